Context: an optimization exercise on an open-source flow, tuned for small area, a short achievable clock period and few clock cycles per item. The choices shown serve that exercise and are no tape-out recipe. RTL that was checked went through simulation tests only; none was proved equivalent to the original. Order is by start time. A run may have started before the one above it ended, and the first run may already hold edits. Not every run is shown, and edits may drop behaviour that the tests do not exercise. The RTL of runs 2 to 9 was laid out without a check of its function.

## constraint.sdc

```tcl
create_clock -name core_clock -period 10.0 [get_ports {clk}]
set_input_delay 2.0000 -clock core_clock [delete_from_list [all_inputs] [get_ports {clk}]]
set_output_delay 2.0000 -clock core_clock [all_outputs]
set_load 0.01 [all_outputs]
```

## run.sh

```bash
#!/bin/bash
# synth_recipe.tcl (not shown) runs the flow's synth.tcl, then flattens the netlist and writes it again
# the make line also repeats each setting of config.mk as NAME=value (left out here)
make -C /OpenROAD-flow-scripts/flow DESIGN_CONFIG=/design/flow/config.mk WORK_HOME=/design/flow/orfs CLKGATE_MAP_FILE= SYNTH_SCRIPT=/design/flow/synth_recipe.tcl finish
```

## config.mk

```make
export PLATFORM = sky130hd
export DESIGN_NAME = hb_rx
export DESIGN_NICKNAME = hb_rx
export VERILOG_FILES = /design/flow/design.v
export SDC_FILE = /design/flow/constraint.sdc
export NUM_CORES = 4
export LEC_CHECK = 0
export CAP_MARGIN = 20
export CORE_MARGIN = 2
export CORE_UTILIZATION = 40
export SLEW_MARGIN = 20
```

## design.v

```verilog
module hb_rx (
    input  wire       clk,
    input  wire       rst,         
    input  wire       in_valid,
    output wire       in_ready,
    input  wire [7:0] in_data,
    output wire       ev_valid,
    input  wire       ev_ready,
    output wire [7:0] ev_data
);
    localparam [8:0] RX_CAP = 9'd256;
    localparam [1:0] S_IN  = 2'd0,     
                     S_FIN = 2'd1,     
                     S_EV  = 2'd2;     
    localparam [2:0] P_SEARCH = 3'd0,    
                     P_LINK   = 3'd1,
                     P_LEN    = 3'd2,
                     P_METH   = 3'd3,    
                     P_PATH   = 3'd4,
                     P_SKIP   = 3'd5;    
    localparam [7:0] M_GET = 8'd0, M_POST = 8'd1, M_OTHER = 8'd2;
    localparam [7:0] CH_LF = 8'h0A, CH_CR = 8'h0D, CH_SP = 8'h20;
    reg [1:0]  state;
    reg [2:0]  pstate;
    reg [8:0]  rx_len;        
    reg [2:0]  mpos;          
    reg [9:0]  link;
    reg [1:0]  link_n;
    reg [16:0] lenv;
    reg [2:0]  len_n;
    reg [2:0]  mi;            
    reg        g_ok, p_ok;
    reg [7:0]  method;
    reg        pend_v;        
    reg [7:0]  pend;
    reg [7:0]  plen;          
    reg [7:0]  pbuf [0:255];
    reg        f_files;       
    reg        f_card;        
    reg        f_qm;          
    reg [3:0]  mk;            
    reg        f_mf;          
    reg [23:0] last3;         
    reg        ev_drop;       
    reg [7:0]  ev_reason;
    reg [8:0]  eidx;          
    wire take = in_valid && in_ready;
    wire [7:0] b = in_data;
    assign in_ready = (state == S_IN);
    function [7:0] marker_ch(input [2:0] i);
        case (i)
            3'd0: marker_ch = "+";
            3'd1: marker_ch = "I";
            3'd2: marker_ch = "P";
            3'd3: marker_ch = "D";
            default: marker_ch = ",";
        endcase
    endfunction
    function [7:0] get_ch(input [2:0] i);
        case (i)
            3'd0: get_ch = "G";
            3'd1: get_ch = "E";
            3'd2: get_ch = "T";
            default: get_ch = " ";
        endcase
    endfunction
    function [7:0] post_ch(input [2:0] i);
        case (i)
            3'd0: post_ch = "P";
            3'd1: post_ch = "O";
            3'd2: post_ch = "S";
            3'd3: post_ch = "T";
            default: post_ch = " ";
        endcase
    endfunction
    function [7:0] files_ch(input [7:0] i);
        case (i)
            8'd0: files_ch = "/";
            8'd1: files_ch = "f";
            8'd2: files_ch = "i";
            8'd3: files_ch = "l";
            8'd4: files_ch = "e";
            default: files_ch = "s";
        endcase
    endfunction
    function [7:0] card_ch(input [7:0] i);
        case (i)
            8'd0: card_ch = "/";
            8'd1: card_ch = "c";
            8'd2: card_ch = "a";
            8'd3: card_ch = "r";
            8'd4: card_ch = "d";
            8'd5: card_ch = "d";
            8'd6: card_ch = "a";
            8'd7: card_ch = "t";
            default: card_ch = "a";
        endcase
    endfunction
    function [7:0] mf_ch(input [3:0] i);
        case (i)
            4'd0:  mf_ch = "a";
            4'd1:  mf_ch = "c";
            4'd2:  mf_ch = "t";
            4'd3:  mf_ch = "i";
            4'd4:  mf_ch = "o";
            4'd5:  mf_ch = "n";
            4'd6:  mf_ch = "=";
            4'd7:  mf_ch = "m";
            4'd8:  mf_ch = "f";
            4'd9:  mf_ch = "k";
            4'd10: mf_ch = "e";
            4'd11: mf_ch = "y";
            4'd12: mf_ch = "3";
            default: mf_ch = "2";
        endcase
    endfunction
    wire is_digit = (b >= "0") && (b <= "9");
    wire [3:0] dval = b[3:0];
    reg [7:0] route;
    always @(*) begin
        if (method == M_OTHER)
            route = 8'd0;
        else if (f_files && plen == 8'd6)
            route = 8'd1;                                    
        else if (plen >= 8'd3 && last3 == {".", "j", "s"})
            route = 8'd2;                                    
        else if (f_mf)
            route = 8'd3;                                    
        else if ((plen == 8'd1 && last3[7:0] == "/") || f_qm)
            route = 8'd4;                                    
        else if (f_card && plen == 8'd9)
            route = 8'd5;                                    
        else
            route = 8'd0;                                    
    end
    reg [7:0] ev_byte;
    wire [8:0] pidx = eidx - 9'd10;    
    always @(*) begin
        if (ev_drop)
            ev_byte = (eidx == 9'd0) ? 8'h83 : ev_reason;
        else begin
            case (eidx)
                9'd0: ev_byte = 8'h82;
                9'd1: ev_byte = link[7:0];
                9'd2: ev_byte = lenv[7:0];
                9'd3: ev_byte = lenv[15:8];
                9'd4: ev_byte = {7'd0, lenv[16]};
                9'd5: ev_byte = 8'd0;
                9'd6: ev_byte = method;
                9'd7: ev_byte = route;
                9'd8: ev_byte = plen;
                9'd9: ev_byte = 8'd0;
                default: ev_byte = pbuf[pidx[7:0]];
            endcase
        end
    end
    assign ev_valid = (state == S_EV);
    assign ev_data  = ev_byte;
    wire ev_last = ev_drop ? (eidx == 9'd1) : (eidx == {1'b0, plen} + 9'd9);
    task commit_path(input [7:0] c);
        begin
            pbuf[plen] <= c;
            plen       <= plen + 8'd1;
            last3      <= {last3[15:0], c};
            f_files    <= f_files && (plen < 8'd6) && (c == files_ch(plen));
            f_card     <= f_card  && (plen < 8'd9) && (c == card_ch(plen));
            if (plen == 8'd1 && last3[7:0] == "/" && c == "?")
                f_qm <= 1'b1;
            if (!f_mf) begin
                if (c == mf_ch(mk)) begin
                    mk <= mk + 4'd1;
                    if (mk == 4'd13)
                        f_mf <= 1'b1;
                end else
                    mk <= (c == "a") ? 4'd1 : 4'd0;
            end
        end
    endtask
    wire ovf = (rx_len == RX_CAP);
    always @(posedge clk) begin
        if (rst) begin
            state  <= S_IN;
            pstate <= P_SEARCH;
            rx_len <= 9'd0;
            mpos   <= 3'd0;
            eidx   <= 9'd0;
        end else begin
            case (state)
                S_IN: if (take) begin
                    if (ovf) begin
                        ev_drop   <= 1'b1;
                        ev_reason <= 8'd1;
                        eidx      <= 9'd0;
                        state     <= S_EV;
                        rx_len    <= 9'd1;
                        pstate    <= P_SEARCH;
                        mpos      <= (b == "+") ? 3'd1 : 3'd0;
                    end else begin
                        rx_len <= rx_len + 9'd1;
                        case (pstate)
                            P_SEARCH: begin
                                if (b == marker_ch(mpos)) begin
                                    if (mpos == 3'd4) begin
                                        pstate <= P_LINK;
                                        link   <= 10'd0;
                                        link_n <= 2'd0;
                                        mpos   <= 3'd0;
                                    end else
                                        mpos <= mpos + 3'd1;
                                end else
                                    mpos <= (b == "+") ? 3'd1 : 3'd0;
                            end
                            P_LINK: begin
                                if (is_digit && link_n != 2'd3) begin
                                    link   <= link * 10'd10 + {6'd0, dval};
                                    link_n <= link_n + 2'd1;
                                end else if (b == "," && link_n != 2'd0 && link <= 10'd255) begin
                                    pstate <= P_LEN;
                                    lenv   <= 17'd0;
                                    len_n  <= 3'd0;
                                end else begin
                                    ev_drop   <= 1'b1;
                                    ev_reason <= 8'd0;
                                    eidx      <= 9'd0;
                                    state     <= S_EV;
                                    rx_len    <= 9'd0;
                                    pstate    <= P_SEARCH;
                                end
                            end
                            P_LEN: begin
                                if (is_digit && len_n != 3'd5) begin
                                    lenv  <= lenv * 17'd10 + {13'd0, dval};
                                    len_n <= len_n + 3'd1;
                                end else if (b == ":" && len_n != 3'd0) begin
                                    pstate  <= P_METH;
                                    mi      <= 3'd0;
                                    g_ok    <= 1'b1;
                                    p_ok    <= 1'b1;
                                    method  <= M_OTHER;
                                    pend_v  <= 1'b0;
                                    plen    <= 8'd0;
                                    last3   <= 24'd0;
                                    f_files <= 1'b1;
                                    f_card  <= 1'b1;
                                    f_qm    <= 1'b0;
                                    mk      <= 4'd0;
                                    f_mf    <= 1'b0;
                                end else begin
                                    ev_drop   <= 1'b1;
                                    ev_reason <= 8'd0;
                                    eidx      <= 9'd0;
                                    state     <= S_EV;
                                    rx_len    <= 9'd0;
                                    pstate    <= P_SEARCH;
                                end
                            end
                            P_METH: begin
                                if (b == CH_LF)
                                    state <= S_FIN;
                                else begin
                                    mi   <= mi + 3'd1;
                                    g_ok <= g_ok && (mi < 3'd4) && (b == get_ch(mi));
                                    p_ok <= p_ok && (b == post_ch(mi));
                                    if (g_ok && mi == 3'd3 && b == " ") begin
                                        method <= M_GET;
                                        pstate <= P_PATH;
                                    end else if (p_ok && mi == 3'd4 && b == " ") begin
                                        method <= M_POST;
                                        pstate <= P_PATH;
                                    end else if (!(g_ok && mi < 3'd4 && b == get_ch(mi)) &&
                                                 !(p_ok && b == post_ch(mi)))
                                        pstate <= P_SKIP;
                                end
                            end
                            P_PATH: begin
                                if (b == CH_LF)
                                    state <= S_FIN;
                                else begin
                                    if (pend_v)
                                        commit_path(pend);
                                    if (b == CH_SP) begin
                                        pend_v <= 1'b0;
                                        pstate <= P_SKIP;
                                    end else begin
                                        pend_v <= 1'b1;
                                        pend   <= b;
                                    end
                                end
                            end
                            P_SKIP: begin
                                if (b == CH_LF)
                                    state <= S_FIN;
                            end
                            default: pstate <= P_SEARCH;
                        endcase
                    end
                end
                S_FIN: begin
                    if (pstate == P_PATH && pend_v && pend != CH_CR)
                        commit_path(pend);
                    pend_v  <= 1'b0;
                    ev_drop <= 1'b0;
                    eidx    <= 9'd0;
                    rx_len  <= 9'd0;
                    pstate  <= P_SEARCH;
                    state   <= S_EV;
                end
                S_EV: if (ev_ready) begin
                    eidx <= eidx + 9'd1;
                    if (ev_last) begin
                        eidx  <= 9'd0;
                        state <= S_IN;
                    end
                end
                default: state <= S_IN;
            endcase
        end
    end
endmodule
```

==> out/metrics.csv, run 1 <==
metric;value;unit
critPathLaunchType;flip-flop;
nFillCells;18900;
synthTopCellsByArea;edfxtp_1, mux4_2, mux2i_1;
crit_fanout;40;
rows;173;
slew_viol_final;0;
syn2layout_area_growth;11.8;%
routed_via_density;5.98;
clock_skew;55.1;ps
slowest_delay;890;ps
ant_nets;0;
fin_ws;1140;ps
max_freq;113;MHz
crit_slowest_cell;ha_4;
end_kind;output pin;
ios;22;
ys_seq_elements;2176;
hpwlAfterDp;151000;um
core;0.223;mm^2
r2r_slack;4280;ps
numPortBuffers;21;
cts_tree;built;
die_y;478;um
min_to;rx_len[8];
synth_top_area_share;0.715;
synth.avg_cell_area;18.2;um^2
vias;48700;
start_util;0.403;
drc;0;
synth_edf_count;2138;
clkTransAtPathRegs;60;ps
fin_cells;8151;
slew_headroom;0.221;
worst_pin_slew;1150;ps
finalNetCount;5077;
syn-num-nets;5014;
cts.htree.levels;4;
crit_path_frequent_cell;nor3_1;
overflow;0;
drv_cap;0;
ys_seq_area_frac;0.724;
rr_endpoint;pbuf[19][5];
async_reset_ff_frac;0;
drtIter0Drc;6242;
synthTopCellsByCount;edfxtp_1, mux4_2, nor2_1;
r2r_start;pend[6];
tns;0;ps
setup-violations-final;0;
arrival;6860;ps
synth.distinct_cells;89;
clock-sinks;2176;
postCtsSetupBuffers;0;
cts.root.buffer_cell;clkbuf_16;
fin_crit_sh;0.886;
cts_hold_buffers;0;
status;complete, no violations;
rr_worst_depth;11;
syn-cell-area;0.0897;mm^2
synth_ff_type;edfxtp_1;
die_w;478;um
hold_depth;1;
min_from;rx_len[8];
hp-class;flip-flop to flip-flop;
cp_data_required_time;8000;ps
cts_resized;0;
worst-setup-path-type;flip-flop to output pin;
ys_warn_count;1;
crit_path_cell_trace;inv_2, ha_4, nor2_4, buf_8, a221oi_1, nor3_1, o311ai_0, a311oi_1, a2111oi_2, nor2_1, nor3_1, clkdlybuf4s50_1;
cts_made_buffers;217;
rsz0062_at_grt;no;
place.gp.congestion;0.848;
wire_per_inst;30.5;um
grt_pass1_wl;357000;um
placedCellCount;7746;
finalHoldViolations;0;
antenna_found_initial;12;
routed_wirelength;249000;um
syn_inst;4927;
yosys.cell_count.top_type;edfxtp_1;
grt_pass1_vias;47800;
dieArea;0.228;mm^2
grt_use_total;0.215;
dr.pass1.iters;6;
synth_area_leader_cell;edfxtp_1;
drive_gt1_frac;0.180;
dp_slack;1990;ps
cts.path.max_buffers;3;
insertion_delay;860;ps
period_needed;8860;ps
grt_max_degree;195;
[sequential cells by signal (all words and copies together), names as in the netlist, 2 cells and up, named ones only]
signal,flops
state,2
lenv,17
last3,24
len_n,3
pstate,3
link,10
pbuf,2048
method,2
rx_len,9
mk,4
plen,8
mi,3
mpos,3
link_n,2
eidx,9
pend,8
[worst max-delay path, delay by kind of cell, from the launching register on]
kind | cells | cell delay [ps]
AOI/OAI and AO/OA | 4 | 2050
adders and majority gates | 1 | 890
buffers and inverters | 3 | 1270
DFF | 1 | 660
and+or+nand+nor | 4 | 1030
[logic make-up after synthesis]
logic type	after synthesis	share of synthesized area
fa+ha+maj	75	0.0108
xor+xnor	70	0.00692
buf+inv	359	0.0216
simple gates	936	0.0503
flops	2176	0.724
compound gates	599	0.0484
mux	712	0.138
[worst max path at each step]
| stage | startpoint | to | slack, ps | depth (start not counted) |
|---|---|---|---|---|
| after floorplan | pend[6] | pbuf[0][0] | 3450 | 9 |
| after global placement | eidx[1] | ev_data[6] | 1920 | 11 |
| after detailed placement | eidx[1] | ev_data[6] | 1990 | 12 |
| after CTS | eidx[1] | ev_data[6] | 1060 | 12 |
| after global routing | eidx[1] | ev_data[6] | 1040 | 12 |
| final | eidx[1] | ev_data[6] | 1140 | 12 |
[stage by stage]
step	hold slack (ps)	area, um^2	utilization
after floorplan	448	89700	-
after global placement	479	93200	0.419
after detailed placement	484	93300	0.419
after CTS	500	100000	0.450
after global routing	528	100000	0.451
final	499	100000	0.451
[cells in the final DEF (no fill, tap or decap), types with 54 or more instances in the layout]
cell and instances:
edfxtp_1 2138, mux4_2 420, nor2_1 387, mux2i_1 281, clkbuf_16 218, nand2_1 135
a221oi_1 111, buf_4 101, a21oi_1 98, o21ai_0 93, nor3_1 77, ha_1 70
nand3_1 60, inv_1 58, clkinv_2 54
[per-layer routing]
layer	routed length (um)	track usage
met1	102000	0.304
met2	115000	0.330
met3	22500	0.0452
met4	8970	0.0767
met5	60	0
[area by class of cell]
class / count / area [um^2] / share of cell area
clock inverters: 145 / 1450 / 0.0144
repair buffers: 143 / 1360 / 0.0135
flip-flops and latches: 2176 / 65000 / 0.647
well taps: 2975 / 3720 / 0.0371
clock buffers: 257 / 5620 / 0.0560
diodes: 3 / 7.51 / 0.0000748
inverters: 60 / 225 / 0.00224
multi-input cells: 2392 / 23000 / 0.229
Testbench counts, summed over its fixed seeds: cycles 36,506, items 480.
Power of run 1 is not shown: the default activity estimate is doubtful for this run.
==> run 2: changes to the inputs <==
==> design.v (replaced) <==
module hb_rx (
    input  wire       clk,
    input  wire       rst,         
    input  wire       in_valid,
    output wire       in_ready,
    input  wire [7:0] in_data,
    output wire       ev_valid,
    input  wire       ev_ready,
    output wire [7:0] ev_data
);
    localparam integer PMAX = 242;
    localparam [2:0] P_SEARCH = 3'd0,    
                     P_LINK   = 3'd1,
                     P_LEN    = 3'd2,
                     P_METH   = 3'd3,    
                     P_PATH   = 3'd4,
                     P_SKIP   = 3'd5;    
    localparam [1:0] M_GET = 2'd0, M_POST = 2'd1, M_OTHER = 2'd2;
    localparam [7:0] CH_LF = 8'h0A, CH_CR = 8'h0D, CH_SP = 8'h20;
    reg  [7:0] xb;            
    reg        xv;
    reg  [7:0] sb;            
    reg        sv;
    wire       proc;          
    assign in_ready = !sv;
    wire take = in_valid && !sv;
    always @(posedge clk) begin
        if (rst) begin
            xv <= 1'b0;
            sv <= 1'b0;
        end else if (sv) begin
            if (proc) begin
                xb <= sb;
                sv <= 1'b0;
            end
        end else if (take) begin
            if (!xv || proc) begin
                xb <= in_data;
                xv <= 1'b1;
            end else begin
                sb <= in_data;
                sv <= 1'b1;
            end
        end else if (proc)
            xv <= 1'b0;
    end
    reg [2:0]  pstate;
    reg [8:0]  rx_len;        
    reg [2:0]  mpos;          
    reg [9:0]  link;
    reg [1:0]  link_n;
    reg [16:0] lenv;
    reg [2:0]  len_n;
    reg [2:0]  mi;            
    reg        g_ok, p_ok;
    reg [1:0]  method;
    reg        pend_v;        
    reg [7:0]  pend;
    reg [7:0]  plen;          
    reg [7:0]  pbuf [0:PMAX-1];
    reg        f_files;       
    reg        f_card;        
    reg        f_qm;          
    reg [3:0]  mk;            
    reg        f_mf;          
    reg [1:0]  js;            
    function [7:0] marker_ch(input [2:0] i);
        case (i)
            3'd0: marker_ch = "+";
            3'd1: marker_ch = "I";
            3'd2: marker_ch = "P";
            3'd3: marker_ch = "D";
            default: marker_ch = ",";
        endcase
    endfunction
    function [7:0] get_ch(input [2:0] i);
        case (i)
            3'd0: get_ch = "G";
            3'd1: get_ch = "E";
            3'd2: get_ch = "T";
            default: get_ch = " ";
        endcase
    endfunction
    function [7:0] post_ch(input [2:0] i);
        case (i)
            3'd0: post_ch = "P";
            3'd1: post_ch = "O";
            3'd2: post_ch = "S";
            3'd3: post_ch = "T";
            default: post_ch = " ";
        endcase
    endfunction
    function [7:0] files_ch(input [7:0] i);
        case (i)
            8'd0: files_ch = "/";
            8'd1: files_ch = "f";
            8'd2: files_ch = "i";
            8'd3: files_ch = "l";
            8'd4: files_ch = "e";
            default: files_ch = "s";
        endcase
    endfunction
    function [7:0] card_ch(input [7:0] i);
        case (i)
            8'd0: card_ch = "/";
            8'd1: card_ch = "c";
            8'd2: card_ch = "a";
            8'd3: card_ch = "r";
            8'd4: card_ch = "d";
            8'd5: card_ch = "d";
            8'd6: card_ch = "a";
            8'd7: card_ch = "t";
            default: card_ch = "a";
        endcase
    endfunction
    function [7:0] mf_ch(input [3:0] i);
        case (i)
            4'd0:  mf_ch = "a";
            4'd1:  mf_ch = "c";
            4'd2:  mf_ch = "t";
            4'd3:  mf_ch = "i";
            4'd4:  mf_ch = "o";
            4'd5:  mf_ch = "n";
            4'd6:  mf_ch = "=";
            4'd7:  mf_ch = "m";
            4'd8:  mf_ch = "f";
            4'd9:  mf_ch = "k";
            4'd10: mf_ch = "e";
            4'd11: mf_ch = "y";
            4'd12: mf_ch = "3";
            default: mf_ch = "2";
        endcase
    endfunction
    wire [7:0] b = xb;
    wire is_digit = (b >= "0") && (b <= "9");
    wire [3:0] dval = b[3:0];
    wire is_lf = (b == CH_LF);
    wire       c_files = f_files && (plen < 8'd6) && (pend == files_ch(plen));
    wire       c_card  = f_card  && (plen < 8'd9) && (pend == card_ch(plen));
    wire       c_qm    = f_qm || (plen == 8'd1 && f_files && pend == "?");
    wire       mk_hit  = (pend == mf_ch(mk));
    wire [3:0] c_mk    = f_mf ? mk : (mk_hit ? mk + 4'd1 : ((pend == "a") ? 4'd1 : 4'd0));
    wire       c_mf    = f_mf || (mk_hit && mk == 4'd13);
    wire [1:0] c_js    = (pend == ".") ? 2'd1 :
                         (js == 2'd1 && pend == "j") ? 2'd2 :
                         (js == 2'd2 && pend == "s") ? 2'd3 : 2'd0;
    wire [7:0] c_plen  = plen + 8'd1;
    function [2:0] route_of(input [1:0] m, input [7:0] n, input fi, input ca, input qm,
                            input mf, input [1:0] j);
        if (m == M_OTHER)                 route_of = 3'd0;
        else if (fi && n == 8'd6)         route_of = 3'd1;    
        else if (j == 2'd3)               route_of = 3'd2;    
        else if (mf)                      route_of = 3'd3;    
        else if ((fi && n == 8'd1) || qm) route_of = 3'd4;    
        else if (ca && n == 8'd9)         route_of = 3'd5;    
        else                              route_of = 3'd0;    
    endfunction
    wire       fin_add   = (pstate == P_PATH) && pend_v && (pend != CH_CR);
    wire [7:0] fin_plen  = fin_add ? c_plen : plen;
    wire [2:0] fin_route = fin_add ? route_of(method, c_plen, c_files, c_card, c_qm, c_mf, c_js)
                                   : route_of(method, plen, f_files, f_card, f_qm, f_mf, js);
    wire ovf = rx_len[8];      
    wire link_dig = is_digit && link_n != 2'd3;
    wire link_end = (b == ",") && link_n != 2'd0 && link <= 10'd255;
    wire len_dig  = is_digit && len_n != 3'd5;
    wire len_end  = (b == ":") && len_n != 3'd0;
    wire ev_mal = (pstate == P_LINK && !link_dig && !link_end) ||
                  (pstate == P_LEN  && !len_dig  && !len_end);
    wire ev_fin = is_lf && (pstate == P_METH || pstate == P_PATH || pstate == P_SKIP);
    wire ev_new = ovf || ev_mal || ev_fin;
    reg        ev_v;
    reg [7:0]  ev_b;
    reg [7:0]  ecnt;          
    reg        e_drop;
    reg        e_reason;
    reg [7:0]  e_link;
    reg [16:0] e_len;
    reg [1:0]  e_method;
    reg [2:0]  e_route;
    reg [7:0]  e_plen;
    reg [7:0]  fa;            
    reg [7:0]  rq [0:3];      
    reg [1:0]  rg;            
    wire hazard = ev_v && !e_drop && (plen < e_plen) && ({1'b0, plen} + 9'd8 >= {1'b0, ecnt});
    wire stall = (ev_new && ev_v) || ((pstate == P_PATH) && hazard);
    assign proc = xv && !stall;
    wire launch = proc && ev_new;
    always @(posedge clk) begin
        if (xv && pstate == P_PATH && pend_v && !hazard && plen < PMAX)
            pbuf[plen] <= pend;
    end
    always @(posedge clk) begin
        if (rst) begin
            pstate <= P_SEARCH;
            rx_len <= 9'd0;
            mpos   <= 3'd0;
        end else if (proc) begin
            if (ovf) begin
                rx_len <= 9'd1;
                pstate <= P_SEARCH;
                mpos   <= (b == "+") ? 3'd1 : 3'd0;
            end else begin
                rx_len <= rx_len + 9'd1;
                case (pstate)
                    P_SEARCH: begin
                        if (b == marker_ch(mpos)) begin
                            if (mpos == 3'd4) begin
                                pstate <= P_LINK;
                                link   <= 10'd0;
                                link_n <= 2'd0;
                                mpos   <= 3'd0;
                            end else
                                mpos <= mpos + 3'd1;
                        end else
                            mpos <= (b == "+") ? 3'd1 : 3'd0;
                    end
                    P_LINK: begin
                        if (link_dig) begin
                            link   <= link * 10'd10 + {6'd0, dval};
                            link_n <= link_n + 2'd1;
                        end else if (link_end) begin
                            pstate <= P_LEN;
                            lenv   <= 17'd0;
                            len_n  <= 3'd0;
                        end else begin
                            rx_len <= 9'd0;
                            pstate <= P_SEARCH;
                        end
                    end
                    P_LEN: begin
                        if (len_dig) begin
                            lenv  <= lenv * 17'd10 + {13'd0, dval};
                            len_n <= len_n + 3'd1;
                        end else if (len_end) begin
                            pstate  <= P_METH;
                            mi      <= 3'd0;
                            g_ok    <= 1'b1;
                            p_ok    <= 1'b1;
                            method  <= M_OTHER;
                            pend_v  <= 1'b0;
                            plen    <= 8'd0;
                            js      <= 2'd0;
                            f_files <= 1'b1;
                            f_card  <= 1'b1;
                            f_qm    <= 1'b0;
                            mk      <= 4'd0;
                            f_mf    <= 1'b0;
                        end else begin
                            rx_len <= 9'd0;
                            pstate <= P_SEARCH;
                        end
                    end
                    P_METH: begin
                        if (is_lf) begin
                            rx_len <= 9'd0;
                            pstate <= P_SEARCH;
                        end else begin
                            mi   <= mi + 3'd1;
                            g_ok <= g_ok && (mi < 3'd4) && (b == get_ch(mi));
                            p_ok <= p_ok && (b == post_ch(mi));
                            if (g_ok && mi == 3'd3 && b == " ") begin
                                method <= M_GET;
                                pstate <= P_PATH;
                            end else if (p_ok && mi == 3'd4 && b == " ") begin
                                method <= M_POST;
                                pstate <= P_PATH;
                            end else if (!(g_ok && mi < 3'd4 && b == get_ch(mi)) &&
                                         !(p_ok && b == post_ch(mi)))
                                pstate <= P_SKIP;
                        end
                    end
                    P_PATH: begin
                        if (is_lf) begin
                            rx_len <= 9'd0;
                            pstate <= P_SEARCH;
                        end else begin
                            if (pend_v) begin
                                plen    <= c_plen;
                                f_files <= c_files;
                                f_card  <= c_card;
                                f_qm    <= c_qm;
                                mk      <= c_mk;
                                f_mf    <= c_mf;
                                js      <= c_js;
                            end
                            if (b == CH_SP) begin
                                pend_v <= 1'b0;
                                pstate <= P_SKIP;
                            end else begin
                                pend_v <= 1'b1;
                                pend   <= b;
                            end
                        end
                    end
                    P_SKIP: begin
                        if (is_lf) begin
                            rx_len <= 9'd0;
                            pstate <= P_SEARCH;
                        end
                    end
                    default: pstate <= P_SEARCH;
                endcase
            end
        end
    end
    wire       e_last = e_drop ? (ecnt == 8'd1) : (ecnt == e_plen + 8'd9);
    wire       e_step = ev_v && ev_ready;
    wire [7:0] e_nx   = ecnt + 8'd1;
    reg [7:0] e_byte;         
    always @(*) begin
        if (e_drop)
            e_byte = {7'd0, e_reason};
        else begin
            case (e_nx)
                8'd1: e_byte = e_link;
                8'd2: e_byte = e_len[7:0];
                8'd3: e_byte = e_len[15:8];
                8'd4: e_byte = {7'd0, e_len[16]};
                8'd5: e_byte = 8'd0;
                8'd6: e_byte = {6'd0, e_method};
                8'd7: e_byte = {5'd0, e_route};
                8'd8: e_byte = e_plen;
                8'd9: e_byte = 8'd0;
                default: e_byte = rq[rg];
            endcase
        end
    end
    integer g;
    always @(posedge clk) begin
        if (e_step) begin
            for (g = 0; g < 4; g = g + 1)
                rq[g] <= ((g * 64) + fa[5:0] < PMAX) ? pbuf[(g * 64) + fa[5:0]] : 8'd0;
            rg <= fa[7:6];
            fa <= fa + 8'd1;
        end
        if (launch)
            fa <= 8'd248;
    end
    always @(posedge clk) begin
        if (rst) begin
            ev_v <= 1'b0;
        end else if (launch) begin
            ev_v     <= 1'b1;
            ev_b     <= ovf ? 8'h83 : (ev_mal ? 8'h83 : 8'h82);
            ecnt     <= 8'd0;
            e_drop   <= ovf || ev_mal;
            e_reason <= ovf;
            e_link   <= link[7:0];
            e_len    <= lenv;
            e_method <= method;
            e_route  <= fin_route;
            e_plen   <= fin_plen;
        end else if (e_step) begin
            if (e_last)
                ev_v <= 1'b0;
            ecnt <= e_nx;
            ev_b <= e_byte;
        end
    end
    assign ev_valid = ev_v;
    assign ev_data  = ev_b;
endmodule
==> out/metrics.csv, run 2 <==
metric;value;unit;change
status;complete, no violations;;unchanged
worst_pin_slew;1200;ps;was 1150 ps
numPortBuffers;21;;unchanged
clock-sinks;2146;;was 2176
slowest_delay;820;ps;was 890 ps
core;0.217;mm^2;was 0.223 mm^2
grt_pass1_wl;324000;um;was 357000 um
final_area;0.0979;mm^2;was 0.100 mm^2
wire_per_inst;29.7;um;was 30.5 um
drv_cap;0;;unchanged
max_freq;163;MHz;was 113 MHz
critPathLaunch;plen[3];;was eidx[1]
synth_area_leader_cell;edfxtp_1;;unchanged
place.gp.congestion;0.835;;was 0.848
grt_use_total;0.201;;was 0.215
crit_fanout;16;;was 40
final_cell_mix;edfxtp_1, mux4_2, nor2_1, clkbuf_16, a21oi_1;;was edfxtp_1, mux4_2, nor2_1, mux2i_1, clkbuf_16
path_buf_inv;2;;was 3
synth_top_area_share;0.726;;was 0.715
synth_ff_type;edfxtp_1;;unchanged
largest_reg_flops;1936;;was 2048
reg_top3;pbuf (1936), rq (32);;was pbuf (2048), last3 (24), lenv (17)
dieArea;0.222;mm^2;was 0.228 mm^2
antenna_found_initial;2;;was 12
synthTopCellsByCount;edfxtp_1, mux4_2, nor2_1;;unchanged
crit_slowest_cell;edfxtp_1;;was ha_4
layout.cells.most_common;edfxtp_1;;unchanged
yosys.cell_count.top_type;edfxtp_1;;unchanged
rows;171;;was 173
cts_tree;built;;unchanged
die_y;471;um;was 478 um
synth.avg_cell_area;19.6;um^2;was 18.2 um^2
utilization;0.451;;about the same
overflow;0;;unchanged
ant_nets;0;;unchanged
hpwlAfterDp;131000;um;was 151000 um
slew_viol_final;0;;unchanged
ys_seq_area_frac;0.735;;was 0.724
grt_max_degree;160;;was 195
syn2layout_area_growth;12.3;%;was 11.8%
clkTransAtPathRegs;60;ps;about the same
r2r_slack;3880;ps;was 4280 ps
r2r_start;plen[3];;was pend[6]
routed_via_density;5.85;;was 5.98
worst-setup-path-type;flip-flop to flip-flop;;was flip-flop to output pin
cts_made_buffers;214;;was 217
place_area;0.0908;mm^2;was 0.0933 mm^2
muxShareOfSynthArea;0.158;;was 0.138
critPathLaunchType;flip-flop;;unchanged
crit_path_cell_trace;clkinv_1, ha_1, ha_1, a21oi_1, o21ai_0, and2_1, o41ai_2, nor3b_2, and2_1, nand3_2, buf_4, nor2_1;;was inv_2, ha_4, nor2_4, buf_8, a221oi_1, nor3_1, o311ai_0, a311oi_1, a2111oi_2, nor2_1, nor3_1, clkdlybuf4s50_1
cts.htree.levels;4;;unchanged
syn-num-nets;4563;;was 5014
hp-class;flip-flop to flip-flop;;unchanged
synth-compound-area-share;0.0273;;was 0.0484
synthAdderAreaFrac;0.0137;;was 0.0108
clock_skew;45.5;ps;was 55.1 ps
period_needed;6120;ps;was 8860 ps
insertion_delay;870;ps;was 860 ps
finalHoldViolations;0;;unchanged
cts_hold_buffers;0;;unchanged
min_from;lenv[16];;was rx_len[8]
cts.root.buffer_cell;clkbuf_16;;unchanged
setup-violations-final;0;;unchanged
syn_inst;4458;;was 4927
cp_data_required_time;10460;ps;was 8000 ps
ys_warn_count;2;;was 1
cp_num_cells;12;;unchanged
rr_worst_depth;12;;was 11
finalNetCount;4631;;was 5077
drc;0;;unchanged
routed_wirelength;225000;um;was 249000 um
cts.path.max_buffers;3;;unchanged
ys_seq_elements;2146;;was 2176
vias;44300;;was 48700
synth_comb_area_leader;multiplexers;;unchanged
async_reset_ff_frac;0;;unchanged
critPathTopFamily;simple AND/OR/NAND/NOR gates;;was compound AO/OA/AOI/OAI gates
arrival;6580;ps;was 6860 ps
grt_pass1_vias;44200;;was 47800
ios;22;;unchanged
hold_depth;0;;was 1
largest_register;pbuf;;unchanged
synth_edf_count;2108;;was 2138
rr_endpoint;pbuf[109][5];;was pbuf[19][5]
rsz0062_at_grt;no;;unchanged
postCtsSetupBuffers;0;;unchanged
syn-cell-area;0.0872;mm^2;was 0.0897 mm^2
synthTopCellsByArea;edfxtp_1, mux4_2, nor2_1;;was edfxtp_1, mux4_2, mux2i_1
synth.distinct_cells;87;;was 89
synth-xor-area-share;0.00964;;was 0.00692
drtIter0Drc;5638;;was 6242
crit_end;pbuf[109][5];;was ev_data[6]
dr.pass1.iters;5;;was 6
end_kind;flip-flop;;was output pin
start_util;0.402;;was 0.403
cts_resized;0;;unchanged
die_w;471;um;was 478 um
slew_headroom;0.203;;was 0.221
fin_crit_sh;0.612;;was 0.886
tns;0;ps;unchanged
synthSimpleGateAreaFrac;0.0417;;was 0.0503
drive_gt1_frac;0.219;;was 0.180
==> run 2: cell type report <==
| class | instances | area, um^2 |
|---|---|---|
| multi-input combinational | 1997 | 21900 |
| fill | 18300 | 119000 |
| clock buffer | 267 | 5570 |
| antenna | 1 | 2.50 |
| timing repair buffer | 99 | 973 |
| clock inverter | 139 | 1580 |
| sequential | 2146 | 64100 |
| tap | 2854 | 3570 |
| inverter | 68 | 255 |
==> run 2: worst min path at each step <==
| stage | end |
|---|---|
| 2_1_floorplan | e_len[16] |
| 3_3_place_gp | e_len[16] |
| 3_5_place_dp | e_len[16] |
| 4_1_cts | e_len[16] |
| 5_1_grt | e_len[16] |
| 6_report | e_len[16] |
==> run 2: cells by family after synthesis <==
family / after synthesis
flip-flops: 2146
AND/OR/NAND/NOR: 773
buffers and inverters: 315
XOR/XNOR: 96
AO/OA/AOI/OAI: 359
multiplexers: 676
adder cells (fa/ha/maj): 93
==> run 2: metrics by stage <==
step | hold slack [ps] | instances | setup slack (ps)
after floorplan | 400 | 4458 | 4300
after global placement | 415 | 7161 | 4000
after detailed placement | 422 | 7163 | 4010
after CTS | 436 | 7569 | 3930
after global routing | 447 | 7570 | 3580
final | 440 | 7571 | 3880
==> run 2: metal layers <==
| layer | global-route usage | vias up | wire length, um |
|---|---|---|---|
| met1 | 0.287 | 23600 | 95500 |
| li1 | - | 18400 | - |
| met4 | 0.0493 | 2 | 5080 |
| met5 | 0 | - | 12 |
| met2 | 0.320 | 1982 | 108000 |
| met3 | 0.0344 | 311 | 16200 |
Power of run 2 is not shown: the default activity estimate is doubtful for this run.
==> run 3: changes to the inputs <==
--- a/design.v
+++ b/design.v
@@ -66,69 +66,60 @@
     reg [1:0]  js;            
-    function [7:0] marker_ch(input [2:0] i);
-        case (i)
-            3'd0: marker_ch = "+";
-            3'd1: marker_ch = "I";
-            3'd2: marker_ch = "P";
-            3'd3: marker_ch = "D";
-            default: marker_ch = ",";
+    reg [7:0] marker_c, get_c, post_c, files_c, card_c, mf_c;
+    always @(*) begin
+        case (mpos)
+            3'd0: marker_c = "+";
+            3'd1: marker_c = "I";
+            3'd2: marker_c = "P";
+            3'd3: marker_c = "D";
+            default: marker_c = ",";
         endcase
-    endfunction
-    function [7:0] get_ch(input [2:0] i);
-        case (i)
-            3'd0: get_ch = "G";
-            3'd1: get_ch = "E";
-            3'd2: get_ch = "T";
-            default: get_ch = " ";
+        case (mi)
+            3'd0: get_c = "G";
+            3'd1: get_c = "E";
+            3'd2: get_c = "T";
+            default: get_c = " ";
         endcase
-    endfunction
-    function [7:0] post_ch(input [2:0] i);
-        case (i)
-            3'd0: post_ch = "P";
-            3'd1: post_ch = "O";
-            3'd2: post_ch = "S";
-            3'd3: post_ch = "T";
-            default: post_ch = " ";
+        case (mi)
+            3'd0: post_c = "P";
+            3'd1: post_c = "O";
+            3'd2: post_c = "S";
+            3'd3: post_c = "T";
+            default: post_c = " ";
         endcase
-    endfunction
-    function [7:0] files_ch(input [7:0] i);
-        case (i)
-            8'd0: files_ch = "/";
-            8'd1: files_ch = "f";
-            8'd2: files_ch = "i";
-            8'd3: files_ch = "l";
-            8'd4: files_ch = "e";
-            default: files_ch = "s";
+        case (plen)
+            8'd0: files_c = "/";
+            8'd1: files_c = "f";
+            8'd2: files_c = "i";
+            8'd3: files_c = "l";
+            8'd4: files_c = "e";
+            default: files_c = "s";
         endcase
-    endfunction
-    function [7:0] card_ch(input [7:0] i);
-        case (i)
-            8'd0: card_ch = "/";
-            8'd1: card_ch = "c";
-            8'd2: card_ch = "a";
-            8'd3: card_ch = "r";
-            8'd4: card_ch = "d";
-            8'd5: card_ch = "d";
-            8'd6: card_ch = "a";
-            8'd7: card_ch = "t";
-            default: card_ch = "a";
+        case (plen)
+            8'd0: card_c = "/";
+            8'd1: card_c = "c";
+            8'd2: card_c = "a";
+            8'd3: card_c = "r";
+            8'd4: card_c = "d";
+            8'd5: card_c = "d";
+            8'd6: card_c = "a";
+            8'd7: card_c = "t";
+            default: card_c = "a";
         endcase
-    endfunction
-    function [7:0] mf_ch(input [3:0] i);
-        case (i)
-            4'd0:  mf_ch = "a";
-            4'd1:  mf_ch = "c";
-            4'd2:  mf_ch = "t";
-            4'd3:  mf_ch = "i";
-            4'd4:  mf_ch = "o";
-            4'd5:  mf_ch = "n";
-            4'd6:  mf_ch = "=";
-            4'd7:  mf_ch = "m";
-            4'd8:  mf_ch = "f";
-            4'd9:  mf_ch = "k";
-            4'd10: mf_ch = "e";
-            4'd11: mf_ch = "y";
-            4'd12: mf_ch = "3";
-            default: mf_ch = "2";
+        case (mk)
+            4'd0:  mf_c = "a";
+            4'd1:  mf_c = "c";
+            4'd2:  mf_c = "t";
+            4'd3:  mf_c = "i";
+            4'd4:  mf_c = "o";
+            4'd5:  mf_c = "n";
+            4'd6:  mf_c = "=";
+            4'd7:  mf_c = "m";
+            4'd8:  mf_c = "f";
+            4'd9:  mf_c = "k";
+            4'd10: mf_c = "e";
+            4'd11: mf_c = "y";
+            4'd12: mf_c = "3";
+            default: mf_c = "2";
         endcase
-    endfunction
+    end
     wire [7:0] b = xb;
@@ -137,6 +128,6 @@
     wire is_lf = (b == CH_LF);
-    wire       c_files = f_files && (plen < 8'd6) && (pend == files_ch(plen));
-    wire       c_card  = f_card  && (plen < 8'd9) && (pend == card_ch(plen));
+    wire       c_files = f_files && (plen < 8'd6) && (pend == files_c);
+    wire       c_card  = f_card  && (plen < 8'd9) && (pend == card_c);
     wire       c_qm    = f_qm || (plen == 8'd1 && f_files && pend == "?");
-    wire       mk_hit  = (pend == mf_ch(mk));
+    wire       mk_hit  = (pend == mf_c);
     wire [3:0] c_mk    = f_mf ? mk : (mk_hit ? mk + 4'd1 : ((pend == "a") ? 4'd1 : 4'd0));
@@ -147,16 +138,17 @@
     wire [7:0] c_plen  = plen + 8'd1;
-    function [2:0] route_of(input [1:0] m, input [7:0] n, input fi, input ca, input qm,
-                            input mf, input [1:0] j);
-        if (m == M_OTHER)                 route_of = 3'd0;
-        else if (fi && n == 8'd6)         route_of = 3'd1;    
-        else if (j == 2'd3)               route_of = 3'd2;    
-        else if (mf)                      route_of = 3'd3;    
-        else if ((fi && n == 8'd1) || qm) route_of = 3'd4;    
-        else if (ca && n == 8'd9)         route_of = 3'd5;    
-        else                              route_of = 3'd0;    
-    endfunction
     wire       fin_add   = (pstate == P_PATH) && pend_v && (pend != CH_CR);
     wire [7:0] fin_plen  = fin_add ? c_plen : plen;
-    wire [2:0] fin_route = fin_add ? route_of(method, c_plen, c_files, c_card, c_qm, c_mf, c_js)
-                                   : route_of(method, plen, f_files, f_card, f_qm, f_mf, js);
+    wire       r_fi = fin_add ? c_files : f_files;
+    wire       r_ca = fin_add ? c_card  : f_card;
+    wire       r_qm = fin_add ? c_qm    : f_qm;
+    wire       r_mf = fin_add ? c_mf    : f_mf;
+    wire [1:0] r_js = fin_add ? c_js    : js;
+    wire [2:0] fin_route =
+        (method == M_OTHER)                         ? 3'd0 :
+        (r_fi && fin_plen == 8'd6)                  ? 3'd1 :    
+        (r_js == 2'd3)                              ? 3'd2 :    
+        r_mf                                        ? 3'd3 :    
+        ((r_fi && fin_plen == 8'd1) || r_qm)        ? 3'd4 :    
+        (r_ca && fin_plen == 8'd9)                  ? 3'd5 :    
+                                                      3'd0;     
     wire ovf = rx_len[8];      
@@ -183,3 +175,6 @@
     reg [1:0]  rg;            
-    wire hazard = ev_v && !e_drop && (plen < e_plen) && ({1'b0, plen} + 9'd8 >= {1'b0, ecnt});
+    reg  [7:0] e_lasti;       
+    reg  hazard;
+    always @(posedge clk)
+        hazard <= ev_v && !e_drop && (plen < e_plen) && ({1'b0, plen} + 9'd9 >= {1'b0, ecnt});
     wire stall = (ev_new && ev_v) || ((pstate == P_PATH) && hazard);
@@ -205,3 +200,3 @@
                     P_SEARCH: begin
-                        if (b == marker_ch(mpos)) begin
+                        if (b == marker_c) begin
                             if (mpos == 3'd4) begin
@@ -258,4 +253,4 @@
                             mi   <= mi + 3'd1;
-                            g_ok <= g_ok && (mi < 3'd4) && (b == get_ch(mi));
-                            p_ok <= p_ok && (b == post_ch(mi));
+                            g_ok <= g_ok && (mi < 3'd4) && (b == get_c);
+                            p_ok <= p_ok && (b == post_c);
                             if (g_ok && mi == 3'd3 && b == " ") begin
@@ -266,4 +261,4 @@
                                 pstate <= P_PATH;
-                            end else if (!(g_ok && mi < 3'd4 && b == get_ch(mi)) &&
-                                         !(p_ok && b == post_ch(mi)))
+                            end else if (!(g_ok && mi < 3'd4 && b == get_c) &&
+                                         !(p_ok && b == post_c))
                                 pstate <= P_SKIP;
@@ -305,3 +300,3 @@
     end
-    wire       e_last = e_drop ? (ecnt == 8'd1) : (ecnt == e_plen + 8'd9);
+    wire       e_last = (ecnt == e_lasti);
     wire       e_step = ev_v && ev_ready;
@@ -313,12 +308,12 @@
         else begin
-            case (e_nx)
-                8'd1: e_byte = e_link;
-                8'd2: e_byte = e_len[7:0];
-                8'd3: e_byte = e_len[15:8];
-                8'd4: e_byte = {7'd0, e_len[16]};
-                8'd5: e_byte = 8'd0;
-                8'd6: e_byte = {6'd0, e_method};
-                8'd7: e_byte = {5'd0, e_route};
-                8'd8: e_byte = e_plen;
-                8'd9: e_byte = 8'd0;
+            case (ecnt)
+                8'd0: e_byte = e_link;
+                8'd1: e_byte = e_len[7:0];
+                8'd2: e_byte = e_len[15:8];
+                8'd3: e_byte = {7'd0, e_len[16]};
+                8'd4: e_byte = 8'd0;
+                8'd5: e_byte = {6'd0, e_method};
+                8'd6: e_byte = {5'd0, e_route};
+                8'd7: e_byte = e_plen;
+                8'd8: e_byte = 8'd0;
                 default: e_byte = rq[rg];
@@ -328,2 +323,12 @@
     integer g;
+    reg [7:0] rsel [0:3];
+    integer q, j;
+    always @(*) begin
+        for (q = 0; q < 4; q = q + 1) begin
+            rsel[q] = 8'd0;
+            for (j = 0; j < 64; j = j + 1)
+                if (q * 64 + j < PMAX)
+                    rsel[q] = rsel[q] | (pbuf[q * 64 + j] & {8{fa[5:0] == j}});
+        end
+    end
     always @(posedge clk) begin
@@ -331,3 +336,3 @@
             for (g = 0; g < 4; g = g + 1)
-                rq[g] <= ((g * 64) + fa[5:0] < PMAX) ? pbuf[(g * 64) + fa[5:0]] : 8'd0;
+                rq[g] <= rsel[g];
             rg <= fa[7:6];
@@ -352,2 +357,3 @@
             e_plen   <= fin_plen;
+            e_lasti  <= (ovf || ev_mal) ? 8'd1 : fin_plen + 8'd9;
         end else if (e_step) begin
==> out/metrics.csv, run 3 <==
metric;value;unit;change
antenna_found_initial;27;;was 2
clock_skew;97.2;ps;was 45.5 ps
critPathLaunchType;flip-flop;;unchanged
largest_reg_flops;1936;;unchanged
clkTransAtPathRegs;60;ps;about the same
vias;54600;;was 44300
slew_headroom;0.153;;was 0.203
finalNetCount;5090;;was 4631
drtIter0Drc;11600;;was 5638
drc;0;;unchanged
nFillCells;17300;;was 18300
syn-cell-area;0.0827;mm^2;was 0.0872 mm^2
crit_slowest_cell;nor2_1;;was edfxtp_1
core;0.205;mm^2;was 0.217 mm^2
die_w;459;um;was 471 um
synthTopCellsByCount;edfxtp_1, nor2_1, a221oi_1;;was edfxtp_1, mux4_2, nor2_1
dieArea;0.210;mm^2;was 0.222 mm^2
overflow;0;;unchanged
max_freq;221;MHz;was 163 MHz
dr.pass1.iters;7;;was 5
end_kind;flip-flop;;unchanged
slew_viol_final;0;;unchanged
cts_made_buffers;210;;was 214
slowest_delay;860;ps;was 820 ps
start_util;0.403;;was 0.402
synth_edf_count;2116;;was 2108
grt_use_total;0.303;;was 0.201
insertion_delay;900;ps;was 870 ps
crit_path_frequent_cell;nor2_1;;
routed_via_density;6.94;;was 5.85
syn2layout_area_growth;12.9;%;was 12.3%
postCtsSetupBuffers;0;;unchanged
worst-setup-path-type;flip-flop to flip-flop;;unchanged
synthTopCellsByArea;edfxtp_1, a221oi_1, a22o_1;;was edfxtp_1, mux4_2, nor2_1
cts_resized;0;;unchanged
yosys.cell_count.top_type;edfxtp_1;;unchanged
grt_pass1_vias;50100;;was 44200
hpwlAfterDp;209000;um;was 131000 um
largest_register;pbuf;;unchanged
cts.root.buffer_cell;clkbuf_16;;unchanged
routed_wirelength;326000;um;was 225000 um
synth.distinct_cells;85;;was 87
cts_tree;built;;unchanged
numPortBuffers;21;;unchanged
hp-class;flip-flop to flip-flop;;unchanged
ant_nets;0;;unchanged
rsz0062_at_grt;no;;unchanged
drive_gt1_frac;0.108;;was 0.219
ys_seq_area_frac;0.778;;was 0.735
synth.avg_cell_area;16.9;um^2;was 19.6 um^2
rows;166;;was 171
grt_max_degree;147;;was 160
arrival;4960;ps;was 6580 ps
worst_pin_slew;1270;ps;was 1200 ps
period_needed;4520;ps;was 6120 ps
syn_inst;4887;;was 4458
grt_pass1_wl;436000;um;was 324000 um
wire_per_inst;41.5;um;was 29.7 um
async_reset_ff_frac;0;;unchanged
crit_fanout;15;;was 16
ys_seq_elements;2155;;was 2146
cts.htree.levels;4;;unchanged
syn-num-nets;4994;;was 4563
drv_cap;0;;unchanged
final_cell_mix;edfxtp_1, a221oi_1, a22o_1, nor2_1, clkbuf_16;;was edfxtp_1, mux4_2, nor2_1, clkbuf_16, a21oi_1
status;complete, no violations;;unchanged
fin_crit_sh;0.452;;was 0.612
clock-sinks;2155;;was 2146
synth_ff_type;edfxtp_1;;unchanged
reg_top3;pbuf (1936), rq (32);;unchanged
layout.cells.most_common;edfxtp_1;;unchanged
place.gp.congestion;1.04;;was 0.835
setup-violations-final;0;;unchanged
tns;0;ps;unchanged
ios;22;;unchanged
cp_data_required_time;10440;ps;was 10460 ps
cts_hold_buffers;0;;unchanged
finalHoldViolations;0;;unchanged
synth_area_leader_cell;edfxtp_1;;unchanged
crit_path_cell_trace;and2_1, nand3_1, nor2_1, nor4b_1, nand2_1, nor2_1, nand2_2, nor2_1;;was clkinv_1, ha_1, ha_1, a21oi_1, o21ai_0, and2_1, o41ai_2, nor3b_2, and2_1, nand3_2, buf_4, nor2_1
r2r_slack;5480;ps;was 3880 ps
die_y;459;um;was 471 um
ys_warn_count;3;;was 2
synth_top_area_share;0.769;;was 0.726
cts.path.max_buffers;3;;unchanged
[run 3: changes by cell type after synthesis, moves of 93 or more]
cell,delta
mux4_2,-548
nand4_1,+139
a22o_1,+400
clkbuf_1,+93
a22oi_1,+167
a221oi_1,+397
[run 3: kinds of logic (layout without fill, tap and decap cells)]
family | after synthesis | count (layout) | share of synthesized area
and+or+nand+nor | 975 | 975 | 0.0580
DFF | 2155 | 2155 | 0.778
buffers and inverters | 349 | 624 | 0.0162
muxes | 24 | 24 | 0.00428
xor gates and xnor gates | 101 | 101 | 0.0107
other | 0 | 8 | 0
adders and majority gates | 95 | 95 | 0.0147
AOI/OAI and AO/OA | 1188 | 1188 | 0.118
[run 3: worst paths after layout]
kind	end	depth (start not counted)	from
max	pbuf[11][4]	8	plen[4]
min	e_len[16]	0	lenv[16]
max reg2reg	pbuf[11][4]	8	plen[4]
min reg2reg	e_len[16]	0	lenv[16]
[run 3: stage by stage]
stage	hold slack [ps]	setup WS [ps]	cell area, um^2	std cells	utilization
after CTS	455	5550	93300	7848	0.455
after global routing	457	5380	93300	7851	0.455
after global placement	429	5630	86800	7456	0.423
after floorplan	400	3780	82700	4887	-
final	466	5480	93400	7858	0.455
after detailed placement	422	5580	86800	7457	0.423
[run 3: worst max-delay path: cells and delay by family, from the launching register on]
family        cells  cell delay (ps)
simple gates      8             3520
flops             1              570
[run 3: routing by layer]
layer | vias up | routed length, um | GRT usage
met3 | 1263 | 54300 | 0.128
met1 | 27200 | 110000 | 0.381
li1 | 20400 | - | -
met5 | - | 254 | 0
met4 | 28 | 25800 | 0.183
met2 | 5690 | 136000 | 0.433
[run 3: layout make-up]
type                    count  area (um^2)  area share
clock buffers             255         5460      0.0584
repair buffers            158         1290      0.0138
clock inverters           136         1050      0.0113
well taps                2688         3360      0.0360
diodes                      8         20.0    0.000214
flip-flops and latches   2155        64300       0.689
multi-input cells        2383        17600       0.188
inverters                  75          282     0.00302
Power of run 3 is not shown: the default activity estimate is doubtful for this run.
==> run 4: changes to the inputs <==
--- a/config.mk
+++ b/config.mk
@@ -7,2 +7,3 @@
 export LEC_CHECK = 0
+export ABC_CLOCK_PERIOD_IN_PS = 3000
 export CAP_MARGIN = 20
@@ -10,2 +11,3 @@
 export CORE_UTILIZATION = 40
+export SETUP_SLACK_MARGIN = 5
 export SLEW_MARGIN = 20
==> out/metrics.csv, run 4 <==
metric;value;unit;change
slew_viol_final;0;;unchanged
final_cell_mix;edfxtp_1, a221oi_1, a22o_1, nor2_1, clkbuf_16;;unchanged
drc;0;;unchanged
grt_pass1_wl;438000;um;was 436000 um
rr_endpoint;pbuf[10][6];;was pbuf[11][4]
insertion_delay;900;ps;about the same
r2r_slack;5290;ps;was 5480 ps
synthTopCellsByCount;edfxtp_1, nor2_1, a221oi_1;;unchanged
grt_pass1_vias;49800;;was 50100
overflow;0;;unchanged
layout.cells.most_common;edfxtp_1;;unchanged
status;complete, no violations;;unchanged
fin_ws;5290;ps;was 5480 ps
hpwlAfterDp;210000;um;was 209000 um
die_w;459;um;unchanged
hp-class;flip-flop to flip-flop;;unchanged
r2r_start;plen[4];;unchanged
synth.distinct_cells;85;;unchanged
synth_ff_type;edfxtp_1;;unchanged
ys_warn_count;3;;unchanged
syn2layout_area_growth;13.4;%;was 12.9%
antenna_found_initial;21;;was 27
tns;0;ps;unchanged
numPortBuffers;21;;unchanged
drive_gt1_frac;0.111;;was 0.108
yosys.cell_count.top_type;edfxtp_1;;unchanged
finalHoldViolations;0;;unchanged
routed_wirelength;329000;um;was 326000 um
synthTopCellsByArea;edfxtp_1, a221oi_1, a22o_1;;unchanged
syn-cell-area;0.0827;mm^2;unchanged
clkTransAtPathRegs;60;ps;about the same
worst-setup-path-type;flip-flop to flip-flop;;unchanged
clock_skew;94.0;ps;was 97.2 ps
ios;22;;unchanged
cts_resized;0;;unchanged
arrival;5210;ps;was 4960 ps
rsz0062_at_grt;no;;unchanged
seqCellArea;0.0643;mm^2;unchanged
cts_tree;built;;unchanged
end_kind;flip-flop;;unchanged
nFillCells;17300;;about the same
critPathLaunch;plen[4];;unchanged
largest_reg_flops;1936;;unchanged
die_y;459;um;unchanged
synth_edf_count;2116;;unchanged
crit_fanout;15;;unchanged
syn_inst;4887;;unchanged
rows;166;;unchanged
period_needed;4710;ps;was 4520 ps
largest_register;pbuf;;unchanged
cts_hold_buffers;0;;unchanged
cts.root.buffer_cell;clkbuf_16;;unchanged
setup-violations-final;0;;unchanged
critPathLaunchType;flip-flop;;unchanged
vias;54700;;was 54600
grt_use_total;0.306;;was 0.303
dr.pass1.iters;12;;was 7
reg_top3;pbuf (1936), rq (32);;unchanged
async_reset_ff_frac;0;;unchanged
wire_per_inst;41.9;um;was 41.5 um
crit_end;pbuf[10][6];;was pbuf[11][4]
cts.path.max_buffers;3;;unchanged
utilization;0.457;;was 0.455
postCtsSetupBuffers;0;;unchanged
clock-sinks;2155;;unchanged
place.gp.congestion;1.05;;was 1.04
synth.avg_cell_area;16.9;um^2;unchanged
drv_cap;0;;unchanged
syn-num-nets;4994;;unchanged
slew_headroom;0.133;;was 0.153
finalNetCount;5083;;was 5090
drtIter0Drc;11900;;was 11600
worst_pin_slew;1300;ps;was 1270 ps
cts_made_buffers;209;;was 210
multi_input_area;0.0176;mm^2;about the same
rr_worst_depth;8;;unchanged
start_util;0.403;;unchanged
cp_data_required_time;10500;ps;was 10440 ps
ys_seq_area_frac;0.778;;unchanged
core;0.205;mm^2;unchanged
synth_area_leader_cell;edfxtp_1;;unchanged
ant_nets;0;;unchanged
routed_via_density;6.96;;was 6.94
max_freq;212;MHz;was 221 MHz
ys_seq_elements;2155;;unchanged
fin_crit_sh;0.471;;was 0.452
dieArea;0.210;mm^2;unchanged
dp_slack;5510;ps;was 5580 ps
grt_max_degree;159;;was 147
synth_top_area_share;0.769;;unchanged
cts.htree.levels;4;;unchanged
==> run 4: cell counts after synthesis <==
Identical to the previous run, type by type.
==> run 4: area by class of cell <==
| cell class | count | share of cell area |
|---|---|---|
| Tap cell | 2688 | 0.0359 |
| Antenna cell | 15 | 0.000400 |
| Multi-Input combinational cell | 2383 | 0.188 |
| Clock buffer | 263 | 0.0600 |
| Clock inverter | 116 | 0.0129 |
| Inverter | 75 | 0.00300 |
| Timing Repair Buffer | 152 | 0.0133 |
| Sequential cell | 2155 | 0.686 |
==> run 4: through the flow <==
step,cell area (um^2),hold slack (ps),instances
after floorplan,82800,400,4887
after global placement,86800,413,7450
after detailed placement,86800,410,7450
after CTS,93600,424,7829
after global routing,93700,438,7832
final,93700,423,7847
==> run 4: routing by layer <==
metal	vias to the layer above	part of all wire	track usage
li1	20300	-	-
met1	27500	0.35	0.397
met2	5601	0.42	0.432
met3	1199	0.16	0.121
met4	20	0.073	0.178
met5	-	0.00053	0
==> run 4: worst min-delay path by stage <==
stage                        start        end  cells past startpoint
after CTS                 lenv[16]  e_len[16]                      0
after global routing      lenv[16]  e_len[16]                      0
after floorplan           lenv[16]  e_len[16]                      0
after detailed placement  lenv[16]  e_len[16]                      0
final                     lenv[16]  e_len[16]                      0
after global placement    lenv[16]  e_len[16]                      0
==> run 4: critical path, stage by stage, from the launching register on <==
cell and delay, ps:
edfxtp_1 590, and2_1 330, nand3_1 290, nor2_1 140, nor4b_1 700, nand2_1 160, nor2_1 380, nand2_2 830
nor2_1 930
==> run 4: cell families (layout without fill, tap and decap cells) <==
group,Yosys count,count (layout),synth area share
AND/OR/NAND/NOR,975,975,0.0580
XOR/XNOR,101,101,0.0107
AO/OA/AOI/OAI,1188,1188,0.118
adder cells (fa/ha/maj),95,95,0.0147
flip-flops,2155,2155,0.778
buffers and inverters,349,606,0.0162
other,0,15,0
multiplexers,24,24,0.00428
Power of run 4 is not shown: the default activity estimate is doubtful for this run.
==> run 5: changes to the inputs <==
--- a/design.v
+++ b/design.v
@@ -182,5 +182,10 @@
     wire launch = proc && ev_new;
+    reg  [15:0] wlo, whi;
+    wire        wen = xv && pstate == P_PATH && pend_v && !hazard;
+    wire [15:0] wen_hi = whi & {16{wen}};
+    integer w;
     always @(posedge clk) begin
-        if (xv && pstate == P_PATH && pend_v && !hazard && plen < PMAX)
-            pbuf[plen] <= pend;
+        for (w = 0; w < PMAX; w = w + 1)
+            if (wen_hi[w / 16] && wlo[w % 16])
+                pbuf[w] <= pend;
     end
@@ -236,2 +241,4 @@
                             plen    <= 8'd0;
+                            wlo     <= 16'd1;
+                            whi     <= 16'd1;
                             js      <= 2'd0;
@@ -273,2 +280,5 @@
                                 plen    <= c_plen;
+                                wlo     <= {wlo[14:0], wlo[15]};
+                                if (wlo[15])
+                                    whi <= {whi[14:0], whi[15]};
                                 f_files <= c_files;
@@ -323,2 +333,11 @@
     integer g;
+    reg [15:0] rlo;
+    reg [3:0]  rmid;
+    wire [63:0] rs1;
+    genvar gj;
+    generate
+        for (gj = 0; gj < 64; gj = gj + 1) begin : g_rs
+            assign rs1[gj] = rlo[gj % 16] && rmid[gj / 16];
+        end
+    endgenerate
     reg [7:0] rsel [0:3];
@@ -330,3 +349,3 @@
                 if (q * 64 + j < PMAX)
-                    rsel[q] = rsel[q] | (pbuf[q * 64 + j] & {8{fa[5:0] == j}});
+                    rsel[q] = rsel[q] | (pbuf[q * 64 + j] & {8{rs1[j]}});
         end
@@ -339,5 +358,11 @@
             fa <= fa + 8'd1;
+            rlo <= {rlo[14:0], rlo[15]};
+            if (rlo[15])
+                rmid <= {rmid[2:0], rmid[3]};
+        end
+        if (launch) begin
+            fa   <= 8'd248;
+            rlo  <= 16'h0100;
+            rmid <= 4'b1000;
         end
-        if (launch)
-            fa <= 8'd248;
     end
--- a/config.mk
+++ b/config.mk
@@ -7,3 +7,2 @@
 export LEC_CHECK = 0
-export ABC_CLOCK_PERIOD_IN_PS = 3000
 export CAP_MARGIN = 20
@@ -11,3 +10,2 @@
 export CORE_UTILIZATION = 40
-export SETUP_SLACK_MARGIN = 5
 export SLEW_MARGIN = 20
==> out/metrics.csv, run 5 <==
metric;value;unit;change
crit_slowest_cell;buf_4;;was nor2_1
drtIter0Drc;11100;;was 11900
use_met3;0.0970;;was 0.121
slew_viol_final;0;;unchanged
worst-setup-path-type;flip-flop to flip-flop;;unchanged
postCtsSetupBuffers;0;;unchanged
cts.root.buffer_cell;clkbuf_16;;unchanged
largest_register;pbuf;;unchanged
cts_resized;0;;unchanged
cp_data_required_time;10500;ps;about the same
use_met1;0.374;;was 0.397
syn-cell-area;0.0853;mm^2;was 0.0827 mm^2
die_w;466;um;was 459 um
rsz0062_at_grt;no;;unchanged
setup-violations-final;0;;unchanged
dp_slack;5250;ps;was 5510 ps
grt_pass1_wl;428000;um;was 438000 um
wire_per_inst;39.6;um;was 41.9 um
end_kind;flip-flop;;unchanged
reg_top3;pbuf (1936), rq (32);;unchanged
max_freq;222;MHz;was 212 MHz
cts_made_buffers;212;;was 209
crit_path_frequent_cell;buf_4;;was nor2_1
vias;54400;;was 54700
synth_top_area_share;0.756;;was 0.769
numPortBuffers;21;;unchanged
ys_warn_count;4;;was 3
yosys.cell_count.top_type;edfxtp_1;;unchanged
ys_seq_area_frac;0.770;;was 0.778
cts_tree;built;;unchanged
async_reset_ff_frac;0;;unchanged
ios;22;;unchanged
critPathLaunchType;flip-flop;;unchanged
hp-class;flip-flop to flip-flop;;unchanged
fin_ws;5490;ps;was 5290 ps
antenna_found_initial;32;;was 21
cts_hold_buffers;0;;unchanged
place.gp.congestion;0.941;;was 1.05
hpwlAfterDp;193000;um;was 210000 um
clock_skew;88.3;ps;was 94.0 ps
syn2layout_area_growth;12.1;%;was 13.4%
finalNetCount;5149;;was 5083
dieArea;0.217;mm^2;was 0.210 mm^2
rows;169;;was 166
die_y;466;um;was 459 um
status;complete, no violations;;unchanged
grt.busiest_layer;met2;;unchanged
worst_pin_slew;1280;ps;was 1300 ps
synth_edf_count;2148;;was 2116
finalHoldViolations;0;;unchanged
clock-sinks;2207;;was 2155
start_util;0.402;;was 0.403
syn_inst;5055;;was 4887
synth.avg_cell_area;16.9;um^2;about the same
ys_seq_elements;2207;;was 2155
slew_headroom;0.150;;was 0.133
grt_max_degree;198;;was 159
synthTopCellsByArea;edfxtp_1, a221oi_1, a22o_1;;unchanged
layout.cells.most_common;edfxtp_1;;unchanged
clkTransAtPathRegs;70;ps;was 60 ps
slowest_delay;960;ps;was 930 ps
crit_fanout;88;;was 15
arrival;5010;ps;was 5210 ps
tns;0;ps;unchanged
dr.pass1.iters;25;;was 12
synthTopCellsByCount;edfxtp_1, a221oi_1, a22o_1;;was edfxtp_1, nor2_1, a221oi_1
seqCellArea;0.0657;mm^2;was 0.0643 mm^2
drive_gt1_frac;0.101;;was 0.111
synth_area_leader_cell;edfxtp_1;;unchanged
drv_cap;0;;unchanged
synth.distinct_cells;87;;was 85
period_needed;4510;ps;was 4710 ps
ant_nets;0;;unchanged
nFillCells;18000;;was 17300
cts.htree.levels;4;;unchanged
grt_use_met2;0.427;;was 0.432
core;0.212;mm^2;was 0.205 mm^2
routed_wirelength;319000;um;was 329000 um
multi_input_area;0.0180;mm^2;was 0.0176 mm^2
syn-num-nets;5159;;was 4994
drc;0;;unchanged
grt_pass1_vias;49900;;was 49800
crit_path_cell_trace;and4bb_2, and3b_4, buf_4, buf_4, and3_1;;was and2_1, nand3_1, nor2_1, nor4b_1, nand2_1, nor2_1, nand2_2, nor2_1
routed_via_density;6.74;;was 6.96
synth_ff_type;edfxtp_1;;unchanged
largest_reg_flops;1936;;unchanged
insertion_delay;900;ps;about the same
overflow;0;;unchanged
final_cell_mix;edfxtp_1, a221oi_1, a22o_1, and3_1, clkbuf_16;;was edfxtp_1, a221oi_1, a22o_1, nor2_1, clkbuf_16
fin_crit_sh;0.451;;was 0.471
grt_use_total;0.286;;was 0.306
cts.path.max_buffers;3;;unchanged
==> run 5: cell families (layout without fill, tap and decap cells) <==
logic type      after synthesis  after routing  share of synthesized area
simple gates                977            977                     0.0651
xor+xnor                     98             98                     0.0101
flops                      2207           2207                      0.770
compound gates             1209           1209                      0.116
fa+ha+maj                    92             92                     0.0138
mux                          28             28                    0.00462
other cells                   0             13                          0
buf+inv                     444            618                     0.0200
==> run 5: cell type report <==
| class | count | share of cell area |
|---|---|---|
| Clock inverter | 132 | 0.0130 |
| Inverter | 75 | 0.00294 |
| Sequential cell | 2207 | 0.687 |
| Clock buffer | 266 | 0.0579 |
| Timing Repair Buffer | 145 | 0.0135 |
| Multi-Input combinational cell | 2404 | 0.188 |
| Tap cell | 2821 | 0.0369 |
| Antenna cell | 13 | 0.000340 |
==> run 5: metrics by stage <==
| stage | area, um^2 | utilization | hold WS [ps] | instances |
|---|---|---|---|---|
| 6_report | 95600 | 0.451 | 465 | 8063 |
| 2_1_floorplan | 85300 | - | 400 | 5055 |
| 4_1_cts | 95500 | 0.450 | 466 | 8046 |
| 3_3_place_gp | 88600 | 0.418 | 456 | 7644 |
| 3_5_place_dp | 88700 | 0.418 | 447 | 7648 |
| 5_1_grt | 95600 | 0.451 | 493 | 8050 |
==> run 5: worst max-delay path: cells and delay by family, from the launching register on <==
| family | cells | cell delay [ps] |
|---|---|---|
| DFF | 1 | 520 |
| buffers and inverters | 2 | 1600 |
| and+or+nand+nor | 3 | 1900 |
==> run 5: per-layer routing <==
metal,part of all wire,routed length [um],vias to the layer above
li1,-,-,20800
met1,0.35,112000,27300
met4,0.059,18800,22
met2,0.44,140000,5208
met5,0.00097,310,-
met3,0.15,48400,972
==> run 5: path summary, 6_finish.rpt <==
| path | from | endpoint | slack, ps | depth (start not counted) |
|---|---|---|---|---|
| setup reg to reg | pstate[2] | pbuf[47][1] | 5490 | 5 |
| setup / recovery | pstate[2] | pbuf[47][1] | 5490 | 5 |
| hold / removal | fa[7] | rg[1] | 470 | 0 |
| hold reg to reg | fa[7] | rg[1] | 470 | 0 |
Power of run 5 is not shown: the default activity estimate is doubtful for this run.
==> run 6: changes to the inputs <==
--- a/design.v
+++ b/design.v
@@ -182,10 +182,5 @@
     wire launch = proc && ev_new;
-    reg  [15:0] wlo, whi;
-    wire        wen = xv && pstate == P_PATH && pend_v && !hazard;
-    wire [15:0] wen_hi = whi & {16{wen}};
-    integer w;
     always @(posedge clk) begin
-        for (w = 0; w < PMAX; w = w + 1)
-            if (wen_hi[w / 16] && wlo[w % 16])
-                pbuf[w] <= pend;
+        if (xv && pstate == P_PATH && pend_v && !hazard && plen < PMAX)
+            pbuf[plen] <= pend;
     end
@@ -241,4 +236,2 @@
                             plen    <= 8'd0;
-                            wlo     <= 16'd1;
-                            whi     <= 16'd1;
                             js      <= 2'd0;
@@ -280,5 +273,2 @@
                                 plen    <= c_plen;
-                                wlo     <= {wlo[14:0], wlo[15]};
-                                if (wlo[15])
-                                    whi <= {whi[14:0], whi[15]};
                                 f_files <= c_files;
@@ -333,11 +323,2 @@
     integer g;
-    reg [15:0] rlo;
-    reg [3:0]  rmid;
-    wire [63:0] rs1;
-    genvar gj;
-    generate
-        for (gj = 0; gj < 64; gj = gj + 1) begin : g_rs
-            assign rs1[gj] = rlo[gj % 16] && rmid[gj / 16];
-        end
-    endgenerate
     reg [7:0] rsel [0:3];
@@ -349,3 +330,3 @@
                 if (q * 64 + j < PMAX)
-                    rsel[q] = rsel[q] | (pbuf[q * 64 + j] & {8{rs1[j]}});
+                    rsel[q] = rsel[q] | (pbuf[q * 64 + j] & {8{fa[5:0] == j}});
         end
@@ -358,11 +339,5 @@
             fa <= fa + 8'd1;
-            rlo <= {rlo[14:0], rlo[15]};
-            if (rlo[15])
-                rmid <= {rmid[2:0], rmid[3]};
-        end
-        if (launch) begin
-            fa   <= 8'd248;
-            rlo  <= 16'h0100;
-            rmid <= 4'b1000;
         end
+        if (launch)
+            fa <= 8'd248;
     end
--- a/config.mk
+++ b/config.mk
@@ -10,2 +10,4 @@
 export CORE_UTILIZATION = 40
+export CTS_BUF_LIST = sky130_fd_sc_hd__clkbuf_8
+export CTS_CLUSTER_SIZE = 30
 export SLEW_MARGIN = 20
==> out/metrics.csv, run 6 <==
metric;value;unit;change
status;complete, no violations;;unchanged
setup-violations-final;0;;unchanged
nFillCells;17400;;was 18000
postCtsSetupBuffers;0;;unchanged
ios;22;;unchanged
start_util;0.403;;was 0.402
overflow;0;;unchanged
cts.root.buffer_cell;clkbuf_8;;was clkbuf_16
synth_edf_count;2116;;was 2148
slew_viol_final;0;;unchanged
critPathLaunchType;flip-flop;;unchanged
synth.avg_cell_area;16.9;um^2;about the same
drc;0;;unchanged
syn_inst;4887;;was 5055
cts.path.max_buffers;4;;was 3
fin_crit_sh;0.453;;was 0.451
cts_made_buffers;353;;was 212
wire_per_inst;40.8;um;was 39.6 um
r2r_slack;5470;ps;was 5490 ps
drv_cap;0;;unchanged
synthAdderAreaFrac;0.0147;;was 0.0138
placedCellCount;7457;;was 7648
utilization;0.454;;was 0.451
ant_nets;0;;unchanged
vias;55400;;was 54400
clock_skew;119;ps;was 88.3 ps
syn-num-nets;4994;;was 5159
period_needed;4530;ps;was 4510 ps
end_kind;flip-flop;;unchanged
routed_wirelength;329000;um;was 319000 um
numPortBuffers;21;;unchanged
fin_cells;8074;;was 8063
grt_pass1_wl;439000;um;was 428000 um
synthSimpleGateAreaFrac;0.0580;;was 0.0651
place.gp.congestion;1.04;;was 0.941
ys_warn_count;3;;was 4
clkTransAtPathRegs;60;ps;was 70 ps
syn-cell-area;0.0827;mm^2;was 0.0853 mm^2
async_reset_ff_frac;0;;unchanged
routed_via_density;6.86;;was 6.74
syn2layout_area_growth;12.6;%;was 12.1%
tns;0;ps;unchanged
cp_data_required_time;10640;ps;was 10500 ps
synthTopCellsByArea;edfxtp_1, a221oi_1, a22o_1;;unchanged
grt_pass1_vias;51500;;was 49900
cts_hold_buffers;0;;unchanged
drtIter0Drc;11800;;was 11100
insertion_delay;1130;ps;was 900 ps
synthTopCellsByCount;edfxtp_1, nor2_1, a221oi_1;;was edfxtp_1, a221oi_1, a22o_1
ys_seq_elements;2155;;was 2207
slew_headroom;0.176;;was 0.150
yosys.cell_count.top_type;edfxtp_1;;unchanged
finalNetCount;5234;;was 5149
synth_ff_type;edfxtp_1;;unchanged
worst_pin_slew;1230;ps;was 1280 ps
rsz0062_at_grt;no;;unchanged
synth-xor-area-share;0.0107;;was 0.0101
antenna_found_initial;19;;was 32
dr.pass1.iters;9;;was 25
cts.htree.levels;5;;was 4
core;0.205;mm^2;was 0.212 mm^2
dieArea;0.210;mm^2;was 0.217 mm^2
cts_resized;0;;unchanged
synth_top_area_share;0.769;;was 0.756
reg_top3;pbuf (1936), rq (32);;unchanged
largest_reg_flops;1936;;unchanged
seqCellArea;0.0643;mm^2;was 0.0657 mm^2
crit_fanout;15;;was 88
hpwlAfterDp;209000;um;was 193000 um
synth_comb_area_leader;compound AO/OA/AOI/OAI gates;;unchanged
largest_register;pbuf;;unchanged
rows;166;;was 169
clock-sinks;2155;;was 2207
synth-compound-area-share;0.118;;was 0.116
die_y;459;um;was 466 um
arrival;5160;ps;was 5010 ps
hp-class;flip-flop to flip-flop;;unchanged
max_freq;221;MHz;was 222 MHz
grt_max_degree;147;;was 198
multi_input_area;0.0176;mm^2;was 0.0180 mm^2
drive_gt1_frac;0.127;;was 0.101
muxShareOfSynthArea;0.00428;;was 0.00462
die_w;459;um;was 466 um
layout.cells.most_common;edfxtp_1;;unchanged
grt_use_total;0.304;;was 0.286
synth.distinct_cells;85;;was 87
worst-setup-path-type;flip-flop to flip-flop;;unchanged
final_cell_mix;edfxtp_1, a221oi_1, a22o_1, nor2_1, clkbuf_8;;was edfxtp_1, a221oi_1, a22o_1, and3_1, clkbuf_16
finalHoldViolations;0;;unchanged
synth_area_leader_cell;edfxtp_1;;unchanged
cts_tree;built;;unchanged
ys_seq_area_frac;0.778;;was 0.770
## run 6: cell types whose count changed in the layout (fill, tap and decap cells not counted), moves of 20 or more
cell and delta:
clkbuf_16 -213, clkbuf_8 +358, dfxtp_1 -20, nor2_4 +63, inv_1 +99, nand2_1 -20, clkbuf_1 -52, and2_2 -61
and3_1 -243, buf_4 +21, edfxtp_1 -32, nor2_1 +253, and2_1 -29, clkinv_1 +24
## run 6: area by class of cell
class,count,area share
multi-input cells,2383,0.189
well taps,2688,0.0361
inverters,75,0.00302
diodes,19,0.000511
flip-flops and latches,2155,0.691
clock inverters,236,0.0134
repair buffers,159,0.0139
clock buffers,359,0.0531
## run 6: worst max-delay path, stage by stage, from the launching register on
cell,delay [ps]
edfxtp_1,560
and2_1,310
nand3_1,210
nor2_1,110
nor4b_1,670
nand2_1,180
nor2_1,410
nand2_2,810
nor2_1,850
## run 6: cell families (layout without fill, tap and decap cells)
| family | Yosys count | in the layout |
|---|---|---|
| other | 0 | 19 |
| AO/OA/AOI/OAI | 1188 | 1188 |
| flip-flops | 2155 | 2155 |
| adder cells (fa/ha/maj) | 95 | 95 |
| buffers and inverters | 349 | 829 |
| multiplexers | 24 | 24 |
| XOR/XNOR | 101 | 101 |
| AND/OR/NAND/NOR | 975 | 975 |
## run 6: worst paths after layout
kind,cells after the start,endpoint,startpoint
worst max register to register,8,pbuf[219][1],plen[4]
worst min-delay path,0,e_len[16],lenv[16]
worst min register to register,0,e_len[16],lenv[16]
worst max-delay path,8,pbuf[219][1],plen[4]
## run 6: through the flow
step                setup slack, ps  area, um^2  hold slack (ps)
floorplan                      3780       82700              400
global placement               5630       86800              429
detailed placement             5580       86800              422
CTS                            5560       93000              459
global route                   5400       93000              462
finish                         5470       93100              452
## run 6: metal layers
metal	vias up	share of wire	track usage
li1	20700	-	-
met1	27500	0.34	0.383
met2	5837	0.42	0.433
met3	1362	0.16	0.128
met4	18	0.080	0.192
met5	-	0.00049	0
Power of run 6 is not shown: the default activity estimate is doubtful for this run.
==> run 7: changes to the inputs <==
--- a/design.v
+++ b/design.v
@@ -18,3 +18,3 @@
     localparam [1:0] M_GET = 2'd0, M_POST = 2'd1, M_OTHER = 2'd2;
-    localparam [7:0] CH_LF = 8'h0A, CH_CR = 8'h0D, CH_SP = 8'h20;
+    localparam [7:0] CH_CR = 8'h0D;
     reg  [7:0] xb;            
@@ -24,4 +24,8 @@
     wire       proc;          
+    reg  k_plus, k_i, k_p, k_d, k_comma, k_colon, k_dig, k_lf, k_sp;
+    reg  k_g, k_e, k_t, k_o, k_s;
     assign in_ready = !sv;
     wire take = in_valid && !sv;
+    wire [7:0] nb     = sv ? sb : in_data;
+    wire       load_x = sv ? proc : (take && (!xv || proc));
     always @(posedge clk) begin
@@ -31,16 +35,30 @@
         end else if (sv) begin
-            if (proc) begin
-                xb <= sb;
+            if (proc)
                 sv <= 1'b0;
-            end
         end else if (take) begin
-            if (!xv || proc) begin
-                xb <= in_data;
+            if (!xv || proc)
                 xv <= 1'b1;
-            end else begin
-                sb <= in_data;
+            else
                 sv <= 1'b1;
-            end
         end else if (proc)
             xv <= 1'b0;
+        if (take)
+            sb <= in_data;
+        if (load_x) begin
+            xb      <= nb;
+            k_plus  <= (nb == "+");
+            k_i     <= (nb == "I");
+            k_p     <= (nb == "P");
+            k_d     <= (nb == "D");
+            k_comma <= (nb == ",");
+            k_colon <= (nb == ":");
+            k_dig   <= (nb >= "0") && (nb <= "9");
+            k_lf    <= (nb == 8'h0A);
+            k_sp    <= (nb == " ");
+            k_g     <= (nb == "G");
+            k_e     <= (nb == "E");
+            k_t     <= (nb == "T");
+            k_o     <= (nb == "O");
+            k_s     <= (nb == "S");
+        end
     end
@@ -49,5 +67,5 @@
     reg [2:0]  mpos;          
-    reg [9:0]  link;
+    reg [9:0]  link;          
     reg [1:0]  link_n;
-    reg [16:0] lenv;
+    reg [16:0] lenv;          
     reg [2:0]  len_n;
@@ -55,3 +73,3 @@
     reg        g_ok, p_ok;
-    reg [1:0]  method;
+    reg [1:0]  method;        
     reg        pend_v;        
@@ -66,23 +84,25 @@
     reg [1:0]  js;            
-    reg [7:0] marker_c, get_c, post_c, files_c, card_c, mf_c;
+    reg       marker_hit, get_hit, post_hit;
+    reg [7:0] files_c, card_c, mf_c;
     always @(*) begin
         case (mpos)
-            3'd0: marker_c = "+";
-            3'd1: marker_c = "I";
-            3'd2: marker_c = "P";
-            3'd3: marker_c = "D";
-            default: marker_c = ",";
+            3'd0: marker_hit = k_plus;
+            3'd1: marker_hit = k_i;
+            3'd2: marker_hit = k_p;
+            3'd3: marker_hit = k_d;
+            default: marker_hit = k_comma;
         endcase
         case (mi)
-            3'd0: get_c = "G";
-            3'd1: get_c = "E";
-            3'd2: get_c = "T";
-            default: get_c = " ";
+            3'd0: get_hit = k_g;
+            3'd1: get_hit = k_e;
+            3'd2: get_hit = k_t;
+            3'd3: get_hit = k_sp;
+            default: get_hit = 1'b0;
         endcase
         case (mi)
-            3'd0: post_c = "P";
-            3'd1: post_c = "O";
-            3'd2: post_c = "S";
-            3'd3: post_c = "T";
-            default: post_c = " ";
+            3'd0: post_hit = k_p;
+            3'd1: post_hit = k_o;
+            3'd2: post_hit = k_s;
+            3'd3: post_hit = k_t;
+            default: post_hit = k_sp;
         endcase
@@ -124,6 +144,3 @@
     end
-    wire [7:0] b = xb;
-    wire is_digit = (b >= "0") && (b <= "9");
-    wire [3:0] dval = b[3:0];
-    wire is_lf = (b == CH_LF);
+    wire [3:0] dval = xb[3:0];
     wire       c_files = f_files && (plen < 8'd6) && (pend == files_c);
@@ -154,10 +171,11 @@
     wire ovf = rx_len[8];      
-    wire link_dig = is_digit && link_n != 2'd3;
-    wire link_end = (b == ",") && link_n != 2'd0 && link <= 10'd255;
-    wire len_dig  = is_digit && len_n != 3'd5;
-    wire len_end  = (b == ":") && len_n != 3'd0;
+    wire link_dig = k_dig && link_n != 2'd3;
+    wire link_end = k_comma && link_n != 2'd0 && link[9:8] == 2'd0;
+    wire len_dig  = k_dig && len_n != 3'd5;
+    wire len_end  = k_colon && len_n != 3'd0;
     wire ev_mal = (pstate == P_LINK && !link_dig && !link_end) ||
                   (pstate == P_LEN  && !len_dig  && !len_end);
-    wire ev_fin = is_lf && (pstate == P_METH || pstate == P_PATH || pstate == P_SKIP);
+    wire ev_fin = k_lf && (pstate == P_METH || pstate == P_PATH || pstate == P_SKIP);
     wire ev_new = ovf || ev_mal || ev_fin;
+    wire ev_drp = ovf || ev_mal;
     reg        ev_v;
@@ -167,11 +185,10 @@
     reg        e_reason;
-    reg [7:0]  e_link;
-    reg [16:0] e_len;
-    reg [1:0]  e_method;
     reg [2:0]  e_route;
     reg [7:0]  e_plen;
-    reg [7:0]  fa;            
+    reg [7:0]  e_lasti;       
     reg [7:0]  rq [0:3];      
     reg [1:0]  rg;            
-    reg  [7:0] e_lasti;       
+    reg [15:0] rlo;           
+    reg [3:0]  rmid;          
+    reg [1:0]  rhi;           
     reg  hazard;
@@ -179,8 +196,16 @@
         hazard <= ev_v && !e_drop && (plen < e_plen) && ({1'b0, plen} + 9'd9 >= {1'b0, ecnt});
-    wire stall = (ev_new && ev_v) || ((pstate == P_PATH) && hazard);
+    wire hold_hdr = ev_v && !e_drop &&
+                    ((pstate == P_LINK && ecnt == 8'd0) ||
+                     ((pstate == P_LEN || pstate == P_METH) && ecnt <= 8'd5));
+    wire stall = (ev_new && ev_v) || ((pstate == P_PATH) && hazard) || hold_hdr;
     assign proc = xv && !stall;
     wire launch = proc && ev_new;
+    reg  [15:0] wlo, whi;
+    wire        wen = xv && pstate == P_PATH && pend_v && !hazard;
+    wire [15:0] wsel_hi = whi & {16{wen}};
+    integer w;
     always @(posedge clk) begin
-        if (xv && pstate == P_PATH && pend_v && !hazard && plen < PMAX)
-            pbuf[plen] <= pend;
+        for (w = 0; w < PMAX; w = w + 1)
+            if (wsel_hi[w / 16] && wlo[w % 16])
+                pbuf[w] <= pend;
     end
@@ -195,3 +220,3 @@
                 pstate <= P_SEARCH;
-                mpos   <= (b == "+") ? 3'd1 : 3'd0;
+                mpos   <= k_plus ? 3'd1 : 3'd0;
             end else begin
@@ -200,6 +225,5 @@
                     P_SEARCH: begin
-                        if (b == marker_c) begin
+                        if (marker_hit) begin
                             if (mpos == 3'd4) begin
                                 pstate <= P_LINK;
-                                link   <= 10'd0;
                                 link_n <= 2'd0;
@@ -209,3 +233,3 @@
                         end else
-                            mpos <= (b == "+") ? 3'd1 : 3'd0;
+                            mpos <= k_plus ? 3'd1 : 3'd0;
                     end
@@ -213,3 +237,4 @@
                         if (link_dig) begin
-                            link   <= link * 10'd10 + {6'd0, dval};
+                            link   <= (link_n == 2'd0) ? {6'd0, dval}
+                                                       : link * 10'd10 + {6'd0, dval};
                             link_n <= link_n + 2'd1;
@@ -217,3 +242,2 @@
                             pstate <= P_LEN;
-                            lenv   <= 17'd0;
                             len_n  <= 3'd0;
@@ -226,3 +250,4 @@
                         if (len_dig) begin
-                            lenv  <= lenv * 17'd10 + {13'd0, dval};
+                            lenv  <= (len_n == 3'd0) ? {13'd0, dval}
+                                                     : lenv * 17'd10 + {13'd0, dval};
                             len_n <= len_n + 3'd1;
@@ -236,2 +261,4 @@
                             plen    <= 8'd0;
+                            wlo     <= 16'd1;
+                            whi     <= 16'd1;
                             js      <= 2'd0;
@@ -248,3 +275,3 @@
                     P_METH: begin
-                        if (is_lf) begin
+                        if (k_lf) begin
                             rx_len <= 9'd0;
@@ -253,12 +280,11 @@
                             mi   <= mi + 3'd1;
-                            g_ok <= g_ok && (mi < 3'd4) && (b == get_c);
-                            p_ok <= p_ok && (b == post_c);
-                            if (g_ok && mi == 3'd3 && b == " ") begin
+                            g_ok <= g_ok && get_hit;
+                            p_ok <= p_ok && post_hit;
+                            if (g_ok && mi == 3'd3 && k_sp) begin
                                 method <= M_GET;
                                 pstate <= P_PATH;
-                            end else if (p_ok && mi == 3'd4 && b == " ") begin
+                            end else if (p_ok && mi == 3'd4 && k_sp) begin
                                 method <= M_POST;
                                 pstate <= P_PATH;
-                            end else if (!(g_ok && mi < 3'd4 && b == get_c) &&
-                                         !(p_ok && b == post_c))
+                            end else if (!(g_ok && get_hit) && !(p_ok && post_hit))
                                 pstate <= P_SKIP;
@@ -267,3 +293,3 @@
                     P_PATH: begin
-                        if (is_lf) begin
+                        if (k_lf) begin
                             rx_len <= 9'd0;
@@ -273,2 +299,5 @@
                                 plen    <= c_plen;
+                                wlo     <= {wlo[14:0], wlo[15]};
+                                if (wlo[15])
+                                    whi <= {whi[14:0], whi[15]};
                                 f_files <= c_files;
@@ -280,3 +309,3 @@
                             end
-                            if (b == CH_SP) begin
+                            if (k_sp) begin
                                 pend_v <= 1'b0;
@@ -285,3 +314,3 @@
                                 pend_v <= 1'b1;
-                                pend   <= b;
+                                pend   <= xb;
                             end
@@ -290,3 +319,3 @@
                     P_SKIP: begin
-                        if (is_lf) begin
+                        if (k_lf) begin
                             rx_len <= 9'd0;
@@ -300,5 +329,3 @@
     end
-    wire       e_last = (ecnt == e_lasti);
-    wire       e_step = ev_v && ev_ready;
-    wire [7:0] e_nx   = ecnt + 8'd1;
+    wire e_last = (ecnt == e_lasti);
     reg [7:0] e_byte;         
@@ -309,8 +336,8 @@
             case (ecnt)
-                8'd0: e_byte = e_link;
-                8'd1: e_byte = e_len[7:0];
-                8'd2: e_byte = e_len[15:8];
-                8'd3: e_byte = {7'd0, e_len[16]};
+                8'd0: e_byte = link[7:0];
+                8'd1: e_byte = lenv[7:0];
+                8'd2: e_byte = lenv[15:8];
+                8'd3: e_byte = {7'd0, lenv[16]};
                 8'd4: e_byte = 8'd0;
-                8'd5: e_byte = {6'd0, e_method};
+                8'd5: e_byte = {6'd0, method};
                 8'd6: e_byte = {5'd0, e_route};
@@ -322,3 +349,9 @@
     end
-    integer g;
+    wire [63:0] rs1;
+    genvar gj;
+    generate
+        for (gj = 0; gj < 64; gj = gj + 1) begin : g_rs
+            assign rs1[gj] = rlo[gj % 16] && rmid[gj / 16];
+        end
+    endgenerate
     reg [7:0] rsel [0:3];
@@ -330,3 +363,3 @@
                 if (q * 64 + j < PMAX)
-                    rsel[q] = rsel[q] | (pbuf[q * 64 + j] & {8{fa[5:0] == j}});
+                    rsel[q] = rsel[q] | (pbuf[q * 64 + j] & {8{rs1[j]}});
         end
@@ -334,31 +367,34 @@
     always @(posedge clk) begin
-        if (e_step) begin
-            for (g = 0; g < 4; g = g + 1)
-                rq[g] <= rsel[g];
-            rg <= fa[7:6];
-            fa <= fa + 8'd1;
-        end
-        if (launch)
-            fa <= 8'd248;
+        if (rst)
+            ev_v <= 1'b0;
+        else if (!ev_v)
+            ev_v <= launch;
+        else if (ev_ready && e_last)
+            ev_v <= 1'b0;
     end
+    integer g;
     always @(posedge clk) begin
-        if (rst) begin
-            ev_v <= 1'b0;
-        end else if (launch) begin
-            ev_v     <= 1'b1;
-            ev_b     <= ovf ? 8'h83 : (ev_mal ? 8'h83 : 8'h82);
+        if (!ev_v) begin
+            ev_b     <= ev_drp ? 8'h83 : 8'h82;
             ecnt     <= 8'd0;
-            e_drop   <= ovf || ev_mal;
+            e_drop   <= ev_drp;
             e_reason <= ovf;
-            e_link   <= link[7:0];
-            e_len    <= lenv;
-            e_method <= method;
             e_route  <= fin_route;
             e_plen   <= fin_plen;
-            e_lasti  <= (ovf || ev_mal) ? 8'd1 : fin_plen + 8'd9;
-        end else if (e_step) begin
-            if (e_last)
-                ev_v <= 1'b0;
-            ecnt <= e_nx;
+            e_lasti  <= ev_drp ? 8'd1 : fin_plen + 8'd9;
+            rlo      <= 16'h0100;
+            rmid     <= 4'b1000;
+            rhi      <= 2'd3;
+        end else if (ev_ready) begin
+            ecnt <= ecnt + 8'd1;
             ev_b <= e_byte;
+            for (g = 0; g < 4; g = g + 1)
+                rq[g] <= rsel[g];
+            rg   <= rhi;
+            rlo  <= {rlo[14:0], rlo[15]};
+            if (rlo[15]) begin
+                rmid <= {rmid[2:0], rmid[3]};
+                if (rmid[3])
+                    rhi <= rhi + 2'd1;
+            end
         end
==> flow/run.sh (new file) <==
#!/bin/bash
set -euo pipefail
cd "$(dirname "$0")/.."
bash standard.sh finish SETUP_SLACK_MARGIN=6.6 TNS_END_PERCENT=10 > flow_make.log 2>&1
==> standard.sh (new file) <==
#!/bin/bash
# synth_recipe.tcl (not shown) runs the flow's synth.tcl, then flattens the netlist and writes it again
# the make line also repeats each setting of config.mk as NAME=value (left out here)
make -C /OpenROAD-flow-scripts/flow DESIGN_CONFIG=/design/flow/config.mk WORK_HOME=/design/flow/orfs CLKGATE_MAP_FILE= SYNTH_SCRIPT=/design/flow/synth_recipe.tcl "${@:-finish}"
--- a/config.mk
+++ b/config.mk
@@ -10,4 +10,2 @@
 export CORE_UTILIZATION = 40
-export CTS_BUF_LIST = sky130_fd_sc_hd__clkbuf_8
-export CTS_CLUSTER_SIZE = 30
 export SLEW_MARGIN = 20
removed: run.sh
==> out/metrics.csv, run 7 <==
metric;value;unit;change
status;complete, no violations;;unchanged
slew_headroom;0.0679;;was 0.176
crit_fanout;21;;was 15
max_freq;271;MHz;was 221 MHz
overflow;0;;unchanged
min_from;xb[4];;was lenv[16]
drc;0;;unchanged
ys_warn_count;4;;was 3
worst-setup-path-type;flip-flop to flip-flop;;unchanged
rr_endpoint;rq[1][6];;was pbuf[219][1]
dieArea;0.215;mm^2;was 0.210 mm^2
slew_viol_final;0;;unchanged
clock-sinks;2188;;was 2155
r2r_start;rmid[0];;was plen[4]
rows;168;;was 166
core;0.210;mm^2;was 0.205 mm^2
critPathTopFamily;simple AND/OR/NAND/NOR gates;;unchanged
vias;54600;;was 55400
cts.htree.levels;4;;was 5
syn_inst;4974;;was 4887
cts.root.buffer_cell;clkbuf_16;;was clkbuf_8
ios;22;;unchanged
start_util;0.403;;about the same
cp_data_required_time;10570;ps;was 10640 ps
hold_depth;0;;unchanged
crit_slowest_cell;or4_1;;was nor2_1
cts_hold_buffers;0;;unchanged
async_reset_ff_frac;0;;unchanged
drtIter0Drc;11200;;was 11800
finalHoldViolations;0;;unchanged
end_kind;flip-flop;;unchanged
tns;0;ps;unchanged
routed_via_density;6.83;;was 6.86
period_needed;3690;ps;was 4530 ps
syn2layout_area_growth;13.0;%;was 12.6%
die_y;463;um;was 459 um
numPortBuffers;21;;unchanged
insertion_delay;890;ps;was 1130 ps
path_buf_inv;1;;was 0
hp-class;flip-flop to flip-flop;;unchanged
grt_pass1_wl;428000;um;was 439000 um
critPathLaunchType;flip-flop;;unchanged
largest_register;pbuf;;unchanged
crit_path_cell_trace;and2_2, buf_4, a22o_1, a221oi_1, nand4_1, or4_1;;was and2_1, nand3_1, nor2_1, nor4b_1, nand2_1, nor2_1, nand2_2, nor2_1
ys_seq_area_frac;0.772;;was 0.778
synth_top_area_share;0.757;;was 0.769
seqCellArea;0.0651;mm^2;was 0.0643 mm^2
largest_reg_flops;1936;;unchanged
grt_pass1_vias;50200;;was 51500
place.gp.congestion;0.968;;was 1.04
fin_crit_sh;0.369;;was 0.453
synth.distinct_cells;81;;was 85
cts_made_buffers;209;;was 353
antenna_found_initial;32;;was 19
arrival;4270;ps;was 5160 ps
worst_pin_slew;1400;ps;was 1230 ps
synth.avg_cell_area;17.0;um^2;was 16.9 um^2
syn-cell-area;0.0844;mm^2;was 0.0827 mm^2
syn-num-nets;5078;;was 4994
slowest_delay;720;ps;was 850 ps
setup-violations-final;0;;unchanged
reg_top3;pbuf (1936), rq (32), lenv (17);;was pbuf (1936), rq (32)
clock_skew;78.5;ps;was 119 ps
synth_ff_type;edfxtp_1;;unchanged
synth_area_leader_cell;edfxtp_1;;unchanged
final_cell_mix;edfxtp_1, a22o_1, a221oi_1, and3_1, clkbuf_16;;was edfxtp_1, a221oi_1, a22o_1, nor2_1, clkbuf_8
rr_worst_depth;6;;was 8
rsz0062_at_grt;yes;;was no
synth_edf_count;2127;;was 2116
clkTransAtPathRegs;70;ps;was 60 ps
multi_input_area;0.0182;mm^2;was 0.0176 mm^2
ys_seq_elements;2188;;was 2155
routed_wirelength;324000;um;was 329000 um
dr.pass1.iters;8;;was 9
cts_tree;built;;unchanged
drive_gt1_frac;0.120;;was 0.127
r2r_slack;6310;ps;was 5470 ps
synthTopCellsByArea;edfxtp_1, a221oi_1, a22o_1;;unchanged
wire_per_inst;40.6;um;was 40.8 um
ant_nets;0;;unchanged
layout.cells.most_common;edfxtp_1;;unchanged
grt_use_total;0.288;;was 0.304
min_to;pend[4];;was e_len[16]
drv_cap;0;;unchanged
yosys.cell_count.top_type;edfxtp_1;;unchanged
finalNetCount;5090;;was 5234
synthTopCellsByCount;edfxtp_1, a221oi_1, a22o_1;;was edfxtp_1, nor2_1, a221oi_1
grt_max_degree;197;;was 147
hpwlAfterDp;194000;um;was 209000 um
die_w;463;um;was 459 um
nFillCells;17800;;was 17400
cts.path.max_buffers;3;;was 4
## run 7: logic make-up (layout without fill, tap and decap cells)
| family | after synthesis | in the layout | share of synthesized area |
|---|---|---|---|
| xor gates and xnor gates | 91 | 91 | 0.00945 |
| buffers and inverters | 432 | 619 | 0.0196 |
| muxes | 45 | 45 | 0.00662 |
| AOI/OAI and AO/OA | 1186 | 1186 | 0.116 |
| and+or+nand+nor | 940 | 940 | 0.0627 |
| DFF | 2188 | 2188 | 0.772 |
| other | 0 | 18 | 0 |
| adders and majority gates | 92 | 92 | 0.0140 |
## run 7: final cells by class
type	count	share of cell area
tap	2805	0.0368
sequential	2188	0.683
clock buffer	263	0.0579
timing repair buffer	161	0.0154
clock inverter	123	0.0123
multi-input combinational	2354	0.191
antenna	18	0.000473
inverter	72	0.00286
## run 7: through the flow
stage | utilization | hold slack [ps] | area (um^2) | setup slack, ps | cells
4_1_cts | 0.452 | 451 | 94700 | 6450 | 7941
3_5_place_dp | 0.419 | 405 | 87800 | 5300 | 7545
5_1_grt | 0.455 | 462 | 95300 | 6380 | 7970
3_3_place_gp | 0.419 | 438 | 87800 | 5090 | 7545
6_report | 0.455 | 462 | 95300 | 6310 | 7984
2_1_floorplan | - | 400 | 84500 | 4370 | 4974
## run 7: worst max path at each step
stage	startpoint	endpoint	slack (ps)	cells past startpoint
6_report	rmid[0]	rq[1][6]	6310	6
5_1_grt	rmid[0]	rq[1][6]	6380	6
3_5_place_dp	rst	whi[11]	5300	5
3_3_place_gp	rst	wlo[5]	5090	4
4_1_cts	rmid[1]	rq[1][1]	6450	6
2_1_floorplan	pend[0]	e_route[1]	4370	8
## run 7: routing by layer
metal	part of all wire	global-route usage	vias to the layer above
li1	-	-	20600
met5	0.00019	0	-
met3	0.16	0.0974	1086
met4	0.067	0.160	10
met1	0.35	0.380	27400
met2	0.42	0.418	5456
## run 7: what timing repair did
| item | 4_1_cts | 5_1_grt |
|---|---|---|
| setup buffers | 9 | 16 |
| hold endpoints to repair | 0 | 0 |
| resized for setup | 53 | 68 |
| pin swaps | 7 | 11 |
| endpoints found under the setup margin | 1701 | 1362 |
| gates cloned | 1 | 9 |
Power of run 7 is not shown: the default activity estimate is doubtful for this run.
==> run 8: changes to the inputs <==
--- a/design.v
+++ b/design.v
@@ -193,5 +193,6 @@
     reg [1:0]  rhi;           
+    wire [8:0] wnext = {1'b0, plen} + {8'd0, pend_v};
     reg  hazard;
     always @(posedge clk)
-        hazard <= ev_v && !e_drop && (plen < e_plen) && ({1'b0, plen} + 9'd9 >= {1'b0, ecnt});
+        hazard <= ev_v && !e_drop && (wnext < {1'b0, e_plen}) && (wnext + 9'd9 >= {1'b0, ecnt});
     wire hold_hdr = ev_v && !e_drop &&
@@ -203,4 +204,3 @@
     reg  [15:0] wlo, whi;
-    wire        wen = xv && pstate == P_PATH && pend_v && !hazard;
-    wire [15:0] wsel_hi = whi & {16{wen}};
+    wire [15:0] wsel_hi = whi & {16{pend_v}};
     integer w;
==> run.sh (new file) <==
#!/bin/bash
# synth_recipe.tcl (not shown) runs the flow's synth.tcl, then flattens the netlist and writes it again
# the make line also repeats each setting of config.mk as NAME=value (left out here)
make -C /OpenROAD-flow-scripts/flow DESIGN_CONFIG=/design/flow/config.mk WORK_HOME=/design/flow/orfs CLKGATE_MAP_FILE= SYNTH_SCRIPT=/design/flow/synth_recipe.tcl finish
removed: flow/run.sh
removed: standard.sh
==> out/metrics.csv, run 8 <==
metric;value;unit;change
status;complete, no violations;;unchanged
max_freq;229;MHz;was 271 MHz
start_util;0.403;;about the same
drive_gt1_frac;0.0965;;was 0.120
r2r_start;lenv[2];;was rmid[0]
overflow;0;;unchanged
ys_warn_count;4;;unchanged
finalHoldViolations;0;;unchanged
syn-cell-area;0.0846;mm^2;was 0.0844 mm^2
final_cell_mix;edfxtp_1, a221oi_1, a22o_1, and3_1, clkbuf_16;;was edfxtp_1, a22o_1, a221oi_1, and3_1, clkbuf_16
min_to;rg[0];;was pend[4]
grt_pass1_vias;49500;;was 50200
arrival;2370;ps;was 4270 ps
antenna_found_initial;9;;was 32
critPathTopFamily;flip-flops;;was simple AND/OR/NAND/NOR gates
syn_inst;5013;;was 4974
synth.avg_cell_area;16.9;um^2;was 17.0 um^2
routed_via_density;6.63;;was 6.83
synth.distinct_cells;75;;was 81
synth_top_area_share;0.755;;was 0.757
yosys.cell_count.top_type;edfxtp_1;;unchanged
grt_max_degree;189;;was 197
cp_num_cells;1;;was 6
synthTopCellsByArea;edfxtp_1, a221oi_1, a22o_1;;unchanged
drv_cap;0;;unchanged
async_reset_ff_frac;0;;unchanged
end_kind;output pin;;was flip-flop
rr_worst_depth;10;;was 6
clock-sinks;2188;;unchanged
cp_data_required_time;8000;ps;was 10570 ps
critPathLaunchType;flip-flop;;unchanged
dr.pass1.iters;8;;unchanged
ys_seq_area_frac;0.770;;was 0.772
slew_headroom;0.169;;was 0.0679
nFillCells;18000;;was 17800
die_y;464;um;was 463 um
rows;168;;unchanged
slowest_delay;850;ps;was 720 ps
fin_crit_sh;0.437;;was 0.369
cts_made_buffers;211;;was 209
cts.htree.levels;4;;unchanged
syn2layout_area_growth;12.1;%;was 13.0%
numPortBuffers;21;;unchanged
path_buf_inv;1;;unchanged
drc;0;;unchanged
layout.cells.most_common;edfxtp_1;;unchanged
cts_hold_buffers;0;;unchanged
syn-num-nets;5120;;was 5078
period_needed;4370;ps;was 3690 ps
synth_edf_count;2127;;unchanged
ys_seq_elements;2188;;unchanged
die_w;464;um;was 463 um
setup-violations-final;0;;unchanged
worst_pin_slew;1250;ps;was 1400 ps
insertion_delay;880;ps;was 890 ps
finalNetCount;5102;;was 5090
synth_area_leader_cell;edfxtp_1;;unchanged
worst-setup-path-type;flip-flop to output pin;;was flip-flop to flip-flop
place.gp.congestion;0.928;;was 0.968
min_from;rhi[0];;was xb[4]
drtIter0Drc;9697;;was 11200
vias;53000;;was 54600
hold_depth;0;;unchanged
hp-class;flip-flop to flip-flop;;unchanged
crit_path_cell_trace;clkdlybuf4s50_1;;was and2_2, buf_4, a22o_1, a221oi_1, nand4_1, or4_1
cts_resized;0;;was 53
cts.path.max_buffers;3;;unchanged
dieArea;0.215;mm^2;about the same
reg_top3;pbuf (1936), rq (32), lenv (17);;unchanged
cts_tree;built;;unchanged
core;0.210;mm^2;about the same
postCtsSetupBuffers;0;;was 9
tns;0;ps;unchanged
crit_fanout;15;;was 21
synthTopCellsByCount;edfxtp_1, a221oi_1, a22o_1;;unchanged
crit_slowest_cell;dfxtp_1;;was or4_1
cts.root.buffer_cell;clkbuf_16;;unchanged
grt_use_total;0.277;;was 0.288
critPathLaunch;ev_v;;was rmid[0]
grt_pass1_wl;413000;um;was 428000 um
hpwlAfterDp;182000;um;was 194000 um
ios;22;;unchanged
largest_register;pbuf;;unchanged
synth_ff_type;edfxtp_1;;unchanged
r2r_slack;6040;ps;was 6310 ps
clkTransAtPathRegs;70;ps;about the same
rsz0062_at_grt;no;;was yes
largest_reg_flops;1936;;unchanged
clock_skew;80.3;ps;was 78.5 ps
routed_wirelength;307000;um;was 324000 um
wire_per_inst;38.4;um;was 40.6 um
slew_viol_final;0;;unchanged
rr_endpoint;lenv[16];;was rq[1][6]
ant_nets;0;;unchanged
## run 8: cells by family (layout without fill, tap and decap cells)
| group | Yosys count | count (layout) | synth area share |
|---|---|---|---|
| DFF | 2188 | 2188 | 0.770 |
| AOI/OAI and AO/OA | 1189 | 1189 | 0.115 |
| and+or+nand+nor | 960 | 960 | 0.0654 |
| buffers and inverters | 446 | 613 | 0.0200 |
| adders and majority gates | 95 | 95 | 0.0144 |
| xor gates and xnor gates | 92 | 92 | 0.00969 |
| muxes | 43 | 43 | 0.00636 |
| other | 0 | 5 | 0 |
## run 8: layout make-up
type                            count  area [um^2]  share of cell area
Sequential cell                  2188        65100               0.687
Multi-Input combinational cell   2379        17900               0.189
Clock buffer                      273         5620              0.0592
Tap cell                         2805         3510              0.0370
Clock inverter                    125         1210              0.0128
Timing Repair Buffer              130         1130              0.0119
Inverter                           85          319             0.00337
Antenna cell                        5         12.5            0.000132
## run 8: metrics by stage
stage,setup slack [ps],utilization,hold WS (ps),instance area [um^2],instances
floorplan,4260,-,400,84600,5013
global placement,4570,0.418,442,87900,7583
detailed placement,5090,0.419,460,87900,7585
CTS,5570,0.451,462,94700,7983
global route,5520,0.451,480,94800,7985
finish,5630,0.451,475,94800,7990
## run 8: metal layers
layer / wire length [um] / share of wire / GRT usage
met3: 41900 / 0.14 / 0.0855
met5: 139 / 0.00045 / 0.00401
met2: 135000 / 0.44 / 0.416
met1: 111000 / 0.36 / 0.362
met4: 18400 / 0.060 / 0.142
## run 8: how the worst max path moves through the flow
stage / end / slack [ps]
final: ev_valid / 5630
after CTS: ev_valid / 5570
after detailed placement: mf_c[0] / 5090
after global routing: ev_valid / 5520
after global placement: flip-flop / 4570
after floorplan: e_lasti[7] / 4260
Power of run 8 is not shown: the default activity estimate is doubtful for this run.
==> run 9: changes to the inputs <==
--- a/design.v
+++ b/design.v
@@ -77,2 +77,3 @@
     reg [7:0]  plen;          
+    reg [7:0]  plen1;         
     reg [7:0]  pbuf [0:PMAX-1];
@@ -154,3 +155,3 @@
                          (js == 2'd2 && pend == "s") ? 2'd3 : 2'd0;
-    wire [7:0] c_plen  = plen + 8'd1;
+    wire [7:0] c_plen  = plen1;
     wire       fin_add   = (pstate == P_PATH) && pend_v && (pend != CH_CR);
@@ -170,2 +171,19 @@
                                                       3'd0;     
+    wire [16:0] la = {lenv[13:0], 3'b000};
+    wire [16:0] lb = {lenv[15:0], 1'b0};
+    wire [16:0] lc = {13'd0, dval};
+    wire [16:0] ls = la ^ lb ^ lc;
+    wire [16:0] lk = {(la[15:0] & lb[15:0]) | (la[15:0] & lc[15:0]) | (lb[15:0] & lc[15:0]), 1'b0};
+    wire [16:0] kg0 = ls & lk;
+    wire [16:0] kp0 = ls ^ lk;
+    wire [16:0] kg1 = kg0 | (kp0 & {kg0[15:0], 1'b0});
+    wire [16:0] kp1 = kp0 & {kp0[15:0], 1'b0};
+    wire [16:0] kg2 = kg1 | (kp1 & {kg1[14:0], 2'b0});
+    wire [16:0] kp2 = kp1 & {kp1[14:0], 2'b0};
+    wire [16:0] kg3 = kg2 | (kp2 & {kg2[12:0], 4'b0});
+    wire [16:0] kp3 = kp2 & {kp2[12:0], 4'b0};
+    wire [16:0] kg4 = kg3 | (kp3 & {kg3[8:0], 8'b0});
+    wire [16:0] kp4 = kp3 & {kp3[8:0], 8'b0};
+    wire [16:0] kg5 = kg4 | (kp4 & {kg4[0], 16'b0});
+    wire [16:0] len_x10 = kp0 ^ {kg5[15:0], 1'b0};
     wire ovf = rx_len[8];      
@@ -193,3 +211,3 @@
     reg [1:0]  rhi;           
-    wire [8:0] wnext = {1'b0, plen} + {8'd0, pend_v};
+    wire [8:0] wnext = {1'b0, pend_v ? plen1 : plen};
     reg  hazard;
@@ -250,4 +268,3 @@
                         if (len_dig) begin
-                            lenv  <= (len_n == 3'd0) ? {13'd0, dval}
-                                                     : lenv * 17'd10 + {13'd0, dval};
+                            lenv  <= (len_n == 3'd0) ? {13'd0, dval} : len_x10;
                             len_n <= len_n + 3'd1;
@@ -261,2 +278,3 @@
                             plen    <= 8'd0;
+                            plen1   <= 8'd1;
                             wlo     <= 16'd1;
@@ -299,2 +317,3 @@
                                 plen    <= c_plen;
+                                plen1   <= plen1 + 8'd1;
                                 wlo     <= {wlo[14:0], wlo[15]};
@@ -383,3 +402,3 @@
             e_plen   <= fin_plen;
-            e_lasti  <= ev_drp ? 8'd1 : fin_plen + 8'd9;
+            e_lasti  <= 8'd255;
             rlo      <= 16'h0100;
@@ -387,3 +406,7 @@
             rhi      <= 2'd3;
-        end else if (ev_ready) begin
+        end else begin
+            if (ecnt == 8'd0)
+                e_lasti <= e_drop ? 8'd1 : e_plen + 8'd9;
+        end
+        if (ev_v && ev_ready) begin
             ecnt <= ecnt + 8'd1;
==> flow/run.sh (new file) <==
#!/bin/bash
set -euo pipefail
cd "$(dirname "$0")/.."
bash standard.sh finish SETUP_SLACK_MARGIN=6.6 TNS_END_PERCENT=10 > flow_make.log 2>&1
==> standard.sh (new file) <==
#!/bin/bash
# synth_recipe.tcl (not shown) runs the flow's synth.tcl, then flattens the netlist and writes it again
# the make line also repeats each setting of config.mk as NAME=value (left out here)
make -C /OpenROAD-flow-scripts/flow DESIGN_CONFIG=/design/flow/config.mk WORK_HOME=/design/flow/orfs CLKGATE_MAP_FILE= SYNTH_SCRIPT=/design/flow/synth_recipe.tcl "${@:-finish}"
removed: run.sh
==> out/metrics.csv, run 9 <==
metric;value;unit;change
synth_top_area_share;0.762;;was 0.755
synth_edf_count;2151;;was 2127
cts.root.buffer_cell;clkbuf_16;;unchanged
synthTopCellsByCount;edfxtp_1, a221oi_1, a22o_1;;unchanged
status;complete, no violations;;unchanged
cp_data_required_time;10560;ps;was 8000 ps
nFillCells;17900;;was 18000
r2r_slack;6340;ps;was 6040 ps
clkTransAtPathRegs;60;ps;was 70 ps
dieArea;0.216;mm^2;was 0.215 mm^2
synth.distinct_cells;92;;was 75
grt_max_degree;188;;was 189
ios;22;;unchanged
async_reset_ff_frac;0;;unchanged
die_w;464;um;about the same
ys_seq_elements;2196;;was 2188
synth.avg_cell_area;17.1;um^2;was 16.9 um^2
routed_wirelength;308000;um;was 307000 um
layout.cells.most_common;edfxtp_1;;unchanged
dr.pass1.iters;9;;was 8
rsz0062_at_grt;yes;;was no
r2r_start;rmid[0];;was lenv[2]
cts_made_buffers;214;;was 211
period_needed;3660;ps;was 4370 ps
wl_met3;42800;um;was 41900 um
drv_cap;0;;unchanged
setup-violations-final;0;;unchanged
reg_top3;pbuf (1936), rq (32), lenv (17);;unchanged
cts_hold_buffers;0;;unchanged
wl_met2;138000;um;was 135000 um
largest_register;pbuf;;unchanged
routed_via_density;6.65;;was 6.63
cts_tree;built;;unchanged
overflow;0;;unchanged
rows;168;;unchanged
synth_ff_type;edfxtp_1;;unchanged
core;0.210;mm^2;about the same
rr_worst_depth;6;;was 10
synth_area_leader_cell;edfxtp_1;;unchanged
critPathLaunch;rmid[0];;was ev_v
hp-class;flip-flop to flip-flop;;unchanged
yosys.cell_count.top_type;edfxtp_1;;unchanged
antenna_found_initial;21;;was 9
start_util;0.403;;about the same
drtIter0Drc;9952;;was 9697
drc;0;;unchanged
max_freq;273;MHz;was 229 MHz
worst_pin_slew;1280;ps;was 1250 ps
final_cell_mix;edfxtp_1, a22o_1, a221oi_1, and3_1, clkbuf_16;;was edfxtp_1, a221oi_1, a22o_1, and3_1, clkbuf_16
finalNetCount;5054;;was 5102
route.layer.met1.wl;110000;um;was 111000 um
grt_pass1_vias;49400;;was 49500
hpwlAfterDp;181000;um;was 182000 um
slew_headroom;0.145;;was 0.169
worst-setup-path-type;flip-flop to flip-flop;;was flip-flop to output pin
syn-cell-area;0.0848;mm^2;was 0.0846 mm^2
clock_skew;106;ps;was 80.3 ps
place.gp.congestion;0.906;;was 0.928
grt_use_total;0.277;;about the same
drive_gt1_frac;0.112;;was 0.0965
ant_nets;0;;unchanged
slew_viol_final;0;;unchanged
syn_inst;4954;;was 5013
vias;52900;;was 53000
end_kind;flip-flop;;was output pin
rr_endpoint;rq[1][1];;was lenv[16]
insertion_delay;910;ps;was 880 ps
die_y;464;um;about the same
finalHoldViolations;0;;unchanged
ys_warn_count;4;;unchanged
tns;0;ps;unchanged
arrival;4220;ps;was 2370 ps
grt_pass1_wl;414000;um;was 413000 um
crit_fanout;26;;was 15
synthTopCellsByArea;edfxtp_1, a221oi_1, a22o_1;;unchanged
ys_seq_area_frac;0.773;;was 0.770
cts.htree.levels;4;;unchanged
largest_reg_flops;1936;;unchanged
hold-worst-slack;469;ps;was 475 ps
syn-num-nets;5053;;was 5120
wire_per_inst;38.7;um;was 38.4 um
syn2layout_area_growth;12.5;%;was 12.1%
clock-sinks;2196;;was 2188
crit_end;rq[1][1];;was ev_valid
numPortBuffers;21;;unchanged
top_layer_used;met5;;unchanged
cts.path.max_buffers;3;;unchanged
critPathLaunchType;flip-flop;;unchanged
fin_crit_sh;0.366;;was 0.437
## run 9: critical path, stage by stage, from the launching register on
cell	delay (ps)
dfxtp_1	500
and2_2	420
buf_4	430
a22o_1	290
a221oi_1	630
nand4_1	330
or4_1	710
## run 9: worst min-delay path by stage
stage | startpoint | to | slack (ps) | cells past startpoint
CTS | rhi[1] | rg[1] | 470 | 0
floorplan | xb[4] | pend[4] | 400 | 0
global placement | rhi[1] | rg[1] | 440 | 0
finish | rhi[1] | rg[1] | 470 | 0
global route | rhi[1] | rg[1] | 470 | 0
detailed placement | rhi[1] | rg[1] | 450 | 0
## run 9: area by class of cell
type,instances,area (um^2),area share
clock inverter,136,1400,0.0147
antenna,14,35.0,0.000367
clock buffer,260,5560,0.0583
sequential,2196,65500,0.687
timing repair buffer,137,1170,0.0123
multi-input combinational,2330,17900,0.188
tap,2805,3510,0.0368
inverter,76,292,0.00306
## run 9: kinds of logic (layout without fill, tap and decap cells)
family	count (synthesis)	count (layout)	synth area share
simple gates	939	939	0.0639
buf+inv	429	609	0.0203
compound gates	1189	1190	0.116
mux	40	40	0.00613
flops	2196	2196	0.773
fa+ha+maj	87	87	0.0132
xor+xnor	74	74	0.00765
other cells	0	14	0
## run 9: metrics by stage
stage	utilization	area (um^2)	cells	setup slack, ps
floorplan	-	85000	4954	4660
global placement	0.419	88100	7534	5360
detailed placement	0.419	88200	7534	5320
CTS	0.453	95200	7938	6380
global route	0.454	95300	7942	6440
finish	0.454	95400	7954	6340
## run 9: what timing repair did
action / CTS / global route
setup buffers: 7 / 2
pin swaps: 3 / 2
endpoints found under the setup margin: 940 / 936
hold endpoints to repair: 0 / 0
gates resized for setup: 61 / 20
gates cloned: 1 / 0
## run 9: per-layer routing
metal,global-route usage,vias up
met3,0.0799,863
li1,-,20500
met2,0.424,4421
met5,0,-
met4,0.129,14
met1,0.365,27000
Power of run 9 is not shown: the default activity estimate is doubtful for this run.
==> run 10: changes to the inputs <==
--- a/design.v
+++ b/design.v
@@ -78,3 +78,7 @@
     reg [7:0]  plen1;         
-    reg [7:0]  pbuf [0:PMAX-1];
+    reg        pend_w;        
+    reg [7:0]  wslot;         
+    reg [7:0]  s0;            
+    reg [7:0]  tm;            
+    reg [7:0]  ring [0:255];
     reg        f_files;       
@@ -198,3 +202,4 @@
     wire ev_drp = ovf || ev_mal;
-    reg        ev_v;
+    reg        ev_v;          
+    reg        ev_vr;         
     reg [7:0]  ev_b;
@@ -206,4 +211,4 @@
     reg [7:0]  e_lasti;       
-    reg [7:0]  rq [0:3];      
-    reg [1:0]  rg;            
+    reg [7:0]  rq;            
+    reg        qv;            
     reg [15:0] rlo;           
@@ -211,6 +216,5 @@
     reg [1:0]  rhi;           
-    wire [8:0] wnext = {1'b0, pend_v ? plen1 : plen};
-    reg  hazard;
-    always @(posedge clk)
-        hazard <= ev_v && !e_drop && (wnext < {1'b0, e_plen}) && (wnext + 9'd9 >= {1'b0, ecnt});
+    reg  [7:0] rdist, rrem;
+    wire hazard = ev_v && !e_drop && (rdist < rrem);
+    wire we     = pend_v && !pend_w && (tm == wslot) && !hazard;
     wire hold_hdr = ev_v && !e_drop &&
@@ -218,12 +222,21 @@
                      ((pstate == P_LEN || pstate == P_METH) && ecnt <= 8'd5));
-    wire stall = (ev_new && ev_v) || ((pstate == P_PATH) && hazard) || hold_hdr;
+    wire stall = (ev_new && ev_v) || ((pstate == P_PATH) && pend_v && !pend_w && !we) || hold_hdr;
     assign proc = xv && !stall;
     wire launch = proc && ev_new;
-    reg  [15:0] wlo, whi;
-    wire [15:0] wsel_hi = whi & {16{pend_v}};
     integer w;
     always @(posedge clk) begin
-        for (w = 0; w < PMAX; w = w + 1)
-            if (wsel_hi[w / 16] && wlo[w % 16])
-                pbuf[w] <= pend;
+        tm <= tm + 8'd1;
+        ring[0] <= we ? pend : ring[255];
+        for (w = 1; w < 256; w = w + 1)
+            ring[w] <= ring[w - 1];
+    end
+    always @(posedge clk) begin
+        if (we)
+            pend_w <= 1'b1;
+        if (proc && !ovf && pstate == P_PATH && !k_lf && !k_sp) begin
+            pend_w <= 1'b0;
+            wslot  <= pend_v ? wslot + 8'd1 : tm + 8'd1;
+            if (!pend_v)
+                s0 <= tm + 8'd1;
+        end
     end
@@ -279,4 +292,2 @@
                             plen1   <= 8'd1;
-                            wlo     <= 16'd1;
-                            whi     <= 16'd1;
                             js      <= 2'd0;
@@ -318,5 +329,2 @@
                                 plen1   <= plen1 + 8'd1;
-                                wlo     <= {wlo[14:0], wlo[15]};
-                                if (wlo[15])
-                                    whi <= {whi[14:0], whi[15]};
                                 f_files <= c_files;
@@ -364,3 +372,3 @@
                 8'd8: e_byte = 8'd0;
-                default: e_byte = rq[rg];
+                default: e_byte = rq;
             endcase
@@ -368,28 +376,31 @@
     end
-    wire [63:0] rs1;
-    genvar gj;
-    generate
-        for (gj = 0; gj < 64; gj = gj + 1) begin : g_rs
-            assign rs1[gj] = rlo[gj % 16] && rmid[gj / 16];
-        end
-    endgenerate
-    reg [7:0] rsel [0:3];
-    integer q, j;
+    reg [7:0] rsel;
+    integer j;
     always @(*) begin
-        for (q = 0; q < 4; q = q + 1) begin
-            rsel[q] = 8'd0;
-            for (j = 0; j < 64; j = j + 1)
-                if (q * 64 + j < PMAX)
-                    rsel[q] = rsel[q] | (pbuf[q * 64 + j] & {8{rs1[j]}});
-        end
+        rsel = 8'd0;
+        for (j = 0; j < 64; j = j + 1)
+            rsel = rsel | (ring[j] & {8{rlo[j % 16] && rmid[j / 16]}});
     end
+    wire [7:0] f0     = tm - s0;           
+    wire       e_free = !ev_vr || ev_ready;
+    wire       e_path = !e_drop && (ecnt >= 8'd9);
+    wire       e_load = e_free && !e_last && (!e_path || qv);
+    wire       e_take = e_load && e_path;
+    wire       fetch  = ev_v && !e_drop && (rrem != 8'd0) && (rhi == 2'd0) && (!qv || e_take);
+    integer g;
     always @(posedge clk) begin
-        if (rst)
-            ev_v <= 1'b0;
-        else if (!ev_v)
-            ev_v <= launch;
-        else if (ev_ready && e_last)
-            ev_v <= 1'b0;
+        if (rst) begin
+            ev_v  <= 1'b0;
+            ev_vr <= 1'b0;
+        end else if (!ev_v) begin
+            ev_v  <= launch;
+            ev_vr <= launch;
+        end else if (e_free) begin
+            if (e_last) begin
+                ev_v  <= 1'b0;
+                ev_vr <= 1'b0;
+            end else
+                ev_vr <= !e_path || qv;
+        end
     end
-    integer g;
     always @(posedge clk) begin
@@ -403,5 +414,10 @@
             e_lasti  <= 8'd255;
-            rlo      <= 16'h0100;
-            rmid     <= 4'b1000;
-            rhi      <= 2'd3;
+            qv       <= 1'b0;
+            rrem     <= fin_plen;
+            rdist    <= f0 + 8'd1;
+            for (g = 0; g < 16; g = g + 1)
+                rlo[g] <= (f0[3:0] == g);
+            for (g = 0; g < 4; g = g + 1)
+                rmid[g] <= (f0[5:4] == g);
+            rhi      <= f0[7:6];
         end else begin
@@ -409,14 +425,20 @@
                 e_lasti <= e_drop ? 8'd1 : e_plen + 8'd9;
-        end
-        if (ev_v && ev_ready) begin
-            ecnt <= ecnt + 8'd1;
-            ev_b <= e_byte;
-            for (g = 0; g < 4; g = g + 1)
-                rq[g] <= rsel[g];
-            rg   <= rhi;
-            rlo  <= {rlo[14:0], rlo[15]};
-            if (rlo[15]) begin
-                rmid <= {rmid[2:0], rmid[3]};
-                if (rmid[3])
-                    rhi <= rhi + 2'd1;
+            if (e_load) begin
+                ecnt <= ecnt + 8'd1;
+                ev_b <= e_byte;
+            end
+            if (fetch) begin
+                rq   <= rsel;
+                qv   <= 1'b1;
+                rrem <= rrem - 8'd1;
+            end else begin
+                if (e_take)
+                    qv <= 1'b0;
+                rdist <= rdist + 8'd1;
+                rlo   <= {rlo[14:0], rlo[15]};
+                if (rlo[15]) begin
+                    rmid <= {rmid[2:0], rmid[3]};
+                    if (rmid[3])
+                        rhi <= rhi + 2'd1;
+                end
             end
@@ -424,3 +446,3 @@
     end
-    assign ev_valid = ev_v;
+    assign ev_valid = ev_vr;
     assign ev_data  = ev_b;
==> out/metrics.csv, run 10 <==
metric;value;unit;change
critPathTopFamily;flip-flops;;was simple AND/OR/NAND/NOR gates
cts_hold_buffers;0;;unchanged
wire_per_inst;16.3;um;was 38.7 um
arrival;1510;ps;was 4220 ps
synth-compound-area-share;0.0730;;was 0.116
placedCellCount;5748;;was 7534
cp_data_required_time;8000;ps;was 10560 ps
cts.path.max_buffers;3;;unchanged
hp-class;flip-flop to flip-flop;;unchanged
slew_headroom;0.351;;was 0.145
crit_slowest_cell;edfxtp_1;;was or4_1
clkTransAtPathRegs;60;ps;about the same
clock-sinks;2292;;was 2196
grt_pass1_vias;28000;;was 49400
cts_tree;built;;unchanged
syn_inst;3910;;was 4954
ios;22;;unchanged
final_cell_mix;dfxtp_1, clkbuf_16, edfxtp_1, a22oi_1, nor2_1;;was edfxtp_1, a22o_1, a221oi_1, and3_1, clkbuf_16
drtIter0Drc;1884;;was 9952
yosys.cell_count.top_type;dfxtp_1;;was edfxtp_1
setup-violations-final;0;;unchanged
muxShareOfSynthArea;0.00810;;was 0.00613
nFillCells;12600;;was 17900
vias;28600;;was 52900
max_freq;285;MHz;was 273 MHz
rsz0062_at_grt;yes;;unchanged
syn-cell-area;0.0585;mm^2;was 0.0848 mm^2
end_kind;output pin;;was flip-flop
dp_slack;5450;ps;was 5320 ps
ant_nets;0;;unchanged
r2r_start;ev_v;;was rmid[0]
status;complete, no violations;;unchanged
antenna_found_initial;5;;was 21
ys_warn_count;2;;was 4
synth_edf_count;187;;was 2151
slew_viol_final;0;;unchanged
fin_ws;6490;ps;was 6340 ps
synthSimpleGateAreaFrac;0.0526;;was 0.0639
synth_top_area_share;0.720;;was 0.762
reg_top3;ring (2048), lenv (17), rlo (16);;was pbuf (1936), rq (32), lenv (17)
tns;0;ps;unchanged
overflow;0;;unchanged
die_w;386;um;was 464 um
synth_ff_type;dfxtp_1;;was edfxtp_1
multi_input_area;0.00997;mm^2;was 0.0179 mm^2
utilization;0.466;;was 0.454
layout.cells.most_common;dfxtp_1;;was edfxtp_1
largest_reg_flops;2048;;was 1936
hpwlAfterDp;56400;um;was 181000 um
async_reset_ff_frac;0;;unchanged
synth.avg_cell_area;15.0;um^2;was 17.1 um^2
period_needed;3510;ps;was 3660 ps
critPathLaunch;ev_b[2];;was rmid[0]
cts_made_buffers;195;;was 214
dieArea;0.149;mm^2;was 0.216 mm^2
ys_seq_area_frac;0.816;;was 0.773
routed_wirelength;99900;um;was 308000 um
synthTopCellsByCount;dfxtp_1, edfxtp_1, a22oi_1;;was edfxtp_1, a221oi_1, a22o_1
drc;0;;unchanged
ys_seq_elements;2292;;was 2196
worst_pin_slew;973;ps;was 1280 ps
worst-setup-path-type;flip-flop to output pin;;was flip-flop to flip-flop
dr.pass1.iters;5;;was 9
die_y;386;um;was 464 um
synthAdderAreaFrac;0.0203;;was 0.0132
start_util;0.402;;was 0.403
syn-num-nets;4014;;was 5053
cts.htree.levels;4;;unchanged
synth_comb_area_leader;compound AO/OA/AOI/OAI gates;;unchanged
fin_crit_sh;0.351;;was 0.366
crit_path_cell_trace;buf_2;;was and2_2, buf_4, a22o_1, a221oi_1, nand4_1, or4_1
seqCellArea;0.0478;mm^2;was 0.0655 mm^2
fin_cells;6121;;was 7954
routed_via_density;4.68;;was 6.65
clock_skew;43.1;ps;was 106 ps
finalNetCount;4148;;was 5054
path_buf_inv;1;;unchanged
synthTopCellsByArea;dfxtp_1, edfxtp_1, a22oi_1;;was edfxtp_1, a221oi_1, a22o_1
synth-xor-area-share;0.0150;;was 0.00765
rows;140;;was 168
numPortBuffers;21;;unchanged
largest_register;ring;;was pbuf
cts.root.buffer_cell;clkbuf_16;;unchanged
syn2layout_area_growth;15.7;%;was 12.5%
grt_pass1_wl;157000;um;was 414000 um
critPathLaunchType;flip-flop;;unchanged
drv_cap;0;;unchanged
n_antenna_cell;0;;was 14
synth.distinct_cells;98;;was 92
synth_area_leader_cell;dfxtp_1;;was edfxtp_1
core;0.145;mm^2;was 0.210 mm^2
grt_max_degree;75;;was 188
slowest_delay;520;ps;was 710 ps
min_from;ring[82][4];;was rhi[1]
finalHoldViolations;0;;unchanged
drive_gt1_frac;0.102;;was 0.112
crit_fanout;1;;was 26
grt_use_total;0.132;;was 0.277
place.gp.congestion;0.820;;was 0.906
insertion_delay;830;ps;was 910 ps
## run 10: changes by cell type in the layout (fill, tap and decap cells not counted), moves of 30 or more
cell,before,now
and2_2,52,0
buf_4,105,36
a22o_1,406,86
edfxtp_1,2151,187
and3_1,272,21
clkbuf_8,3,45
a221oi_1,404,27
and2_1,46,16
nand4_1,151,44
dfxtp_1,42,2103
nand3_1,37,105
clkinv_1,56,1
nand2_1,86,118
## run 10: layer usage
metal / vias to the layer above / part of all wire / track usage
met4: 0 / 0.023 / 0.0478
met3: 193 / 0.062 / 0.0314
met1: 13800 / 0.50 / 0.196
met5: - / 0 / 0
li1: 13900 / - / -
met2: 745 / 0.41 / 0.185
## run 10: cell type report
type | instances | area share
timing repair inverter | 1 | 0.000111
clock inverter | 59 | 0.0121
tap | 1917 | 0.0354
timing repair buffer | 59 | 0.00719
multi-input combinational | 1402 | 0.147
clock buffer | 298 | 0.0871
sequential | 2292 | 0.706
inverter | 93 | 0.00521
## run 10: worst paths after layout
check / to / slack [ps] / cells after the start
min: ring[83][4] / 300 / 0
max: ev_data[2] / 6490 / 1
max reg2reg: mf_c[2] / 6710 / 9
min reg2reg: ring[83][4] / 300 / 0
## run 10: cells by family (layout without fill, tap and decap cells)
family | count (synthesis) | after routing
adders and majority gates | 92 | 92
muxes | 43 | 43
DFF | 2292 | 2292
and+or+nand+nor | 594 | 595
buffers and inverters | 217 | 510
AOI/OAI and AO/OA | 572 | 572
xor gates and xnor gates | 100 | 100
## run 10: metrics by stage
stage,cell area (um^2),hold WS (ps)
finish,67700,298
global route,67700,291
CTS,67600,293
detailed placement,60800,312
global placement,60800,310
floorplan,58500,310
## run 10: timing repair
item,in CTS,in global routing
cloned,1,1
endpoints found under the setup margin,112,99
setup buffers,4,9
resized for setup,48,7
pin swaps,2,3
Testbench counts for the RTL of run 10, summed over its fixed seeds: cycles 26,059, items 480.
Power of run 10 is not shown: the default activity estimate is doubtful for this run.
==> run 11: changes to the inputs <==
--- a/design.v
+++ b/design.v
@@ -11,2 +11,4 @@
     localparam integer PMAX = 242;
+    localparam integer RL   = PMAX;         
+    localparam [7:0]   RLM  = RL - 1;
     localparam [2:0] P_SEARCH = 3'd0,    
@@ -82,3 +84,5 @@
     reg [7:0]  tm;            
-    reg [7:0]  ring [0:255];
+    reg [7:0]  ring [0:RL-1];
+    wire [7:0] tm1    = (tm == RLM) ? 8'd0 : tm + 8'd1;         
+    wire [7:0] wslot1 = (wslot == RLM) ? 8'd0 : wslot + 8'd1;   
     reg        f_files;       
@@ -227,5 +231,5 @@
     always @(posedge clk) begin
-        tm <= tm + 8'd1;
-        ring[0] <= we ? pend : ring[255];
-        for (w = 1; w < 256; w = w + 1)
+        tm <= rst ? 8'd0 : tm1;
+        ring[0] <= we ? pend : ring[RL - 1];
+        for (w = 1; w < RL; w = w + 1)
             ring[w] <= ring[w - 1];
@@ -237,5 +241,5 @@
             pend_w <= 1'b0;
-            wslot  <= pend_v ? wslot + 8'd1 : tm + 8'd1;
+            wslot  <= pend_v ? wslot1 : tm1;
             if (!pend_v)
-                s0 <= tm + 8'd1;
+                s0 <= tm1;
         end
@@ -383,3 +387,5 @@
     end
-    wire [7:0] f0     = tm - s0;           
+    wire [7:0] f0     = (tm >= s0) ? tm - s0 : tm - s0 + RL;   
+    wire [7:0] f01    = (f0 == RLM) ? 8'd0 : f0 + 8'd1;
+    wire [7:0] rdist1 = (rdist == RLM) ? 8'd0 : rdist + 8'd1;
     wire       e_free = !ev_vr || ev_ready;
@@ -416,3 +422,3 @@
             rrem     <= fin_plen;
-            rdist    <= f0 + 8'd1;
+            rdist    <= f01;
             for (g = 0; g < 16; g = g + 1)
@@ -436,8 +442,14 @@
                     qv <= 1'b0;
-                rdist <= rdist + 8'd1;
-                rlo   <= {rlo[14:0], rlo[15]};
-                if (rlo[15]) begin
-                    rmid <= {rmid[2:0], rmid[3]};
-                    if (rmid[3])
-                        rhi <= rhi + 2'd1;
+                rdist <= rdist1;
+                if (rdist == 8'd0) begin
+                    rlo  <= 16'd1;
+                    rmid <= 4'd1;
+                    rhi  <= 2'd0;
+                end else begin
+                    rlo <= {rlo[14:0], rlo[15]};
+                    if (rlo[15]) begin
+                        rmid <= {rmid[2:0], rmid[3]};
+                        if (rmid[3])
+                            rhi <= rhi + 2'd1;
+                    end
                 end
--- a/config.mk
+++ b/config.mk
@@ -10,2 +10,4 @@
 export CORE_UTILIZATION = 40
+export CTS_CLUSTER_DIAMETER = 80
+export CTS_CLUSTER_SIZE = 24
 export SLEW_MARGIN = 20
==> out/metrics.csv, run 11 <==
metric;value;unit;change
slew_headroom;0.316;;was 0.351
synth_area_leader_cell;dfxtp_1;;unchanged
synth_ff_type;dfxtp_1;;unchanged
clkTransAtPathRegs;100;ps;was 60 ps
start_util;0.401;;was 0.402
r2r_slack;6630;ps;was 6710 ps
slowest_delay;460;ps;was 520 ps
grt_pass1_vias;26900;;was 28000
grt_pass1_wl;155000;um;was 157000 um
synth_edf_count;187;;unchanged
syn-num-nets;3997;;was 4014
layout.cells.most_common;dfxtp_1;;unchanged
wl_met2;41300;um;was 41000 um
dieArea;0.145;mm^2;was 0.149 mm^2
hp-class;flip-flop to flip-flop;;unchanged
fin_ws;6490;ps;about the same
setup-violations-final;0;;unchanged
grt_max_degree;48;;was 75
finalNetCount;4052;;was 4148
cts_tree;built;;unchanged
final_cell_mix;dfxtp_1, edfxtp_1, a22oi_1, nor2_1, nand2_1;;was dfxtp_1, clkbuf_16, edfxtp_1, a22oi_1, nor2_1
hpwlAfterDp;58800;um;was 56400 um
ios;22;;unchanged
largest_reg_flops;1936;;was 2048
cts_hold_buffers;0;;unchanged
vias;27700;;was 28600
ys_seq_area_frac;0.804;;was 0.816
status;complete, no violations;;unchanged
worst_pin_slew;1020;ps;was 973 ps
largest_register;ring;;unchanged
synth.distinct_cells;91;;was 98
top_layer_used;met5;;was met4
die_w;380;um;was 386 um
drv_cap;0;;unchanged
dr.pass1.iters;6;;was 5
clock_skew;31.3;ps;was 43.1 ps
route.layer.met1.wl;49000;um;was 50400 um
critPathTopFamily;flip-flops;;unchanged
wl_met3;5540;um;was 6190 um
crit_path_cell_trace;dlygate4sd2_1;;was buf_2
wire_per_inst;16.8;um;was 16.3 um
core;0.141;mm^2;was 0.145 mm^2
arrival;1510;ps;about the same
synthTopCellsByArea;dfxtp_1, edfxtp_1, ha_1;;was dfxtp_1, edfxtp_1, a22oi_1
syn_inst;3883;;was 3910
drtIter0Drc;2302;;was 1884
synth.avg_cell_area;14.6;um^2;was 15.0 um^2
dp_slack;5360;ps;was 5450 ps
ant_nets;0;;unchanged
n_antenna_cell;0;;unchanged
cp_data_required_time;8000;ps;about the same
routed_wirelength;98200;um;was 99900 um
overflow;0;;unchanged
drc;0;;unchanged
routed_via_density;4.74;;was 4.68
period_needed;3510;ps;about the same
async_reset_ff_frac;0;;unchanged
numPortBuffers;21;;unchanged
place.gp.congestion;0.819;;was 0.820
fin_crit_sh;0.351;;about the same
rsz0062_at_grt;yes;;unchanged
syn-cell-area;0.0566;mm^2;was 0.0585 mm^2
reg_top3;ring (1936), lenv (17), rlo (16);;was ring (2048), lenv (17), rlo (16)
yosys.cell_count.top_type;dfxtp_1;;unchanged
crit_slowest_cell;edfxtp_1;;unchanged
die_y;380;um;was 386 um
final_area;0.0622;mm^2;was 0.0677 mm^2
ys_seq_elements;2180;;was 2292
worst-setup-path-type;flip-flop to output pin;;unchanged
drive_gt1_frac;0.0600;;was 0.102
tns;0;ps;unchanged
cts.root.buffer_cell;clkbuf_16;;unchanged
critPathLaunchType;flip-flop;;unchanged
cts_made_buffers;102;;was 195
end_kind;output pin;;unchanged
crit_fanout;1;;unchanged
clock-sinks;2180;;was 2292
antenna_found_initial;2;;was 5
finalHoldViolations;0;;unchanged
insertion_delay;740;ps;was 830 ps
synthTopCellsByCount;dfxtp_1, edfxtp_1, a22oi_1;;unchanged
slew_viol_final;0;;unchanged
place_area;0.0590;mm^2;was 0.0608 mm^2
syn2layout_area_growth;9.79;%;was 15.7%
grt_use_total;0.134;;was 0.132
ys_warn_count;2;;unchanged
synth_top_area_share;0.704;;was 0.720
max_freq;285;MHz;about the same
cts.path.max_buffers;3;;unchanged
cts.htree.levels;3;;was 4
path_buf_inv;1;;unchanged
rows;138;;was 140
-- run 11: changes by cell type after synthesis, moves of 14 or more --
cell / previous run / this run
nor2_1: 131 / 155
dfxtp_1: 2105 / 1993
inv_1: 89 / 103
o22ai_1: 5 / 26
a22o_1: 86 / 48
xnor2_1: 44 / 63
-- run 11: path summary, 6_finish.rpt --
path,end,from,cells past startpoint
setup / recovery,ev_data[7],ev_b[7],1
hold / removal,ring[230][1],ring[229][1],0
setup reg to reg,rq[2],rmid[3],8
hold reg to reg,ring[230][1],ring[229][1],0
-- run 11: kinds of logic (layout without fill, tap and decap cells) --
family	Yosys count	count (layout)	synth area share
flip-flops	2180	2180	0.804
AND/OR/NAND/NOR	623	623	0.0554
AO/OA/AOI/OAI	595	595	0.0765
buffers and inverters	228	309	0.0155
XOR/XNOR	112	112	0.0176
adder cells (fa/ha/maj)	102	102	0.0232
multiplexers	43	43	0.00817
-- run 11: through the flow --
stage	instances	util	hold slack, ps
after floorplan	3883	-	310
after detailed placement	5704	0.418	312
final	5854	0.441	314
after CTS	5841	0.439	306
after global placement	5704	0.418	309
after global routing	5854	0.441	323
-- run 11: what timing repair did --
item,4_1_cts,5_1_grt
hold endpoints to repair,0,0
resized for setup,32,29
pin swaps,4,12
cloned,1,0
setup endpoints to repair,184,200
setup buffers,6,13
-- run 11: final cells by class --
class / instances / area, um^2
clock inverter: 4 / 60.1
sequential: 2180 / 45500
fill: 12700 / 78900
tap: 1890 / 2360
clock buffer: 126 / 2710
multi-input combinational: 1475 / 10500
timing repair inverter: 1 / 7.51
timing repair buffer: 72 / 616
inverter: 106 / 405
-- run 11: metal layers --
layer	vias up	global-route usage
met5	-	0
met4	2	0.0392
met3	169	0.0265
met2	657	0.194
met1	13400	0.201
li1	13500	-
Testbench counts for the RTL of run 11, summed over its fixed seeds: cycles 26,059, items 480.
Power of run 11 is not shown: the default activity estimate is doubtful for this run.
==> run 12: changes to the inputs <==
==> flow/run.sh (replaced) <==
#!/bin/bash
set -euo pipefail
cd "$(dirname "$0")/.."
bash standard.sh finish SETUP_SLACK_MARGIN=6.6 TNS_END_PERCENT=10 \
    "BUFFER_PORTS_ARGS=-buffer_cell sky130_fd_sc_hd__buf_4" > flow_make.log 2>&1
==> out/metrics.csv, run 12 <==
metric;value;unit;change
status;complete, no violations;;unchanged
cts_made_buffers;102;;unchanged
synth_area_leader_cell;dfxtp_1;;unchanged
reg_top3;ring (1936), lenv (17), rlo (16);;unchanged
async_reset_ff_frac;0;;unchanged
rsz0062_at_grt;yes;;unchanged
wire_per_inst;16.8;um;about the same
syn-cell-area;0.0566;mm^2;unchanged
yosys.cell_count.top_type;dfxtp_1;;unchanged
largest_reg_flops;1936;;unchanged
critPathTopFamily;flip-flops;;unchanged
antenna_found_initial;3;;was 2
drv_cap;0;;unchanged
crit_fanout;1;;unchanged
syn_inst;3883;;unchanged
worst_pin_slew;979;ps;was 1020 ps
max_freq;295;MHz;was 285 MHz
drtIter0Drc;2346;;was 2302
hpwlAfterDp;58800;um;about the same
grt_max_degree;48;;unchanged
layout.cells.most_common;dfxtp_1;;unchanged
synth_top_area_share;0.704;;unchanged
ios;22;;unchanged
path_buf_inv;1;;unchanged
start_util;0.401;;unchanged
worst-setup-path-type;flip-flop to output pin;;unchanged
cts.root.buffer_cell;clkbuf_16;;unchanged
nFillCells;12600;;was 12700
synth.avg_cell_area;14.6;um^2;unchanged
syn-num-nets;3997;;unchanged
cts.htree.levels;3;;unchanged
insertion_delay;740;ps;about the same
routed_wirelength;98400;um;was 98200 um
ant_nets;0;;unchanged
drive_gt1_frac;0.0642;;was 0.0600
syn2layout_area_growth;9.64;%;was 9.79%
hold-worst-slack;311;ps;was 314 ps
overflow;0;;unchanged
crit_slowest_cell;edfxtp_1;;unchanged
setup-violations-final;0;;unchanged
largest_register;ring;;unchanged
place.gp.congestion;0.820;;was 0.819
fin_cells;5860;;was 5854
grt_pass1_wl;156000;um;was 155000 um
synthTopCellsByCount;dfxtp_1, edfxtp_1, a22oi_1;;unchanged
fin_crit_sh;0.339;;was 0.351
grt_pass1_vias;27100;;was 26900
clkTransAtPathRegs;90;ps;was 100 ps
slowest_delay;470;ps;was 460 ps
drc;0;;unchanged
critPathLaunchType;flip-flop;;unchanged
dr.pass1.iters;8;;was 6
period_needed;3390;ps;was 3510 ps
rows;138;;unchanged
cts_hold_buffers;0;;unchanged
ys_warn_count;2;;unchanged
die_y;380;um;unchanged
crit_path_cell_trace;buf_4;;was dlygate4sd2_1
ys_seq_elements;2180;;unchanged
finalHoldViolations;0;;unchanged
final_area;0.0621;mm^2;was 0.0622 mm^2
slew_headroom;0.347;;was 0.316
placedCellCount;5705;;was 5704
cts_tree;built;;unchanged
clock_skew;27.6;ps;was 31.3 ps
cp_data_required_time;8000;ps;about the same
synth_edf_count;187;;unchanged
synth_ff_type;dfxtp_1;;unchanged
n_antenna_cell;0;;unchanged
final_cell_mix;dfxtp_1, edfxtp_1, a22oi_1, nor2_1, nand2_1;;unchanged
dieArea;0.145;mm^2;unchanged
arrival;1390;ps;was 1510 ps
core;0.141;mm^2;unchanged
ys_seq_area_frac;0.804;;unchanged
die_w;380;um;unchanged
grt_use_total;0.134;;about the same
synthTopCellsByArea;dfxtp_1, edfxtp_1, ha_1;;unchanged
tns;0;ps;unchanged
end_kind;output pin;;unchanged
routed_via_density;4.75;;was 4.74
numPortBuffers;21;;unchanged
clock-sinks;2180;;unchanged
vias;27900;;was 27700
hp-class;flip-flop to flip-flop;;unchanged
synth.distinct_cells;91;;unchanged
finalNetCount;4052;;unchanged
slew_viol_final;0;;unchanged
place_area;0.0590;mm^2;about the same
cts.path.max_buffers;3;;unchanged
-- run 12: path summary, 6_finish.rpt --
| path | end | depth (start not counted) | slack (ps) | startpoint |
|---|---|---|---|---|
| hold reg to reg | ring[153][5] | 0 | 310 | ring[152][5] |
| setup reg to reg | lenv[15] | 10 | 6620 | xb[3] |
| setup / recovery | ev_data[0] | 1 | 6610 | ev_b[0] |
| hold / removal | ring[153][5] | 0 | 310 | ring[152][5] |
-- run 12: cell families (layout without fill, tap and decap cells) --
kind of cell | count (synthesis) | in the layout | share of synthesized area
multiplexers | 43 | 43 | 0.00817
adder cells (fa/ha/maj) | 102 | 102 | 0.0232
XOR/XNOR | 112 | 112 | 0.0176
buffers and inverters | 228 | 315 | 0.0155
AND/OR/NAND/NOR | 623 | 623 | 0.0554
AO/OA/AOI/OAI | 595 | 595 | 0.0765
flip-flops | 2180 | 2180 | 0.804
-- run 12: cell type report --
type / count / area (um^2) / area share
sequential: 2180 / 45500 / 0.733
multi-input combinational: 1475 / 10400 / 0.168
clock buffer: 123 / 2630 / 0.0424
tap: 1890 / 2360 / 0.0381
timing repair buffer: 73 / 573 / 0.00923
inverter: 106 / 402 / 0.00647
clock inverter: 13 / 164 / 0.00264
-- run 12: repair_timing --
action,4_1_cts,5_1_grt
pin swaps,4,5
setup buffers,7,12
setup endpoints to repair,150,144
gates resized for setup,22,14
-- run 12: routing by layer --
metal  track usage  up-vias  wire (um)
li1              -    13500          -
met1         0.202    13500      49100
met2         0.194      670      41400
met3        0.0261      162       5590
met4        0.0394        2       2350
met5             0        -         13
-- run 12: stage by stage --
step / util / worst slack (ps)
2_1_floorplan: - / 6490
4_1_cts: 0.439 / 6390
5_1_grt: 0.440 / 6430
6_report: 0.440 / 6610
3_3_place_gp: 0.418 / 5910
3_5_place_dp: 0.418 / 5860
Power of run 12 is not shown: the default activity estimate is doubtful for this run.
==> run 13: changes to the inputs <==
--- a/config.mk
+++ b/config.mk
@@ -9,5 +9,5 @@
 export CORE_MARGIN = 2
-export CORE_UTILIZATION = 40
+export CORE_UTILIZATION = 50
 export CTS_CLUSTER_DIAMETER = 80
-export CTS_CLUSTER_SIZE = 24
+export CTS_CLUSTER_SIZE = 28
 export SLEW_MARGIN = 20
==> out/metrics.csv, run 13 <==
metric;value;unit;change
syn-cell-area;0.0566;mm^2;unchanged
ys_seq_area_frac;0.804;;unchanged
drive_gt1_frac;0.0610;;was 0.0642
cts.htree.levels;3;;unchanged
layout.cells.most_common;dfxtp_1;;unchanged
placedCellCount;5313;;was 5705
dr.pass1.iters;6;;was 8
fin_cells;5449;;was 5860
worst_pin_slew;863;ps;was 979 ps
clkTransAtPathRegs;100;ps;was 90 ps
rows;123;;was 138
yosys.cell_count.top_type;dfxtp_1;;unchanged
cts.path.max_buffers;3;;unchanged
die_w;341;um;was 380 um
status;complete, no violations;;unchanged
finalNetCount;4031;;was 4052
synth.avg_cell_area;14.6;um^2;unchanged
grt_pass1_wl;153000;um;was 156000 um
synthTopCellsByCount;dfxtp_1, edfxtp_1, a22oi_1;;unchanged
cts.root.buffer_cell;clkbuf_16;;unchanged
antenna_found_initial;6;;was 3
period_needed;3440;ps;was 3390 ps
hold-worst-slack;305;ps;was 311 ps
slew_viol_final;0;;unchanged
dieArea;0.116;mm^2;was 0.145 mm^2
largest_reg_flops;1936;;unchanged
ys_warn_count;2;;unchanged
finalHoldViolations;0;;unchanged
routed_wirelength;97100;um;was 98400 um
routed_via_density;5.07;;was 4.75
seqCellArea;0.0455;mm^2;about the same
n_antenna_cell;0;;unchanged
setup-violations-final;0;;unchanged
final_cell_mix;dfxtp_1, edfxtp_1, a22oi_1, nor2_1, nand2_1;;unchanged
async_reset_ff_frac;0;;unchanged
wire_per_inst;17.8;um;was 16.8 um
grt_use_total;0.166;;was 0.134
dp_slack;5950;ps;was 5860 ps
rsz0062_at_grt;yes;;unchanged
nFillCells;9216;;was 12600
largest_register;ring;;unchanged
cts_made_buffers;91;;was 102
ys_seq_elements;2180;;unchanged
syn-num-nets;3997;;unchanged
hp-class;flip-flop to flip-flop;;unchanged
crit_fanout;12;;was 1
cp_data_required_time;8000;ps;about the same
synth_top_area_share;0.704;;unchanged
synth_edf_count;187;;unchanged
grt_pass1_vias;26900;;was 27100
drv_cap;0;;unchanged
insertion_delay;720;ps;was 740 ps
crit_path_cell_trace;inv_1, buf_4;;was buf_4
tns;0;ps;unchanged
worst-setup-path-type;flip-flop to output pin;;unchanged
synthTopCellsByArea;dfxtp_1, edfxtp_1, ha_1;;unchanged
arrival;1440;ps;was 1390 ps
vias;27600;;was 27900
slew_headroom;0.424;;was 0.347
syn2layout_area_growth;8.51;%;was 9.64%
cts_hold_buffers;0;;unchanged
multi_input_area;0.0105;mm^2;was 0.0104 mm^2
die_y;341;um;was 380 um
clock_skew;35.8;ps;was 27.6 ps
cts_tree;built;;unchanged
ios;22;;unchanged
end_kind;output pin;;unchanged
drtIter0Drc;2035;;was 2346
reg_top3;ring (1936), lenv (17), rlo (16);;unchanged
synth_ff_type;dfxtp_1;;unchanged
ant_nets;0;;unchanged
synth.distinct_cells;91;;unchanged
clock-sinks;2180;;unchanged
fin_ws;6560;ps;was 6610 ps
grt_max_degree;48;;unchanged
hpwlAfterDp;57700;um;was 58800 um
numPortBuffers;21;;unchanged
drc;0;;unchanged
synth_area_leader_cell;dfxtp_1;;unchanged
slowest_delay;470;ps;about the same
place.gp.congestion;0.820;;about the same
fin_crit_sh;0.344;;was 0.339
max_freq;291;MHz;was 295 MHz
crit_slowest_cell;dfxtp_4;;was edfxtp_1
syn_inst;3883;;unchanged
critPathLaunchType;flip-flop;;unchanged
start_util;0.504;;was 0.401
overflow;0;;unchanged
core;0.112;mm^2;was 0.141 mm^2
[run 13: routing by layer]
layer / up-vias / wire length (um) / track usage
met5: - / 13 / 0
met4: 2 / 2610 / 0.0505
met3: 153 / 5060 / 0.0257
met2: 655 / 40600 / 0.243
met1: 13300 / 48800 / 0.254
li1: 13400 / - / -
[run 13: final timing paths]
kind              slack (ps)      endpoint          from  cells after the start
setup / recovery        6560      in_ready            sv                      2
hold / removal           310  ring[108][2]  ring[107][2]                      0
setup reg to reg        6570         rq[2]       rlo[12]                      8
hold reg to reg          310  ring[108][2]  ring[107][2]                      0
[run 13: critical path: cells and delay by family (launching register included)]
family	cells	cell delay (ps)
buffers and inverters	2	250
DFF	1	470
[run 13: cells by family (layout without fill, tap and decap cells)]
logic type / after synthesis / count (layout) / share of synthesized area
simple gates: 623 / 623 / 0.0554
xor+xnor: 112 / 112 / 0.0176
compound gates: 595 / 595 / 0.0765
mux: 43 / 43 / 0.00817
flops: 2180 / 2180 / 0.804
fa+ha+maj: 102 / 102 / 0.0232
buf+inv: 228 / 294 / 0.0155
[run 13: through the flow]
stage / utilization / area [um^2]
6_report: 0.547 / 61500
5_1_grt: 0.547 / 61500
4_1_cts: 0.546 / 61300
3_5_place_dp: 0.521 / 58500
3_3_place_gp: 0.521 / 58500
2_1_floorplan: - / 56700
[run 13: final cells by class]
cell class / instances / share of cell area
Clock buffer: 111 / 0.0397
Timing Repair Buffer: 63 / 0.00831
Multi-Input combinational cell: 1475 / 0.170
Inverter: 106 / 0.00654
Tap cell: 1500 / 0.0305
Sequential cell: 2180 / 0.741
Clock inverter: 14 / 0.00415
[run 13: timing repair]
| item | 4_1_cts | 5_1_grt |
|---|---|---|
| pin swaps | 3 | 7 |
| setup endpoints to repair | 150 | 157 |
| setup buffers | 5 | 6 |
| resized for setup | 19 | 22 |
Power of run 13 is not shown: the default activity estimate is doubtful for this run.
==> run 14: changes to the inputs <==
--- a/design.v
+++ b/design.v
@@ -82,3 +82,3 @@
     reg [7:0]  wslot;         
-    reg [7:0]  s0;            
+    reg [7:0]  age;           
     reg [7:0]  tm;            
@@ -87,2 +87,3 @@
     wire [7:0] wslot1 = (wslot == RLM) ? 8'd0 : wslot + 8'd1;   
+    wire [7:0] age1   = (age == RLM) ? 8'd0 : age + 8'd1;       
     reg        f_files;       
@@ -236,2 +237,3 @@
     end
+    wire new_pb = proc && !ovf && pstate == P_PATH && !k_lf && !k_sp;
     always @(posedge clk) begin
@@ -239,8 +241,7 @@
             pend_w <= 1'b1;
-        if (proc && !ovf && pstate == P_PATH && !k_lf && !k_sp) begin
+        if (new_pb) begin
             pend_w <= 1'b0;
             wslot  <= pend_v ? wslot1 : tm1;
-            if (!pend_v)
-                s0 <= tm1;
         end
+        age <= (new_pb && !pend_v) ? 8'd0 : age1;
     end
@@ -387,4 +388,4 @@
     end
-    wire [7:0] f0     = (tm >= s0) ? tm - s0 : tm - s0 + RL;   
-    wire [7:0] f01    = (f0 == RLM) ? 8'd0 : f0 + 8'd1;
+    wire [7:0] f0     = age;               
+    wire [7:0] f01    = age1;
     wire [7:0] rdist1 = (rdist == RLM) ? 8'd0 : rdist + 8'd1;
--- a/config.mk
+++ b/config.mk
@@ -9,5 +9,5 @@
 export CORE_MARGIN = 2
-export CORE_UTILIZATION = 50
+export CORE_UTILIZATION = 40
 export CTS_CLUSTER_DIAMETER = 80
-export CTS_CLUSTER_SIZE = 28
+export CTS_CLUSTER_SIZE = 24
 export SLEW_MARGIN = 20
==> out/metrics.csv, run 14 <==
metric;value;unit;change
r2r_start;link_n[0];;was rlo[12]
grt_use_total;0.134;;was 0.166
slew_headroom;0.363;;was 0.424
ant_nets;0;;unchanged
nFillCells;12500;;was 9216
ys_seq_elements;2180;;unchanged
min_to;ring[134][2];;was ring[108][2]
hp-class;flip-flop to flip-flop;;unchanged
grt_pass1_vias;26400;;was 26900
largest_register;ring;;unchanged
ys_warn_count;2;;unchanged
numPortBuffers;21;;unchanged
finalNetCount;3953;;was 4031
worst-setup-path-type;flip-flop to output pin;;unchanged
arrival;1430;ps;was 1440 ps
routed_wirelength;97200;um;was 97100 um
synthTopCellsByCount;dfxtp_1, edfxtp_1, a22oi_1;;unchanged
max_freq;291;MHz;about the same
cts_made_buffers;102;;was 91
overflow;0;;unchanged
core;0.139;mm^2;was 0.112 mm^2
status;complete, no violations;;unchanged
clock_skew;45.3;ps;was 35.8 ps
cts_tree;built;;unchanged
syn-num-nets;3902;;was 3997
synth.distinct_cells;86;;was 91
dieArea;0.143;mm^2;was 0.116 mm^2
end_kind;output pin;;unchanged
synth_top_area_share;0.715;;was 0.704
die_y;378;um;was 341 um
cts.path.max_buffers;3;;unchanged
place.gp.congestion;0.826;;was 0.820
critPathLaunchType;flip-flop;;unchanged
syn-cell-area;0.0560;mm^2;was 0.0566 mm^2
rsz0062_at_grt;yes;;unchanged
r2r_slack;6630;ps;was 6570 ps
drtIter0Drc;2141;;was 2035
min_from;ring[133][2];;was ring[107][2]
finalHoldViolations;0;;unchanged
synth_area_leader_cell;dfxtp_1;;unchanged
critPathTopFamily;flip-flops;;unchanged
async_reset_ff_frac;0;;unchanged
largest_reg_flops;1936;;unchanged
crit_fanout;1;;was 12
hold_depth;0;;unchanged
drv_cap;0;;unchanged
drive_gt1_frac;0.0670;;was 0.0610
cts.root.buffer_cell;clkbuf_16;;unchanged
rr_worst_depth;10;;was 8
insertion_delay;730;ps;was 720 ps
grt_max_degree;53;;was 48
crit_slowest_cell;edfxtp_1;;was dfxtp_4
period_needed;3430;ps;was 3440 ps
cp_data_required_time;8000;ps;about the same
slowest_delay;530;ps;was 470 ps
worst_pin_slew;952;ps;was 863 ps
routed_via_density;4.71;;was 5.07
wire_per_inst;16.9;um;was 17.8 um
path_buf_inv;1;;was 2
syn2layout_area_growth;9.71;%;was 8.51%
synth_ff_type;dfxtp_1;;unchanged
die_w;378;um;was 341 um
vias;27100;;was 27600
yosys.cell_count.top_type;dfxtp_1;;unchanged
hpwlAfterDp;57600;um;was 57700 um
syn_inst;3798;;was 3883
antenna_found_initial;3;;was 6
clock-sinks;2180;;unchanged
ys_seq_area_frac;0.811;;was 0.804
grt_pass1_wl;151000;um;was 153000 um
layout.cells.most_common;dfxtp_1;;unchanged
synthTopCellsByArea;dfxtp_1, edfxtp_1, ha_1;;unchanged
synth_edf_count;179;;was 187
crit_path_cell_trace;buf_6;;was inv_1, buf_4
synth.avg_cell_area;14.7;um^2;was 14.6 um^2
rows;137;;was 123
slew_viol_final;0;;unchanged
ios;22;;unchanged
cts.htree.levels;3;;unchanged
final_cell_mix;dfxtp_1, edfxtp_1, a22oi_1, nand3_1, nor2_1;;was dfxtp_1, edfxtp_1, a22oi_1, nor2_1, nand2_1
reg_top3;ring (1936), lenv (17), rlo (16);;unchanged
n_antenna_cell;0;;unchanged
start_util;0.402;;was 0.504
fin_crit_sh;0.343;;was 0.344
clkTransAtPathRegs;100;ps;about the same
setup-violations-final;0;;unchanged
dr.pass1.iters;8;;was 6
tns;0;ps;unchanged
drc;0;;unchanged
==> run 14: changes by cell type after synthesis, sizes merged, moves of 9 or more <==
cell   before  now
ha         97   88
a22o       48   63
nor4       24   14
o21ai      68   57
a22oi     159  139
inv       105   82
xnor2      63   51
nand3      98  134
nor2      155  130
==> run 14: cells by family after synthesis <==
kind of cell,share of synthesized area
and+or+nand+nor,0.0605
AOI/OAI and AO/OA,0.0684
adders and majority gates,0.0211
DFF,0.811
xor gates and xnor gates,0.0155
muxes,0.00900
buffers and inverters,0.0142
==> run 14: final cells by class <==
cell class | instances | area [um^2] | area share
Clock buffer | 120 | 2650 | 0.0432
Clock inverter | 13 | 233 | 0.00379
Inverter | 82 | 312 | 0.00507
Multi-Input combinational cell | 1416 | 9920 | 0.162
Sequential cell | 2180 | 45400 | 0.740
Tap cell | 1876 | 2350 | 0.0382
Timing Repair Buffer | 66 | 524 | 0.00853
Timing Repair inverter | 1 | 5.00 | 0.0000815
==> run 14: what timing repair did <==
action | in CTS | in global routing
gates cloned | 1 | 1
gates resized for setup | 12 | 13
pin swaps | 1 | 4
setup buffers | 1 | 13
setup endpoints to repair | 109 | 115
hold buffers | 0 | 0
==> run 14: how the worst max path moves through the flow <==
stage               slack [ps]  cells past startpoint         end       from
CTS                       6370                     10    lenv[16]      xb[3]
global placement          5480                      7     rrem[1]   ev_ready
floorplan                 6150                      6     rrem[0]   ev_ready
global route              6430                     10   flip-flop  link_n[0]
detailed placement        5400                      7     rrem[7]   ev_ready
finish                    6570                      1  ev_data[7]    ev_b[7]
==> run 14: layer usage <==
layer / global-route usage / part of all wire / wire length [um]
met2: 0.194 / 0.42 / 40400
met5: 0 / 0 / 0
met4: 0.0389 / 0.025 / 2380
met1: 0.199 / 0.50 / 48700
met3: 0.0299 / 0.058 / 5680
==> run 14: metrics by stage <==
step	utilization	hold WS (ps)	area (um^2)	worst slack, ps	instances
3_3_place_gp	0.419	310	58300	5480	5605
4_1_cts	0.440	306	61200	6370	5740
2_1_floorplan	-	310	56000	6150	3798
6_report	0.441	300	61400	6570	5754
3_5_place_dp	0.419	312	58300	5400	5605
5_1_grt	0.441	316	61400	6430	5754
Testbench counts for the RTL of run 14, summed over its fixed seeds: cycles 26,059, items 480.
Power of run 14 is not shown: the default activity estimate is doubtful for this run.
==> run 15: changes to the inputs <==
--- a/design.v
+++ b/design.v
@@ -95,3 +95,3 @@
     reg       marker_hit, get_hit, post_hit;
-    reg [7:0] files_c, card_c, mf_c;
+    reg [7:0] files_c, card_c;
     always @(*) begin
@@ -137,18 +137,2 @@
         endcase
-        case (mk)
-            4'd0:  mf_c = "a";
-            4'd1:  mf_c = "c";
-            4'd2:  mf_c = "t";
-            4'd3:  mf_c = "i";
-            4'd4:  mf_c = "o";
-            4'd5:  mf_c = "n";
-            4'd6:  mf_c = "=";
-            4'd7:  mf_c = "m";
-            4'd8:  mf_c = "f";
-            4'd9:  mf_c = "k";
-            4'd10: mf_c = "e";
-            4'd11: mf_c = "y";
-            4'd12: mf_c = "3";
-            default: mf_c = "2";
-        endcase
     end
@@ -158,3 +142,9 @@
     wire       c_qm    = f_qm || (plen == 8'd1 && f_files && pend == "?");
-    wire       mk_hit  = (pend == mf_c);
+    wire       mk_hit  = (mk == 4'd0  && pend == "a") || (mk == 4'd1  && pend == "c") ||
+                         (mk == 4'd2  && pend == "t") || (mk == 4'd3  && pend == "i") ||
+                         (mk == 4'd4  && pend == "o") || (mk == 4'd5  && pend == "n") ||
+                         (mk == 4'd6  && pend == "=") || (mk == 4'd7  && pend == "m") ||
+                         (mk == 4'd8  && pend == "f") || (mk == 4'd9  && pend == "k") ||
+                         (mk == 4'd10 && pend == "e") || (mk == 4'd11 && pend == "y") ||
+                         (mk == 4'd12 && pend == "3") || (mk >= 4'd13 && pend == "2");
     wire [3:0] c_mk    = f_mf ? mk : (mk_hit ? mk + 4'd1 : ((pend == "a") ? 4'd1 : 4'd0));
@@ -385,3 +375,3 @@
         rsel = 8'd0;
-        for (j = 0; j < 64; j = j + 1)
+        for (j = 0; j < 48; j = j + 1)
             rsel = rsel | (ring[j] & {8{rlo[j % 16] && rmid[j / 16]}});
@@ -395,3 +385,3 @@
     wire       e_take = e_load && e_path;
-    wire       fetch  = ev_v && !e_drop && (rrem != 8'd0) && (rhi == 2'd0) && (!qv || e_take);
+    wire       fetch  = ev_v && !e_drop && (rrem != 8'd0) && (rhi == 2'd0) && !rmid[3] && (!qv || e_take);
     integer g;
==> out/metrics.csv, run 15 <==
metric;value;unit;change
multi_input_area;0.00888;mm^2;was 0.00992 mm^2
place.gp.congestion;0.820;;was 0.826
dr.pass1.iters;7;;was 8
status;complete, no violations;;unchanged
syn-num-nets;3702;;was 3902
seqCellArea;0.0453;mm^2;was 0.0454 mm^2
die_w;374;um;was 378 um
numPortBuffers;21;;unchanged
async_reset_ff_frac;0;;unchanged
cts_tree;built;;unchanged
die_y;374;um;was 378 um
synth_area_leader_cell;dfxtp_1;;unchanged
synthTopCellsByArea;dfxtp_1, edfxtp_1, ha_1;;unchanged
final_area;0.0600;mm^2;was 0.0614 mm^2
hp-class;flip-flop to flip-flop;;unchanged
largest_reg_flops;1936;;unchanged
cts.root.buffer_cell;clkbuf_16;;unchanged
start_util;0.404;;was 0.402
routed_wirelength;87500;um;was 97200 um
clock-sinks;2174;;was 2180
syn_inst;3596;;was 3798
r2r_start;link_n[0];;unchanged
use_met3;0.0219;;was 0.0299
utilization;0.443;;was 0.441
drv_cap;0;;unchanged
drc;0;;unchanged
nFillCells;11900;;was 12500
ant_nets;0;;unchanged
finalNetCount;3763;;was 3953
syn2layout_area_growth;9.58;%;was 9.71%
slew_viol_final;0;;unchanged
synth_edf_count;179;;unchanged
crit_slowest_cell;dfxtp_1;;was edfxtp_1
crit_fanout;2;;was 1
synth.avg_cell_area;15.2;um^2;was 14.7 um^2
synth_top_area_share;0.729;;was 0.715
cp_data_required_time;8000;ps;about the same
arrival;1490;ps;was 1430 ps
ys_seq_area_frac;0.827;;was 0.811
grt_pass1_vias;24900;;was 26400
end_kind;output pin;;unchanged
ys_seq_elements;2174;;was 2180
cts_hold_buffers;0;;unchanged
max_freq;286;MHz;was 291 MHz
overflow;0;;unchanged
ios;22;;unchanged
clkTransAtPathRegs;90;ps;was 100 ps
layout.cells.most_common;dfxtp_1;;unchanged
path_buf_inv;1;;unchanged
syn-cell-area;0.0548;mm^2;was 0.0560 mm^2
crit_path_cell_trace;buf_4;;was buf_6
clock_skew;46.9;ps;was 45.3 ps
routed_via_density;4.65;;was 4.71
hold-worst-slack;315;ps;was 300 ps
wire_per_inst;16.0;um;was 16.9 um
cts.path.max_buffers;3;;unchanged
worst-setup-path-type;flip-flop to output pin;;unchanged
use_met1;0.189;;was 0.199
grt.busiest_layer;met1;;unchanged
finalHoldViolations;0;;unchanged
vias;25400;;was 27100
min_from;ring[82][6];;was ring[133][2]
synthTopCellsByCount;dfxtp_1, edfxtp_1, nand2_1;;was dfxtp_1, edfxtp_1, a22oi_1
rsz0062_at_grt;yes;;unchanged
grt_pass1_wl;139000;um;was 151000 um
period_needed;3490;ps;was 3430 ps
critPathLaunch;ev_vr;;was ev_b[7]
synth.distinct_cells;86;;unchanged
rows;135;;was 137
yosys.cell_count.top_type;dfxtp_1;;unchanged
hpwlAfterDp;51600;um;was 57600 um
critPathLaunchType;flip-flop;;unchanged
dieArea;0.140;mm^2;was 0.143 mm^2
worst_pin_slew;873;ps;was 952 ps
n_antenna_cell;0;;unchanged
largest_register;ring;;unchanged
grt_max_degree;47;;was 53
critPathTopFamily;flip-flops;;unchanged
slew_headroom;0.418;;was 0.363
final_cell_mix;dfxtp_1, edfxtp_1, nand2_1, nor2_1, clkbuf_16;;was dfxtp_1, edfxtp_1, a22oi_1, nand3_1, nor2_1
setup-violations-final;0;;unchanged
core;0.136;mm^2;was 0.139 mm^2
grt_use_met2;0.175;;was 0.194
tns;0;ps;unchanged
drive_gt1_frac;0.0653;;was 0.0670
fin_crit_sh;0.349;;was 0.343
insertion_delay;750;ps;was 730 ps
grt_use_total;0.124;;was 0.134
drtIter0Drc;1974;;was 2141
antenna_found_initial;0;;was 3
ys_warn_count;2;;unchanged
slowest_delay;570;ps;was 530 ps
cts_made_buffers;102;;unchanged
place_area;0.0570;mm^2;was 0.0583 mm^2
reg_top3;ring (1936), lenv (17), rlo (16);;unchanged
synth_ff_type;dfxtp_1;;unchanged
cts.htree.levels;3;;unchanged
## run 15: per-layer routing
layer,share of wire,vias to the layer above
li1,-,12400
met1,0.51,12300
met2,0.41,547
met3,0.049,149
met4,0.031,0
met5,0,-
## run 15: cells by family after synthesis
group | count (synthesis) | synth area share
and+or+nand+nor | 537 | 0.0501
AOI/OAI and AO/OA | 472 | 0.0642
buffers and inverters | 181 | 0.0127
xor gates and xnor gates | 93 | 0.0149
DFF | 2174 | 0.827
adders and majority gates | 94 | 0.0220
muxes | 45 | 0.00889
## run 15: per-stage QoR
stage	std cells	setup WS, ps
floorplan	3596	6430
global placement	5325	5840
detailed placement	5325	5810
CTS	5465	6350
global route	5469	6480
finish	5469	6510
## run 15: worst paths after layout
kind                 end  slack (ps)  cells past startpoint
min          ring[83][6]         310                      0
max reg2reg        mi[2]        6670                     10
max             ev_valid        6510                      1
min reg2reg  ring[83][6]         310                      0
## run 15: layout make-up
class | count | share of cell area
Tap cell | 1781 | 0.0371
Inverter | 80 | 0.00511
Multi-Input combinational cell | 1242 | 0.148
Sequential cell | 2174 | 0.755
Timing Repair Buffer | 57 | 0.00755
Clock buffer | 122 | 0.0441
Clock inverter | 13 | 0.00329
## run 15: repair_timing
action	CTS	global route
gates resized for setup	3	6
pin swaps	3	2
endpoints found under the setup margin	106	90
cloned	0	1
setup buffers	5	3
Testbench counts for the RTL of run 15, summed over its fixed seeds: cycles 26,059, items 480.
Power of run 15 is not shown: the default activity estimate is doubtful for this run.
==> run 16: changes to the inputs <==
==> flow/run.sh (replaced) <==
#!/bin/bash
set -euo pipefail
cd "$(dirname "$0")/.."
bash standard.sh finish SETUP_SLACK_MARGIN=6.6 TNS_END_PERCENT=100 \
    "BUFFER_PORTS_ARGS=-buffer_cell sky130_fd_sc_hd__buf_4" > flow_make.log 2>&1
==> out/metrics.csv, run 16 <==
metric;value;unit;change
cts.path.max_buffers;3;;unchanged
vias;25200;;was 25400
clkTransAtPathRegs;100;ps;was 90 ps
rr_endpoint;rdist[7];;was mi[2]
status;complete, no violations;;unchanged
synth.avg_cell_area;15.2;um^2;unchanged
min_to;ring[238][5];;was ring[83][6]
synth_comb_area_leader;compound AO/OA/AOI/OAI gates;;unchanged
antenna_found_initial;2;;was 0
die_y;374;um;unchanged
tns;0;ps;unchanged
synth_edf_count;179;;unchanged
ys_seq_area_frac;0.827;;unchanged
worst-setup-path-type;flip-flop to output pin;;unchanged
synth_ff_type;dfxtp_1;;unchanged
r2r_start;ecnt[1];;was link_n[0]
ys_warn_count;2;;unchanged
largest_reg_flops;1936;;unchanged
hp-class;flip-flop to flip-flop;;unchanged
numPortBuffers;21;;unchanged
rsz0062_at_grt;yes;;unchanged
end_kind;output pin;;unchanged
critPathLaunchType;flip-flop;;unchanged
drive_gt1_frac;0.0649;;was 0.0653
die_w;374;um;unchanged
drc;0;;unchanged
layout.cells.most_common;dfxtp_1;;unchanged
synth-xor-area-share;0.0149;;unchanged
finalNetCount;3759;;was 3763
ys_seq_elements;2174;;unchanged
fin_crit_sh;0.343;;was 0.349
n_antenna_cell;0;;unchanged
overflow;0;;unchanged
grt_max_degree;47;;unchanged
synthTopCellsByCount;dfxtp_1, edfxtp_1, nand2_1;;unchanged
synth.distinct_cells;86;;unchanged
cts.root.buffer_cell;clkbuf_16;;unchanged
finalHoldViolations;0;;unchanged
cts_hold_buffers;0;;unchanged
core;0.136;mm^2;unchanged
ant_nets;0;;unchanged
syn-cell-area;0.0548;mm^2;unchanged
min_from;ring[237][5];;was ring[82][6]
synth_top_area_share;0.729;;unchanged
path_buf_inv;1;;unchanged
setup-violations-final;0;;unchanged
crit_path_cell_trace;buf_6;;was buf_4
grt_use_total;0.122;;was 0.124
hpwlAfterDp;51000;um;was 51600 um
synthAdderAreaFrac;0.0220;;unchanged
cts_tree;built;;unchanged
final_cell_mix;dfxtp_1, edfxtp_1, nand2_1, nor2_1, clkbuf_16;;unchanged
clock_skew;56.8;ps;was 46.9 ps
routed_via_density;4.62;;was 4.65
slew_headroom;0.374;;was 0.418
r2r_slack;6760;ps;was 6670 ps
clock-sinks;2174;;unchanged
ios;22;;unchanged
cts.htree.levels;3;;unchanged
dr.pass1.iters;9;;was 7
syn_inst;3596;;unchanged
syn-num-nets;3702;;unchanged
routed_wirelength;86800;um;was 87500 um
critPathTopFamily;flip-flops;;unchanged
synthTopCellsByArea;dfxtp_1, edfxtp_1, ha_1;;unchanged
cp_data_required_time;8000;ps;about the same
rr_worst_depth;8;;was 10
reg_top3;ring (1936), lenv (17), rlo (16);;unchanged
drv_cap;0;;unchanged
slowest_delay;530;ps;was 570 ps
crit_slowest_cell;edfxtp_1;;was dfxtp_1
rows;135;;unchanged
syn2layout_area_growth;9.70;%;was 9.58%
grt_pass1_wl;137000;um;was 139000 um
yosys.cell_count.top_type;dfxtp_1;;unchanged
cts_made_buffers;102;;unchanged
insertion_delay;760;ps;was 750 ps
hold_depth;0;;unchanged
nFillCells;12000;;was 11900
wire_per_inst;15.9;um;was 16.0 um
slew_viol_final;0;;unchanged
dieArea;0.140;mm^2;unchanged
synth_area_leader_cell;dfxtp_1;;unchanged
arrival;1430;ps;was 1490 ps
place.gp.congestion;0.802;;was 0.820
placedCellCount;5323;;was 5325
period_needed;3430;ps;was 3490 ps
muxShareOfSynthArea;0.00889;;unchanged
start_util;0.404;;unchanged
synth-compound-area-share;0.0642;;unchanged
hold-worst-slack;301;ps;was 315 ps
synthSimpleGateAreaFrac;0.0501;;unchanged
worst_pin_slew;938;ps;was 873 ps
drtIter0Drc;1972;;was 1974
max_freq;292;MHz;was 286 MHz
fin_cells;5461;;was 5469
grt_pass1_vias;24600;;was 24900
async_reset_ff_frac;0;;unchanged
largest_register;ring;;unchanged
crit_fanout;1;;was 2
-- run 16: cell counts after synthesis --
Identical to the previous run, type by type.
-- run 16: worst max-delay path by stage --
stage             start    endpoint  depth (start not counted)
2_1_floorplan  ev_ready     rmid[0]                          5
5_1_grt           xb[3]    lenv[16]                          9
3_5_place_dp   ev_ready     rmid[3]                          6
3_3_place_gp   ev_ready     rmid[0]                          6
4_1_cts         ev_b[0]  ev_data[0]                          1
6_report        ev_b[4]  ev_data[4]                          1
-- run 16: per-layer routing --
layer	wire [um]	track usage	up-vias
li1	-	-	12400
met1	44300	0.184	12200
met2	35500	0.174	535
met3	4550	0.0258	149
met4	2480	0.0395	0
met5	0	0	-
-- run 16: area by class of cell --
class                           instances  area (um^2)  share of cell area
Multi-Input combinational cell       1242         8900               0.148
Tap cell                             1781         2230              0.0371
Timing Repair Buffer                   52          445             0.00741
Clock inverter                          8          171             0.00285
Timing Repair inverter                  1         7.51            0.000125
Clock buffer                          123         2720              0.0452
Sequential cell                      2174        45300               0.754
Inverter                               80          307             0.00510
-- run 16: cells by family after synthesis --
| logic type | count (synthesis) |
|---|---|
| flops | 2174 |
| simple gates | 537 |
| mux | 45 |
| compound gates | 472 |
| fa+ha+maj | 94 |
| buf+inv | 181 |
| xor+xnor | 93 |
-- run 16: timing repair --
action,in CTS,in global routing
setup buffers,1,4
setup endpoints to repair,15,99
pin swaps,1,3
gates resized for setup,13,7
cloned,1,1
-- run 16: metrics by stage --
| step | area (um^2) | worst slack, ps | utilization |
|---|---|---|---|
| 2_1_floorplan | 54800 | 6610 | - |
| 4_1_cts | 60000 | 6490 | 0.442 |
| 5_1_grt | 60100 | 6510 | 0.443 |
| 3_5_place_dp | 57000 | 6120 | 0.421 |
| 3_3_place_gp | 57000 | 6180 | 0.420 |
| 6_report | 60100 | 6570 | 0.443 |
Power of run 16 is not shown: the default activity estimate is doubtful for this run.
==> run 17: changes to the inputs <==
==> flow/run.sh (replaced) <==
#!/bin/bash
set -euo pipefail
cd "$(dirname "$0")/.."
bash standard.sh finish SETUP_SLACK_MARGIN=6.8 TNS_END_PERCENT=100 \
    "BUFFER_PORTS_ARGS=-buffer_cell sky130_fd_sc_hd__buf_4" > flow_make.log 2>&1
==> out/metrics.csv, run 17 <==
metric;value;unit;change
status;complete, no violations;;unchanged
die_y;374;um;unchanged
drive_gt1_frac;0.0681;;was 0.0649
wire_per_inst;15.9;um;about the same
critPathTopFamily;flip-flops;;unchanged
crit_fanout;1;;unchanged
final_cell_mix;dfxtp_1, edfxtp_1, nand2_1, nor2_1, clkbuf_16;;unchanged
yosys.cell_count.top_type;dfxtp_1;;unchanged
crit_path_cell_trace;buf_6;;unchanged
place.gp.congestion;0.807;;was 0.802
ant_nets;0;;unchanged
period_needed;3440;ps;was 3430 ps
ys_seq_elements;2174;;unchanged
critPathLaunchType;flip-flop;;unchanged
clock_skew;57.6;ps;was 56.8 ps
layout.cells.most_common;dfxtp_1;;unchanged
max_freq;291;MHz;was 292 MHz
routed_via_density;4.64;;was 4.62
synth_area_leader_cell;dfxtp_1;;unchanged
hp-class;flip-flop to flip-flop;;unchanged
drc;0;;unchanged
syn2layout_area_growth;9.84;%;was 9.70%
drtIter0Drc;1925;;was 1972
slowest_delay;520;ps;was 530 ps
slew_headroom;0.357;;was 0.374
grt_max_degree;47;;unchanged
grt_use_total;0.124;;was 0.122
slew_viol_final;0;;unchanged
syn-cell-area;0.0548;mm^2;unchanged
cts_made_buffers;101;;was 102
die_w;374;um;unchanged
hpwlAfterDp;51300;um;was 51000 um
cts.htree.levels;3;;unchanged
utilization;0.444;;was 0.443
largest_register;ring;;unchanged
worst_pin_slew;962;ps;was 938 ps
antenna_found_initial;2;;unchanged
syn-num-nets;3702;;unchanged
grt_pass1_wl;139000;um;was 137000 um
start_util;0.404;;unchanged
fin_crit_sh;0.344;;was 0.343
worst-setup-path-type;flip-flop to output pin;;unchanged
cts_hold_buffers;0;;unchanged
insertion_delay;740;ps;was 760 ps
r2r_slack;6950;ps;was 6760 ps
drv_cap;0;;unchanged
synth_edf_count;179;;unchanged
synthTopCellsByArea;dfxtp_1, edfxtp_1, ha_1;;unchanged
cts.path.max_buffers;3;;unchanged
syn_inst;3596;;unchanged
clkTransAtPathRegs;100;ps;about the same
clock-sinks;2174;;unchanged
synth_top_area_share;0.729;;unchanged
ys_seq_area_frac;0.827;;unchanged
tns;0;ps;unchanged
core;0.136;mm^2;unchanged
crit_slowest_cell;edfxtp_1;;unchanged
cts_tree;built;;unchanged
rows;135;;unchanged
finalHoldViolations;0;;unchanged
arrival;1440;ps;was 1430 ps
dieArea;0.140;mm^2;unchanged
cp_data_required_time;8000;ps;about the same
numPortBuffers;21;;unchanged
ios;22;;unchanged
grt_pass1_vias;24900;;was 24600
synth_ff_type;dfxtp_1;;unchanged
finalNetCount;3765;;was 3759
routed_wirelength;86900;um;was 86800 um
reg_top3;ring (1936), lenv (17), rlo (16);;unchanged
async_reset_ff_frac;0;;unchanged
largest_reg_flops;1936;;unchanged
end_kind;output pin;;unchanged
setup-violations-final;0;;unchanged
synthTopCellsByCount;dfxtp_1, edfxtp_1, nand2_1;;unchanged
vias;25400;;was 25200
cts.root.buffer_cell;clkbuf_16;;unchanged
synth.avg_cell_area;15.2;um^2;unchanged
overflow;0;;unchanged
ys_warn_count;2;;unchanged
hold-worst-slack;306;ps;was 301 ps
dr.pass1.iters;6;;was 9
path_buf_inv;1;;unchanged
synth.distinct_cells;86;;unchanged
rsz0062_at_grt;yes;;unchanged
[run 17: cell counts after synthesis]
No cell type changed its count.
[run 17: worst paths after layout]
| check | startpoint | depth (start not counted) | to |
|---|---|---|---|
| min | ring[239][3] | 0 | ring[240][3] |
| max | ev_b[3] | 1 | ev_data[3] |
| min reg2reg | ring[239][3] | 0 | ring[240][3] |
| max reg2reg | lenv[2] | 9 | lenv[16] |
[run 17: routing by layer]
metal	up-vias	wire length (um)	global-route usage
met5	-	0	0
met4	0	2530	0.0411
met3	150	4440	0.0244
met2	523	35100	0.174
met1	12300	44800	0.188
li1	12400	-	-
[run 17: kinds of logic (layout without fill, tap and decap cells)]
| family | Yosys count | after routing | synth area share |
|---|---|---|---|
| mux | 45 | 45 | 0.00889 |
| simple gates | 537 | 538 | 0.0501 |
| buf+inv | 181 | 272 | 0.0127 |
| xor+xnor | 93 | 93 | 0.0149 |
| flops | 2174 | 2174 | 0.827 |
| compound gates | 472 | 472 | 0.0642 |
| other cells | 0 | 1 | 0 |
| fa+ha+maj | 94 | 94 | 0.0220 |
[run 17: metrics by stage]
step                      cells  setup slack, ps  area [um^2]
after floorplan            3596             6760        54900
after global placement     5323             5970        57100
after detailed placement   5324             6310        57100
after CTS                  5465             6500        60100
after global routing       5469             6510        60200
final                      5470             6560        60200
[run 17: final cells by class]
class | count | area, um^2
fillers | 12000 | 75500
flip-flops and latches | 2174 | 45300
multi-input cells | 1242 | 8950
clock buffers | 121 | 2650
well taps | 1781 | 2230
repair buffers | 59 | 526
inverters | 80 | 319
clock inverters | 11 | 170
repair inverters | 1 | 7.51
diodes | 1 | 2.50
[run 17: worst register-to-register path, stage by stage, from the launching register on]
cell      delay [ps]
edfxtp_1         500
fa_1             530
fa_2             460
a211oi_4         270
o21a_1           180
o31ai_1          120
o41ai_2          330
o21ai_0          170
xnor2_1          170
nor2_1            50
[run 17: timing repair]
item / 4_1_cts / 5_1_grt
endpoints found under the setup margin: 120 / 128
gates resized for setup: 19 / 10
cloned: 2 / 0
setup buffers: 7 / 4
pin swaps: 4 / 3
hold endpoints to repair: 0 / 0
Power of run 17 is not shown: the default activity estimate is doubtful for this run.
==> run 18: changes to the inputs <==
--- a/design.v
+++ b/design.v
@@ -24,3 +24,4 @@
     reg  [7:0] sb;            
-    reg        sv;
+    reg        rdy;           
+    wire       sv = !rdy;
     wire       proc;          
@@ -28,3 +29,3 @@
     reg  k_g, k_e, k_t, k_o, k_s;
-    assign in_ready = !sv;
+    assign in_ready = rdy;
     wire take = in_valid && !sv;
@@ -34,7 +35,7 @@
         if (rst) begin
-            xv <= 1'b0;
-            sv <= 1'b0;
+            xv  <= 1'b0;
+            rdy <= 1'b1;
         end else if (sv) begin
             if (proc)
-                sv <= 1'b0;
+                rdy <= 1'b1;
         end else if (take) begin
@@ -43,3 +44,3 @@
             else
-                sv <= 1'b1;
+                rdy <= 1'b0;
         end else if (proc)
@@ -200,2 +201,3 @@
     reg [7:0]  ev_b;
+    reg [7:0]  ev_o;          
     reg [7:0]  ecnt;          
@@ -449,4 +451,14 @@
     end
+    always @(posedge clk) begin
+        if (!ev_v)
+            ev_o <= ev_drp ? 8'h83 : 8'h82;
+        else if (e_free && e_last)
+            ev_o <= 8'h00;
+        else if (e_load)
+            ev_o <= e_byte;
+        else
+            ev_o <= ev_b;
+    end
     assign ev_valid = ev_vr;
-    assign ev_data  = ev_b;
+    assign ev_data  = ev_o;
 endmodule
==> out/metrics.csv, run 18 <==
metric;value;unit;change
status;complete, no violations;;unchanged
critPathTopFamily;flip-flops;;unchanged
max_freq;308;MHz;was 291 MHz
end_kind;output pin;;unchanged
r2r_start;xb[3];;was lenv[2]
vias;25900;;was 25400
placedCellCount;5384;;was 5324
rr_worst_depth;9;;unchanged
tns;0;ps;unchanged
grt_pass1_vias;25500;;was 24900
routed_via_density;4.68;;was 4.64
cp_data_required_time;8000;ps;about the same
async_reset_ff_frac;0;;unchanged
min_from;ring[229][4];;was ring[239][3]
drtIter0Drc;2109;;was 1925
cts_hold_buffers;0;;unchanged
cts_made_buffers;102;;was 101
finalNetCount;3827;;was 3765
use_met1;0.181;;was 0.188
critPathLaunchType;flip-flop;;unchanged
layout.cells.most_common;dfxtp_1;;unchanged
synth.distinct_cells;93;;was 86
dieArea;0.141;mm^2;was 0.140 mm^2
slew_viol_final;0;;unchanged
syn_inst;3646;;was 3596
syn2layout_area_growth;10.1;%;was 9.84%
synthTopCellsByCount;dfxtp_1, edfxtp_1, nor2_1;;was dfxtp_1, edfxtp_1, nand2_1
ios;22;;unchanged
drv_cap;0;;unchanged
rsz0062_at_grt;yes;;unchanged
start_util;0.402;;was 0.404
grt_use_met2;0.183;;was 0.174
core;0.137;mm^2;was 0.136 mm^2
synth_ff_type;dfxtp_1;;unchanged
antenna_found_initial;2;;unchanged
path_buf_inv;1;;unchanged
final_cell_mix;dfxtp_1, edfxtp_1, nor2_1, nand2_1, clkbuf_16;;was dfxtp_1, edfxtp_1, nand2_1, nor2_1, clkbuf_16
slew_headroom;0.347;;was 0.357
clock-sinks;2182;;was 2174
use_met3;0.0290;;was 0.0244
rows;136;;was 135
dr.pass1.iters;5;;was 6
yosys.cell_count.top_type;dfxtp_1;;unchanged
routed_wirelength;88700;um;was 86900 um
insertion_delay;740;ps;about the same
overflow;0;;unchanged
synth.avg_cell_area;15.2;um^2;about the same
hp-class;flip-flop to flip-flop;;unchanged
dp_slack;5960;ps;was 6310 ps
grt.busiest_layer;met2;;was met1
hpwlAfterDp;52500;um;was 51300 um
worst-setup-path-type;flip-flop to output pin;;unchanged
multi_input_area;0.00939;mm^2;was 0.00895 mm^2
nFillCells;12200;;was 12000
grt_pass1_wl;141000;um;was 139000 um
n_antenna_cell;0;;was 1
ys_seq_area_frac;0.821;;was 0.827
hold-worst-slack;303;ps;was 306 ps
numPortBuffers;21;;unchanged
synth_top_area_share;0.728;;was 0.729
crit_slowest_cell;dfxtp_4;;was edfxtp_1
crit_fanout;1;;unchanged
place.gp.congestion;0.804;;was 0.807
crit_path_cell_trace;buf_6;;unchanged
critPathLaunch;ev_o[1];;was ev_b[3]
cp_num_cells;1;;unchanged
syn-num-nets;3752;;was 3702
r2r_slack;6840;ps;was 6950 ps
grt_max_degree;50;;was 47
hold_depth;0;;unchanged
reg_top3;ring (1936), lenv (17), rlo (16);;unchanged
finalHoldViolations;0;;unchanged
arrival;1250;ps;was 1440 ps
setup-violations-final;0;;unchanged
drive_gt1_frac;0.0761;;was 0.0681
period_needed;3250;ps;was 3440 ps
slowest_delay;390;ps;was 520 ps
largest_register;ring;;unchanged
ys_warn_count;2;;unchanged
clock_skew;45.2;ps;was 57.6 ps
fin_cells;5538;;was 5470
die_w;376;um;was 374 um
seqCellArea;0.0454;mm^2;was 0.0453 mm^2
syn-cell-area;0.0553;mm^2;was 0.0548 mm^2
cts_tree;built;;unchanged
ant_nets;0;;unchanged
largest_reg_flops;1936;;unchanged
wire_per_inst;16.0;um;was 15.9 um
worst_pin_slew;977;ps;was 962 ps
cts.path.max_buffers;3;;unchanged
synth_area_leader_cell;dfxtp_1;;unchanged
ys_seq_elements;2182;;was 2174
cts.root.buffer_cell;clkbuf_16;;unchanged
grt_use_total;0.124;;about the same
synth_edf_count;171;;was 179
drc;0;;unchanged
cts.htree.levels;3;;unchanged
fin_crit_sh;0.325;;was 0.344
synthTopCellsByArea;dfxtp_1, edfxtp_1, ha_1;;unchanged
fin_ws;6750;ps;was 6560 ps
die_y;376;um;was 374 um
clkTransAtPathRegs;90;ps;was 100 ps
==> run 18: cell count changes in the layout (fill, tap and decap cells not counted), sizes merged, moves of 7 or more <==
cell / previous run / this run
nor3: 24 / 41
a221oi: 46 / 37
o21ai: 61 / 42
nor2: 124 / 135
dfxtp: 1995 / 2011
a22o: 68 / 81
nand3: 75 / 66
xnor2: 61 / 52
nand2b: 15 / 29
edfxtp: 179 / 171
a21oi: 54 / 65
nor3b: 16 / 9
buf: 59 / 71
==> run 18: cell type report <==
type / instances / share of cell area
sequential: 2182 / 0.747
multi-input combinational: 1282 / 0.154
clock inverter: 12 / 0.00362
clock buffer: 115 / 0.0431
tap: 1794 / 0.0369
timing repair buffer: 71 / 0.0102
inverter: 82 / 0.00512
==> run 18: per-layer routing <==
| metal | share of wire | vias to the layer above |
|---|---|---|
| met4 | 0.023 | 2 |
| met2 | 0.42 | 515 |
| met5 | 0.00011 | - |
| met1 | 0.50 | 12600 |
| li1 | - | 12600 |
| met3 | 0.057 | 150 |
==> run 18: path summary, 6_finish.rpt <==
| kind | endpoint |
|---|---|
| worst max-delay path | ev_data[1] |
| worst min-delay path | ring[230][4] |
| worst max register to register | lenv[14] |
| worst min register to register | ring[230][4] |
==> run 18: cell families (layout without fill, tap and decap cells) <==
logic type               count (synthesis)  in the layout  synth area share
adder cells (fa/ha/maj)                 94             94            0.0218
multiplexers                            40             40           0.00779
flip-flops                            2182           2182             0.821
AO/OA/AOI/OAI                          492            493            0.0684
AND/OR/NAND/NOR                        563            565            0.0530
buffers and inverters                  185            280            0.0135
XOR/XNOR                                90             90            0.0143
==> run 18: per-stage QoR <==
| step | utilization | area [um^2] |
|---|---|---|
| detailed placement | 0.419 | 57500 |
| floorplan | - | 55400 |
| global placement | 0.419 | 57500 |
| finish | 0.443 | 60800 |
| global route | 0.443 | 60800 |
| CTS | 0.442 | 60700 |
==> run 18: repair_timing <==
item	in CTS	in global routing
cloned	2	2
setup buffers	17	6
endpoints found under the setup margin	135	135
pin swaps	6	9
resized for setup	43	21
Testbench counts for the RTL of run 18, summed over its fixed seeds: cycles 26,059, items 480.
Power of run 18 is not shown: the default activity estimate is doubtful for this run.
==> run 19: changes to the inputs <==
--- a/config.mk
+++ b/config.mk
@@ -10,2 +10,3 @@
 export CORE_UTILIZATION = 40
+export CTS_BUF_LIST = sky130_fd_sc_hd__clkbuf_16
 export CTS_CLUSTER_DIAMETER = 80
==> out/metrics.csv, run 19 <==
metric;value;unit;change
core;0.137;mm^2;unchanged
synth_comb_area_leader;compound AO/OA/AOI/OAI gates;;unchanged
worst_pin_slew;943;ps;was 977 ps
numPortBuffers;21;;unchanged
ant_nets;0;;unchanged
hpwlAfterDp;52500;um;unchanged
crit_fanout;1;;unchanged
cts.htree.levels;3;;unchanged
end_kind;output pin;;unchanged
syn_inst;3646;;unchanged
cp_data_required_time;8000;ps;about the same
syn2layout_area_growth;10.1;%;about the same
wire_per_inst;16.0;um;about the same
setup-violations-final;0;;unchanged
antenna_found_initial;2;;unchanged
synthTopCellsByCount;dfxtp_1, edfxtp_1, nor2_1;;unchanged
synthTopCellsByArea;dfxtp_1, edfxtp_1, ha_1;;unchanged
arrival;1250;ps;about the same
grt_use_total;0.124;;about the same
finalHoldViolations;0;;unchanged
slowest_delay;390;ps;about the same
largest_reg_flops;1936;;unchanged
synth-xor-area-share;0.0143;;unchanged
grt_pass1_vias;25500;;unchanged
dieArea;0.141;mm^2;unchanged
cts_hold_buffers;0;;unchanged
cts_tree;built;;unchanged
clock-sinks;2182;;unchanged
die_y;376;um;unchanged
tns;0;ps;unchanged
cts.path.max_buffers;3;;unchanged
clock_skew;46.7;ps;was 45.2 ps
dp_slack;5960;ps;unchanged
place.gp.congestion;0.804;;unchanged
crit_path_cell_trace;buf_6;;unchanged
largest_register;ring;;unchanged
reg_top3;ring (1936), lenv (17), rlo (16);;unchanged
drc;0;;unchanged
finalNetCount;3827;;unchanged
rows;136;;unchanged
slew_headroom;0.366;;was 0.347
synthSimpleGateAreaFrac;0.0530;;unchanged
drive_gt1_frac;0.0761;;unchanged
yosys.cell_count.top_type;dfxtp_1;;unchanged
vias;26000;;was 25900
ys_seq_elements;2182;;unchanged
hp-class;flip-flop to flip-flop;;unchanged
ys_seq_area_frac;0.821;;unchanged
grt_pass1_wl;141000;um;about the same
period_needed;3250;ps;about the same
ys_warn_count;2;;unchanged
worst-setup-path-type;flip-flop to output pin;;unchanged
synth_ff_type;dfxtp_1;;unchanged
routed_wirelength;88700;um;about the same
critPathTopFamily;flip-flops;;unchanged
critPathLaunchType;flip-flop;;unchanged
cts_made_buffers;102;;unchanged
synth-compound-area-share;0.0684;;unchanged
ios;22;;unchanged
clkTransAtPathRegs;90;ps;about the same
fin_ws;6750;ps;about the same
synth_edf_count;171;;unchanged
routed_via_density;4.68;;about the same
synth_top_area_share;0.728;;unchanged
status;complete, no violations;;unchanged
insertion_delay;740;ps;about the same
drv_cap;0;;unchanged
async_reset_ff_frac;0;;unchanged
slew_viol_final;0;;unchanged
dr.pass1.iters;8;;was 5
synth.distinct_cells;93;;unchanged
drtIter0Drc;2079;;was 2109
layout.cells.most_common;dfxtp_1;;unchanged
cts.root.buffer_cell;clkbuf_16;;unchanged
synth.avg_cell_area;15.2;um^2;unchanged
crit_slowest_cell;dfxtp_4;;unchanged
overflow;0;;unchanged
max_freq;308;MHz;about the same
syn-cell-area;0.0553;mm^2;unchanged
synthAdderAreaFrac;0.0218;;unchanged
path_buf_inv;1;;unchanged
rsz0062_at_grt;yes;;unchanged
grt_max_degree;50;;unchanged
synth_area_leader_cell;dfxtp_1;;unchanged
muxShareOfSynthArea;0.00779;;unchanged
syn-num-nets;3752;;unchanged
start_util;0.402;;unchanged
final_cell_mix;dfxtp_1, edfxtp_1, nor2_1, nand2_1, clkbuf_16;;unchanged
die_w;376;um;unchanged
fin_crit_sh;0.325;;about the same
[run 19: cell counts after synthesis]
Identical to the previous run, type by type.
[run 19: per-stage QoR]
step	std cells	instance area, um^2	util	hold slack (ps)
detailed placement	5384	57500	0.419	312
CTS	5530	60700	0.442	302
finish	5539	60800	0.443	303
global placement	5384	57500	0.419	310
global route	5538	60800	0.443	304
floorplan	3646	55400	-	310
[run 19: metal layers]
metal / vias to the layer above / share of wire / global-route usage / wire length (um)
met5: - / 0.00011 / 0 / 10
met4: 2 / 0.023 / 0.0363 / 2040
met3: 148 / 0.059 / 0.0290 / 5230
met2: 550 / 0.42 / 0.183 / 36900
met1: 12600 / 0.50 / 0.181 / 44400
li1: 12600 / - / - / -
[run 19: path summary, 6_finish.rpt]
path | from | to | slack [ps] | cells after the start
setup / recovery | ev_o[1] | ev_data[1] | 6750 | 1
hold / removal | ring[229][4] | ring[230][4] | 300 | 0
setup reg to reg | xb[3] | lenv[14] | 6850 | 9
hold reg to reg | ring[229][4] | ring[230][4] | 300 | 0
[run 19: cell type report]
| cell class | instances | area [um^2] |
|---|---|---|
| well taps | 1794 | 2240 |
| multi-input cells | 1282 | 9380 |
| repair buffers | 71 | 622 |
| clock inverters | 24 | 265 |
| flip-flops and latches | 2182 | 45400 |
| fillers | 12200 | 76500 |
| inverters | 82 | 312 |
| diodes | 1 | 2.50 |
| clock buffers | 103 | 2580 |
[run 19: kinds of logic (layout without fill, tap and decap cells)]
kind of cell    after synthesis  after routing
xor+xnor                     90             90
flops                      2182           2182
other cells                   0              1
buf+inv                     185            280
simple gates                563            565
mux                          40             40
fa+ha+maj                    94             94
compound gates              492            493
[run 19: timing repair]
action,4_1_cts,5_1_grt
setup buffers,17,6
gates resized for setup,44,19
gates cloned,2,2
setup endpoints to repair,135,135
pin swaps,6,9
Power of run 19 is not shown: the default activity estimate is doubtful for this run.
==> run 20: changes to the inputs <==
--- a/config.mk
+++ b/config.mk
@@ -10,5 +10,4 @@
 export CORE_UTILIZATION = 40
-export CTS_BUF_LIST = sky130_fd_sc_hd__clkbuf_16
 export CTS_CLUSTER_DIAMETER = 80
-export CTS_CLUSTER_SIZE = 24
+export CTS_CLUSTER_SIZE = 28
 export SLEW_MARGIN = 20
==> out/metrics.csv, run 20 <==
metric;value;unit;change
status;complete, no violations;;unchanged
die_y;376;um;unchanged
synth_edf_count;171;;unchanged
drtIter0Drc;2167;;was 2079
synth_ff_type;dfxtp_1;;unchanged
utilization;0.442;;was 0.443
overflow;0;;unchanged
tns;0;ps;unchanged
grt_pass1_wl;140000;um;was 141000 um
layout.cells.most_common;dfxtp_1;;unchanged
finalHoldViolations;0;;unchanged
hold-worst-slack;304;ps;was 303 ps
crit_slowest_cell;dfxtp_4;;unchanged
synthTopCellsByArea;dfxtp_1, edfxtp_1, ha_1;;unchanged
setup-violations-final;0;;unchanged
clock_skew;44.8;ps;was 46.7 ps
synth_top_area_share;0.728;;unchanged
worst_pin_slew;1040;ps;was 943 ps
ios;22;;unchanged
synth.distinct_cells;93;;unchanged
drive_gt1_frac;0.0734;;was 0.0761
n_antenna_cell;0;;was 1
clkTransAtPathRegs;110;ps;was 90 ps
drc;0;;unchanged
clock-sinks;2182;;unchanged
hp-class;flip-flop to flip-flop;;unchanged
critPathLaunchType;flip-flop;;unchanged
hpwlAfterDp;52500;um;unchanged
end_kind;output pin;;unchanged
finalNetCount;3815;;was 3827
die_w;376;um;unchanged
ys_warn_count;2;;unchanged
max_freq;309;MHz;was 308 MHz
reg_top3;ring (1936), lenv (17), rlo (16);;unchanged
ys_seq_elements;2182;;unchanged
grt_use_total;0.124;;about the same
syn_inst;3646;;unchanged
antenna_found_initial;2;;unchanged
grt_pass1_vias;25400;;was 25500
dr.pass1.iters;6;;was 8
grt_max_degree;50;;unchanged
syn-num-nets;3752;;unchanged
synth_area_leader_cell;dfxtp_1;;unchanged
cts_made_buffers;91;;was 102
synth.avg_cell_area;15.2;um^2;unchanged
wire_per_inst;16.0;um;about the same
place.gp.congestion;0.804;;unchanged
slowest_delay;380;ps;was 390 ps
slew_headroom;0.304;;was 0.366
core;0.137;mm^2;unchanged
path_buf_inv;1;;unchanged
yosys.cell_count.top_type;dfxtp_1;;unchanged
drv_cap;0;;unchanged
ys_seq_area_frac;0.821;;unchanged
syn-cell-area;0.0553;mm^2;unchanged
numPortBuffers;21;;unchanged
critPathTopFamily;flip-flops;;unchanged
routed_wirelength;88400;um;was 88700 um
cts_tree;built;;unchanged
cts.root.buffer_cell;clkbuf_16;;unchanged
crit_path_cell_trace;buf_6;;unchanged
largest_register;ring;;unchanged
fin_crit_sh;0.324;;was 0.325
arrival;1240;ps;was 1250 ps
cts.htree.levels;3;;unchanged
largest_reg_flops;1936;;unchanged
vias;25700;;was 26000
slew_viol_final;0;;unchanged
cts.path.max_buffers;3;;unchanged
period_needed;3240;ps;was 3250 ps
worst-setup-path-type;flip-flop to output pin;;unchanged
dieArea;0.141;mm^2;unchanged
crit_fanout;1;;unchanged
insertion_delay;750;ps;was 740 ps
rows;136;;unchanged
routed_via_density;4.66;;was 4.68
ant_nets;0;;unchanged
final_cell_mix;dfxtp_1, edfxtp_1, nor2_1, nand2_1, a22oi_1;;was dfxtp_1, edfxtp_1, nor2_1, nand2_1, clkbuf_16
synthTopCellsByCount;dfxtp_1, edfxtp_1, nor2_1;;unchanged
start_util;0.402;;unchanged
async_reset_ff_frac;0;;unchanged
cp_data_required_time;8000;ps;about the same
rsz0062_at_grt;yes;;unchanged
syn2layout_area_growth;9.77;%;was 10.1%
## run 20: cell counts after synthesis
No cell type changed its count.
## run 20: repair_timing
item                       4_1_cts  5_1_grt
hold buffers                     0        0
gates resized for setup         40       18
cloned                           1        3
pin swaps                        6       10
setup buffers                   16        6
setup endpoints to repair      134      157
## run 20: stage by stage
stage / cell area, um^2 / setup WS, ps / instances
floorplan: 55400 / 6540 / 3646
global placement: 57500 / 6000 / 5384
detailed placement: 57500 / 5960 / 5384
CTS: 60500 / 6680 / 5520
global route: 60700 / 6680 / 5529
finish: 60700 / 6760 / 5529
## run 20: cell type report
| class | instances | area, um^2 |
|---|---|---|
| Clock buffer | 103 | 2390 |
| Clock inverter | 16 | 324 |
| Fill cell | 12200 | 76700 |
| Inverter | 82 | 312 |
| Multi-Input combinational cell | 1282 | 9370 |
| Sequential cell | 2182 | 45400 |
| Tap cell | 1794 | 2240 |
| Timing Repair Buffer | 70 | 614 |
## run 20: path summary, 6_finish.rpt
path | start | cells past startpoint | slack, ps | to
setup / recovery | ev_o[5] | 1 | 6760 | ev_data[5]
hold / removal | ring[215][6] | 0 | 300 | ring[216][6]
setup reg to reg | xb[3] | 9 | 6860 | lenv[14]
hold reg to reg | ring[215][6] | 0 | 300 | ring[216][6]
## run 20: metal layers
metal / share of wire / wire length, um / track usage / up-vias
li1: - / - / - / 12600
met4: 0.023 / 2030 / 0.0366 / 2
met5: 0.00011 / 10 / 0 / -
met3: 0.055 / 4900 / 0.0284 / 140
met2: 0.42 / 36900 / 0.183 / 480
met1: 0.50 / 44600 / 0.180 / 12500
## run 20: kinds of logic after synthesis
logic type / share of synthesized area
fa+ha+maj: 0.0218
flops: 0.821
mux: 0.00779
buf+inv: 0.0135
compound gates: 0.0684
simple gates: 0.0530
xor+xnor: 0.0143
Power of run 20 is not shown: the default activity estimate is doubtful for this run.

afterwards: timing with drivers on the ports:
The results above use ideal ports. As a check the final layouts listed here were re-extracted and re-timed, cells and wires unchanged. Step 1 sets driving cells, clkbuf_16 on the clock port and buf_2 on the other inputs (assumed; they add their load-dependent delay and slew). Step 2 also shifts input and output timing later by t, the mid clock arrival at the registers, as if the neighbouring blocks saw the same clock. a / b / c = ideal / step 1 / step 2; a / b = the first two.
run	t (ns)	slack for setup (ns)	worst data-port slew with drivers (ns)
run 1	0.931	1.141 / 1.052 / 1.983	0.03
run 2	0.942	3.877 / 3.877 / 3.877	0.05
run 3	0.938	5.482 / 5.482 / 5.482	0.08
run 4	0.944	5.292 / 5.292 / 5.292	0.05
run 5	0.951	5.486 / 5.486 / 5.243	0.04
run 6	1.149	5.472 / 5.472 / 5.472	0.08
run 7	0.930	6.308 / 6.308 / 5.694	0.05
run 8	0.925	5.633 / 5.550 / 5.032	0.04
run 9	0.928	6.341 / 6.341 / 5.722	0.05
run 10	0.868	6.489 / 6.416 / 5.730	0.23
run 11	0.788	6.486 / 6.415 / 5.777	0.03
run 12	0.787	6.612 / 6.543 / 5.962	0.03
run 13	0.760	6.564 / 6.499 / 5.901	0.17
run 14	0.778	6.569 / 6.501 / 5.880	0.07
run 15	0.789	6.509 / 6.445 / 6.179	0.06
run 16	0.787	6.574 / 6.508 / 6.395	0.07
run 17	0.773	6.564 / 6.498 / 6.591	0.06
run 18	0.792	6.755 / 6.685 / 6.432	0.05
run 19	0.791	6.755 / 6.685 / 6.441	0.05
run 20	0.795	6.761 / 6.691 / 6.470	0.05
After both steps every run listed still meets setup and hold. For run 10, which loses most, drivers alone change the setup slack by -0.073 ns; drivers and shift together by -0.759 ns.
